Context: an optimization exercise on an open-source flow, tuned for small area. The choices shown serve that exercise and are no tape-out recipe. Where RTL was checked, it was by simulation tests only, not by an equivalence proof against the original. The runs stand in the order in which they began. Some may have run side by side, so a run need not build on the results above it, and the first need not be the original design. Some runs may be left out. An edit can pass the tests and still lose a function that they never use. The RTL of runs 6, 7 and 25 was laid out without a check of its function.

**flow/config.mk**
```make
export PLATFORM = sky130hd
export DESIGN_NAME = vcpu_core
export DESIGN_NICKNAME = vcpu_core
export VERILOG_FILES = /design/flow/design.v
export SDC_FILE = /design/flow/constraint.sdc
export NUM_CORES = 4
export LEC_CHECK = 0
export CAP_MARGIN = 20
export CORE_MARGIN = 2
export CORE_UTILIZATION = 40
export SLEW_MARGIN = 20
```
**flow/run.sh**
```bash
#!/bin/bash
# synth_recipe.tcl (not shown) runs the flow's synth.tcl, then flattens the netlist and writes it again
# the make line also repeats each setting of config.mk as NAME=value (left out here)
make -C /OpenROAD-flow-scripts/flow DESIGN_CONFIG=/design/flow/config.mk WORK_HOME=/design/flow/orfs CLKGATE_MAP_FILE= SYNTH_SCRIPT=/design/flow/synth_recipe.tcl finish
```
**flow/constraint.sdc**
```tcl
create_clock -name core_clock -period 12.0 [get_ports {clk}]
set_input_delay 2.4000 -clock core_clock [delete_from_list [all_inputs] [get_ports {clk}]]
set_output_delay 2.4000 -clock core_clock [all_outputs]
set_load 0.01 [all_outputs]
```
**flow/design.v**
```verilog
module vcpu_core (
    input  wire        clk,
    input  wire        rst,
    input  wire [31:0] prog_len,
    input  wire        terminate,
    output wire        imem_req,
    output wire [31:0] imem_addr,
    input  wire        imem_ack,
    input  wire [31:0] imem_rdata,
    output wire        dmem_req,
    output wire        dmem_we,
    output wire [1:0]  dmem_size,
    output wire [31:0] dmem_addr,
    output wire [31:0] dmem_wdata,
    input  wire        dmem_ack,
    input  wire        dmem_err,
    input  wire [31:0] dmem_rdata,
    output reg         retire_valid,
    output wire [31:0] retire_pc,
    output wire [4:0]  retire_rd,
    output wire [31:0] retire_wdata,
    output reg         stopped,
    output wire [3:0]  exit_code,
    output wire [31:0] pc
);
    localparam [2:0] S_INIT   = 3'd0,    
                     S_FETCH  = 3'd1,
                     S_WAIT   = 3'd2,    
                     S_PRE    = 3'd3,
                     S_STEP   = 3'd4,
                     S_MEM    = 3'd5,
                     S_COMMIT = 3'd6,
                     S_STOP   = 3'd7;
    reg [2:0]  state;
    reg [4:0]  cnt;
    reg        flag;     
    reg [31:0] ir;
    reg [31:0] P;        
    reg [31:0] MA;       
    reg [31:0] MD;       
    reg [31:0] ACC;      
    reg [3:0]  xc;       
    reg        sa, sb;   
    reg        cond;     
    reg        fbad;     
    reg        fwrap;    
    reg        mis;      
    reg        c1, e1, c2, c3, e3, c4, nA, nB;
    wire st_init   = (state == S_INIT);
    wire st_fetch  = (state == S_FETCH);
    wire st_wait   = (state == S_WAIT);
    wire st_pre    = (state == S_PRE);
    wire st_step   = (state == S_STEP);
    wire st_mem    = (state == S_MEM);
    wire st_commit = (state == S_COMMIT);
    wire c0   = (cnt == 5'd0);
    wire last = (cnt == 5'd31);
    wire [5:0]  op    = ir[31:26];
    wire [4:0]  f_rd  = ir[25:21];
    wire [4:0]  f_rs  = ir[20:16];
    wire [4:0]  f_rs2 = ir[15:11];
    wire [10:0] fn    = ir[10:0];
    wire [4:0]  f5    = fn[4:0];
    wire rform  = (op == 6'h00);
    wire fz     = rform && (fn[10:5] == 6'd0);
    wire c_radd = fz && (f5[4:1] == 4'd0);
    wire c_sub  = fz && (f5 == 5'h01);
    wire c_mul  = fz && (f5 == 5'h02);
    wire c_div  = fz && (f5[4:2] == 3'd1);
    wire c_rlog = fz && (f5[4:2] == 3'd2);
    wire c_rslt = fz && (f5[4:1] == 4'd6);
    wire c_rsh  = fz && (f5[4:2] == 3'd4) && (f5[1:0] != 2'd3);
    wire c_jalr = fz && (f5 == 5'h18);
    wire c_addi = (op == 6'h01);
    wire c_islt = (op[5:1] == 5'b00001);
    wire c_ilog = (op == 6'h04) || (op == 6'h05) || (op == 6'h06);
    wire c_lui  = (op == 6'h07);
    wire c_ish  = (op == 6'h08) || (op == 6'h09) || (op == 6'h0A);
    wire c_load = (op == 6'h10) || (op == 6'h11) || (op == 6'h12) ||
                  (op == 6'h14) || (op == 6'h15);
    wire c_store= (op == 6'h18) || (op == 6'h19) || (op == 6'h1A);
    wire c_br   = (op[5:3] == 3'b100) && (op[2:1] != 2'b11);
    wire c_j    = (op[5:1] == 5'b11000);
    wire c_jal  = (op == 6'h31);
    wire c_halt = (op == 6'h3F);
    wire c_add  = c_radd || c_addi;
    wire c_log  = c_rlog || c_ilog;
    wire c_slt  = c_rslt || c_islt;
    wire c_sh   = c_rsh  || c_ish;
    wire valid  = c_add || c_log || c_slt || c_sh || c_lui || c_mul || c_div ||
                  c_jalr || c_load || c_store || c_br || c_j || c_halt;
    wire wr     = c_add || c_log || c_slt || c_sh || c_lui || c_mul || c_div ||
                  c_load || c_jal || c_jalr;
    wire [1:0] sel2 = rform ? fn[1:0] : op[1:0];
    wire       sgn  = ~fn[0];            
    wire       stopc = (xc != 4'd0);
    wire       wr_ok = wr && (!stopc || c_jal || c_jalr);
    wire [4:0] waddr = c_jal ? 5'd31 : f_rd;
    wire        wbit;
    wire        rf_we = st_commit && wr_ok;
    wire        wdat  = wbit && !st_init;
    wire [31:0] q0;
    assign q0[0] = 1'b0;
    genvar g;
    generate
        for (g = 1; g < 32; g = g + 1) begin : R
            reg [31:0] q;
            wire we = st_init || (rf_we && (waddr == g));
            always @(posedge clk)
                q <= {we ? wdat : q[0], q[31:1]};
            assign q0[g] = q[0];
        end
    endgenerate
    wire [4:0] rb_addr = rform ? f_rs2 : f_rd;
    wire ra = q0[f_rs];
    wire rb = q0[rb_addr];
    wire [4:0] ish   = (c_br || c_j) ? 5'd2 : c_lui ? 5'd16 : 5'd0;
    wire [4:0] ik    = cnt - ish;
    wire       under = (cnt < ish);
    wire [4:0] ilim  = c_j ? 5'd25 : 5'd15;
    wire       iover = (ik > ilim);
    wire       isgn  = c_j ? ir[25] : ir[15];
    wire [25:0] imm26 = ir[25:0];
    wire       immbit = under ? 1'b0 : iover ? (isgn && !c_ilog) : imm26[ik];
    wire opb = rform ? rb : immbit;
    wire x1   = c_br ? rb : ra;
    wire y1   = c_br ? ra : opb;
    wire inv1 = c_br || c_slt || c_sub;
    wire y1i  = y1 ^ inv1;
    wire c1e  = c0 ? inv1 : c1;
    wire sum1 = x1 ^ y1i ^ c1e;
    wire c1n  = (x1 & y1i) | (x1 & c1e) | (y1i & c1e);
    wire e1n  = (c0 | e1) & ~(x1 ^ y1);
    wire ltu  = ~c1n;
    wire lts  = (x1 ^ y1) ? x1 : ltu;
    wire slt_signed = rform ? ~fn[0] : ~op[0];
    wire condv = c_slt ? (slt_signed ? lts : ltu) :
                 (((op[2:1] == 2'd0) ? e1n : (op[2:1] == 2'd1) ? lts : ltu) ^ op[0]);
    wire b2    = (c_br && (st_pre || cond)) ? immbit : (cnt == 5'd2);
    wire c2e   = ~c0 & c2;
    wire pcsum = P[0] ^ b2 ^ c2e;
    wire c2n   = (P[0] & b2) | (P[0] & c2e) | (b2 & c2e);
    wire npc = st_init ? 1'b0 :
               stopc   ? P[0] :
               c_j     ? immbit :
               c_jalr  ? ra :
               (c_br && cond) ? pcsum :
               fwrap   ? 1'b0 : pcsum;
    wire c4e = (cnt == 5'd2) | ((cnt > 5'd2) & c4);
    wire n4  = npc ^ c4e;
    wire c4n = npc & c4e;
    wire tgt = c_j ? immbit : c_jalr ? ra : pcsum;
    wire x3  = st_pre ? tgt : n4;
    wire lb  = prog_len[cnt];
    wire c3e = c0 | c3;
    wire c3n = (x3 & ~lb) | (x3 & c3e) | (~lb & c3e);
    wire e3n = (c0 | e3) & ~(x3 ^ lb);
    wire nf_bad  = c4n | (c3n & ~e3n);
    wire nf_wrap = c4n | c3n;
    wire xa    = st_commit ? (fn[1] ? ACC[0] : MD[0]) : ra;
    wire nega  = sgn & (st_commit ? (fn[1] ? sa : (sa ^ sb)) : sa);
    wire nAe   = ~c0 & nA;
    wire outA  = xa ^ (nega & nAe);
    wire nBe   = ~c0 & nB;
    wire outB  = rb ^ (sgn & sb & nBe);
    wire dz    = ~(nBe | rb);
    wire [4:0] sam  = rform ? f_rs2 : ir[4:0];
    wire       sll  = (sel2 == 2'd0);
    wire [4:0] sidx = sll ? (5'd0 - sam) : sam;
    wire       shv  = sll ? (cnt >= sam) : (cnt <= ~sam);
    wire       shres = shv ? ACC[sidx] : (sel2[1] & sa);
    wire lres = (sel2 == 2'd0) ? (ra & opb) :
                (sel2 == 2'd1) ? (ra | opb) :
                (sel2 == 2'd2) ? (ra ^ opb) : ~(ra | opb);
    assign wbit = c_add  ? sum1 :
                  c_log  ? lres :
                  c_slt  ? (c0 & cond) :
                  c_lui  ? immbit :
                  c_sh   ? shres :
                  c_mul  ? ACC[0] :
                  c_div  ? outA :
                  c_load ? MD[0] : pcsum;
    wire [31:0] xs  = {ACC[30:0], c_div & MD[31]};
    wire [31:0] ys  = c_div ? ~MA : (MD[31] ? MA : 32'd0);
    wire [32:0] ss  = {1'b0, xs} + {1'b0, ys} + {32'd0, c_div};
    wire        sge = ACC[31] | ss[32];
    wire [31:0] ldv = op[1] ? dmem_rdata :
                      op[0] ? {{16{~op[2] & dmem_rdata[15]}}, dmem_rdata[15:0]} :
                              {{24{~op[2] & dmem_rdata[7]}},  dmem_rdata[7:0]};
    wire jge   = c3n;
    wire jmp   = c_j || c_jalr || (c_br && condv);
    wire [3:0] xc_pre = c_halt ? 4'd1 :
                        !valid ? 4'd7 :
                        (c_div && dz) ? 4'd3 :
                        (c_jalr && mis) ? 4'd5 :
                        (jmp && jge) ? 4'd6 : 4'd0;
    assign imem_req     = (st_fetch && !fbad) || (st_init && !flag);
    assign imem_addr    = P;
    assign dmem_req     = st_mem;
    assign dmem_we      = c_store;
    assign dmem_size    = {op[1], op[0] & ~op[1]};
    assign dmem_addr    = MA;
    assign dmem_wdata   = MD;
    assign retire_pc    = MA;
    assign retire_wdata = MD;
    assign retire_rd    = wr_ok ? waddr : 5'd0;
    assign exit_code    = xc;
    assign pc           = P;
    always @(posedge clk) begin
        c1 <= c1n;  e1 <= e1n;
        c2 <= c2n;
        c3 <= c3n;  e3 <= e3n;
        c4 <= c4n;
        nA <= nAe | xa;
        nB <= nBe | rb;
    end
    always @(posedge clk) begin
        if (rst) begin
            state        <= S_INIT;
            cnt          <= 5'd0;
            flag         <= 1'b0;
            P            <= 32'd0;
            stopped      <= 1'b0;
            retire_valid <= 1'b0;
        end else begin
            cnt          <= cnt + 5'd1;
            retire_valid <= 1'b0;
            if (st_pre)
                P <= {P[0], P[31:1]};
            else if (st_commit)
                P <= {npc, P[31:1]};
            if (st_commit)
                MA <= {P[0], MA[31:1]};
            else if (st_pre)
                MA <= {c_mul ? ra : c_div ? outB : sum1, MA[31:1]};
            if (st_commit)
                MD <= {wbit, MD[31:1]};
            else if (st_pre)
                MD <= {c_div ? outA : rb, MD[31:1]};
            else if (st_step)
                MD <= {MD[30:0], sge};
            else if (st_mem && dmem_ack && !dmem_err && c_load)
                MD <= ldv;
            if (st_step)
                ACC <= (c_mul | sge) ? ss[31:0] : xs;
            else
                ACC <= {st_pre ? (c_sh & ra) : ACC[0], ACC[31:1]};
            if (st_pre && c0)
                mis <= ra;
            else if (st_pre && cnt == 5'd1)
                mis <= mis | ra;
            case (state)
            S_INIT: begin
                if (imem_req && imem_ack) begin
                    ir   <= imem_rdata;
                    flag <= 1'b1;
                end
                if (last) begin
                    fbad  <= nf_bad;
                    fwrap <= nf_wrap;
                    sa    <= 1'b0;
                    sb    <= 1'b0;
                    if (terminate) begin
                        xc      <= 4'd2;
                        stopped <= 1'b1;
                        state   <= S_STOP;
                    end else if (nf_bad) begin
                        xc      <= 4'd8;
                        stopped <= 1'b1;
                        state   <= S_STOP;
                    end else if (flag || imem_ack) begin
                        state   <= S_PRE;
                    end else begin
                        state   <= S_FETCH;
                    end
                end
            end
            S_FETCH: begin
                if (terminate) begin
                    xc      <= 4'd2;
                    stopped <= 1'b1;
                    state   <= S_STOP;
                end else if (fbad) begin
                    xc      <= 4'd8;
                    stopped <= 1'b1;
                    state   <= S_STOP;
                end else if (imem_ack) begin
                    ir    <= imem_rdata;
                    flag  <= 1'b0;
                    state <= S_WAIT;
                end
            end
            S_WAIT: begin
                if (last) begin
                    if (!flag) begin
                        sa <= ra;
                        sb <= rb;
                    end
                    state <= flag ? S_COMMIT : S_PRE;
                end
            end
            S_PRE: begin
                if (last) begin
                    xc   <= xc_pre;
                    cond <= condv;
                    if (c_rsh)
                        ir[15:11] <= MD[5:1];
                    if (c_mul || (c_div && !dz))
                        state <= S_STEP;
                    else if (c_load || c_store)
                        state <= S_MEM;
                    else
                        state <= S_COMMIT;
                end
            end
            S_STEP: begin
                if (last)
                    state <= S_COMMIT;
            end
            S_MEM: begin
                if (dmem_ack) begin
                    if (dmem_err)
                        xc <= 4'd4;
                    flag  <= 1'b1;
                    state <= S_WAIT;
                end
            end
            S_COMMIT: begin
                if (last) begin
                    retire_valid <= 1'b1;
                    fbad  <= nf_bad;
                    fwrap <= nf_wrap;
                    if (stopc) begin
                        stopped <= 1'b1;
                        state   <= S_STOP;
                    end else begin
                        state   <= S_FETCH;
                    end
                end
            end
            default: ;
            endcase
        end
    end
endmodule
```
==> results.json, run 1 <==
{
  "vias_per_cell": 4.81,
  "post_cts_buffers": 0,
  "whs_path_depth": 0,
  "crit_buf_inv": 2,
  "synthTopCellsByCount": "dfxtp_1, nand2_1, nor2_1",
  "synth_edf_count": 138,
  "syn_to_final_growth_pct": 20.9,
  "critical-path-slowest-cell": "or3b_2",
  "max_freq_ghz": 0.124,
  "slew_headroom_pct": 22.8,
  "placed_cells": 3996,
  "period_share_pct": 67.1,
  "grt_max_degree": 94,
  "synth_nets": 2888,
  "cts.sink_count": 1181,
  "synth.distinct_cells": 83,
  "htree_levels": 3,
  "hold_class": "flip-flop to flip-flop",
  "cp_top_family": "simple AND/OR/NAND/NOR gates",
  "diodes": 0,
  "drt-wirelength-per-cell_um": 18.1,
  "crit_type": "flip-flop to primary output",
  "synth_area_mm2": 0.0344,
  "rsz0062_at_grt": "no",
  "critPathMaxStageDelay_ns": 0.86,
  "ys_ff_latch": 1181,
  "cts_inserted_buffers": 108,
  "routed_wl_um": 75900,
  "die_y_um": 297,
  "fin_crit_ns": 8.05,
  "drive_gt1_share_pct": 8.46,
  "utilization_pct": 48.8,
  "place_area_mm2": 0.0380,
  "hold_start": "R[4].q[17]$_DFF_P_",
  "grt_pass1_vias": 20070,
  "cts_resized": 0,
  "die-area_mm2": 0.0884,
  "timing.rr.start": "ir[28]$_DFFE_PP_",
  "root_buffer": "clkbuf_16",
  "drtIter0Drc": 1592,
  "ys_seq_area_share_pct": 72.7,
  "timing.reg2reg.worst_path_depth": 21,
  "async_flop_share_pct": 0,
  "drc": 0,
  "tightestPinTransition_ns": 1.15,
  "r2r-end": "ACC[29]$_DFFE_PN_",
  "ctsHoldBuffers": 0,
  "start_kind": "flip-flop",
  "maxCapViolCount": 0,
  "final-instance-count-excl-fill": 4192,
  "num_vias": 20152,
  "io_buffers": 309,
  "ant_nets": 0,
  "required_ns": 9.60,
  "synthTopCellsByArea": "dfxtp_1, edfxtp_1, nand2_1, a21oi_1, ha_1",
  "crit_chain": "or3_1, nor2_2, nand4b_1, or3b_2, inv_1, nor3_1, nand3_1, a211o_1, a21boi_0, clkdlybuf4s50_1",
  "cp-end-kind": "primary output",
  "yosysMostFrequentCell": "dfxtp_1",
  "ios": 310,
  "synth.avg_cell_area_um2": 12.6,
  "die_x_um": 297,
  "worstSetupPathDepth": 10,
  "track_usage_pct": 17.0,
  "path_max_fanout": 38,
  "hold_viol": 0,
  "cp_data_arrival_time_ns": 5.65,
  "fin_area_mm2": 0.0416,
  "worstSkewPairLatency_ns": 0.68,
  "syn_inst": 2723,
  "synth_top_area_cell": "dfxtp_1",
  "cts_tree": "built",
  "place_hpwl_um": 51900,
  "synth_top_area_share_pct": 60.6,
  "status": "complete, no violations",
  "floorplan.core_area_mm2": 0.0853,
  "synth_warnings": 1,
  "setup_viol": 0,
  "antenna_found_initial": 5,
  "rows": 107,
  "skew_ns": 0.0519,
  "synth_top_flop_cell": "dfxtp_1",
  "cts_buffer_depth": 3,
  "min_to": "R[4].q[16]$_DFF_P_",
  "firstDrtPassIters": 5,
  "initial_core_util_pct": 40.4,
  "gp_congestion": 0.854,
  "clkTransAtPathRegs_ns": 0.06,
  "r2r_slack_ns": 4.00,
  "grt_overflow_total": 0,
  "finalMaxSlewViolations": 0,
  "finalNetCount": 3128,
  "grt_pass1_wl_um": 118000,
  "totalNegativeSetupSlack_ns": 0
}
-- layout by cell type, fill, tap and decap left out, drive strengths merged, types with 8 or more instances in the layout --
cell type	count
buf	23
clkinv	22
nand2b	18
dfxtp	1043
and3	11
nor2b	21
nor3b	8
clkbuf	158
nor3	37
nand2	276
nor4	8
o21ai	127
ha	59
inv	58
nor2	167
mux2i	38
nand4	11
clkdlybuf4s50	308
a211oi	14
a21o	22
a21boi	8
nand3	44
xnor2	27
mux4	28
edfxtp	138
o31ai	26
a31oi	38
xor2	16
a21oi	165
and2	9
-- kinds of logic (layout without fill, tap and decap cells) --
kind of cell             count (synthesis)  in the layout  share of synthesized area, %
adder cells (fa/ha/maj)                 64             64                          2.41
AND/OR/NAND/NOR                        639            639                          8.36
AO/OA/AOI/OAI                          476            476                          8.47
flip-flops                            1181           1181                          72.7
XOR/XNOR                                43             43                          1.09
multiplexers                            71             71                          3.10
buffers and inverters                  249            574                          3.88
-- worst max-delay path by stage --
stage                     startpoint                end  slack (ns)
floorplan           ir[31]$_DFFE_PP_   ACC[0]$_DFFE_PN_        5.98
global route        ir[28]$_DFFE_PP_  ACC[29]$_DFFE_PN_        3.39
detailed placement  ir[28]$_DFFE_PP_  ACC[29]$_DFFE_PN_        4.11
global placement    ir[28]$_DFFE_PP_  ACC[29]$_DFFE_PN_        4.33
finish              ir[28]$_DFFE_PP_       retire_rd[2]        3.95
CTS                 ir[28]$_DFFE_PP_       retire_rd[2]        4.02
-- area by class of cell --
type	count	area (µm²)
clock buffers	158	3170
multi-input cells	1293	8120
flip-flops and latches	1181	25000
fillers	7458	43600
clock inverters	37	440
well taps	1144	1430
inverters	48	180
repair buffers	331	3270
-- stage by stage --
step / hold WS, ns / setup WS, ns
2_1_floorplan: 0.310 / 5.98
3_3_place_gp: 0.310 / 4.33
3_5_place_dp: 0.312 / 4.11
4_1_cts: 0.279 / 4.02
5_1_grt: 0.289 / 3.39
6_report: 0.289 / 3.95
-- state kept, by name, summed over array words and instances (netlist names), 3 cells and up --
name	flops
ACC	32
MA	32
MD	32
P	32
R.q	992
cnt	5
ir	32
state	3
xc	4
-- metal layers --
metal	track usage [%]	vias up	wire, µm
met5	0	-	25
met1	23.3	9702	34700
met4	5.47	4	2040
met2	27.1	611	34900
li1	-	9705	-
met3	3.10	130	4240
Power of run 1 is not shown: the default activity estimate is doubtful for this run.
==> run 2, diff against run 1 <==
--- a/flow/config.mk
+++ b/flow/config.mk
@@ -7,5 +7,7 @@
 export LEC_CHECK = 0
 export CAP_MARGIN = 20
 export CORE_MARGIN = 2
-export CORE_UTILIZATION = 40
+export CORE_UTILIZATION = 60
+export CTS_BUF_LIST = sky130_fd_sc_hd__clkbuf_8
+export CTS_CLUSTER_SIZE = 30
 export SLEW_MARGIN = 20
==> results.json, run 2 <==
{
  "status": "complete, no violations",
  "synth_top_area_share_pct": 60.6,
  "rsz0062_at_grt": "no",
  "fin_crit_ns": 7.92,
  "slew_headroom_pct": 21.7,
  "ctsHoldBuffers": 0,
  "antenna_found_initial": 4,
  "track_usage_pct": 27.3,
  "vias_per_cell": 5.38,
  "synth_area_mm2": 0.0344,
  "drt-wirelength-per-cell_um": 20.6,
  "drc": 0,
  "root_buffer": "clkbuf_8",
  "num_vias": 21035,
  "cts_resized": 0,
  "grt_max_degree": 93,
  "finalNetCount": 3182,
  "hold_class": "flip-flop to flip-flop",
  "final_cell_mix": "dfxtp_1, clkdlybuf4s50_1, nand2_1",
  "io_buffers": 309,
  "finalMaxSlewViolations": 0,
  "totalNegativeSetupSlack_ns": 0,
  "ys_seq_area_share_pct": 72.7,
  "synth-simple-area-share_pct": 8.36,
  "setup_viol": 0,
  "ant_nets": 0,
  "skew_ns": 0.0386,
  "largest_reg_flops": 992,
  "post_cts_buffers": 0,
  "synthTopCellsByCount": "dfxtp_1, nand2_1, nor2_1",
  "synth.avg_cell_area_um2": 12.6,
  "place_ws_ns": 4.68,
  "firstDrtPassIters": 7,
  "whs_path_depth": 0,
  "synth_nets": 2888,
  "crit_chain": "or3_1, nor2_2, nand4b_1, or3b_2, buf_4, inv_1, nor3_1, nand3_1, a211o_1, a21boi_0, clkdlybuf4s50_1",
  "timing.reg2reg.worst_path_depth": 23,
  "utilization_pct": 72.4,
  "final_common_cell": "dfxtp_1",
  "synth.distinct_cells": 83,
  "cp-end-kind": "primary output",
  "synthTopCellsByArea": "dfxtp_1, edfxtp_1, nand2_1, a21oi_1, ha_1",
  "largest_register": "R.q",
  "synth_compound_area_share_pct": 8.47,
  "die_y_um": 244,
  "place_hpwl_um": 52100,
  "cts_tree": "built",
  "clkTransAtPathRegs_ns": 0.07,
  "hold_ws_ns": 0.308,
  "start_kind": "flip-flop",
  "floorplan.core_area_mm2": 0.0566,
  "seqCellArea_mm2": 0.0250,
  "path_max_fanout": 38,
  "synth_top_flop_cell": "dfxtp_1",
  "maxCapViolCount": 0,
  "rows": 87,
  "critical-path-slowest-cell": "or3_1",
  "routed_wl_um": 80300,
  "ys_ff_latch": 1181,
  "syn_inst": 2723,
  "tightestPinTransition_ns": 1.17,
  "htree_levels": 4,
  "max_freq_ghz": 0.126,
  "cts_buffer_depth": 3,
  "grt_pass1_wl_um": 125000,
  "drtIter0Drc": 1459,
  "syn_to_final_growth_pct": 19.0,
  "synth.area.mux_share_pct": 3.10,
  "synthAdderAreaFrac_pct": 2.41,
  "synth_xor_area_share_pct": 1.09,
  "synth_edf_count": 138,
  "fillers": 3488,
  "critPathMaxStageDelay_ns": 0.65,
  "cp_data_arrival_time_ns": 5.52,
  "synth_comb_area_leader": "compound AO/OA/AOI/OAI gates",
  "gp_congestion": 0.927,
  "hold_viol": 0,
  "initial_core_util_pct": 60.8,
  "period_share_pct": 66.0,
  "cts_inserted_buffers": 164,
  "ios": 310,
  "die_x_um": 244,
  "yosysMostFrequentCell": "dfxtp_1",
  "grt_pass1_vias": 21343,
  "die-area_mm2": 0.0593,
  "worst_slack_ns": 4.08,
  "cts.sink_count": 1181,
  "grt_overflow_total": 0,
  "synth_top_area_cell": "dfxtp_1",
  "crit_type": "flip-flop to primary output",
  "worstSkewPairLatency_ns": 0.80,
  "synth_warnings": 1,
  "async_flop_share_pct": 0,
  "required_ns": 9.60,
  "multi_input_area_mm2": 0.00811,
  "drive_gt1_share_pct": 10.5
}
## run 2: cell count changes in the layout (fill, tap and decap cells not counted), moves of 4 or more
cell | before | now
clkbuf_16 | 114 | 0
inv_4 | 5 | 0
clkinv_16 | 4 | 0
clkbuf_8 | 15 | 210
clkbuf_1 | 29 | 0
inv_1 | 47 | 105
inv_12 | 0 | 4
## run 2: final cells by class
class / instances / share of cell area (%)
diodes: 1 / 0.00611
clock buffers: 210 / 7.06
clock inverters: 89 / 1.40
inverters: 48 / 0.440
multi-input cells: 1293 / 19.8
flip-flops and latches: 1181 / 61.1
well taps: 756 / 2.31
repair buffers: 329 / 7.90
## run 2: critical path, delay by kind of cell, from the launching register on
kind / cells / cell delay (ns)
DFF: 1 / 0.63
buffers and inverters: 3 / 1.12
AOI/OAI and AO/OA: 2 / 0.77
and+or+nand+nor: 6 / 2.19
## run 2: cell families (layout without fill, tap and decap cells)
| group | after synthesis | count (layout) |
|---|---|---|
| DFF | 1181 | 1181 |
| and+or+nand+nor | 639 | 639 |
| AOI/OAI and AO/OA | 476 | 476 |
| buffers and inverters | 249 | 676 |
| muxes | 71 | 71 |
| adders and majority gates | 64 | 64 |
| xor gates and xnor gates | 43 | 43 |
| other | 0 | 1 |
## run 2: worst paths after layout
kind / from / to / slack, ns
hold / removal: R[20].q[17]$_DFF_P_ / R[20].q[16]$_DFF_P_ / 0.31
setup reg to reg: ir[28]$_DFFE_PP_ / ACC[11]$_DFFE_PN_ / 4.63
hold reg to reg: R[20].q[17]$_DFF_P_ / R[20].q[16]$_DFF_P_ / 0.31
setup / recovery: ir[28]$_DFFE_PP_ / retire_rd[4] / 4.08
## run 2: layer usage
layer	wire [µm]	part of all wire (%)	vias to the layer above	track usage [%]
met5	49	0.061	-	0
li1	-	-	9851	-
met4	2360	2.9	8	10.7
met1	33300	41	10121	34.2
met3	5530	6.9	176	6.83
met2	39000	49	879	45.6
## run 2: per-stage QoR
step | instance area [µm²] | cells
2_1_floorplan | 34400 | 2723
3_3_place_gp | 37500 | 3607
3_5_place_dp | 37500 | 3607
4_1_cts | 41000 | 3906
5_1_grt | 41000 | 3906
6_report | 41000 | 3907
Power of run 2 is not shown: the default activity estimate is doubtful for this run.
==> run 3, diff against run 2 <==
--- a/flow/config.mk
+++ b/flow/config.mk
@@ -8,6 +8,5 @@
 export CAP_MARGIN = 20
 export CORE_MARGIN = 2
 export CORE_UTILIZATION = 60
-export CTS_BUF_LIST = sky130_fd_sc_hd__clkbuf_8
-export CTS_CLUSTER_SIZE = 30
+export CTS_BUF_LIST = sky130_fd_sc_hd__clkbuf_4
 export SLEW_MARGIN = 20
==> results.json, run 3 <==
{
  "worst_slack_ns": 3.70,
  "clkTransAtPathRegs_ns": 0.06,
  "start_kind": "flip-flop",
  "grtUsageMet1_pct": 33.3,
  "grt.busiest_layer": "met2",
  "critPathMaxStageDelay_ns": 0.65,
  "drtIter0Drc": 1415,
  "cts_inserted_buffers": 286,
  "place_ws_ns": 4.68,
  "synth.distinct_cells": 83,
  "skew_ns": 0.107,
  "cts.sink_count": 1181,
  "root_buffer": "clkbuf_4",
  "place_hpwl_um": 52100,
  "ctsHoldBuffers": 0,
  "slew_headroom_pct": 27.2,
  "final_common_cell": "dfxtp_1",
  "htree_levels": 5,
  "final_cell_mix": "dfxtp_1, clkbuf_4, clkdlybuf4s50_1",
  "synth.avg_cell_area_um2": 12.6,
  "hold_class": "flip-flop to flip-flop",
  "die_y_um": 244,
  "io_buffers": 309,
  "fillers": 3611,
  "track_usage_pct": 28.1,
  "firstDrtPassIters": 6,
  "crit_type": "flip-flop to primary output",
  "use_met2_pct": 47.3,
  "num_vias": 21749,
  "synth_top_flop_cell": "dfxtp_1",
  "synthTopCellsByArea": "dfxtp_1, edfxtp_1, nand2_1, a21oi_1, ha_1",
  "cts_resized": 0,
  "grt_pass1_wl_um": 128000,
  "synthTopCellsByCount": "dfxtp_1, nand2_1, nor2_1",
  "synth_top_area_share_pct": 60.6,
  "syn_inst": 2723,
  "ys_seq_area_share_pct": 72.7,
  "cp_top_family": "simple AND/OR/NAND/NOR gates",
  "die_x_um": 244,
  "finalNetCount": 3304,
  "use_met3_pct": 9.14,
  "fin_area_mm2": 0.0408,
  "setup_viol": 0,
  "cts_tree": "built",
  "yosysMostFrequentCell": "dfxtp_1",
  "synth_nets": 2888,
  "largest_register": "R.q",
  "synth_area_mm2": 0.0344,
  "cts_buffer_depth": 4,
  "largest_reg_flops": 992,
  "post_cts_buffers": 0,
  "synth_warnings": 1,
  "drc": 0,
  "cp-end-kind": "primary output",
  "routed_wl_um": 82600,
  "cp_data_arrival_time_ns": 5.90,
  "hold_viol": 0,
  "synth_top_area_cell": "dfxtp_1",
  "totalNegativeSetupSlack_ns": 0,
  "finalMaxSlewViolations": 0,
  "drive_gt1_share_pct": 15.1,
  "hold_ws_ns": 0.260,
  "required_ns": 9.60,
  "initial_core_util_pct": 60.8,
  "period_share_pct": 69.2,
  "place_area_mm2": 0.0375,
  "synth_edf_count": 138,
  "grt_overflow_total": 0,
  "async_flop_share_pct": 0,
  "maxCapViolCount": 0,
  "max_freq_ghz": 0.120,
  "gp_congestion": 0.927,
  "antenna_found_initial": 5,
  "tightestPinTransition_ns": 1.09,
  "crit_chain": "or3_1, nor2_2, nand4b_1, or3b_2, buf_4, inv_1, nor3_1, nand3_1, a211o_1, a21boi_0, clkdlybuf4s50_1",
  "critical-path-slowest-cell": "or3_1",
  "status": "complete, no violations",
  "rsz0062_at_grt": "no",
  "fin_crit_ns": 8.30,
  "vias_per_cell": 5.35,
  "ys_ff_latch": 1181,
  "floorplan.core_area_mm2": 0.0566,
  "die-area_mm2": 0.0593,
  "grt_pass1_vias": 22675,
  "path_max_fanout": 38,
  "drt-wirelength-per-cell_um": 20.3,
  "ant_nets": 0,
  "crit_buf_inv": 3,
  "syn_to_final_growth_pct": 18.5,
  "rows": 87,
  "grt_max_degree": 93,
  "ios": 310,
  "worstSkewPairLatency_ns": 1.06
}
[run 3: cell types whose count changed in the layout (fill, tap and decap cells not counted), moves of 3 or more]
cell      before  now
inv_12         4    0
clkinv_1       0   40
clkbuf_4       0  400
inv_1        105   47
diode_2        1    8
clkbuf_8     210    0
clkinv_2      14    2
clkinv_8       3    0
inv_6          4    0
inv_2          1    4
[run 3: through the flow]
stage | utilization, % | cells
2_1_floorplan | - | 2723
3_3_place_gp | 66.2 | 3607
3_5_place_dp | 66.2 | 3607
4_1_cts | 72.0 | 4056
5_1_grt | 72.0 | 4060
6_report | 72.1 | 4064
[run 3: cells by family (layout without fill, tap and decap cells)]
family / Yosys count / in the layout / synth area share (%)
other: 0 / 8 / 0
muxes: 71 / 71 / 3.10
xor gates and xnor gates: 43 / 43 / 1.09
and+or+nand+nor: 639 / 639 / 8.36
AOI/OAI and AO/OA: 476 / 476 / 8.47
buffers and inverters: 249 / 826 / 3.88
adders and majority gates: 64 / 64 / 2.41
DFF: 1181 / 1181 / 72.7
[run 3: cell type report]
| class | instances | area (µm²) | share of cell area (%) |
|---|---|---|---|
| diodes | 8 | 20.0 | 0.0491 |
| clock buffers | 400 | 3000 | 7.36 |
| clock inverters | 49 | 269 | 0.659 |
| inverters | 48 | 180 | 0.442 |
| multi-input cells | 1293 | 8110 | 19.9 |
| flip-flops and latches | 1181 | 25000 | 61.3 |
| well taps | 756 | 946 | 2.32 |
| repair buffers | 329 | 3240 | 7.94 |
[run 3: routing by layer]
layer | vias to the layer above | share of wire (%)
li1 | 10196 | -
met1 | 10352 | 40
met2 | 1001 | 50
met3 | 200 | 7.8
met4 | 0 | 2.9
met5 | - | 0
[run 3: final timing paths]
check	startpoint	to	slack, ns	cells past startpoint
hold reg to reg	R[23].q[20]$_DFF_P_	R[23].q[19]$_DFF_P_	0.26	0
hold / removal	R[23].q[20]$_DFF_P_	R[23].q[19]$_DFF_P_	0.26	0
setup reg to reg	ir[28]$_DFFE_PP_	ACC[11]$_DFFE_PN_	4.57	23
setup / recovery	ir[28]$_DFFE_PP_	retire_rd[4]	3.70	11
Power of run 3 is not shown: the default activity estimate is doubtful for this run.
==> run 4, diff against run 3 <==
==> flow/flow/run.sh (new file) <==
#!/bin/bash
# Standard ORFS layout, with two changes: the port buffers are buf_1 cells,
# and clock tree synthesis adds no dummy loads.
set -euo pipefail
export BUFFER_PORTS_ARGS="-buffer_cell sky130_fd_sc_hd__buf_1"
export CTS_ARGS="-sink_clustering_enable -repair_clock_nets -dont_use_dummy_load"
bash standard.sh finish > standard_flow.log 2>&1
==> flow/standard.sh (new file) <==
#!/bin/bash
# synth_recipe.tcl (not shown) runs the flow's synth.tcl, then flattens the netlist and writes it again
# the make line also repeats each setting of config.mk as NAME=value (left out here)
make -C /OpenROAD-flow-scripts/flow DESIGN_CONFIG=/design/flow/config.mk WORK_HOME=/design/flow/orfs CLKGATE_MAP_FILE= SYNTH_SCRIPT=/design/flow/synth_recipe.tcl "${@:-finish}"
--- a/flow/config.mk
+++ b/flow/config.mk
@@ -8,5 +8,4 @@
 export CAP_MARGIN = 20
 export CORE_MARGIN = 2
 export CORE_UTILIZATION = 60
-export CTS_BUF_LIST = sky130_fd_sc_hd__clkbuf_4
 export SLEW_MARGIN = 20
removed: flow/run.sh
==> results.json, run 4 <==
{
  "ant_nets": 0,
  "track_usage_pct": 26.8,
  "r2r-end": "ACC[29]$_DFFE_PN_",
  "maxCapViolCount": 0,
  "path_max_fanout": 45,
  "cts_tree": "built",
  "syn_to_final_growth_pct": 10.6,
  "slew_headroom_pct": 23.5,
  "ys_seq_area_share_pct": 72.7,
  "cts_buffer_depth": 3,
  "largest_reg_flops": 992,
  "drtIter0Drc": 1518,
  "floorplan.core_area_mm2": 0.0566,
  "start_kind": "flip-flop",
  "die-area_mm2": 0.0593,
  "synth_compound_area_share_pct": 8.47,
  "r2r_slack_ns": 4.24,
  "root_buffer": "clkbuf_16",
  "final_cell_mix": "dfxtp_1, buf_1, nand2_1",
  "whs_path_depth": 0,
  "synthTopCellsByCount": "dfxtp_1, nand2_1, nor2_1",
  "grt_pass1_vias": 20625,
  "cts_inserted_buffers": 100,
  "finalMaxSlewViolations": 0,
  "synth_top_flop_cell": "dfxtp_1",
  "synth_top_area_cell": "dfxtp_1",
  "synth.avg_cell_area_um2": 12.6,
  "worstSkewPairLatency_ns": 0.67,
  "clkTransAtPathRegs_ns": 0.07,
  "gp_congestion": 0.939,
  "synth-simple-area-share_pct": 8.36,
  "status": "complete, no violations",
  "synth_nets": 2888,
  "synth_xor_area_share_pct": 1.09,
  "hold_start": "R[2].q[3]$_DFF_P_",
  "period_share_pct": 64.7,
  "yosysMostFrequentCell": "dfxtp_1",
  "min_to": "R[2].q[2]$_DFF_P_",
  "skew_ns": 0.0905,
  "cp-end-kind": "flip-flop",
  "synth_warnings": 1,
  "drt-wirelength-per-cell_um": 21.4,
  "synth_top_area_share_pct": 60.6,
  "drc": 0,
  "syn_inst": 2723,
  "final_common_cell": "dfxtp_1",
  "num_vias": 20628,
  "post_cts_buffers": 0,
  "die_x_um": 244,
  "required_ns": 12.37,
  "async_flop_share_pct": 0,
  "tightestPinTransition_ns": 1.15,
  "io_buffers": 309,
  "timing.rr.start": "ir[28]$_DFFE_PP_",
  "timing.reg2reg.worst_path_depth": 24,
  "ctsHoldBuffers": 0,
  "antenna_found_initial": 4,
  "firstDrtPassIters": 6,
  "rsz0062_at_grt": "no",
  "initial_core_util_pct": 60.8,
  "largest_register": "R.q",
  "grt_overflow_total": 0,
  "drive_gt1_share_pct": 6.47,
  "place_hpwl_um": 50200,
  "synth_edf_count": 138,
  "fin_crit_ns": 7.76,
  "ios": 310,
  "vias_per_cell": 5.56,
  "die_y_um": 244,
  "cts_resized": 0,
  "synth.area.mux_share_pct": 3.10,
  "routed_wl_um": 79500,
  "synthAdderAreaFrac_pct": 2.41,
  "rows": 87,
  "synth.distinct_cells": 83,
  "crit_type": "flip-flop to flip-flop",
  "synth_comb_area_leader": "compound AO/OA/AOI/OAI gates",
  "ys_ff_latch": 1181,
  "hold_viol": 0,
  "hold_class": "flip-flop to flip-flop",
  "max_freq_ghz": 0.129,
  "grt_max_degree": 93,
  "grt_pass1_wl_um": 122000,
  "synth_area_mm2": 0.0344,
  "cp_data_arrival_time_ns": 8.13,
  "synthTopCellsByArea": "dfxtp_1, edfxtp_1, nand2_1, a21oi_1, ha_1",
  "totalNegativeSetupSlack_ns": 0,
  "setup_viol": 0,
  "htree_levels": 3,
  "finalNetCount": 3120,
  "cts.sink_count": 1181
}
==> run 4: cell counts after synthesis <==
No cell type changed its count.
==> run 4: layer usage <==
layer | routed length (µm) | vias to the layer above | track usage [%]
li1 | - | 9619 | -
met1 | 33600 | 9966 | 35.3
met2 | 38400 | 864 | 45.3
met3 | 4990 | 175 | 4.30
met4 | 2440 | 4 | 9.43
met5 | 24 | - | 0
==> run 4: metrics by stage <==
stage	instances	area (µm²)	setup WS [ns]	utilization, %	hold slack (ns)
after global placement	3609	35600	4.50	62.9	0.310
after floorplan	2723	34400	5.98	-	0.310
final	3711	38100	4.24	67.3	0.280
after global routing	3709	38100	3.81	67.3	0.265
after detailed placement	3609	35600	4.32	62.9	0.312
after CTS	3709	38100	4.31	67.3	0.264
==> run 4: kinds of logic (layout without fill, tap and decap cells) <==
| family | count (synthesis) | after routing |
|---|---|---|
| flops | 1181 | 1181 |
| simple gates | 639 | 639 |
| compound gates | 476 | 476 |
| buf+inv | 249 | 479 |
| mux | 71 | 71 |
| fa+ha+maj | 64 | 64 |
| xor+xnor | 43 | 43 |
| other cells | 0 | 2 |
==> run 4: final cells by class <==
class / count / area (µm²)
repair buffers: 331 / 1330
flip-flops and latches: 1181 / 25000
diodes: 2 / 5.00
well taps: 756 / 946
inverters: 48 / 180
multi-input cells: 1293 / 8110
clock buffers: 100 / 2500
fillers: 3884 / 18500
==> run 4: how the worst max path moves through the flow <==
stage,from,to,cells past startpoint
6_report,ir[28]$_DFFE_PP_,ACC[29]$_DFFE_PN_,24
5_1_grt,ir[28]$_DFFE_PP_,ACC[29]$_DFFE_PN_,24
4_1_cts,ir[28]$_DFFE_PP_,ACC[29]$_DFFE_PN_,24
3_5_place_dp,ir[28]$_DFFE_PP_,ACC[29]$_DFFE_PN_,24
3_3_place_gp,ir[28]$_DFFE_PP_,ACC[29]$_DFFE_PN_,24
2_1_floorplan,ir[31]$_DFFE_PP_,ACC[0]$_DFFE_PN_,25
==> run 4: worst max-delay path, stage by stage, from the launching register on <==
cell and delay, ns:
edfxtp_1 0.63, or3_1 0.67, nor2_2 0.42, nand4b_1 0.31, or3b_2 0.51, buf_4 0.26, and2_1 0.37, buf_4 0.29
nand2_1 0.09, o21ai_0 0.11, fa_1 0.44, inv_1 0.08, fa_1 0.18, nor2b_1 0.06, o21ai_0 0.23, a2111o_1 0.21
and3_1 0.19, o21ai_0 0.19, a221o_1 0.40, a21oi_1 0.30, o31a_1 0.22, nor2b_4 0.31, buf_4 0.48, nor2_1 0.18
a221o_1 0.34
Power of run 4 is not shown: the default activity estimate is doubtful for this run.
==> run 5, diff against run 4 <==
==> flow/flow/run.sh (replaced) <==
#!/bin/bash
# Standard ORFS layout, with two changes: the port buffers are buf_1 cells,
# and clock tree synthesis adds no dummy loads.
set -euo pipefail
export BUFFER_PORTS_ARGS="-buffer_cell sky130_fd_sc_hd__buf_1"
export CTS_ARGS="-sink_clustering_enable -repair_clock_nets -dont_use_dummy_load -buf_list sky130_fd_sc_hd__clkbuf_4"
bash standard.sh finish > standard_flow.log 2>&1
==> results.json, run 5 <==
{
  "totalNegativeSetupSlack_ns": 0,
  "synth-simple-area-share_pct": 8.36,
  "slew_headroom_pct": 27.6,
  "final_cell_mix": "dfxtp_1, buf_1, clkbuf_4",
  "clkTransAtPathRegs_ns": 0.07,
  "grt_max_degree": 93,
  "start_kind": "flip-flop",
  "hold_start": "R[21].q[11]$_DFF_P_",
  "rsz0062_at_grt": "no",
  "post_cts_buffers": 0,
  "status": "complete, no violations",
  "synth_edf_count": 138,
  "synthAdderAreaFrac_pct": 2.41,
  "r2r-end": "ACC[29]$_DFFE_PN_",
  "firstDrtPassIters": 6,
  "routed_wl_um": 75900,
  "maxCapViolCount": 0,
  "track_usage_pct": 26.0,
  "cts_inserted_buffers": 284,
  "multi_input_area_mm2": 0.00811,
  "min_to": "R[21].q[10]$_DFF_P_",
  "drtIter0Drc": 1291,
  "crit_type": "flip-flop to primary output",
  "seqCellArea_mm2": 0.0250,
  "hold_viol": 0,
  "synth_top_area_share_pct": 60.6,
  "finalMaxSlewViolations": 0,
  "fillers": 4137,
  "cts_resized": 0,
  "drive_gt1_share_pct": 12.0,
  "root_buffer": "clkbuf_4",
  "hold_class": "flip-flop to flip-flop",
  "drt-wirelength-per-cell_um": 19.5,
  "largest_register": "R.q",
  "synth.distinct_cells": 83,
  "timing.rr.start": "ir[28]$_DFFE_PP_",
  "synth.avg_cell_area_um2": 12.6,
  "io_buffers": 309,
  "vias_per_cell": 5.39,
  "ant_nets": 0,
  "grt_pass1_wl_um": 118000,
  "initial_core_util_pct": 60.8,
  "place_hpwl_um": 50200,
  "rows": 87,
  "setup_viol": 0,
  "yosysMostFrequentCell": "dfxtp_1",
  "synth_comb_area_leader": "compound AO/OA/AOI/OAI gates",
  "hold_ws_ns": 0.272,
  "htree_levels": 5,
  "die-area_mm2": 0.0593,
  "drc": 0,
  "cts.sink_count": 1181,
  "die_y_um": 244,
  "skew_ns": 0.0841,
  "fin_crit_ns": 8.06,
  "whs_path_depth": 0,
  "syn_inst": 2723,
  "die_x_um": 244,
  "path_max_fanout": 16,
  "grt_pass1_vias": 21490,
  "tightestPinTransition_ns": 1.08,
  "cts_tree": "built",
  "max_freq_ghz": 0.124,
  "synth_xor_area_share_pct": 1.09,
  "final_common_cell": "dfxtp_1",
  "finalNetCount": 3304,
  "synth_area_mm2": 0.0344,
  "ctsHoldBuffers": 0,
  "async_flop_share_pct": 0,
  "largest_reg_flops": 992,
  "synthTopCellsByArea": "dfxtp_1, edfxtp_1, nand2_1, a21oi_1, ha_1",
  "ys_ff_latch": 1181,
  "synthTopCellsByCount": "dfxtp_1, nand2_1, nor2_1",
  "grt_overflow_total": 0,
  "cts_buffer_depth": 4,
  "period_share_pct": 67.1,
  "synth_warnings": 1,
  "synth_compound_area_share_pct": 8.47,
  "ios": 310,
  "syn_to_final_growth_pct": 9.57,
  "gp_congestion": 0.939,
  "num_vias": 20997,
  "r2r_slack_ns": 4.22,
  "synth_top_flop_cell": "dfxtp_1",
  "required_ns": 9.60,
  "antenna_found_initial": 4,
  "floorplan.core_area_mm2": 0.0566,
  "synth_nets": 2888,
  "synth.area.mux_share_pct": 3.10,
  "cp-end-kind": "primary output",
  "synth_top_area_cell": "dfxtp_1",
  "timing.reg2reg.worst_path_depth": 24,
  "worstSkewPairLatency_ns": 1.03,
  "cp_data_arrival_time_ns": 5.66,
  "ys_seq_area_share_pct": 72.7
}
## run 5: worst max path at each step
stage                           startpoint                 to  slack, ns  cells after the start
after floorplan           ir[31]$_DFFE_PP_   ACC[0]$_DFFE_PN_       5.98                     25
after detailed placement  ir[28]$_DFFE_PP_  ACC[29]$_DFFE_PN_       4.32                     24
after CTS                 ir[28]$_DFFE_PP_       retire_rd[0]       3.98                     10
after global routing      ir[28]$_DFFE_PP_       retire_rd[0]       3.70                     10
after global placement    ir[28]$_DFFE_PP_  ACC[29]$_DFFE_PN_       4.50                     24
final                     ir[28]$_DFFE_PP_       retire_rd[0]       3.94                     10
## run 5: metal layers
metal	GRT usage (%)	vias to the layer above	part of all wire (%)
li1	-	10028	-
met1	32.6	10054	43
met2	43.0	816	49
met3	7.19	99	6.8
met4	9.67	0	1.8
met5	0	-	0
## run 5: cell type report
cell class | count | share of cell area [%]
antenna | 5 | 0.0332
sequential | 1181 | 66.3
tap | 756 | 2.51
timing repair buffer | 331 | 3.52
multi-input combinational | 1293 | 21.5
clock buffer | 284 | 5.65
inverter | 48 | 0.478
## run 5: through the flow
stage	cells	setup WS, ns	instance area, µm²	util [%]
after floorplan	2723	5.98	34400	-
after global placement	3609	4.50	35600	62.9
after detailed placement	3609	4.32	35600	62.9
after CTS	3893	3.98	37700	66.6
after global routing	3896	3.70	37700	66.6
final	3898	3.94	37700	66.6
## run 5: cell families (layout without fill, tap and decap cells)
logic type | after synthesis | in the layout
buf+inv | 249 | 663
fa+ha+maj | 64 | 64
other cells | 0 | 5
simple gates | 639 | 639
xor+xnor | 43 | 43
flops | 1181 | 1181
compound gates | 476 | 476
mux | 71 | 71
## run 5: worst max-delay path, stage by stage (launching register included)
cell and delay, ns:
edfxtp_1 0.63, or3_1 0.67, nor2_2 0.42, nand4_1 0.24, a2111oi_1 0.93, a41o_1 0.30, nor3_1 0.09, nand3_1 0.15
a211o_1 0.43, a21boi_0 0.61, buf_1 0.21
Power of run 5 is not shown: the default activity estimate is doubtful for this run.
==> run 6, diff against run 5 <==
--- a/flow/design.v
+++ b/flow/design.v
@@ -101,11 +101,13 @@
     wire        wdat  = wbit && !st_init;
     wire [31:0] q0;
     assign q0[0] = 1'b0;
+    wire [3:0] wlo = {4{st_init}} | ({4{rf_we}} & (4'b0001 << waddr[1:0]));
+    wire [7:0] whi = {8{st_init}} | (8'b00000001 << waddr[4:2]);
     genvar g;
     generate
         for (g = 1; g < 32; g = g + 1) begin : R
             reg [31:0] q;
-            wire we = st_init || (rf_we && (waddr == g));
+            wire we = wlo[g % 4] & whi[g / 4];
             always @(posedge clk)
                 q <= {we ? wdat : q[0], q[31:1]};
             assign q0[g] = q[0];
@@ -164,11 +166,12 @@
     wire nBe   = ~c0 & nB;
     wire outB  = rb ^ (sgn & sb & nBe);
     wire dz    = ~(nBe | rb);
-    wire [4:0] sam  = rform ? f_rs2 : ir[4:0];
-    wire       sll  = (sel2 == 2'd0);
-    wire [4:0] sidx = sll ? (5'd0 - sam) : sam;
-    wire       shv  = sll ? (cnt >= sam) : (cnt <= ~sam);
-    wire       shres = shv ? ACC[sidx] : (sel2[1] & sa);
+    wire [4:0] sam   = rform ? f_rs2 : ir[4:0];
+    wire       sll   = (sel2 == 2'd0);
+    wire       uselo = sll || (sam == 5'd0);
+    wire [4:0] sk    = uselo ? ~sam : (sam - 5'd1);
+    wire       sinv  = sel2[1] & sa;
+    wire       shres = (uselo ? ACC[0] : MD[0]) ^ sinv;
     wire lres = (sel2 == 2'd0) ? (ra & opb) :
                 (sel2 == 2'd1) ? (ra | opb) :
                 (sel2 == 2'd2) ? (ra ^ opb) : ~(ra | opb);
@@ -179,14 +182,15 @@
                   c_sh   ? shres :
                   c_mul  ? ACC[0] :
                   c_div  ? outA :
-                  c_load ? MD[0] : pcsum;
+                  c_load ? ldbit : pcsum;
     wire [31:0] xs  = {ACC[30:0], c_div & MD[31]};
-    wire [31:0] ys  = c_div ? ~MA : (MD[31] ? MA : 32'd0);
+    wire        bb  = c_sh ? (cnt == sk) : MD[31];
+    wire [31:0] ys  = c_div ? ~MA : (bb ? MA : 32'd0);
     wire [32:0] ss  = {1'b0, xs} + {1'b0, ys} + {32'd0, c_div};
     wire        sge = ACC[31] | ss[32];
-    wire [31:0] ldv = op[1] ? dmem_rdata :
-                      op[0] ? {{16{~op[2] & dmem_rdata[15]}}, dmem_rdata[15:0]} :
-                              {{24{~op[2] & dmem_rdata[7]}},  dmem_rdata[7:0]};
+    wire ld_in  = op[1] || (op[0] ? ~cnt[4] : (cnt[4:3] == 2'd0));
+    wire ldbit  = ld_in ? MD[0] : (~op[2] & sa);
+    wire ld_sg  = (cnt == {1'b0, op[0], 3'b111});
     wire jge   = c3n;
     wire jmp   = c_j || c_jalr || (c_br && condv);
     wire [3:0] xc_pre = c_halt ? 4'd1 :
@@ -232,19 +236,21 @@
             if (st_commit)
                 MA <= {P[0], MA[31:1]};
             else if (st_pre)
-                MA <= {c_mul ? ra : c_div ? outB : sum1, MA[31:1]};
+                MA <= {c_mul ? ra : c_sh ? (ra ^ sinv) : c_div ? outB : sum1, MA[31:1]};
             if (st_commit)
                 MD <= {wbit, MD[31:1]};
             else if (st_pre)
                 MD <= {c_div ? outA : rb, MD[31:1]};
             else if (st_step)
-                MD <= {MD[30:0], sge};
+                MD <= {MD[30:0], c_div ? sge : ACC[31]};
             else if (st_mem && dmem_ack && !dmem_err && c_load)
-                MD <= ldv;
+                MD <= dmem_rdata;
             if (st_step)
-                ACC <= (c_mul | sge) ? ss[31:0] : xs;
+                ACC <= (~c_div | sge) ? ss[31:0] : xs;
             else
-                ACC <= {st_pre ? (c_sh & ra) : ACC[0], ACC[31:1]};
+                ACC <= {~st_pre & ACC[0], ACC[31:1]};
+            if (st_commit && c_load && ld_sg)
+                sa <= MD[0];
             if (st_pre && c0)
                 mis <= ra;
             else if (st_pre && cnt == 5'd1)
@@ -305,7 +311,7 @@
                     cond <= condv;
                     if (c_rsh)
                         ir[15:11] <= MD[5:1];
-                    if (c_mul || (c_div && !dz))
+                    if (c_mul || c_sh || (c_div && !dz))
                         state <= S_STEP;
                     else if (c_load || c_store)
                         state <= S_MEM;
==> flow/flow/run.sh (replaced) <==
#!/bin/bash
# Standard ORFS layout, with two changes: the port buffers are buf_1 cells,
# and clock tree synthesis adds no dummy loads.
set -euo pipefail
export BUFFER_PORTS_ARGS="-buffer_cell sky130_fd_sc_hd__buf_1"
export CTS_ARGS="-sink_clustering_enable -repair_clock_nets -dont_use_dummy_load -buf_list sky130_fd_sc_hd__clkbuf_8 -sink_clustering_size 20 -sink_clustering_max_diameter 60"
bash standard.sh finish > standard_flow.log 2>&1
==> results.json, run 6 <==
{
  "cp_data_arrival_time_ns": 8.06,
  "synth_edf_count": 138,
  "yosysMostFrequentCell": "dfxtp_1",
  "slew_headroom_pct": 28.1,
  "worstSkewPairLatency_ns": 0.69,
  "grt_pass1_wl_um": 99400,
  "track_usage_pct": 21.4,
  "die_x_um": 242,
  "cts.sink_count": 1181,
  "final_cell_mix": "dfxtp_1, buf_1, nand2_1",
  "timing.rr.start": "ir[27]$_DFFE_PP_",
  "die-area_mm2": 0.0584,
  "io_buffers": 309,
  "synth_nets": 2729,
  "synth_area_mm2": 0.0339,
  "cts_buffer_depth": 3,
  "largest_register": "R.q",
  "initial_core_util_pct": 60.4,
  "synthTopCellsByArea": "dfxtp_1, edfxtp_1, nand2_1, buf_4, o21ai_0",
  "synth.avg_cell_area_um2": 13.2,
  "synth_top_area_cell": "dfxtp_1",
  "ios": 310,
  "fin_crit_ns": 7.69,
  "gp_congestion": 0.893,
  "clkTransAtPathRegs_ns": 0.11,
  "grt_max_degree": 95,
  "cts_resized": 0,
  "final_common_cell": "dfxtp_1",
  "cts_inserted_buffers": 77,
  "maxCapViolCount": 0,
  "ys_seq_area_share_pct": 73.8,
  "antenna_found_initial": 4,
  "setup_viol": 0,
  "synth_top_area_share_pct": 61.6,
  "hold_viol": 0,
  "place_area_mm2": 0.0351,
  "routed_wl_um": 62300,
  "drive_gt1_share_pct": 5.89,
  "htree_levels": 3,
  "critPathMaxStageDelay_ns": 0.71,
  "root_buffer": "clkbuf_8",
  "cp_common_cell": "a21oi_1",
  "path_max_fanout": 32,
  "async_flop_share_pct": 0,
  "floorplan.core_area_mm2": 0.0562,
  "syn_to_final_growth_pct": 6.60,
  "max_freq_ghz": 0.130,
  "ant_nets": 0,
  "status": "complete, no violations",
  "vias_per_cell": 5.28,
  "synthTopCellsByCount": "dfxtp_1, nand2_1, edfxtp_1",
  "tightestPinTransition_ns": 1.08,
  "die_y_um": 242,
  "required_ns": 12.37,
  "cp_top_family": "compound AO/OA/AOI/OAI gates",
  "setup.worst_path.start": "ir[27]$_DFFE_PP_",
  "num_vias": 18717,
  "drtIter0Drc": 1337,
  "ys_ff_latch": 1181,
  "crit_buf_inv": 3,
  "hold_start": "R[14].q[31]$_DFF_P_",
  "finalNetCount": 2940,
  "period_share_pct": 64.1,
  "cts_tree": "built",
  "fillers": 4286,
  "drc": 0,
  "cp-end-kind": "flip-flop",
  "skew_ns": 0.109,
  "critical-path-slowest-cell": "edfxtp_1",
  "rsz0062_at_grt": "no",
  "grt_pass1_vias": 17942,
  "crit_type": "flip-flop to flip-flop",
  "syn_inst": 2577,
  "fin_area_mm2": 0.0362,
  "place_hpwl_um": 42000,
  "post_cts_buffers": 0,
  "start_kind": "flip-flop",
  "drt-wirelength-per-cell_um": 17.6,
  "largest_reg_flops": 992,
  "synth_warnings": 1,
  "finalMaxSlewViolations": 0,
  "firstDrtPassIters": 7,
  "ctsHoldBuffers": 0,
  "totalNegativeSetupSlack_ns": 0,
  "synth_top_flop_cell": "dfxtp_1",
  "grt_overflow_total": 0,
  "rows": 87,
  "hold_class": "flip-flop to flip-flop",
  "synth.distinct_cells": 90
}
==> run 6: cells by family (layout without fill, tap and decap cells) <==
family                   after synthesis  after routing  synth area share [%]
flip-flops                          1181           1181                  73.8
AND/OR/NAND/NOR                      530            530                  7.24
AO/OA/AOI/OAI                        454            454                  8.64
buffers and inverters                230            439                  3.76
multiplexers                          84             84                  3.40
adder cells (fa/ha/maj)               50             50                  1.93
XOR/XNOR                              48             48                  1.24
other                                  0              6                     0
==> run 6: cell type report <==
type	count	area [µm²]	share of cell area [%]
diodes	6	15.0	0.0415
clock buffers	77	1060	2.93
inverters	33	124	0.343
multi-input cells	1166	7670	21.2
flip-flops and latches	1181	25000	69.2
well taps	756	946	2.62
repair buffers	329	1310	3.63
==> run 6: path summary, 6_finish.rpt <==
path	endpoint	slack, ns	cells after the start
min reg2reg	R[14].q[30]$_DFF_P_	0.22	0
max	ACC[10]$_DFFE_PN_	4.31	28
min	R[14].q[30]$_DFF_P_	0.22	0
max reg2reg	ACC[10]$_DFFE_PN_	4.31	28
==> run 6: stage by stage <==
| step | worst slack (ns) | hold WS, ns | utilization [%] | instances |
|---|---|---|---|---|
| finish | 4.31 | 0.225 | 64.4 | 3548 |
| global placement | 4.69 | 0.310 | 62.4 | 3465 |
| detailed placement | 4.39 | 0.312 | 62.4 | 3465 |
| floorplan | 5.45 | 0.310 | - | 2577 |
| global route | 3.76 | 0.222 | 64.3 | 3544 |
| CTS | 4.40 | 0.229 | 64.3 | 3542 |
==> run 6: layer usage <==
layer | global-route usage [%] | vias up | wire (µm)
li1 | - | 9160 | -
met3 | 3.62 | 126 | 3090
met1 | 32.5 | 8927 | 30800
met4 | 7.33 | 0 | 1950
met5 | 0 | - | 0
met2 | 31.2 | 504 | 26400
Power of run 6 is not shown: the default activity estimate is doubtful for this run.
==> run 7, diff against run 6 <==
==> flow/flow/run.sh (replaced) <==
#!/bin/bash
# Standard ORFS layout, with two changes: the port buffers are buf_1 cells,
# and clock tree synthesis adds no dummy loads.
set -euo pipefail
export BUFFER_PORTS_ARGS="-buffer_cell sky130_fd_sc_hd__buf_1"
export CTS_ARGS="-sink_clustering_enable -repair_clock_nets -dont_use_dummy_load -buf_list sky130_fd_sc_hd__clkbuf_16 -sink_clustering_size 32 -sink_clustering_max_diameter 60"
bash standard.sh finish > standard_flow.log 2>&1
==> results.json, run 7 <==
{
  "ys_ff_latch": 1181,
  "status": "complete, no violations",
  "synth_warnings": 1,
  "htree_levels": 2,
  "largest_reg_flops": 992,
  "required_ns": 12.30,
  "final_common_cell": "dfxtp_1",
  "critical-path-slowest-cell": "edfxtp_1",
  "hold_viol": 0,
  "synthTopCellsByArea": "dfxtp_1, edfxtp_1, nand2_1, buf_4, o21ai_0",
  "initial_core_util_pct": 60.4,
  "ant_nets": 0,
  "num_vias": 18643,
  "syn_to_final_growth_pct": 7.53,
  "grt_pass1_wl_um": 99600,
  "cts_inserted_buffers": 55,
  "floorplan.core_area_mm2": 0.0562,
  "synthTopCellsByCount": "dfxtp_1, nand2_1, edfxtp_1",
  "period_share_pct": 64.3,
  "grt_overflow_total": 0,
  "worstSkewPairLatency_ns": 0.64,
  "finalMaxSlewViolations": 0,
  "cts.sink_count": 1181,
  "synth_top_area_share_pct": 61.6,
  "setup_viol": 0,
  "synth_top_flop_cell": "dfxtp_1",
  "yosysMostFrequentCell": "dfxtp_1",
  "rsz0062_at_grt": "no",
  "synth_top_area_cell": "dfxtp_1",
  "die_y_um": 242,
  "die-area_mm2": 0.0584,
  "synth_area_mm2": 0.0339,
  "track_usage_pct": 21.3,
  "critPathMaxStageDelay_ns": 0.71,
  "grt_max_degree": 95,
  "crit_type": "flip-flop to flip-flop",
  "synth_nets": 2729,
  "path_max_fanout": 32,
  "clkTransAtPathRegs_ns": 0.10,
  "synth.avg_cell_area_um2": 13.2,
  "rows": 87,
  "antenna_found_initial": 4,
  "skew_ns": 0.0906,
  "ys_seq_area_share_pct": 73.8,
  "cp-end-kind": "flip-flop",
  "routed_wl_um": 62500,
  "drc": 0,
  "ios": 310,
  "root_buffer": "clkbuf_16",
  "fin_crit_ns": 7.72,
  "hold_class": "flip-flop to flip-flop",
  "ctsHoldBuffers": 0,
  "cts_resized": 0,
  "start_kind": "flip-flop",
  "final_cell_mix": "dfxtp_1, buf_1, nand2_1",
  "post_cts_buffers": 0,
  "cts_tree": "built",
  "syn_inst": 2577,
  "async_flop_share_pct": 0,
  "synth.distinct_cells": 90,
  "die_x_um": 242,
  "drtIter0Drc": 1282,
  "drt-wirelength-per-cell_um": 17.7,
  "max_freq_ghz": 0.130,
  "drive_gt1_share_pct": 5.14,
  "cp_data_arrival_time_ns": 8.03,
  "cp_common_cell": "a21oi_1",
  "finalNetCount": 2918,
  "synth_edf_count": 138,
  "fillers": 4244,
  "largest_register": "R.q",
  "totalNegativeSetupSlack_ns": 0,
  "cts_buffer_depth": 3,
  "io_buffers": 309,
  "tightestPinTransition_ns": 1.07,
  "grt_pass1_vias": 17802,
  "firstDrtPassIters": 5,
  "slew_headroom_pct": 28.5,
  "gp_congestion": 0.893,
  "place_hpwl_um": 42000,
  "vias_per_cell": 5.29,
  "maxCapViolCount": 0
}
## run 7: cell counts after synthesis
No cell type changed its count.
## run 7: path summary, 6_finish.rpt
path,slack (ns),endpoint,cells past startpoint,startpoint
worst max-delay path,4.28,ACC[10]$_DFFE_PN_,28,ir[27]$_DFFE_PP_
worst min-delay path,0.24,R[9].q[8]$_DFF_P_,0,R[9].q[9]$_DFF_P_
worst max register to register,4.28,ACC[10]$_DFFE_PN_,28,ir[27]$_DFFE_PP_
worst min register to register,0.24,R[9].q[8]$_DFF_P_,0,R[9].q[9]$_DFF_P_
## run 7: final cells by class
class | count | area (µm²) | share of cell area [%]
Clock buffer | 55 | 1380 | 3.77
Multi-Input combinational cell | 1166 | 7670 | 21.0
Inverter | 33 | 124 | 0.340
Timing Repair Buffer | 329 | 1310 | 3.60
Sequential cell | 1181 | 25000 | 68.6
Antenna cell | 6 | 15.0 | 0.0412
Tap cell | 756 | 946 | 2.59
## run 7: logic make-up (layout without fill, tap and decap cells)
kind of cell,count (synthesis),in the layout,synth area share [%]
DFF,1181,1181,73.8
and+or+nand+nor,530,530,7.24
AOI/OAI and AO/OA,454,454,8.64
buffers and inverters,230,417,3.76
muxes,84,84,3.40
adders and majority gates,50,50,1.93
xor gates and xnor gates,48,48,1.24
other,0,6,0
## run 7: critical path, delay by kind of cell (launching register included)
family | cells | cell delay (ns)
xor gates and xnor gates | 1 | 0.09
and+or+nand+nor | 7 | 1.50
muxes | 1 | 0.27
DFF | 1 | 0.71
adders and majority gates | 3 | 0.95
buffers and inverters | 3 | 0.83
AOI/OAI and AO/OA | 13 | 2.98
## run 7: per-stage QoR
| stage | util, % | worst slack (ns) | hold slack (ns) | std cells | instance area, µm² |
|---|---|---|---|---|---|
| floorplan | - | 5.45 | 0.310 | 2577 | 33900 |
| global placement | 62.4 | 4.69 | 0.310 | 3465 | 35100 |
| detailed placement | 62.4 | 4.39 | 0.312 | 3465 | 35100 |
| CTS | 64.9 | 4.37 | 0.225 | 3520 | 36400 |
| global route | 64.9 | 3.73 | 0.219 | 3521 | 36500 |
| finish | 64.9 | 4.28 | 0.241 | 3526 | 36500 |
## run 7: per-layer routing
metal	global-route usage, %	share of wire, %	wire, µm	vias to the layer above
met4	6.15	2.5	1540	0
met5	0	0	0	-
li1	-	-	-	9126
met1	32.4	49	30700	8918
met2	32.0	43	27100	503
met3	3.02	5.1	3210	96
Power of run 7 is not shown: the default activity estimate is doubtful for this run.
==> run 8, diff against run 7 <==
--- a/flow/design.v
+++ b/flow/design.v
@@ -45,7 +45,8 @@
     reg        fbad;     
     reg        fwrap;    
     reg        mis;      
-    reg        c1, e1, c2, c3, e3, c4, nA, nB;
+    reg        c1, e1, c2, c3, e3, c4, nA, nB, cr;
+    reg        rs;       
     wire st_init   = (state == S_INIT);
     wire st_fetch  = (state == S_FETCH);
     wire st_wait   = (state == S_WAIT);
@@ -159,7 +160,11 @@
     wire e3n = (c0 | e3) & ~(x3 ^ lb);
     wire nf_bad  = c4n | (c3n & ~e3n);
     wire nf_wrap = c4n | c3n;
-    wire xa    = st_commit ? (fn[1] ? ACC[0] : MD[0]) : ra;
+    wire cre    = ~c0 & cr;
+    wire cry    = rs & MA[0];
+    wire rembit = ACC[0] ^ cry ^ cre;
+    wire crn    = (ACC[0] & cry) | (ACC[0] & cre) | (cry & cre);
+    wire xa    = st_commit ? (fn[1] ? rembit : MD[0]) : ra;
     wire nega  = sgn & (st_commit ? (fn[1] ? sa : (sa ^ sb)) : sa);
     wire nAe   = ~c0 & nA;
     wire outA  = xa ^ (nega & nAe);
@@ -185,9 +190,10 @@
                   c_load ? ldbit : pcsum;
     wire [31:0] xs  = {ACC[30:0], c_div & MD[31]};
     wire        bb  = c_sh ? (cnt == sk) : MD[31];
-    wire [31:0] ys  = c_div ? ~MA : (bb ? MA : 32'd0);
-    wire [32:0] ss  = {1'b0, xs} + {1'b0, ys} + {32'd0, c_div};
-    wire        sge = ACC[31] | ss[32];
+    wire        dsub = c_div & ~rs;
+    wire [31:0] ys  = c_div ? (MA ^ {32{dsub}}) : (bb ? MA : 32'd0);
+    wire [32:0] ss  = {1'b0, xs} + {1'b0, ys} + {32'd0, dsub};
+    wire        rsn = ACC[31] ^ dsub ^ ss[32];
     wire ld_in  = op[1] || (op[0] ? ~cnt[4] : (cnt[4:3] == 2'd0));
     wire ldbit  = ld_in ? MD[0] : (~op[2] & sa);
     wire ld_sg  = (cnt == {1'b0, op[0], 3'b111});
@@ -216,6 +222,7 @@
         c3 <= c3n;  e3 <= e3n;
         c4 <= c4n;
         nA <= nAe | xa;
+        cr <= crn;
         nB <= nBe | rb;
     end
     always @(posedge clk) begin
@@ -242,11 +249,15 @@
             else if (st_pre)
                 MD <= {c_div ? outA : rb, MD[31:1]};
             else if (st_step)
-                MD <= {MD[30:0], c_div ? sge : ACC[31]};
+                MD <= {MD[30:0], c_div ? ~rsn : ACC[31]};
             else if (st_mem && dmem_ack && !dmem_err && c_load)
                 MD <= dmem_rdata;
+            if (st_pre)
+                rs <= 1'b0;
+            else if (st_step)
+                rs <= rsn;
             if (st_step)
-                ACC <= (~c_div | sge) ? ss[31:0] : xs;
+                ACC <= ss[31:0];
             else
                 ACC <= {~st_pre & ACC[0], ACC[31:1]};
             if (st_commit && c_load && ld_sg)
==> flow/flow/run.sh (replaced) <==
#!/bin/bash
# Standard ORFS layout, with two changes: the port buffers are buf_1 cells,
# and clock tree synthesis adds no dummy loads.
set -euo pipefail
export BUFFER_PORTS_ARGS="-buffer_cell sky130_fd_sc_hd__buf_1"
export CTS_ARGS="-sink_clustering_enable -repair_clock_nets -dont_use_dummy_load -buf_list sky130_fd_sc_hd__clkbuf_8 -sink_clustering_size 20 -sink_clustering_max_diameter 60"
bash standard.sh finish > standard_flow.log 2>&1
==> results.json, run 8 <==
{
  "start_kind": "flip-flop",
  "cp_data_arrival_time_ns": 8.58,
  "num_vias": 18322,
  "rows": 87,
  "place_hpwl_um": 43500,
  "synth_area_mm2": 0.0338,
  "grt_overflow_total": 0,
  "synth.distinct_cells": 101,
  "drc": 0,
  "antenna_found_initial": 2,
  "critPathMaxStageDelay_ns": 0.74,
  "synthTopCellsByArea": "dfxtp_1, edfxtp_1, nand2_1, buf_4, ha_1",
  "critical-path-slowest-cell": "nor2_1",
  "cts.sink_count": 1183,
  "finalMaxSlewViolations": 0,
  "whs_path_depth": 0,
  "status": "complete, no violations",
  "routed_wl_um": 64100,
  "root_buffer": "clkbuf_8",
  "finalNetCount": 2912,
  "path_max_fanout": 33,
  "drive_gt1_share_pct": 7.36,
  "synth_top_area_share_pct": 61.8,
  "synth_warnings": 1,
  "totalNegativeSetupSlack_ns": 0,
  "cts_tree": "built",
  "drtIter0Drc": 1046,
  "ios": 310,
  "ant_nets": 0,
  "timing.reg2reg.worst_path_depth": 26,
  "cp-end-kind": "flip-flop",
  "synth_edf_count": 139,
  "hold_class": "flip-flop to flip-flop",
  "floorplan.core_area_mm2": 0.0561,
  "vias_per_cell": 5.21,
  "synth_nets": 2691,
  "gp_congestion": 0.901,
  "cts_inserted_buffers": 76,
  "largest_reg_flops": 992,
  "htree_levels": 3,
  "largest_register": "R.q",
  "grt_pass1_wl_um": 97800,
  "ys_ff_latch": 1183,
  "ys_seq_area_share_pct": 74.1,
  "yosysMostFrequentCell": "dfxtp_1",
  "cts_resized": 0,
  "skew_ns": 0.110,
  "die_x_um": 241,
  "setup_viol": 0,
  "grt_pass1_vias": 17647,
  "firstDrtPassIters": 5,
  "worstSkewPairLatency_ns": 0.69,
  "grt_max_degree": 94,
  "crit_type": "flip-flop to flip-flop",
  "synth_top_area_cell": "dfxtp_1",
  "max_freq_ghz": 0.122,
  "drt-wirelength-per-cell_um": 18.2,
  "post_cts_buffers": 0,
  "maxCapViolCount": 0,
  "period_share_pct": 68.2,
  "initial_core_util_pct": 60.3,
  "io_buffers": 309,
  "track_usage_pct": 21.8,
  "final_common_cell": "dfxtp_1",
  "syn_inst": 2538,
  "syn_to_final_growth_pct": 6.67,
  "hold_viol": 0,
  "synthTopCellsByCount": "dfxtp_1, nand2_1, edfxtp_1",
  "cts_buffer_depth": 3,
  "die-area_mm2": 0.0583,
  "required_ns": 12.40,
  "cp_common_cell": "o21ai_0",
  "async_flop_share_pct": 0,
  "tightestPinTransition_ns": 1.02,
  "ctsHoldBuffers": 0,
  "die_y_um": 241,
  "slew_headroom_pct": 31.6,
  "fin_crit_ns": 8.19,
  "synth_top_flop_cell": "dfxtp_1",
  "clkTransAtPathRegs_ns": 0.12,
  "final_cell_mix": "dfxtp_1, buf_1, nand2_1",
  "rsz0062_at_grt": "no",
  "synth.avg_cell_area_um2": 13.3
}
## run 8: layer usage
metal	vias up	wire, µm	global-route usage [%]	share of wire [%]
met5	-	0	0	0
met4	0	1630	7.33	2.5
met3	118	2990	3.36	4.7
met2	483	29800	35.5	46
met1	8791	29700	30.0	46
li1	8930	-	-	-
## run 8: kinds of logic after synthesis
logic type	synth area share, %
flops	74.1
simple gates	7.76
compound gates	7.18
buf+inv	3.59
mux	4.13
fa+ha+maj	2.03
xor+xnor	1.17
## run 8: area by class of cell
class,count,area [µm²]
flip-flops and latches,1183,25100
fillers,4169,20000
multi-input cells,1135,7580
repair buffers,326,1290
clock buffers,76,1050
well taps,756,946
inverters,37,139
diodes,1,2.50
## run 8: critical path, delay by kind of cell, from the launching register on
family | cells | cell delay (ns)
AOI/OAI and AO/OA | 13 | 3.26
xor gates and xnor gates | 2 | 0.31
adders and majority gates | 2 | 0.52
buffers and inverters | 1 | 0.27
DFF | 1 | 0.65
muxes | 1 | 0.21
and+or+nand+nor | 7 | 2.68
## run 8: path summary, 6_finish.rpt
kind	startpoint	endpoint	slack, ns
max reg2reg	ir[28]$_DFFE_PP_	ACC[31]$_DFFE_PN_	3.81
min reg2reg	R[15].q[29]$_DFF_P_	R[15].q[28]$_DFF_P_	0.29
min	R[15].q[29]$_DFF_P_	R[15].q[28]$_DFF_P_	0.29
max	ir[28]$_DFFE_PP_	ACC[31]$_DFFE_PN_	3.81
## run 8: per-stage QoR
stage,util [%],std cells,hold WS (ns),worst slack [ns],instance area [µm²]
2_1_floorplan,-,2538,0.310,5.69,33800
3_3_place_gp,62.5,3437,0.310,4.19,35000
3_5_place_dp,62.5,3437,0.312,4.02,35000
4_1_cts,64.3,3513,0.289,3.99,36100
5_1_grt,64.3,3514,0.295,3.11,36100
6_report,64.3,3514,0.292,3.81,36100
Power of run 8 is not shown: the default activity estimate is doubtful for this run.
==> run 9, diff against run 8 <==
--- a/flow/config.mk
+++ b/flow/config.mk
@@ -5,6 +5,7 @@
 export SDC_FILE = /design/flow/constraint.sdc
 export NUM_CORES = 4
 export LEC_CHECK = 0
+export ABC_AREA = 1
 export CAP_MARGIN = 20
 export CORE_MARGIN = 2
 export CORE_UTILIZATION = 60
==> results.json, run 9 <==
{
  "synthTopCellsByArea": "dfxtp_1, edfxtp_1, o21ai_0, nand2_1, nor2_1",
  "syn_inst": 2833,
  "use_met2_pct": 40.0,
  "fin_crit_ns": 6.76,
  "hold_viol": 0,
  "grt_pass1_vias": 18826,
  "initial_core_util_pct": 60.8,
  "status": "complete, no violations",
  "synth_top_area_cell": "dfxtp_1",
  "path_max_fanout": 31,
  "timing.reg2reg.worst_path_depth": 35,
  "synth_area_mm2": 0.0337,
  "async_flop_share_pct": 0,
  "gp_congestion": 0.935,
  "root_buffer": "clkbuf_8",
  "use_met3_pct": 4.75,
  "synthTopCellsByCount": "dfxtp_1, nand2_1, o21ai_0",
  "required_ns": 12.36,
  "synth_top_area_share_pct": 62.1,
  "drive_gt1_share_pct": 4.71,
  "grtUsageMet1_pct": 33.2,
  "cp_data_arrival_time_ns": 7.12,
  "routed_wl_um": 71800,
  "grt_pass1_wl_um": 108000,
  "die-area_mm2": 0.0580,
  "ios": 310,
  "ys_ff_latch": 1183,
  "die_x_um": 241,
  "ant_nets": 0,
  "start_kind": "flip-flop",
  "cts_resized": 0,
  "antenna_found_initial": 5,
  "num_vias": 19860,
  "cts_tree": "built",
  "final_cell_mix": "dfxtp_1, nand2_1, buf_1",
  "syn_to_final_growth_pct": 6.56,
  "whs_path_depth": 0,
  "yosysMostFrequentCell": "dfxtp_1",
  "cp-end-kind": "flip-flop",
  "synth.avg_cell_area_um2": 11.9,
  "rows": 86,
  "largest_reg_flops": 992,
  "firstDrtPassIters": 6,
  "rsz0062_at_grt": "no",
  "cp_common_cell": "nand2_1",
  "largest_register": "R.q",
  "period_share_pct": 56.4,
  "grt_overflow_total": 0,
  "setup_viol": 0,
  "finalNetCount": 3211,
  "grt_max_degree": 72,
  "drtIter0Drc": 1429,
  "hold_ws_ns": 0.285,
  "ys_seq_area_share_pct": 74.5,
  "synth_top_flop_cell": "dfxtp_1",
  "drt-wirelength-per-cell_um": 18.9,
  "synth.distinct_cells": 58,
  "die_y_um": 241,
  "maxCapViolCount": 0,
  "final_common_cell": "dfxtp_1",
  "drc": 0,
  "clkTransAtPathRegs_ns": 0.11,
  "totalNegativeSetupSlack_ns": 0,
  "placed_cells": 3729,
  "grt.busiest_layer": "met2",
  "synth_nets": 2986,
  "tightestPinTransition_ns": 1.07,
  "place_hpwl_um": 50800,
  "floorplan.core_area_mm2": 0.0553,
  "finalMaxSlewViolations": 0,
  "critPathMaxStageDelay_ns": 0.61,
  "crit_type": "flip-flop to flip-flop",
  "slew_headroom_pct": 27.9,
  "hold_class": "flip-flop to flip-flop",
  "skew_ns": 0.116,
  "cts_buffer_depth": 3,
  "final-instance-count-excl-fill": 3808,
  "htree_levels": 3,
  "ctsHoldBuffers": 0,
  "max_freq_ghz": 0.148,
  "synth_edf_count": 139,
  "worstSkewPairLatency_ns": 0.69,
  "post_cts_buffers": 0,
  "io_buffers": 309,
  "synth_warnings": 1,
  "cts.sink_count": 1183,
  "vias_per_cell": 5.22,
  "track_usage_pct": 24.7,
  "critical-path-slowest-cell": "edfxtp_1",
  "cts_inserted_buffers": 74
}
-- run 9: cell count changes in the layout (fill, tap and decap cells not counted), sizes merged, moves of 17 or more --
cell	change
or3	-17
nor2	+81
a31oi	-47
mux2i	-46
nand3	+104
mux2	-39
nand2	+61
o21ai	+176
mux4	-22
nand4	+39
inv	+141
-- run 9: kinds of logic (layout without fill, tap and decap cells) --
logic type	after synthesis	in the layout	share of synthesized area (%)
other	0	4	0
AOI/OAI and AO/OA	441	441	7.22
DFF	1183	1183	74.5
adders and majority gates	51	51	2.01
and+or+nand+nor	762	762	9.93
xor gates and xnor gates	40	40	1.04
buffers and inverters	356	579	5.29
-- run 9: final cells by class --
| class | count | area, µm² |
|---|---|---|
| fillers | 4038 | 19400 |
| flip-flops and latches | 1183 | 25100 |
| multi-input cells | 1294 | 6840 |
| repair buffers | 325 | 1300 |
| clock buffers | 74 | 1020 |
| diodes | 4 | 10.0 |
| well taps | 748 | 936 |
| inverters | 180 | 678 |
-- run 9: worst max-delay path, delay by kind of cell (launching register included) --
kind,cells,cell delay [ns]
compound gates,15,3.09
xor+xnor,1,0.15
fa+ha+maj,2,0.62
buf+inv,5,0.71
flops,1,0.61
simple gates,12,1.22
-- run 9: per-stage QoR --
step                util (%)  worst slack, ns  instance area, µm²
finish                  64.8             5.24               35900
global placement        62.9             5.51               34800
detailed placement      62.9             5.31               34800
global route            64.8             4.49               35900
CTS                     64.8             5.26               35800
floorplan                  -             6.36               33700
-- run 9: per-layer routing --
metal	vias to the layer above	wire, µm
met4	2	2330
met1	9329	31300
met5	-	12
li1	9606	-
met2	789	33200
met3	134	4970
-- run 9: path summary, 6_finish.rpt --
kind / start / end / slack [ns]
max: ir[27]$_DFFE_PP_ / ACC[31]$_DFFE_PN_ / 5.24
min: R[24].q[1]$_DFF_P_ / R[24].q[0]$_DFF_P_ / 0.28
max reg2reg: ir[27]$_DFFE_PP_ / ACC[31]$_DFFE_PN_ / 5.24
min reg2reg: R[24].q[1]$_DFF_P_ / R[24].q[0]$_DFF_P_ / 0.28
Power of run 9 is not shown: the default activity estimate is doubtful for this run.
==> run 10, diff against run 9 <==
==> flow/flow/run.sh (replaced) <==
#!/bin/bash
# Standard ORFS layout, with two changes: the port buffers are buf_1 cells,
# and clock tree synthesis adds no dummy loads.
set -euo pipefail
export BUFFER_PORTS_ARGS="-buffer_cell sky130_fd_sc_hd__buf_1"
export CTS_ARGS="-sink_clustering_enable -repair_clock_nets -dont_use_dummy_load -buf_list sky130_fd_sc_hd__clkbuf_8 -sink_clustering_size 18 -sink_clustering_max_diameter 60"
bash standard.sh finish > standard_flow.log 2>&1
==> results.json, run 10 <==
{
  "status": "complete, no violations",
  "path_max_fanout": 31,
  "fin_area_mm2": 0.0359,
  "antenna_found_initial": 5,
  "ant_nets": 0,
  "required_ns": 12.39,
  "hold_ws_ns": 0.302,
  "die-area_mm2": 0.0580,
  "critical-path-slowest-cell": "edfxtp_1",
  "setup_viol": 0,
  "cp_top_family": "compound AO/OA/AOI/OAI gates",
  "finalMaxSlewViolations": 0,
  "synth.distinct_cells": 58,
  "synth_top_flop_cell": "dfxtp_1",
  "cts_resized": 0,
  "crit_type": "flip-flop to flip-flop",
  "drtIter0Drc": 1335,
  "gp_congestion": 0.935,
  "firstDrtPassIters": 5,
  "hold_class": "flip-flop to flip-flop",
  "htree_levels": 3,
  "yosysMostFrequentCell": "dfxtp_1",
  "place_ws_ns": 5.31,
  "final_cell_mix": "dfxtp_1, nand2_1, buf_1",
  "drive_gt1_share_pct": 4.87,
  "synth_warnings": 1,
  "crit_buf_inv": 6,
  "r2r_slack_ns": 5.30,
  "synth_area_mm2": 0.0337,
  "fillers": 4034,
  "grt_pass1_wl_um": 109000,
  "finalNetCount": 3216,
  "place_area_mm2": 0.0348,
  "slew_headroom_pct": 31.3,
  "post_cts_buffers": 0,
  "cts_buffer_depth": 3,
  "ctsHoldBuffers": 0,
  "worst_slack_ns": 5.30,
  "ios": 310,
  "io_buffers": 309,
  "start_kind": "flip-flop",
  "async_flop_share_pct": 0,
  "ys_seq_area_share_pct": 74.5,
  "max_freq_ghz": 0.149,
  "drc": 0,
  "worstSkewPairLatency_ns": 0.69,
  "largest_register": "R.q",
  "synthTopCellsByCount": "dfxtp_1, nand2_1, o21ai_0",
  "clkTransAtPathRegs_ns": 0.09,
  "period_share_pct": 55.8,
  "synth_nets": 2986,
  "synth_top_area_share_pct": 62.1,
  "synthTopCellsByArea": "dfxtp_1, edfxtp_1, o21ai_0, nand2_1, nor2_1",
  "synth.avg_cell_area_um2": 11.9,
  "totalNegativeSetupSlack_ns": 0,
  "cp-end-kind": "flip-flop",
  "die_x_um": 241,
  "cts_tree": "built",
  "track_usage_pct": 24.8,
  "final_common_cell": "dfxtp_1",
  "cts_inserted_buffers": 79,
  "syn_to_final_growth_pct": 6.76,
  "rsz0062_at_grt": "no",
  "vias_per_cell": 5.20,
  "grt_pass1_vias": 18899,
  "maxCapViolCount": 0,
  "grt_overflow_total": 0,
  "floorplan.core_area_mm2": 0.0553,
  "cts.sink_count": 1183,
  "initial_core_util_pct": 60.8,
  "synth_edf_count": 139,
  "place_hpwl_um": 50800,
  "hold_viol": 0,
  "critPathMaxStageDelay_ns": 0.55,
  "cp_common_cell": "nand2_1",
  "syn_inst": 2833,
  "routed_wl_um": 71900,
  "rows": 86,
  "die_y_um": 241,
  "num_vias": 19844,
  "tightestPinTransition_ns": 1.02,
  "grt_max_degree": 72,
  "ys_ff_latch": 1183,
  "largest_reg_flops": 992,
  "synth_top_area_cell": "dfxtp_1",
  "fin_crit_ns": 6.70,
  "cp_data_arrival_time_ns": 7.09,
  "skew_ns": 0.0738,
  "root_buffer": "clkbuf_8",
  "drt-wirelength-per-cell_um": 18.9
}
## run 10: cell counts after synthesis
No cell type changed its count.
## run 10: worst register-to-register path, delay by kind of cell, from the launching register on
| kind | cells | cell delay [ns] |
|---|---|---|
| AO/OA/AOI/OAI | 15 | 2.47 |
| AND/OR/NAND/NOR | 12 | 1.43 |
| XOR/XNOR | 1 | 0.14 |
| flip-flops | 1 | 0.55 |
| adder cells (fa/ha/maj) | 3 | 0.86 |
| buffers and inverters | 6 | 1.02 |
## run 10: worst paths after layout
path,start,cells past startpoint,endpoint
worst max-delay path,ir[27]$_DFFE_PP_,37,ACC[30]$_DFFE_PN_
worst min-delay path,R[14].q[20]$_DFF_P_,0,R[14].q[19]$_DFF_P_
worst min register to register,R[14].q[20]$_DFF_P_,0,R[14].q[19]$_DFF_P_
worst max register to register,ir[27]$_DFFE_PP_,37,ACC[30]$_DFFE_PN_
## run 10: through the flow
| step | std cells | utilization [%] |
|---|---|---|
| after floorplan | 2833 | - |
| after global placement | 3729 | 62.9 |
| after detailed placement | 3729 | 62.9 |
| after CTS | 3808 | 64.9 |
| after global routing | 3810 | 64.9 |
| final | 3813 | 65.0 |
## run 10: layout make-up
| class | count | area (µm²) | area share [%] |
|---|---|---|---|
| Tap cell | 748 | 936 | 2.60 |
| Timing Repair Buffer | 325 | 1300 | 3.62 |
| Multi-Input combinational cell | 1294 | 6840 | 19.0 |
| Antenna cell | 4 | 10.0 | 0.0279 |
| Clock buffer | 79 | 1090 | 3.03 |
| Inverter | 180 | 678 | 1.89 |
| Sequential cell | 1183 | 25100 | 69.8 |
## run 10: cell families after synthesis
| family | count (synthesis) | share of synthesized area [%] |
|---|---|---|
| flip-flops | 1183 | 74.5 |
| adder cells (fa/ha/maj) | 51 | 2.01 |
| buffers and inverters | 356 | 5.29 |
| XOR/XNOR | 40 | 1.04 |
| AND/OR/NAND/NOR | 762 | 9.93 |
| AO/OA/AOI/OAI | 441 | 7.22 |
## run 10: routing by layer
| metal | wire [µm] | up-vias | GRT usage, % | part of all wire, % |
|---|---|---|---|---|
| met1 | 31400 | 9321 | 33.4 | 44 |
| met4 | 2100 | 2 | 8.74 | 2.9 |
| li1 | - | 9620 | - | - |
| met2 | 33400 | 775 | 40.0 | 46 |
| met5 | 16 | - | 0 | 0.022 |
| met3 | 5030 | 126 | 5.10 | 7.0 |
Power of run 10 is not shown: the default activity estimate is doubtful for this run.
==> run 11, diff against run 10 <==
==> flow/flow/run.sh (replaced) <==
#!/bin/bash
set -euo pipefail
export BUFFER_PORTS_ARGS="-buffer_cell sky130_fd_sc_hd__buf_1"
export CTS_ARGS="-sink_clustering_enable -repair_clock_nets -dont_use_dummy_load -buf_list sky130_fd_sc_hd__clkbuf_8 -sink_clustering_size 18 -sink_clustering_max_diameter 60"
bash standard.sh finish > standard_flow.log 2>&1
==> results.json, run 11 <==
{
  "status": "complete, no violations",
  "syn_inst": 2833,
  "root_buffer": "clkbuf_8",
  "grt_overflow_total": 0,
  "grt_max_degree": 72,
  "hold_class": "flip-flop to flip-flop",
  "synth_area_mm2": 0.0337,
  "syn_to_final_growth_pct": 6.76,
  "die_x_um": 241,
  "synth_top_flop_cell": "dfxtp_1",
  "synth_edf_count": 139,
  "skew_ns": 0.0738,
  "cp_data_arrival_time_ns": 7.09,
  "die-area_mm2": 0.0580,
  "firstDrtPassIters": 5,
  "setup_viol": 0,
  "cts_tree": "built",
  "critPathMaxStageDelay_ns": 0.55,
  "drive_gt1_share_pct": 4.87,
  "largest_register": "R.q",
  "drc": 0,
  "cts_inserted_buffers": 79,
  "maxCapViolCount": 0,
  "hold_ws_ns": 0.302,
  "ys_seq_area_share_pct": 74.5,
  "floorplan.core_area_mm2": 0.0553,
  "post_cts_buffers": 0,
  "period_share_pct": 55.8,
  "antenna_found_initial": 5,
  "timing.rr.start": "ir[27]$_DFFE_PP_",
  "synth_top_area_share_pct": 62.1,
  "vias_per_cell": 5.20,
  "routed_wl_um": 71900,
  "setup.worst_path.start": "ir[27]$_DFFE_PP_",
  "async_flop_share_pct": 0,
  "grt_pass1_vias": 18899,
  "synth_top_area_cell": "dfxtp_1",
  "hold_viol": 0,
  "start_kind": "flip-flop",
  "required_ns": 12.39,
  "path_max_fanout": 31,
  "cp_top_family": "compound AO/OA/AOI/OAI gates",
  "gp_congestion": 0.935,
  "ios": 310,
  "yosysMostFrequentCell": "dfxtp_1",
  "r2r_slack_ns": 5.30,
  "fin_crit_ns": 6.70,
  "finalNetCount": 3216,
  "timing.reg2reg.worst_path_depth": 37,
  "cts.sink_count": 1183,
  "multi_input_area_mm2": 0.00684,
  "track_usage_pct": 24.8,
  "cts_buffer_depth": 3,
  "r2r-end": "ACC[30]$_DFFE_PN_",
  "totalNegativeSetupSlack_ns": 0,
  "hold_start": "R[14].q[20]$_DFF_P_",
  "largest_reg_flops": 992,
  "ant_nets": 0,
  "fillers": 4034,
  "finalMaxSlewViolations": 0,
  "synth_nets": 2986,
  "min_to": "R[14].q[19]$_DFF_P_",
  "whs_path_depth": 0,
  "seqCellArea_mm2": 0.0251,
  "crit_buf_inv": 6,
  "io_buffers": 309,
  "tightestPinTransition_ns": 1.02,
  "worstSkewPairLatency_ns": 0.69,
  "rsz0062_at_grt": "no",
  "max_freq_ghz": 0.149,
  "cp_common_cell": "nand2_1",
  "synth.distinct_cells": 58,
  "drtIter0Drc": 1335,
  "cp-end-kind": "flip-flop",
  "crit_type": "flip-flop to flip-flop",
  "initial_core_util_pct": 60.8,
  "die_y_um": 241,
  "cts_resized": 0,
  "htree_levels": 3,
  "grt_pass1_wl_um": 109000,
  "synth_warnings": 1,
  "synthTopCellsByCount": "dfxtp_1, nand2_1, o21ai_0",
  "rows": 86,
  "critical-path-slowest-cell": "edfxtp_1",
  "drt-wirelength-per-cell_um": 18.9,
  "synth.avg_cell_area_um2": 11.9,
  "place_hpwl_um": 50800,
  "clkTransAtPathRegs_ns": 0.09,
  "final_common_cell": "dfxtp_1",
  "num_vias": 19844,
  "ctsHoldBuffers": 0,
  "final_cell_mix": "dfxtp_1, nand2_1, buf_1",
  "synthTopCellsByArea": "dfxtp_1, edfxtp_1, o21ai_0, nand2_1, nor2_1",
  "slew_headroom_pct": 31.3,
  "ys_ff_latch": 1183
}
==> run 11: cell counts in the layout (fill, tap and decap cells not counted) <==
Identical to the previous run, type by type.
==> run 11: worst max-delay path by stage <==
stage	cells after the start	end	slack, ns
after detailed placement	37	ACC[30]$_DFFE_PN_	5.31
final	37	ACC[30]$_DFFE_PN_	5.30
after global placement	35	ACC[30]$_DFFE_PN_	5.51
after CTS	37	ACC[30]$_DFFE_PN_	5.34
after floorplan	35	xc[0]$_DFFE_PP_	6.36
after global routing	35	ACC[30]$_DFFE_PN_	4.58
==> run 11: logic make-up after synthesis <==
logic type      Yosys count  share of synthesized area (%)
xor+xnor                 40                           1.04
simple gates            762                           9.93
flops                  1183                           74.5
compound gates          441                           7.22
fa+ha+maj                51                           2.01
buf+inv                 356                           5.29
==> run 11: layer usage <==
metal | track usage [%] | part of all wire (%) | up-vias
met4 | 8.74 | 2.9 | 2
met1 | 33.4 | 44 | 9321
li1 | - | - | 9620
met2 | 40.0 | 46 | 775
met3 | 5.10 | 7.0 | 126
met5 | 0 | 0.022 | -
==> run 11: layout make-up <==
class                      instances  area share (%)
inverter                         180            1.89
timing repair buffer             325            3.62
sequential                      1183            69.8
antenna                            4          0.0279
multi-input combinational       1294            19.0
tap                              748            2.60
clock buffer                      79            3.03
==> run 11: stage by stage <==
| stage | cell area, µm² | utilization (%) | setup slack [ns] | std cells |
|---|---|---|---|---|
| floorplan | 33700 | - | 6.36 | 2833 |
| finish | 35900 | 65.0 | 5.30 | 3813 |
| global placement | 34800 | 62.9 | 5.51 | 3729 |
| CTS | 35900 | 64.9 | 5.34 | 3808 |
| global route | 35900 | 64.9 | 4.58 | 3810 |
| detailed placement | 34800 | 62.9 | 5.31 | 3729 |
Power of run 11 is not shown: the default activity estimate is doubtful for this run.
==> run 12, diff against run 11 <==
--- a/flow/design.v
+++ b/flow/design.v
@@ -117,14 +117,20 @@
     wire [4:0] rb_addr = rform ? f_rs2 : f_rd;
     wire ra = q0[f_rs];
     wire rb = q0[rb_addr];
-    wire [4:0] ish   = (c_br || c_j) ? 5'd2 : c_lui ? 5'd16 : 5'd0;
-    wire [4:0] ik    = cnt - ish;
-    wire       under = (cnt < ish);
-    wire [4:0] ilim  = c_j ? 5'd25 : 5'd15;
-    wire       iover = (ik > ilim);
-    wire       isgn  = c_j ? ir[25] : ir[15];
-    wire [25:0] imm26 = ir[25:0];
-    wire       immbit = under ? 1'b0 : iover ? (isgn && !c_ilog) : imm26[ik];
+    wire [3:0] clo = cnt[3:0];
+    wire       m16 = ir[clo];
+    wire [9:0] ir10 = ir[25:16];
+    wire       m10 = ir10[clo];
+    wire       ubit = ~cnt[4] ? m16 :
+                      c_j     ? ((clo <= 4'd9) ? m10 : ir[25]) :
+                                (ir[15] & ~c_ilog);
+    reg        ud1, ud2;
+    always @(posedge clk) begin
+        ud1 <= ubit;
+        ud2 <= ud1;
+    end
+    wire       immbit = c_lui ? (cnt[4] & m16) :
+                        (c_br || c_j) ? ((cnt[4:1] != 4'd0) & ud2) : ubit;
     wire opb = rform ? rb : immbit;
     wire x1   = c_br ? rb : ra;
     wire y1   = c_br ? ra : opb;
==> results.json, run 12 <==
{
  "synth_top_flop_cell": "dfxtp_1",
  "cp_data_arrival_time_ns": 7.13,
  "io_buffers": 309,
  "initial_core_util_pct": 60.8,
  "maxCapViolCount": 0,
  "synth_nets": 2969,
  "status": "complete, no violations",
  "synth_top_area_cell": "dfxtp_1",
  "ctsHoldBuffers": 0,
  "finalMaxSlewViolations": 0,
  "path_max_fanout": 32,
  "ant_nets": 0,
  "track_usage_pct": 23.4,
  "rows": 86,
  "skew_ns": 0.104,
  "grt_max_degree": 81,
  "num_vias": 19598,
  "grt_pass1_vias": 18580,
  "hold_start": "R[21].q[5]$_DFF_P_",
  "root_buffer": "clkbuf_8",
  "fillers": 4137,
  "synthTopCellsByArea": "dfxtp_1, edfxtp_1, nand2_1, o21ai_0, nand3_1",
  "synth.avg_cell_area_um2": 11.9,
  "synth_area_mm2": 0.0336,
  "seqCellArea_mm2": 0.0251,
  "r2r-end": "ACC[30]$_DFFE_PN_",
  "drt-wirelength-per-cell_um": 17.9,
  "max_freq_ghz": 0.150,
  "die_y_um": 241,
  "finalNetCount": 3203,
  "htree_levels": 3,
  "critical-path-slowest-cell": "edfxtp_1",
  "routed_wl_um": 68300,
  "die-area_mm2": 0.0580,
  "async_flop_share_pct": 0,
  "setup.worst_path.start": "ir[27]$_DFFE_PP_",
  "totalNegativeSetupSlack_ns": 0,
  "synth_edf_count": 139,
  "crit_end": "ACC[30]$_DFFE_PN_",
  "ios": 310,
  "synth_top_area_share_pct": 62.3,
  "slew_headroom_pct": 29.8,
  "synthTopCellsByCount": "dfxtp_1, nand2_1, o21ai_0",
  "critPathMaxStageDelay_ns": 0.56,
  "synth_warnings": 1,
  "tightestPinTransition_ns": 1.05,
  "syn_to_final_growth_pct": 6.70,
  "gp_congestion": 0.914,
  "largest_reg_flops": 992,
  "drtIter0Drc": 1460,
  "timing.reg2reg.worst_path_depth": 36,
  "firstDrtPassIters": 5,
  "start_kind": "flip-flop",
  "drc": 0,
  "required_ns": 12.45,
  "r2r_slack_ns": 5.32,
  "final_common_cell": "dfxtp_1",
  "floorplan.core_area_mm2": 0.0553,
  "yosysMostFrequentCell": "dfxtp_1",
  "timing.rr.start": "ir[27]$_DFFE_PP_",
  "multi_input_area_mm2": 0.00681,
  "cp_common_cell": "nand2_2",
  "largest_register": "R.q",
  "cts_tree": "built",
  "ys_ff_latch": 1185,
  "grt_overflow_total": 0,
  "ys_seq_area_share_pct": 74.7,
  "clkTransAtPathRegs_ns": 0.10,
  "hold_viol": 0,
  "grt_pass1_wl_um": 104000,
  "vias_per_cell": 5.15,
  "crit_type": "flip-flop to flip-flop",
  "fin_crit_ns": 6.68,
  "cts.sink_count": 1185,
  "worstSkewPairLatency_ns": 0.71,
  "hold_class": "flip-flop to flip-flop",
  "die_x_um": 241,
  "post_cts_buffers": 0,
  "rsz0062_at_grt": "no",
  "drive_gt1_share_pct": 5.21,
  "cts_buffer_depth": 3,
  "setup_viol": 0,
  "cts_resized": 0,
  "syn_inst": 2820,
  "cp-end-kind": "flip-flop",
  "place_hpwl_um": 47900,
  "antenna_found_initial": 6,
  "period_share_pct": 55.7,
  "cts_inserted_buffers": 80,
  "final_cell_mix": "dfxtp_1, nand2_1, buf_1",
  "synth.distinct_cells": 56
}
## run 12: critical path: cells and delay by family, from the launching register on
family	cells	cell delay (ns)
AOI/OAI and AO/OA	14	2.49
xor gates and xnor gates	1	0.14
adders and majority gates	3	0.86
buffers and inverters	4	0.62
DFF	1	0.56
and+or+nand+nor	14	1.77
## run 12: per-stage QoR
step           std cells  util (%)  hold WS, ns  worst slack (ns)  area, µm²
2_1_floorplan       2820         -        0.310              6.47      33600
3_3_place_gp        3719      62.8        0.310              5.62      34700
3_5_place_dp        3719      62.8        0.312              5.38      34700
4_1_cts             3799      64.8        0.279              5.28      35800
5_1_grt             3801      64.9        0.279              4.68      35900
6_report            3803      64.9        0.289              5.32      35900
## run 12: final cells by class
| class | count | share of cell area (%) |
|---|---|---|
| clock buffers | 80 | 3.07 |
| repair buffers | 322 | 3.56 |
| well taps | 748 | 2.61 |
| flip-flops and latches | 1185 | 70.0 |
| inverters | 169 | 1.77 |
| diodes | 3 | 0.0209 |
| multi-input cells | 1296 | 19.0 |
## run 12: cell families after synthesis
family                     Yosys count  synth area share (%)
xor gates and xnor gates            39                  1.02
buffers and inverters              339                  5.18
muxes                                1                0.0335
and+or+nand+nor                    783                  10.2
adders and majority gates           47                  1.86
DFF                               1185                  74.7
AOI/OAI and AO/OA                  426                  7.04
## run 12: metal layers
metal / track usage (%) / vias to the layer above / routed length, µm / part of all wire, %
li1: - / 9567 / - / -
met1: 33.3 / 9176 / 31200 / 46
met2: 36.4 / 703 / 30600 / 45
met5: 0 / - / 46 / 0.067
met4: 8.10 / 8 / 2180 / 3.2
met3: 4.24 / 144 / 4260 / 6.2
## run 12: how the worst min path moves through the flow
| stage | endpoint | slack [ns] | cells after the start |
|---|---|---|---|
| 2_1_floorplan | R[10].q[0]$_DFF_P_ | 0.31 | 0 |
| 4_1_cts | R[21].q[4]$_DFF_P_ | 0.28 | 0 |
| 5_1_grt | R[21].q[4]$_DFF_P_ | 0.28 | 0 |
| 6_report | R[21].q[4]$_DFF_P_ | 0.29 | 0 |
| 3_3_place_gp | R[18].q[13]$_DFF_P_ | 0.31 | 0 |
| 3_5_place_dp | R[13].q[28]$_DFF_P_ | 0.31 | 0 |
Power of run 12 is not shown: the default activity estimate is doubtful for this run.
==> run 13, diff against run 12 <==
--- a/flow/config.mk
+++ b/flow/config.mk
@@ -6,7 +6,7 @@
 export NUM_CORES = 4
 export LEC_CHECK = 0
 export ABC_AREA = 1
-export CAP_MARGIN = 20
+export CAP_MARGIN = 5
 export CORE_MARGIN = 2
 export CORE_UTILIZATION = 60
-export SLEW_MARGIN = 20
+export SLEW_MARGIN = 5
==> results.json, run 13 <==
{
  "status": "complete, no violations",
  "slew_headroom_pct": 25.3,
  "min_to": "R[21].q[4]$_DFF_P_",
  "ys_seq_area_share_pct": 74.7,
  "whs_path_depth": 0,
  "async_flop_share_pct": 0,
  "drc": 0,
  "grt_max_degree": 81,
  "ctsHoldBuffers": 0,
  "floorplan.core_area_mm2": 0.0553,
  "rsz0062_at_grt": "no",
  "skew_ns": 0.104,
  "htree_levels": 3,
  "worstSkewPairLatency_ns": 0.71,
  "totalNegativeSetupSlack_ns": 0,
  "grt_pass1_wl_um": 104000,
  "vias_per_cell": 5.17,
  "r2r-end": "ACC[30]$_DFFE_PN_",
  "synth_area_mm2": 0.0336,
  "multi_input_area_mm2": 0.00681,
  "routed_wl_um": 68300,
  "hold_viol": 0,
  "rows": 86,
  "clkTransAtPathRegs_ns": 0.10,
  "synth.distinct_cells": 56,
  "root_buffer": "clkbuf_8",
  "placed_cells": 3719,
  "finalMaxSlewViolations": 0,
  "crit_type": "flip-flop to flip-flop",
  "die_x_um": 241,
  "post_cts_buffers": 0,
  "drive_gt1_share_pct": 5.18,
  "gp_congestion": 0.914,
  "utilization_pct": 64.8,
  "io_buffers": 309,
  "cts.sink_count": 1185,
  "cp_data_arrival_time_ns": 7.15,
  "timing.reg2reg.worst_path_depth": 36,
  "cts_tree": "built",
  "initial_core_util_pct": 60.8,
  "drt-wirelength-per-cell_um": 18.0,
  "required_ns": 12.46,
  "synth.avg_cell_area_um2": 11.9,
  "place_ws_ns": 5.38,
  "final-instance-count-excl-fill": 3802,
  "start_kind": "flip-flop",
  "cts_inserted_buffers": 80,
  "track_usage_pct": 23.4,
  "yosysMostFrequentCell": "dfxtp_1",
  "grt_pass1_vias": 18580,
  "die-area_mm2": 0.0580,
  "firstDrtPassIters": 6,
  "synth_edf_count": 139,
  "synth_warnings": 1,
  "ios": 310,
  "cp_common_cell": "nand2_2",
  "cts_resized": 0,
  "num_vias": 19648,
  "cts_buffer_depth": 3,
  "critical-path-slowest-cell": "edfxtp_1",
  "critPathMaxStageDelay_ns": 0.57,
  "synth_top_flop_cell": "dfxtp_1",
  "antenna_found_initial": 6,
  "final_common_cell": "dfxtp_1",
  "max_freq_ghz": 0.149,
  "hold_class": "flip-flop to flip-flop",
  "ys_ff_latch": 1185,
  "tightestPinTransition_ns": 1.11,
  "largest_reg_flops": 992,
  "path_max_fanout": 32,
  "synthTopCellsByCount": "dfxtp_1, nand2_1, o21ai_0",
  "fillers": 4139,
  "worst_slack_ns": 5.30,
  "die_y_um": 241,
  "finalNetCount": 3202,
  "r2r_slack_ns": 5.30,
  "synth_top_area_share_pct": 62.3,
  "seqCellArea_mm2": 0.0251,
  "maxCapViolCount": 0,
  "drtIter0Drc": 1369,
  "syn_inst": 2820,
  "final_cell_mix": "dfxtp_1, nand2_1, buf_1",
  "cp-end-kind": "flip-flop",
  "largest_register": "R.q",
  "grt_overflow_total": 0,
  "setup_viol": 0,
  "synth_top_area_cell": "dfxtp_1",
  "timing.rr.start": "ir[27]$_DFFE_PP_",
  "fin_crit_ns": 6.70,
  "synthTopCellsByArea": "dfxtp_1, edfxtp_1, nand2_1, o21ai_0, nand3_1",
  "period_share_pct": 55.8,
  "synth_nets": 2969,
  "ant_nets": 0,
  "syn_to_final_growth_pct": 6.62,
  "place_hpwl_um": 47900,
  "hold_start": "R[21].q[5]$_DFF_P_"
}
-- run 13: cell counts after synthesis --
Identical to the previous run, type by type.
-- run 13: worst max path at each step --
stage / start / to / slack (ns) / cells past startpoint
after floorplan: ir[27]$_DFFE_PP_ / ACC[30]$_DFFE_PN_ / 6.47 / 37
after global placement: ir[27]$_DFFE_PP_ / ACC[30]$_DFFE_PN_ / 5.62 / 36
after detailed placement: ir[27]$_DFFE_PP_ / ACC[30]$_DFFE_PN_ / 5.38 / 36
after CTS: ir[27]$_DFFE_PP_ / ACC[30]$_DFFE_PN_ / 5.28 / 36
after global routing: ir[27]$_DFFE_PP_ / ACC[30]$_DFFE_PN_ / 4.68 / 36
final: ir[27]$_DFFE_PP_ / ACC[30]$_DFFE_PN_ / 5.30 / 36
-- run 13: layout make-up --
cell class	instances	share of cell area, %
sequential	1185	70.0
inverter	169	1.77
timing repair buffer	321	3.49
tap	748	2.61
antenna	3	0.0209
multi-input combinational	1296	19.0
clock buffer	80	3.07
-- run 13: cells by family after synthesis --
family	after synthesis	synth area share, %
AND/OR/NAND/NOR	783	10.2
buffers and inverters	339	5.18
multiplexers	1	0.0335
flip-flops	1185	74.7
AO/OA/AOI/OAI	426	7.04
adder cells (fa/ha/maj)	47	1.86
XOR/XNOR	39	1.02
-- run 13: metal layers --
metal | up-vias | GRT usage [%] | part of all wire (%)
met1 | 9274 | 33.3 | 46
li1 | 9556 | - | -
met4 | 8 | 8.10 | 3.2
met2 | 670 | 36.4 | 45
met3 | 140 | 4.24 | 5.8
met5 | - | 0 | 0.063
-- run 13: worst max-delay path: cells and delay by family, from the launching register on --
family	cells	cell delay [ns]
compound gates	14	2.49
xor+xnor	1	0.14
buf+inv	4	0.61
simple gates	14	1.79
fa+ha+maj	3	0.87
flops	1	0.57
-- run 13: through the flow --
step | hold WS (ns) | area, µm²
final | 0.290 | 35900
after global routing | 0.279 | 35800
after CTS | 0.279 | 35800
after detailed placement | 0.312 | 34700
after global placement | 0.310 | 34700
after floorplan | 0.310 | 33600
Power of run 13 is not shown: the default activity estimate is doubtful for this run.
==> run 14, diff against run 13 <==
==> flow/flow/run.sh (replaced) <==
#!/bin/bash
# Standard ORFS layout through standard.sh, with these changes:
# - synthesis is the standard flow's own script (synth_recipe.tcl, same passes, flattening
#   and names) with abc's combinational mapping run from flow/area.abc (an
#   area-oriented script) instead of ORFS's abc script; registers are mapped
#   before abc and are unchanged;
# - the port buffers are buf_1 cells;
set -euo pipefail
here=$(pwd)
{ head -n 1 synth_recipe.tcl; cat flow/abc_map.tcl; tail -n +2 synth_recipe.tcl; } > my_synth.tcl
export MY_ABC_SCRIPT="$here/flow/area.abc"
export BUFFER_PORTS_ARGS="-buffer_cell sky130_fd_sc_hd__buf_1"
export CTS_ARGS="-sink_clustering_enable -repair_clock_nets -dont_use_dummy_load -buf_list sky130_fd_sc_hd__clkbuf_8 -sink_clustering_size 18 -sink_clustering_max_diameter 60"
bash standard.sh SYNTH_SCRIPT="$here/my_synth.tcl" ADDER_MAP_FILE= finish > standard_flow.log 2>&1
==> flow/flow/abc_map.tcl (new file) <==
# Run abc's combinational mapping with the script in $MY_ABC_SCRIPT (when set)
# instead of the ORFS script: same liberty, dont_use cells, constraints and
# delay target. abc -dff calls pass through unchanged.
proc abc {args} {
  if {[lsearch -exact $args -dff] >= 0 || ![info exists ::env(MY_ABC_SCRIPT)]} {
    yosys abc {*}$args
    return
  }
  set out {}
  set skip 0
  foreach a $args {
    if {$skip} { set skip 0; continue }
    if {$a eq "-script"} { set skip 1; continue }
    lappend out $a
  }
  if {$::env(MY_ABC_SCRIPT) ne ""} { lappend out -script $::env(MY_ABC_SCRIPT) }
  puts "abc_map.tcl: abc $out"
  yosys abc {*}$out
}
==> flow/flow/area.abc (new file) <==
strash
&get -n
&fraig -x
&put
scorr
dc2
strash
&get -n
&dch -f
&nf -R 1000
&put
--- a/flow/config.mk
+++ b/flow/config.mk
@@ -5,7 +5,7 @@
 export SDC_FILE = /design/flow/constraint.sdc
 export NUM_CORES = 4
 export LEC_CHECK = 0
-export ABC_AREA = 1
+export ABC_CLOCK_PERIOD_IN_PS = 12000
 export CAP_MARGIN = 5
 export CORE_MARGIN = 2
 export CORE_UTILIZATION = 60
==> results.json, run 14 <==
{
  "vias_per_cell": 5.28,
  "fillers": 3866,
  "die_y_um": 235,
  "placed_cells": 3295,
  "worstSkewPairLatency_ns": 0.68,
  "synthTopCellsByArea": "dfxtp_1, edfxtp_1, nand2_1, nor2_1, a21oi_1",
  "synth_nets": 2479,
  "yosysMostFrequentCell": "dfxtp_1",
  "totalNegativeSetupSlack_ns": 0,
  "grt_max_degree": 66,
  "finalMaxSlewViolations": 0,
  "finalNetCount": 2792,
  "place_ws_ns": 1.95,
  "maxCapViolCount": 0,
  "synth_warnings": 1,
  "ys_ff_latch": 1185,
  "clkTransAtPathRegs_ns": 0.10,
  "num_vias": 17854,
  "grt_pass1_vias": 16820,
  "ant_nets": 0,
  "final-instance-count-excl-fill": 3380,
  "firstDrtPassIters": 7,
  "ios": 310,
  "drive_gt1_share_pct": 4.50,
  "worst_slack_ns": 1.75,
  "synth_top_area_share_pct": 65.4,
  "async_flop_share_pct": 0,
  "drc": 0,
  "max_freq_ghz": 0.0976,
  "floorplan.core_area_mm2": 0.0527,
  "die-area_mm2": 0.0552,
  "initial_core_util_pct": 60.8,
  "critical-path-slowest-cell": "edfxtp_1",
  "io_buffers": 309,
  "synth_top_flop_cell": "dfxtp_1",
  "largest_reg_flops": 992,
  "final_common_cell": "dfxtp_1",
  "synthAdderAreaFrac_pct": 0.469,
  "synth.area.mux_share_pct": 1.57,
  "cts_resized": 0,
  "synth_compound_area_share_pct": 7.73,
  "hold_class": "flip-flop to flip-flop",
  "skew_ns": 0.0911,
  "setup_viol": 0,
  "die_x_um": 235,
  "status": "complete, no violations",
  "synth_top_area_cell": "dfxtp_1",
  "synth_area_mm2": 0.0320,
  "rows": 84,
  "start_kind": "flip-flop",
  "hold_viol": 0,
  "cp_data_arrival_time_ns": 10.64,
  "cts_inserted_buffers": 81,
  "synth_comb_area_leader": "compound AO/OA/AOI/OAI gates",
  "grt_pass1_wl_um": 94300,
  "antenna_found_initial": 0,
  "cp-end-kind": "flip-flop",
  "synth.avg_cell_area_um2": 13.5,
  "tightestPinTransition_ns": 1.26,
  "grt_overflow_total": 0,
  "syn_to_final_growth_pct": 8.17,
  "gp_congestion": 0.881,
  "syn_inst": 2377,
  "synth_edf_count": 139,
  "path_max_fanout": 31,
  "cts_buffer_depth": 3,
  "drtIter0Drc": 1307,
  "routed_wl_um": 60600,
  "ctsHoldBuffers": 0,
  "seqCellArea_mm2": 0.0251,
  "cp_top_family": "compound AO/OA/AOI/OAI gates",
  "slew_headroom_pct": 15.8,
  "place_hpwl_um": 41400,
  "crit_buf_inv": 3,
  "synth-simple-area-share_pct": 7.30,
  "synth.distinct_cells": 55,
  "required_ns": 12.39,
  "crit_type": "flip-flop to flip-flop",
  "fin_crit_ns": 10.25,
  "rsz0062_at_grt": "no",
  "cp_common_cell": "a21oi_1",
  "critPathMaxStageDelay_ns": 0.56,
  "multi_input_area_mm2": 0.00611,
  "htree_levels": 3,
  "cts.sink_count": 1185,
  "post_cts_buffers": 0,
  "drt-wirelength-per-cell_um": 17.9,
  "root_buffer": "clkbuf_8",
  "ys_seq_area_share_pct": 78.4,
  "final_cell_mix": "dfxtp_1, buf_1, nand2_1",
  "largest_register": "R.q",
  "cts_tree": "built",
  "synthTopCellsByCount": "dfxtp_1, nand2_1, nor2_1",
  "track_usage_pct": 21.7,
  "period_share_pct": 85.4,
  "synth_xor_area_share_pct": 1.81
}
run 14: kinds of logic (layout without fill, tap and decap cells):
logic type      after synthesis  after routing
buf+inv                     131            442
xor+xnor                     66             66
other cells                   0              4
simple gates                550            550
fa+ha+maj                    15             15
compound gates              395            395
flops                      1185           1185
mux                          35             35
run 14: layout make-up:
cell class | instances | area share [%]
sequential | 1185 | 72.5
multi-input combinational | 1061 | 17.6
timing repair buffer | 327 | 3.74
clock buffer | 81 | 3.22
tap | 688 | 2.49
inverter | 34 | 0.369
antenna | 4 | 0.0289
run 14: metal layers:
metal / track usage [%] / part of all wire, % / routed length [µm] / up-vias
li1: - / - / - / 8609
met1: 32.2 / 48 / 29000 / 8575
met2: 33.0 / 44 / 26800 / 568
met3: 3.76 / 5.5 / 3350 / 102
met4: 5.83 / 2.4 / 1470 / 0
met5: 0 / 0 / 0 / -
run 14: metrics by stage:
stage / instance area, µm² / hold slack, ns / utilization, %
finish: 34600 / 0.273 / 65.8
global route: 34600 / 0.282 / 65.8
CTS: 34600 / 0.271 / 65.8
detailed placement: 33500 / 0.312 / 63.6
global placement: 33500 / 0.310 / 63.6
floorplan: 32000 / 0.310 / -
run 14: path summary, 6_finish.rpt:
check	slack (ns)	cells after the start	startpoint	end
min	0.27	0	R[9].q[21]$_DFF_P_	R[9].q[20]$_DFF_P_
max	1.75	41	ir[27]$_DFFE_PP_	MD[0]$_DFFE_PP_
max reg2reg	1.75	41	ir[27]$_DFFE_PP_	MD[0]$_DFFE_PP_
min reg2reg	0.27	0	R[9].q[21]$_DFF_P_	R[9].q[20]$_DFF_P_
Power of run 14 is not shown: the default activity estimate is doubtful for this run.
==> run 15, diff against run 14 <==
--- a/flow/flow/run.sh
+++ b/flow/flow/run.sh
@@ -11,4 +11,4 @@
 export MY_ABC_SCRIPT="$here/flow/area.abc"
 export BUFFER_PORTS_ARGS="-buffer_cell sky130_fd_sc_hd__buf_1"
 export CTS_ARGS="-sink_clustering_enable -repair_clock_nets -dont_use_dummy_load -buf_list sky130_fd_sc_hd__clkbuf_8 -sink_clustering_size 18 -sink_clustering_max_diameter 60"
-bash standard.sh SYNTH_SCRIPT="$here/my_synth.tcl" ADDER_MAP_FILE= finish > standard_flow.log 2>&1
+bash standard.sh SYNTH_SCRIPT="$here/my_synth.tcl" finish > standard_flow.log 2>&1
--- a/flow/config.mk
+++ b/flow/config.mk
@@ -6,7 +6,7 @@
 export NUM_CORES = 4
 export LEC_CHECK = 0
 export ABC_CLOCK_PERIOD_IN_PS = 12000
-export CAP_MARGIN = 5
+export CAP_MARGIN = 20
 export CORE_MARGIN = 2
 export CORE_UTILIZATION = 60
-export SLEW_MARGIN = 5
+export SLEW_MARGIN = 20
==> results.json, run 15 <==
{
  "synth_top_area_cell": "dfxtp_1",
  "cts_buffer_depth": 3,
  "period_share_pct": 83.5,
  "max_freq_ghz": 0.0998,
  "worstSkewPairLatency_ns": 0.70,
  "fin_crit_ns": 10.02,
  "drt-wirelength-per-cell_um": 19.0,
  "start_kind": "flip-flop",
  "hold_viol": 0,
  "place_hpwl_um": 43700,
  "io_buffers": 309,
  "synth_nets": 2470,
  "firstDrtPassIters": 6,
  "hold_class": "flip-flop to flip-flop",
  "routed_wl_um": 63100,
  "largest_reg_flops": 992,
  "rows": 84,
  "cts_resized": 0,
  "gp_congestion": 0.879,
  "whs_path_depth": 0,
  "antenna_found_initial": 7,
  "synth.distinct_cells": 51,
  "vias_per_cell": 5.28,
  "slew_headroom_pct": 30.5,
  "status": "complete, no violations",
  "finalNetCount": 2788,
  "cp_data_arrival_time_ns": 10.39,
  "use_met3_pct": 4.73,
  "critical-path-slowest-cell": "or4_1",
  "cts_inserted_buffers": 80,
  "maxCapViolCount": 0,
  "rsz0062_at_grt": "no",
  "num_vias": 17587,
  "hold_start": "R[15].q[1]$_DFF_P_",
  "async_flop_share_pct": 0,
  "required_ns": 12.37,
  "ant_nets": 0,
  "synth_top_area_share_pct": 65.2,
  "use_met2_pct": 34.4,
  "post_cts_buffers": 0,
  "tightestPinTransition_ns": 1.03,
  "yosysMostFrequentCell": "dfxtp_1",
  "initial_core_util_pct": 60.8,
  "r2r_slack_ns": 1.98,
  "cts_tree": "built",
  "ctsHoldBuffers": 0,
  "die_y_um": 235,
  "root_buffer": "clkbuf_8",
  "syn_to_final_growth_pct": 8.35,
  "synthTopCellsByCount": "dfxtp_1, nand2_1, nor2_1",
  "synth_top_flop_cell": "dfxtp_1",
  "grt_pass1_wl_um": 96900,
  "timing.rr.start": "ir[30]$_DFFE_PP_",
  "grt_pass1_vias": 16722,
  "synth_warnings": 1,
  "r2r-end": "MD[0]$_DFFE_PP_",
  "cts.sink_count": 1185,
  "min_to": "R[15].q[0]$_DFF_P_",
  "cp_top_family": "compound AO/OA/AOI/OAI gates",
  "synthTopCellsByArea": "dfxtp_1, edfxtp_1, buf_4, o21ai_0, nand2_1",
  "drtIter0Drc": 1129,
  "die_x_um": 235,
  "setup_viol": 0,
  "grt.busiest_layer": "met2",
  "finalMaxSlewViolations": 0,
  "final_common_cell": "dfxtp_1",
  "floorplan.core_area_mm2": 0.0528,
  "grt_overflow_total": 0,
  "ios": 310,
  "totalNegativeSetupSlack_ns": 0,
  "ys_ff_latch": 1185,
  "synth_edf_count": 139,
  "clkTransAtPathRegs_ns": 0.10,
  "final_cell_mix": "dfxtp_1, buf_1, nand2_1",
  "track_usage_pct": 22.7,
  "grt_max_degree": 67,
  "htree_levels": 3,
  "ys_seq_area_share_pct": 78.2,
  "syn_inst": 2321,
  "synth_area_mm2": 0.0321,
  "grtUsageMet1_pct": 33.1,
  "skew_ns": 0.0973,
  "critPathMaxStageDelay_ns": 0.55,
  "crit_type": "flip-flop to flip-flop",
  "path_max_fanout": 32,
  "die-area_mm2": 0.0554,
  "cp-end-kind": "flip-flop",
  "largest_register": "R.q",
  "crit_buf_inv": 3,
  "drive_gt1_share_pct": 5.16,
  "drc": 0,
  "synth.avg_cell_area_um2": 13.8,
  "timing.reg2reg.worst_path_depth": 51
}
run 15: cells by family after synthesis:
logic type,after synthesis,synth area share [%]
compound gates,406,7.73
xor+xnor,43,1.17
fa+ha+maj,47,1.95
buf+inv,130,2.65
flops,1185,78.2
mux,30,1.68
simple gates,480,6.59
run 15: metrics by stage:
| stage | setup slack, ns | std cells | instance area, µm² | utilization [%] | hold WS [ns] |
|---|---|---|---|---|---|
| floorplan | 2.52 | 2321 | 32100 | - | 0.310 |
| global placement | 2.25 | 3244 | 33600 | 63.7 | 0.310 |
| detailed placement | 1.90 | 3244 | 33600 | 63.7 | 0.312 |
| CTS | 1.83 | 3324 | 34700 | 65.8 | 0.276 |
| global route | 0.873 | 3327 | 34800 | 65.9 | 0.271 |
| finish | 1.98 | 3329 | 34800 | 65.9 | 0.273 |
run 15: cell type report:
type                       count  area, µm²
antenna                        4       10.0
clock buffer                  80       1100
inverter                      33        124
sequential                  1185      25100
tap                          688        861
fill                        3861      18000
timing repair buffer         333       1360
multi-input combinational   1006       6210
run 15: layer usage:
layer	wire (µm)	part of all wire (%)
met4	1740	2.8
met3	3740	5.9
met5	63	0.10
met1	29800	47
met2	27800	44
run 15: how the worst max path moves through the flow:
| stage | slack [ns] | end | cells after the start | from |
|---|---|---|---|---|
| after floorplan | 2.52 | MD[0]$_DFFE_PP_ | 50 | ir[31]$_DFFE_PP_ |
| after global placement | 2.25 | MD[0]$_DFFE_PP_ | 51 | ir[31]$_DFFE_PP_ |
| after detailed placement | 1.90 | MD[0]$_DFFE_PP_ | 51 | ir[31]$_DFFE_PP_ |
| after CTS | 1.83 | MD[0]$_DFFE_PP_ | 51 | ir[31]$_DFFE_PP_ |
| after global routing | 0.87 | MD[0]$_DFFE_PP_ | 51 | ir[30]$_DFFE_PP_ |
| final | 1.98 | MD[0]$_DFFE_PP_ | 51 | ir[30]$_DFFE_PP_ |
Power of run 15 is not shown: the default activity estimate is doubtful for this run.
==> run 16, diff against run 15 <==
--- a/flow/design.v
+++ b/flow/design.v
@@ -229,6 +229,10 @@
         c4 <= c4n;
         nA <= nAe | xa;
         cr <= crn;
+        if (st_step)
+            ACC <= ss[31:0];
+        else
+            ACC <= {~st_pre & ACC[0], ACC[31:1]};
         nB <= nBe | rb;
     end
     always @(posedge clk) begin
@@ -262,10 +266,6 @@
                 rs <= 1'b0;
             else if (st_step)
                 rs <= rsn;
-            if (st_step)
-                ACC <= ss[31:0];
-            else
-                ACC <= {~st_pre & ACC[0], ACC[31:1]};
             if (st_commit && c_load && ld_sg)
                 sa <= MD[0];
             if (st_pre && c0)
--- a/flow/flow/run.sh
+++ b/flow/flow/run.sh
@@ -11,4 +11,4 @@
 export MY_ABC_SCRIPT="$here/flow/area.abc"
 export BUFFER_PORTS_ARGS="-buffer_cell sky130_fd_sc_hd__buf_1"
 export CTS_ARGS="-sink_clustering_enable -repair_clock_nets -dont_use_dummy_load -buf_list sky130_fd_sc_hd__clkbuf_8 -sink_clustering_size 18 -sink_clustering_max_diameter 60"
-bash standard.sh SYNTH_SCRIPT="$here/my_synth.tcl" finish > standard_flow.log 2>&1
+bash standard.sh SYNTH_SCRIPT="$here/my_synth.tcl" ADDER_MAP_FILE= finish > standard_flow.log 2>&1
==> flow/flow/area.abc (replaced) <==
strash
&get -n
&fraig -x
&put
scorr
dc2
strash
&get -n
&dch -f
&nf -R 1000
&put
strash
dch -f
&get -n
&nf -R 1000
&put
strash
dch -f
&get -n
&nf -R 1000
&put
--- a/flow/config.mk
+++ b/flow/config.mk
@@ -6,7 +6,7 @@
 export NUM_CORES = 4
 export LEC_CHECK = 0
 export ABC_CLOCK_PERIOD_IN_PS = 12000
-export CAP_MARGIN = 20
+export CAP_MARGIN = 5
 export CORE_MARGIN = 2
 export CORE_UTILIZATION = 60
-export SLEW_MARGIN = 20
+export SLEW_MARGIN = 5
==> results.json, run 16 <==
{
  "cts_inserted_buffers": 79,
  "die_x_um": 233,
  "synth_edf_count": 107,
  "root_buffer": "clkbuf_8",
  "post_cts_buffers": 0,
  "synth_area_mm2": 0.0314,
  "track_usage_pct": 21.9,
  "finalNetCount": 2712,
  "firstDrtPassIters": 5,
  "start_kind": "flip-flop",
  "slew_headroom_pct": 15.0,
  "fillers": 3712,
  "ctsHoldBuffers": 0,
  "hold_viol": 0,
  "tightestPinTransition_ns": 1.27,
  "die_y_um": 233,
  "synth.avg_cell_area_um2": 13.7,
  "rows": 83,
  "yosysMostFrequentCell": "dfxtp_1",
  "final_common_cell": "dfxtp_1",
  "totalNegativeSetupSlack_ns": 0,
  "synth.distinct_cells": 57,
  "worstSkewPairLatency_ns": 0.68,
  "initial_core_util_pct": 61.0,
  "gp_congestion": 0.863,
  "largest_reg_flops": 992,
  "ys_seq_area_share_pct": 78.9,
  "routed_wl_um": 60200,
  "cp_data_arrival_time_ns": 11.08,
  "drc": 0,
  "syn_to_final_growth_pct": 8.39,
  "finalMaxSlewViolations": 0,
  "vias_per_cell": 5.18,
  "critical-path-slowest-cell": "edfxtp_1",
  "rsz0062_at_grt": "no",
  "cts_buffer_depth": 3,
  "htree_levels": 3,
  "cp-end-kind": "flip-flop",
  "synth_warnings": 1,
  "grt_pass1_vias": 16174,
  "placed_cells": 3209,
  "io_buffers": 309,
  "ys_ff_latch": 1185,
  "place_hpwl_um": 41100,
  "final-instance-count-excl-fill": 3291,
  "grt_overflow_total": 0,
  "hold_class": "flip-flop to flip-flop",
  "ios": 310,
  "cts_tree": "built",
  "maxCapViolCount": 0,
  "antenna_found_initial": 6,
  "synth_top_area_cell": "dfxtp_1",
  "largest_register": "R.q",
  "grt_pass1_wl_um": 90800,
  "synth_top_flop_cell": "dfxtp_1",
  "synthTopCellsByArea": "dfxtp_1, edfxtp_1, buf_4, nand2_1, o21ai_0",
  "grt_max_degree": 66,
  "num_vias": 17042,
  "cp_common_cell": "a21oi_1",
  "max_freq_ghz": 0.0931,
  "required_ns": 12.34,
  "drive_gt1_share_pct": 4.83,
  "setup_viol": 0,
  "synth_nets": 2393,
  "status": "complete, no violations",
  "final_cell_mix": "dfxtp_1, buf_1, nand2_1",
  "cts.sink_count": 1185,
  "drt-wirelength-per-cell_um": 18.3,
  "clkTransAtPathRegs_ns": 0.10,
  "die-area_mm2": 0.0542,
  "skew_ns": 0.0830,
  "path_max_fanout": 32,
  "fin_crit_ns": 10.74,
  "drtIter0Drc": 1245,
  "synthTopCellsByCount": "dfxtp_1, nand2_1, nor2_1",
  "utilization_pct": 66.2,
  "period_share_pct": 89.5,
  "ant_nets": 0,
  "floorplan.core_area_mm2": 0.0515,
  "async_flop_share_pct": 0,
  "syn_inst": 2291,
  "synth_top_area_share_pct": 68.6,
  "crit_type": "flip-flop to flip-flop",
  "critPathMaxStageDelay_ns": 0.51
}
run 16: timing repair:
item                                    4_1_cts  5_1_grt
gates resized for setup                       0        3
endpoints found under the hold margin         0        0
endpoints found under the setup margin        0        2
run 16: metal layers:
layer	part of all wire, %	global-route usage, %	vias to the layer above
met5	0.063	0	-
met4	2.0	5.51	6
met3	5.4	4.36	84
met2	44	32.9	496
met1	48	32.7	8155
li1	-	-	8301
run 16: worst paths after layout:
kind | cells after the start | start | slack (ns) | end
setup / recovery | 53 | ir[29]$_DFFE_PP_ | 1.26 | MD[0]$_DFFE_PP_
setup reg to reg | 53 | ir[29]$_DFFE_PP_ | 1.26 | MD[0]$_DFFE_PP_
hold / removal | 0 | R[30].q[12]$_DFF_P_ | 0.27 | R[30].q[11]$_DFF_P_
hold reg to reg | 0 | R[30].q[12]$_DFF_P_ | 0.27 | R[30].q[11]$_DFF_P_
run 16: cell families (layout without fill, tap and decap cells):
| family | Yosys count | in the layout | synth area share, % |
|---|---|---|---|
| AND/OR/NAND/NOR | 463 | 463 | 6.49 |
| flip-flops | 1185 | 1185 | 78.9 |
| AO/OA/AOI/OAI | 403 | 403 | 7.92 |
| buffers and inverters | 122 | 439 | 2.61 |
| other | 0 | 3 | 0 |
| multiplexers | 55 | 55 | 2.30 |
| XOR/XNOR | 57 | 57 | 1.63 |
| adder cells (fa/ha/maj) | 6 | 6 | 0.191 |
run 16: critical path, delay by kind of cell, from the launching register on:
family | cells | cell delay, ns
xor+xnor | 3 | 0.62
buf+inv | 2 | 0.41
flops | 1 | 0.51
compound gates | 26 | 4.59
simple gates | 19 | 3.35
fa+ha+maj | 3 | 0.92
run 16: stage by stage:
step,hold slack (ns),area [µm²],worst slack [ns]
after global routing,0.282,34100,0.0279
after global placement,0.310,33000,1.58
after detailed placement,0.312,33000,1.20
final,0.272,34100,1.26
after floorplan,0.310,31400,1.80
after CTS,0.273,34100,1.12
run 16: layout make-up:
cell class | count | area, µm² | share of cell area (%)
sequential | 1185 | 24800 | 72.8
inverter | 25 | 93.8 | 0.275
tap | 680 | 851 | 2.50
multi-input combinational | 984 | 5890 | 17.3
clock buffer | 79 | 1090 | 3.19
timing repair buffer | 335 | 1360 | 3.98
antenna | 3 | 7.51 | 0.0220
Power of run 16 is not shown: the default activity estimate is doubtful for this run.
==> run 17, diff against run 16 <==
--- a/flow/flow/area.abc
+++ b/flow/flow/area.abc
@@ -19,3 +19,13 @@
 &get -n
 &nf -R 1000
 &put
+strash
+dch -f
+&get -n
+&nf -R 1000
+&put
+strash
+dch -f
+&get -n
+&nf -R 1000
+&put
==> results.json, run 17 <==
{
  "die_y_um": 233,
  "synth.distinct_cells": 57,
  "root_buffer": "clkbuf_8",
  "grt_max_degree": 77,
  "async_flop_share_pct": 0,
  "status": "complete, no violations",
  "setup_viol": 0,
  "cts_buffer_depth": 3,
  "path_max_fanout": 5,
  "synth_top_area_cell": "dfxtp_1",
  "die-area_mm2": 0.0541,
  "rows": 83,
  "clkTransAtPathRegs_ns": 0.12,
  "floorplan.core_area_mm2": 0.0515,
  "ys_seq_area_share_pct": 79.1,
  "slew_headroom_pct": 22.1,
  "firstDrtPassIters": 6,
  "hold_class": "flip-flop to flip-flop",
  "cp_common_cell": "maj3_2",
  "synthTopCellsByArea": "dfxtp_1, edfxtp_1, o21ai_0, buf_4, nand2_1",
  "final_common_cell": "dfxtp_1",
  "final_cell_mix": "dfxtp_1, buf_1, nand2_1",
  "num_vias": 17537,
  "die_x_um": 233,
  "cts.sink_count": 1185,
  "cts_inserted_buffers": 80,
  "yosysMostFrequentCell": "dfxtp_1",
  "hold_viol": 0,
  "routed_wl_um": 62400,
  "crit_buf_inv": 3,
  "syn_to_final_growth_pct": 9.79,
  "synth_nets": 2391,
  "required_ns": 12.31,
  "critical-path-slowest-cell": "edfxtp_1",
  "hold_start": "R[27].q[31]$_DFF_P_",
  "largest_reg_flops": 992,
  "finalMaxSlewViolations": 0,
  "seqCellArea_mm2": 0.0248,
  "max_freq_ghz": 0.0878,
  "grt_overflow_total": 0,
  "setup.worst_path.start": "ir[30]$_DFFE_PP_",
  "ios": 310,
  "antenna_found_initial": 1,
  "io_buffers": 309,
  "grt_pass1_wl_um": 94000,
  "maxCapViolCount": 0,
  "grt_pass1_vias": 16702,
  "period_share_pct": 94.9,
  "cp-end-kind": "flip-flop",
  "htree_levels": 3,
  "place_hpwl_um": 43400,
  "track_usage_pct": 22.9,
  "cp_data_arrival_time_ns": 11.69,
  "synth_top_area_share_pct": 68.8,
  "rsz0062_at_grt": "no",
  "finalNetCount": 2746,
  "fillers": 3632,
  "worstSkewPairLatency_ns": 0.67,
  "synth_area_mm2": 0.0314,
  "gp_congestion": 0.881,
  "synth_edf_count": 107,
  "initial_core_util_pct": 60.9,
  "drt-wirelength-per-cell_um": 18.8,
  "cp_top_family": "adder cells",
  "multi_input_area_mm2": 0.00593,
  "ys_ff_latch": 1185,
  "cts_tree": "built",
  "tightestPinTransition_ns": 1.17,
  "drtIter0Drc": 1329,
  "critPathMaxStageDelay_ns": 0.47,
  "largest_register": "R.q",
  "synth.avg_cell_area_um2": 13.7,
  "synth_warnings": 1,
  "drive_gt1_share_pct": 7.19,
  "fin_crit_ns": 11.38,
  "skew_ns": 0.103,
  "synth_top_flop_cell": "dfxtp_1",
  "crit_type": "flip-flop to flip-flop",
  "ant_nets": 0,
  "timing.rr.start": "ir[30]$_DFFE_PP_",
  "start_kind": "flip-flop",
  "synthTopCellsByCount": "dfxtp_1, o21ai_0, nand2_1",
  "drc": 0,
  "syn_inst": 2289,
  "vias_per_cell": 5.28,
  "utilization_pct": 66.8
}
## run 17: through the flow
step / hold slack [ns] / cell area (µm²) / setup WS [ns] / TNS (ns) / std cells
3_5_place_dp: 0.312 / 33100 / -0.521 / -0.728 / 3236
3_3_place_gp: 0.310 / 33100 / -0.0826 / -0.0826 / 3236
5_1_grt: 0.248 / 34400 / 0.0736 / 0 / 3322
2_1_floorplan: 0.310 / 31400 / 0.0263 / 0 / 2289
6_report: 0.245 / 34400 / 0.616 / 0 / 3323
4_1_cts: 0.236 / 34300 / 0.0280 / 0 / 3319
## run 17: worst paths after layout
kind / to / slack, ns / cells past startpoint
max: MD[0]$_DFFE_PP_ / 0.62 / 53
max reg2reg: MD[0]$_DFFE_PP_ / 0.62 / 53
min reg2reg: R[27].q[30]$_DFF_P_ / 0.25 / 0
min: R[27].q[30]$_DFF_P_ / 0.25 / 0
## run 17: final cells by class
type	instances	share of cell area, %
multi-input combinational	973	17.2
antenna	1	0.00727
sequential	1185	72.0
tap	680	2.47
inverter	35	0.382
clock buffer	80	3.20
timing repair buffer	369	4.68
## run 17: cells by family after synthesis
kind of cell	count (synthesis)	share of synthesized area, %
AO/OA/AOI/OAI	483	9.73
XOR/XNOR	48	1.43
adder cells (fa/ha/maj)	17	0.543
buffers and inverters	132	2.74
flip-flops	1185	79.1
multiplexers	21	0.726
AND/OR/NAND/NOR	403	5.75
## run 17: routing by layer
| layer | share of wire, % | track usage, % | vias to the layer above |
|---|---|---|---|
| met4 | 2.3 | 7.50 | 2 |
| met5 | 0.021 | 0 | - |
| met1 | 48 | 34.5 | 8389 |
| met2 | 43 | 32.8 | 578 |
| met3 | 6.6 | 5.01 | 99 |
| li1 | - | - | 8469 |
## run 17: what timing repair did
action,in CTS,in global routing
setup buffers,2,3
endpoints found under the setup margin,2,6
gates resized for setup,16,34
pin swaps,8,13
gates cloned,1,0
hold buffers,0,0
Power of run 17 is not shown: the default activity estimate is doubtful for this run.
==> run 18, diff against run 17 <==
--- a/flow/flow/run.sh
+++ b/flow/flow/run.sh
@@ -10,5 +10,5 @@
 { head -n 1 synth_recipe.tcl; cat flow/abc_map.tcl; tail -n +2 synth_recipe.tcl; } > my_synth.tcl
 export MY_ABC_SCRIPT="$here/flow/area.abc"
 export BUFFER_PORTS_ARGS="-buffer_cell sky130_fd_sc_hd__buf_1"
-export CTS_ARGS="-sink_clustering_enable -repair_clock_nets -dont_use_dummy_load -buf_list sky130_fd_sc_hd__clkbuf_8 -sink_clustering_size 18 -sink_clustering_max_diameter 60"
+export CTS_ARGS="-sink_clustering_enable -repair_clock_nets -dont_use_dummy_load -buf_list sky130_fd_sc_hd__clkbuf_8 -sink_clustering_size 19 -sink_clustering_max_diameter 60"
 bash standard.sh SYNTH_SCRIPT="$here/my_synth.tcl" ADDER_MAP_FILE= finish > standard_flow.log 2>&1
==> flow/flow/area.abc (replaced) <==
strash
&get -n
&fraig -x
&put
scorr
dc2
strash
&get -n
&dch -f
&nf -R 1000
&put
strash
dch -f
&get -n
&nf -R 1000
&put
strash
dch -f
&get -n
&nf -R 1000
&put
--- a/flow/config.mk
+++ b/flow/config.mk
@@ -8,5 +8,5 @@
 export ABC_CLOCK_PERIOD_IN_PS = 12000
 export CAP_MARGIN = 5
 export CORE_MARGIN = 2
-export CORE_UTILIZATION = 60
+export CORE_UTILIZATION = 65
 export SLEW_MARGIN = 5
==> results.json, run 18 <==
{
  "status": "complete, no violations",
  "hold_class": "flip-flop to flip-flop",
  "die_y_um": 224,
  "ys_seq_area_share_pct": 78.9,
  "async_flop_share_pct": 0,
  "whs_path_depth": 0,
  "setup.worst_path.start": "ir[30]$_DFFE_PP_",
  "die_x_um": 224,
  "rows": 80,
  "synth_top_area_cell": "dfxtp_1",
  "clkTransAtPathRegs_ns": 0.11,
  "finalMaxSlewViolations": 0,
  "cp_common_cell": "a21oi_1",
  "track_usage_pct": 24.4,
  "yosysMostFrequentCell": "dfxtp_1",
  "die-area_mm2": 0.0501,
  "tightestPinTransition_ns": 1.25,
  "grt_overflow_total": 0,
  "ctsHoldBuffers": 0,
  "floorplan.core_area_mm2": 0.0477,
  "synth.distinct_cells": 57,
  "cts_tree": "built",
  "crit_end": "MD[0]$_DFFE_PP_",
  "drt-wirelength-per-cell_um": 19.0,
  "fin_crit_ns": 10.93,
  "grt_max_degree": 79,
  "place_hpwl_um": 41300,
  "synth_warnings": 1,
  "fillers": 3147,
  "io_buffers": 309,
  "synth.avg_cell_area_um2": 13.7,
  "finalNetCount": 2709,
  "worstSkewPairLatency_ns": 0.70,
  "slew_headroom_pct": 16.8,
  "synth_top_flop_cell": "dfxtp_1",
  "critPathMaxStageDelay_ns": 0.49,
  "ant_nets": 0,
  "r2r_slack_ns": 1.07,
  "critical-path-slowest-cell": "edfxtp_1",
  "maxCapViolCount": 0,
  "ios": 310,
  "cp_data_arrival_time_ns": 11.33,
  "num_vias": 17255,
  "post_cts_buffers": 0,
  "timing.reg2reg.worst_path_depth": 53,
  "synthTopCellsByCount": "dfxtp_1, nand2_1, nor2_1",
  "antenna_found_initial": 6,
  "max_freq_ghz": 0.0915,
  "cts_resized": 0,
  "drtIter0Drc": 1309,
  "setup_viol": 0,
  "syn_inst": 2291,
  "synth_top_area_share_pct": 68.6,
  "syn_to_final_growth_pct": 7.97,
  "utilization_pct": 71.1,
  "htree_levels": 3,
  "vias_per_cell": 5.35,
  "ys_ff_latch": 1185,
  "cts_inserted_buffers": 75,
  "routed_wl_um": 61300,
  "hold_ws_ns": 0.291,
  "start_kind": "flip-flop",
  "drc": 0,
  "synth_area_mm2": 0.0314,
  "required_ns": 12.40,
  "initial_core_util_pct": 65.9,
  "totalNegativeSetupSlack_ns": 0,
  "gp_congestion": 0.866,
  "firstDrtPassIters": 6,
  "period_share_pct": 91.1,
  "largest_register": "R.q",
  "cts.sink_count": 1185,
  "rsz0062_at_grt": "no",
  "final_cell_mix": "dfxtp_1, buf_1, nand2_1",
  "skew_ns": 0.0868,
  "cts_buffer_depth": 3,
  "final_common_cell": "dfxtp_1",
  "largest_reg_flops": 992,
  "grt_pass1_vias": 16761,
  "timing.rr.start": "ir[30]$_DFFE_PP_",
  "hold_viol": 0,
  "crit_type": "flip-flop to flip-flop",
  "root_buffer": "clkbuf_8",
  "synthTopCellsByArea": "dfxtp_1, edfxtp_1, buf_4, nand2_1, o21ai_0",
  "synth_edf_count": 107,
  "r2r-end": "MD[0]$_DFFE_PP_",
  "path_max_fanout": 32,
  "place_ws_ns": 1.21,
  "synth_nets": 2393,
  "grt_pass1_wl_um": 93300,
  "cp-end-kind": "flip-flop",
  "worst_slack_ns": 1.07,
  "drive_gt1_share_pct": 4.61
}
## run 18: how the worst min path moves through the flow
stage / startpoint / endpoint / slack [ns]
final: R[20].q[7]$_DFF_P_ / R[20].q[6]$_DFF_P_ / 0.29
after detailed placement: R[12].q[31]$_DFF_P_ / R[12].q[30]$_DFF_P_ / 0.31
after global routing: R[20].q[7]$_DFF_P_ / R[20].q[6]$_DFF_P_ / 0.29
after floorplan: R[10].q[1]$_DFF_P_ / R[10].q[0]$_DFF_P_ / 0.31
after CTS: R[29].q[22]$_DFF_P_ / R[29].q[21]$_DFF_P_ / 0.28
after global placement: R[5].q[23]$_DFF_P_ / R[5].q[22]$_DFF_P_ / 0.31
## run 18: cell families (layout without fill, tap and decap cells)
family	after synthesis	count (layout)	share of synthesized area (%)
muxes	55	55	2.30
xor gates and xnor gates	57	57	1.63
and+or+nand+nor	463	463	6.49
adders and majority gates	6	6	0.191
AOI/OAI and AO/OA	403	403	7.92
buffers and inverters	122	436	2.61
DFF	1185	1185	78.9
other	0	8	0
## run 18: layer usage
metal	part of all wire, %	GRT usage (%)	vias to the layer above
met3	5.9	5.08	121
li1	-	-	8316
met1	46	34.8	8235
met5	0.055	0	-
met4	2.6	7.68	6
met2	46	37.7	577
## run 18: cell type report
cell class                 instances  area [µm²]  area share, %
multi-input combinational        984        5870           17.3
sequential                      1185       24800           73.0
clock buffer                      75        1030           3.04
timing repair buffer             336        1360           4.01
tap                              615         769           2.27
antenna                            8        20.0         0.0590
inverter                          25        93.8          0.276
## run 18: critical path: cells and delay by family (launching register included)
| kind | cells | cell delay [ns] |
|---|---|---|
| simple gates | 19 | 3.59 |
| xor+xnor | 3 | 0.60 |
| buf+inv | 2 | 0.42 |
| flops | 1 | 0.49 |
| compound gates | 26 | 4.64 |
| fa+ha+maj | 3 | 0.94 |
## run 18: metrics by stage
stage,area (µm²),std cells
finish,33900,3228
CTS,33900,3220
global placement,32900,3145
global route,33900,3225
detailed placement,32900,3145
floorplan,31400,2291
Power of run 18 is not shown: the default activity estimate is doubtful for this run.
==> run 19, diff against run 18 <==
--- a/flow/config.mk
+++ b/flow/config.mk
@@ -9,4 +9,5 @@
 export CAP_MARGIN = 5
 export CORE_MARGIN = 2
 export CORE_UTILIZATION = 65
+export PLACE_DENSITY = 0.72
 export SLEW_MARGIN = 5
==> results.json, run 19 <==
{
  "grt_pass1_wl_um": 99800,
  "status": "complete, no violations",
  "crit_type": "flip-flop to flip-flop",
  "maxCapViolCount": 0,
  "whs_path_depth": 0,
  "hold_class": "flip-flop to flip-flop",
  "firstDrtPassIters": 6,
  "synthTopCellsByCount": "dfxtp_1, nand2_1, nor2_1",
  "largest_reg_flops": 992,
  "path_max_fanout": 32,
  "synth_edf_count": 107,
  "synth_top_flop_cell": "dfxtp_1",
  "gp_congestion": 0.871,
  "synth_top_area_cell": "dfxtp_1",
  "syn_inst": 2291,
  "cts.sink_count": 1185,
  "floorplan.core_area_mm2": 0.0477,
  "slew_headroom_pct": 16.9,
  "synth_warnings": 1,
  "vias_per_cell": 5.42,
  "synth_nets": 2393,
  "synthTopCellsByArea": "dfxtp_1, edfxtp_1, buf_4, nand2_1, o21ai_0",
  "cts_tree": "built",
  "ios": 310,
  "cts_buffer_depth": 3,
  "antenna_found_initial": 3,
  "initial_core_util_pct": 65.9,
  "grt_pass1_vias": 17099,
  "cp_data_arrival_time_ns": 11.26,
  "synth_area_mm2": 0.0314,
  "hold_viol": 0,
  "min_to": "R[1].q[17]$_DFF_P_",
  "root_buffer": "clkbuf_8",
  "largest_register": "R.q",
  "grt_max_degree": 66,
  "setup_viol": 0,
  "num_vias": 17457,
  "routed_wl_um": 66400,
  "ys_ff_latch": 1185,
  "grt_overflow_total": 0,
  "period_share_pct": 91.2,
  "fin_crit_ns": 10.94,
  "ant_nets": 0,
  "worst_slack_ns": 1.06,
  "syn_to_final_growth_pct": 8.01,
  "ctsHoldBuffers": 0,
  "synth.distinct_cells": 57,
  "tightestPinTransition_ns": 1.23,
  "fillers": 3030,
  "max_freq_ghz": 0.0914,
  "die-area_mm2": 0.0501,
  "utilization_pct": 71.1,
  "ys_seq_area_share_pct": 78.9,
  "critical-path-slowest-cell": "edfxtp_1",
  "critPathMaxStageDelay_ns": 0.49,
  "drt-wirelength-per-cell_um": 20.6,
  "die_y_um": 224,
  "r2r-end": "MD[0]$_DFFE_PP_",
  "drive_gt1_share_pct": 4.76,
  "die_x_um": 224,
  "cts_inserted_buffers": 77,
  "skew_ns": 0.103,
  "r2r_slack_ns": 1.06,
  "synth.avg_cell_area_um2": 13.7,
  "drtIter0Drc": 1487,
  "place_area_mm2": 0.0329,
  "rsz0062_at_grt": "no",
  "place_ws_ns": 0.807,
  "timing.reg2reg.worst_path_depth": 53,
  "final_cell_mix": "dfxtp_1, buf_1, nand2_1",
  "timing.rr.start": "ir[30]$_DFFE_PP_",
  "cp-end-kind": "flip-flop",
  "track_usage_pct": 26.4,
  "clkTransAtPathRegs_ns": 0.11,
  "worstSkewPairLatency_ns": 0.68,
  "final_common_cell": "dfxtp_1",
  "required_ns": 12.31,
  "hold_start": "R[1].q[18]$_DFF_P_",
  "htree_levels": 3,
  "drc": 0,
  "start_kind": "flip-flop",
  "totalNegativeSetupSlack_ns": 0,
  "cp_common_cell": "a21oi_1",
  "finalMaxSlewViolations": 0,
  "finalNetCount": 2710,
  "async_flop_share_pct": 0,
  "fin_area_mm2": 0.0340,
  "yosysMostFrequentCell": "dfxtp_1",
  "rows": 80,
  "io_buffers": 309,
  "synth_top_area_share_pct": 68.6,
  "place_hpwl_um": 45700
}
[run 19: cell counts after synthesis]
Identical to the previous run, type by type.
[run 19: cell families after synthesis]
| group | count (synthesis) | synth area share [%] |
|---|---|---|
| XOR/XNOR | 57 | 1.63 |
| AO/OA/AOI/OAI | 403 | 7.92 |
| buffers and inverters | 122 | 2.61 |
| flip-flops | 1185 | 78.9 |
| AND/OR/NAND/NOR | 463 | 6.49 |
| adder cells (fa/ha/maj) | 6 | 0.191 |
| multiplexers | 55 | 2.30 |
[run 19: repair_timing]
| item | in CTS | in global routing |
|---|---|---|
| resized for setup | 0 | 4 |
| setup buffers | 0 | 0 |
| endpoints found under the setup margin | 0 | 3 |
[run 19: stage by stage]
step                hold slack (ns)  instances
global route                  0.256       3221
detailed placement            0.312       3144
floorplan                     0.310       2291
finish                        0.259       3222
global placement              0.310       3144
CTS                           0.259       3221
[run 19: worst max path at each step]
stage	startpoint	end	slack [ns]	cells past startpoint
5_1_grt	ir[30]$_DFFE_PP_	MD[0]$_DFFE_PP_	0.01	53
2_1_floorplan	ir[30]$_DFFE_PP_	MD[0]$_DFFE_PP_	1.80	52
3_5_place_dp	ir[30]$_DFFE_PP_	MD[0]$_DFFE_PP_	0.81	53
6_report	ir[30]$_DFFE_PP_	MD[0]$_DFFE_PP_	1.06	53
4_1_cts	ir[30]$_DFFE_PP_	MD[0]$_DFFE_PP_	0.72	53
3_3_place_gp	ir[30]$_DFFE_PP_	MD[0]$_DFFE_PP_	1.56	53
[run 19: final cells by class]
type                       instances  area (µm²)  share of cell area, %
multi-input combinational        984        5890                   17.3
timing repair buffer             335        1360                   3.99
inverter                          25        93.8                  0.276
tap                              615         769                   2.27
clock buffer                      77        1060                   3.12
antenna                            1        2.50                0.00737
sequential                      1185       24800                   73.0
[run 19: per-layer routing]
metal / track usage (%) / share of wire [%]
met1: 38.0 / 46
met2: 41.6 / 46
met3: 4.88 / 5.4
met4: 7.31 / 2.3
met5: 0 / 0.017
[run 19: worst max-delay path: cells and delay by family (launching register included)]
family	cells	cell delay, ns
AOI/OAI and AO/OA	26	4.70
and+or+nand+nor	19	3.40
adders and majority gates	3	1.02
xor gates and xnor gates	3	0.59
DFF	1	0.49
buffers and inverters	2	0.44
Power of run 19 is not shown: the default activity estimate is doubtful for this run.
==> run 20, diff against run 19 <==
--- a/flow/config.mk
+++ b/flow/config.mk
@@ -9,5 +9,5 @@
 export CAP_MARGIN = 5
 export CORE_MARGIN = 2
 export CORE_UTILIZATION = 65
-export PLACE_DENSITY = 0.72
+export GPL_TIMING_DRIVEN = 0
 export SLEW_MARGIN = 5
==> results.json, run 20 <==
{
  "synth_warnings": 1,
  "largest_register": "R.q",
  "synth.avg_cell_area_um2": 13.7,
  "die_y_um": 224,
  "required_ns": 12.38,
  "tightestPinTransition_ns": 1.30,
  "rows": 80,
  "die_x_um": 224,
  "async_flop_share_pct": 0,
  "setup_viol": 0,
  "firstDrtPassIters": 6,
  "cts_tree": "built",
  "grt_pass1_vias": 16920,
  "place_hpwl_um": 41600,
  "final_cell_mix": "dfxtp_1, buf_1, nand2_1",
  "whs_path_depth": 0,
  "cts_buffer_depth": 3,
  "critical-path-slowest-cell": "edfxtp_1",
  "path_max_fanout": 14,
  "clkTransAtPathRegs_ns": 0.10,
  "drc": 0,
  "syn_inst": 2291,
  "synth_area_mm2": 0.0314,
  "synth_top_flop_cell": "dfxtp_1",
  "worst_slack_ns": 1.03,
  "cts_inserted_buffers": 76,
  "die-area_mm2": 0.0501,
  "critPathMaxStageDelay_ns": 0.50,
  "vias_per_cell": 5.30,
  "grt_pass1_wl_um": 92100,
  "timing.reg2reg.worst_path_depth": 52,
  "r2r_slack_ns": 1.03,
  "drt-wirelength-per-cell_um": 18.3,
  "maxCapViolCount": 0,
  "io_buffers": 309,
  "drtIter0Drc": 1305,
  "final_common_cell": "dfxtp_1",
  "ios": 310,
  "start_kind": "flip-flop",
  "synthTopCellsByCount": "dfxtp_1, nand2_1, nor2_1",
  "hold_class": "flip-flop to flip-flop",
  "num_vias": 17514,
  "root_buffer": "clkbuf_8",
  "synthTopCellsByArea": "dfxtp_1, edfxtp_1, buf_4, nand2_1, o21ai_0",
  "hold_viol": 0,
  "timing.rr.start": "ir[30]$_DFFE_PP_",
  "initial_core_util_pct": 65.9,
  "crit_type": "flip-flop to flip-flop",
  "synth_nets": 2393,
  "period_share_pct": 91.4,
  "finalNetCount": 2795,
  "routed_wl_um": 60400,
  "track_usage_pct": 23.9,
  "antenna_found_initial": 2,
  "finalMaxSlewViolations": 0,
  "r2r-end": "MD[0]$_DFFE_PP_",
  "max_freq_ghz": 0.0912,
  "cp-end-kind": "flip-flop",
  "ys_ff_latch": 1185,
  "synth_top_area_share_pct": 68.6,
  "final-instance-count-excl-fill": 3307,
  "cp_data_arrival_time_ns": 11.34,
  "hold_start": "R[26].q[27]$_DFF_P_",
  "min_to": "R[26].q[26]$_DFF_P_",
  "grt_overflow_total": 0,
  "cp_common_cell": "a21oi_1",
  "drive_gt1_share_pct": 8.10,
  "synth_top_area_cell": "dfxtp_1",
  "cts.sink_count": 1185,
  "largest_reg_flops": 992,
  "placed_cells": 3228,
  "synth_edf_count": 107,
  "skew_ns": 0.0738,
  "syn_to_final_growth_pct": 10.5,
  "place_ws_ns": 0.296,
  "fin_crit_ns": 10.97,
  "status": "complete, no violations",
  "ctsHoldBuffers": 0,
  "worstSkewPairLatency_ns": 0.69,
  "gp_congestion": 0.854,
  "floorplan.core_area_mm2": 0.0477,
  "rsz0062_at_grt": "no",
  "ant_nets": 0,
  "ys_seq_area_share_pct": 78.9,
  "yosysMostFrequentCell": "dfxtp_1",
  "htree_levels": 3,
  "grt_max_degree": 48,
  "slew_headroom_pct": 13.5,
  "synth.distinct_cells": 57
}
[run 20: cell counts after synthesis]
Identical to the previous run, type by type.
[run 20: layout make-up]
class,instances,area (µm²)
diodes,1,2.50
plain buffers,97,728
clock buffers,76,1050
fillers,3047,13000
inverters,25,93.8
multi-input cells,985,5950
flip-flops and latches,1185,24800
well taps,615,769
repair buffers,323,1370
[run 20: worst max-delay path: cells and delay by family, from the launching register on]
family          cells  cell delay, ns
xor+xnor            3            0.63
simple gates       19            3.63
fa+ha+maj           3            0.97
buf+inv             1            0.10
compound gates     26            4.86
flops               1            0.50
[run 20: kinds of logic after synthesis]
family	share of synthesized area, %
AOI/OAI and AO/OA	7.92
xor gates and xnor gates	1.63
adders and majority gates	0.191
buffers and inverters	2.61
DFF	78.9
muxes	2.30
and+or+nand+nor	6.49
[run 20: timing repair]
item,4_1_cts,5_1_grt
gates resized for setup,0,6
endpoints found under the setup margin,0,6
setup buffers,0,1
[run 20: worst max path at each step]
| stage | end | cells past startpoint | slack [ns] | start |
|---|---|---|---|---|
| 6_report | MD[0]$_DFFE_PP_ | 52 | 1.03 | ir[30]$_DFFE_PP_ |
| 4_1_cts | MD[0]$_DFFE_PP_ | 52 | 0.12 | ir[30]$_DFFE_PP_ |
| 3_5_place_dp | MD[0]$_DFFE_PP_ | 52 | 0.30 | ir[30]$_DFFE_PP_ |
| 5_1_grt | MD[0]$_DFFE_PP_ | 52 | 0.11 | ir[30]$_DFFE_PP_ |
| 3_3_place_gp | MD[0]$_DFFE_PP_ | 49 | -0.88 | ir[30]$_DFFE_PP_ |
| 2_1_floorplan | MD[0]$_DFFE_PP_ | 52 | 1.80 | ir[30]$_DFFE_PP_ |
[run 20: metrics by stage]
step	utilization [%]	instance area (µm²)	setup TNS, ns	hold WS, ns
CTS	72.7	34700	0	0.265
finish	72.8	34800	0	0.276
detailed placement	70.5	33700	0	0.312
global route	72.8	34800	0	0.275
global placement	69.9	33400	-1.71	0.310
floorplan	-	31400	0	0.310
[run 20: metal layers]
layer | GRT usage [%] | vias up | share of wire [%]
met4 | 8.60 | 0 | 2.9
met3 | 3.53 | 118 | 4.9
met1 | 34.2 | 8384 | 46
met2 | 37.3 | 528 | 46
li1 | - | 8484 | -
met5 | 0 | - | 0
Power of run 20 is not shown: the default activity estimate is doubtful for this run.
==> run 21, diff against run 20 <==
--- a/flow/flow/run.sh
+++ b/flow/flow/run.sh
@@ -10,5 +10,5 @@
 { head -n 1 synth_recipe.tcl; cat flow/abc_map.tcl; tail -n +2 synth_recipe.tcl; } > my_synth.tcl
 export MY_ABC_SCRIPT="$here/flow/area.abc"
 export BUFFER_PORTS_ARGS="-buffer_cell sky130_fd_sc_hd__buf_1"
-export CTS_ARGS="-sink_clustering_enable -repair_clock_nets -dont_use_dummy_load -buf_list sky130_fd_sc_hd__clkbuf_8 -sink_clustering_size 19 -sink_clustering_max_diameter 60"
+export CTS_ARGS="-sink_clustering_enable -repair_clock_nets -dont_use_dummy_load -buf_list sky130_fd_sc_hd__clkbuf_16 -sink_clustering_size 40 -sink_clustering_max_diameter 40"
 bash standard.sh SYNTH_SCRIPT="$here/my_synth.tcl" ADDER_MAP_FILE= finish > standard_flow.log 2>&1
--- a/flow/config.mk
+++ b/flow/config.mk
@@ -9,5 +9,4 @@
 export CAP_MARGIN = 5
 export CORE_MARGIN = 2
 export CORE_UTILIZATION = 65
-export GPL_TIMING_DRIVEN = 0
 export SLEW_MARGIN = 5
==> results.json, run 21 <==
{
  "gp_congestion": 0.866,
  "critical-path-slowest-cell": "edfxtp_1",
  "synth_edf_count": 107,
  "totalNegativeSetupSlack_ns": 0,
  "synth_nets": 2393,
  "rsz0062_at_grt": "no",
  "rows": 80,
  "die_x_um": 224,
  "num_vias": 17777,
  "skew_ns": 0.102,
  "cts_tree": "built",
  "grt_pass1_vias": 18043,
  "ant_nets": 0,
  "fin_area_mm2": 0.0353,
  "fin_crit_ns": 10.91,
  "synth_top_area_share_pct": 68.6,
  "period_share_pct": 90.9,
  "die_y_um": 224,
  "yosysMostFrequentCell": "dfxtp_1",
  "cts_buffer_depth": 3,
  "worstSkewPairLatency_ns": 0.66,
  "place_hpwl_um": 41300,
  "crit_type": "flip-flop to flip-flop",
  "syn_to_final_growth_pct": 12.3,
  "floorplan.core_area_mm2": 0.0477,
  "cts_inserted_buffers": 97,
  "place_area_mm2": 0.0329,
  "cp_common_cell": "a21oi_1",
  "root_buffer": "clkbuf_16",
  "synth_warnings": 1,
  "status": "complete, no violations",
  "grt_pass1_wl_um": 104000,
  "synth.avg_cell_area_um2": 13.7,
  "critPathMaxStageDelay_ns": 0.48,
  "async_flop_share_pct": 0,
  "final_common_cell": "dfxtp_1",
  "hold_viol": 0,
  "max_freq_ghz": 0.0916,
  "synth.distinct_cells": 57,
  "largest_register": "R.q",
  "finalNetCount": 2731,
  "ys_seq_area_share_pct": 78.9,
  "ios": 310,
  "ys_ff_latch": 1185,
  "diodes": 0,
  "syn_inst": 2291,
  "firstDrtPassIters": 6,
  "routed_wl_um": 68200,
  "slew_headroom_pct": 13.1,
  "ctsHoldBuffers": 0,
  "antenna_found_initial": 4,
  "maxCapViolCount": 0,
  "cts.sink_count": 1185,
  "synth_top_flop_cell": "dfxtp_1",
  "setup_viol": 0,
  "required_ns": 12.26,
  "clkTransAtPathRegs_ns": 0.10,
  "synthTopCellsByArea": "dfxtp_1, edfxtp_1, buf_4, nand2_1, o21ai_0",
  "largest_reg_flops": 992,
  "drive_gt1_share_pct": 5.44,
  "synthTopCellsByCount": "dfxtp_1, nand2_1, nor2_1",
  "cp-end-kind": "flip-flop",
  "die-area_mm2": 0.0501,
  "initial_core_util_pct": 65.9,
  "final_cell_mix": "dfxtp_1, buf_1, nand2_1",
  "synth_area_mm2": 0.0314,
  "hold_class": "flip-flop to flip-flop",
  "io_buffers": 309,
  "vias_per_cell": 5.48,
  "tightestPinTransition_ns": 1.30,
  "drtIter0Drc": 1517,
  "htree_levels": 3,
  "track_usage_pct": 27.3,
  "grt_overflow_total": 0,
  "synth_top_area_cell": "dfxtp_1",
  "drt-wirelength-per-cell_um": 21.0,
  "drc": 0,
  "finalMaxSlewViolations": 0,
  "path_max_fanout": 32,
  "cp_data_arrival_time_ns": 11.18,
  "start_kind": "flip-flop",
  "grt_max_degree": 79,
  "fillers": 2895
}
-- run 21: timing repair --
item / in CTS / in global routing
setup buffers: 0 / 0
endpoints found under the hold margin: 0 / 0
endpoints found under the setup margin: 0 / 1
gates resized for setup: 0 / 2
-- run 21: metal layers --
| metal | GRT usage, % | part of all wire (%) |
|---|---|---|
| met5 | 0 | 0.050 |
| met2 | 44.3 | 48 |
| met4 | 9.78 | 3.2 |
| met3 | 5.29 | 6.0 |
| met1 | 36.8 | 43 |
-- run 21: cell type report --
type                            count  area, µm²  area share, %
Sequential cell                  1185      24800           70.2
Multi-Input combinational cell    984       5880           16.6
Clock buffer                       97       2430           6.87
Timing Repair Buffer              336       1360           3.86
Tap cell                          615        769           2.18
Inverter                           25       93.8          0.266
-- run 21: worst paths after layout --
| kind | from | to | slack [ns] | cells past startpoint |
|---|---|---|---|---|
| max | ir[30]$_DFFE_PP_ | MD[0]$_DFFE_PP_ | 1.09 | 53 |
| min | R[24].q[5]$_DFF_P_ | R[24].q[4]$_DFF_P_ | 0.28 | 0 |
| max reg2reg | ir[30]$_DFFE_PP_ | MD[0]$_DFFE_PP_ | 1.09 | 53 |
| min reg2reg | R[24].q[5]$_DFF_P_ | R[24].q[4]$_DFF_P_ | 0.28 | 0 |
-- run 21: cells by family (layout without fill, tap and decap cells) --
family                     Yosys count  after routing  share of synthesized area [%]
buffers and inverters              122            458                           2.61
adders and majority gates            6              6                          0.191
muxes                               55             55                           2.30
and+or+nand+nor                    463            463                           6.49
AOI/OAI and AO/OA                  403            403                           7.92
DFF                               1185           1185                           78.9
xor gates and xnor gates            57             57                           1.63
-- run 21: through the flow --
stage | std cells | setup slack (ns) | hold slack, ns | util [%]
2_1_floorplan | 2291 | 1.80 | 0.310 | -
3_3_place_gp | 3145 | 1.47 | 0.310 | 68.9
3_5_place_dp | 3145 | 1.21 | 0.312 | 68.9
4_1_cts | 3242 | 1.03 | 0.287 | 74.0
5_1_grt | 3242 | 0.0871 | 0.282 | 74.0
6_report | 3242 | 1.09 | 0.282 | 74.0
-- run 21: critical path: cells and delay by family (launching register included) --
family / cells / cell delay, ns
compound gates: 26 / 4.63
simple gates: 19 / 3.46
fa+ha+maj: 3 / 0.94
xor+xnor: 3 / 0.60
flops: 1 / 0.48
buf+inv: 2 / 0.44
Power of run 21 is not shown: the default activity estimate is doubtful for this run.
==> run 22, diff against run 21 <==
--- a/flow/flow/run.sh
+++ b/flow/flow/run.sh
@@ -10,5 +10,5 @@
 { head -n 1 synth_recipe.tcl; cat flow/abc_map.tcl; tail -n +2 synth_recipe.tcl; } > my_synth.tcl
 export MY_ABC_SCRIPT="$here/flow/area.abc"
 export BUFFER_PORTS_ARGS="-buffer_cell sky130_fd_sc_hd__buf_1"
-export CTS_ARGS="-sink_clustering_enable -repair_clock_nets -dont_use_dummy_load -buf_list sky130_fd_sc_hd__clkbuf_16 -sink_clustering_size 40 -sink_clustering_max_diameter 40"
+export CTS_ARGS="-sink_clustering_enable -repair_clock_nets -dont_use_dummy_load -buf_list sky130_fd_sc_hd__clkbuf_8 -sink_clustering_size 22 -sink_clustering_max_diameter 40"
 bash standard.sh SYNTH_SCRIPT="$here/my_synth.tcl" ADDER_MAP_FILE= finish > standard_flow.log 2>&1
==> results.json, run 22 <==
{
  "vias_per_cell": 5.32,
  "synth.avg_cell_area_um2": 13.7,
  "critPathMaxStageDelay_ns": 0.49,
  "routed.top_layer": "met5",
  "path_max_fanout": 32,
  "max_freq_ghz": 0.0915,
  "worstSkewPairLatency_ns": 0.73,
  "finalMaxSlewViolations": 0,
  "crit_type": "flip-flop to flip-flop",
  "synth_area_mm2": 0.0314,
  "critical-path-slowest-cell": "edfxtp_1",
  "synthTopCellsByArea": "dfxtp_1, edfxtp_1, buf_4, nand2_1, o21ai_0",
  "skew_ns": 0.116,
  "syn_to_final_growth_pct": 8.93,
  "cts_tree": "built",
  "synth_nets": 2393,
  "grt_max_degree": 79,
  "firstDrtPassIters": 8,
  "fillers": 3103,
  "drtIter0Drc": 1351,
  "cts_resized": 0,
  "die_x_um": 224,
  "cp_common_cell": "a21oi_1",
  "place_ws_ns": 1.21,
  "grt_pass1_wl_um": 94000,
  "synth_top_area_share_pct": 68.6,
  "fin_crit_ns": 10.93,
  "route.met3.wl_um": 3830,
  "synth_warnings": 1,
  "ios": 310,
  "largest_reg_flops": 992,
  "period_share_pct": 91.0,
  "ys_seq_area_share_pct": 78.9,
  "met2_length_um": 28300,
  "ctsHoldBuffers": 0,
  "cp_data_arrival_time_ns": 11.26,
  "final_common_cell": "dfxtp_1",
  "synth.distinct_cells": 57,
  "met1_length_um": 27800,
  "tightestPinTransition_ns": 1.27,
  "cp-end-kind": "flip-flop",
  "worst_slack_ns": 1.07,
  "die-area_mm2": 0.0501,
  "synth_top_area_cell": "dfxtp_1",
  "synthTopCellsByCount": "dfxtp_1, nand2_1, nor2_1",
  "cts_buffer_depth": 3,
  "maxCapViolCount": 0,
  "floorplan.core_area_mm2": 0.0477,
  "post_cts_buffers": 0,
  "drive_gt1_share_pct": 5.44,
  "synth_top_flop_cell": "dfxtp_1",
  "final_cell_mix": "dfxtp_1, buf_1, nand2_1",
  "required_ns": 12.33,
  "root_buffer": "clkbuf_8",
  "cts.sink_count": 1185,
  "crit_buf_inv": 2,
  "slew_headroom_pct": 15.4,
  "start_kind": "flip-flop",
  "routed_wl_um": 61700,
  "antenna_found_initial": 4,
  "grt_pass1_vias": 16911,
  "track_usage_pct": 24.6,
  "place_hpwl_um": 41300,
  "cp_top_family": "compound AO/OA/AOI/OAI gates",
  "setup_viol": 0,
  "ys_ff_latch": 1185,
  "initial_core_util_pct": 65.9,
  "die_y_um": 224,
  "htree_levels": 3,
  "clkTransAtPathRegs_ns": 0.12,
  "status": "complete, no violations",
  "totalNegativeSetupSlack_ns": 0,
  "async_flop_share_pct": 0,
  "ant_nets": 0,
  "hold_class": "flip-flop to flip-flop",
  "syn_inst": 2291,
  "drc": 0,
  "gp_congestion": 0.866,
  "hold_viol": 0,
  "cts_inserted_buffers": 98,
  "rows": 80,
  "grt_overflow_total": 0,
  "yosysMostFrequentCell": "dfxtp_1",
  "largest_register": "R.q",
  "io_buffers": 309,
  "rsz0062_at_grt": "no",
  "num_vias": 17273,
  "finalNetCount": 2732,
  "drt-wirelength-per-cell_um": 19.0,
  "synth_edf_count": 107
}
run 22: per-stage QoR:
step | instance area (µm²) | utilization (%) | hold WS [ns] | instances
6_report | 34300 | 71.7 | 0.255 | 3246
4_1_cts | 34200 | 71.7 | 0.255 | 3243
5_1_grt | 34200 | 71.7 | 0.244 | 3243
2_1_floorplan | 31400 | - | 0.310 | 2291
3_5_place_dp | 32900 | 68.9 | 0.312 | 3145
3_3_place_gp | 32900 | 68.9 | 0.310 | 3145
run 22: layer usage:
| metal | global-route usage (%) | vias to the layer above |
|---|---|---|
| li1 | - | 8349 |
| met1 | 34.9 | 8197 |
| met2 | 38.1 | 585 |
| met3 | 5.12 | 136 |
| met4 | 8.34 | 6 |
| met5 | 0 | - |
run 22: worst paths after layout:
| kind | startpoint | end | slack, ns | depth (start not counted) |
|---|---|---|---|---|
| worst max-delay path | ir[30]$_DFFE_PP_ | MD[0]$_DFFE_PP_ | 1.07 | 53 |
| worst min-delay path | R[24].q[5]$_DFF_P_ | R[24].q[4]$_DFF_P_ | 0.25 | 0 |
| worst max register to register | ir[30]$_DFFE_PP_ | MD[0]$_DFFE_PP_ | 1.07 | 53 |
| worst min register to register | R[24].q[5]$_DFF_P_ | R[24].q[4]$_DFF_P_ | 0.25 | 0 |
run 22: cell families after synthesis:
group	Yosys count	share of synthesized area, %
adders and majority gates	6	0.191
xor gates and xnor gates	57	1.63
DFF	1185	78.9
buffers and inverters	122	2.61
AOI/OAI and AO/OA	403	7.92
and+or+nand+nor	463	6.49
muxes	55	2.30
run 22: area by class of cell:
| cell class | count | area (µm²) | area share [%] |
|---|---|---|---|
| diodes | 3 | 7.51 | 0.0219 |
| inverters | 25 | 93.8 | 0.274 |
| multi-input cells | 984 | 5870 | 17.2 |
| clock buffers | 98 | 1350 | 3.94 |
| well taps | 615 | 769 | 2.25 |
| repair buffers | 336 | 1360 | 3.98 |
| flip-flops and latches | 1185 | 24800 | 72.4 |
run 22: worst register-to-register path: cells and delay by family (launching register included):
kind	cells	cell delay [ns]
AO/OA/AOI/OAI	26	4.61
AND/OR/NAND/NOR	19	3.55
XOR/XNOR	3	0.60
adder cells (fa/ha/maj)	3	0.92
flip-flops	1	0.49
buffers and inverters	2	0.41
Power of run 22 is not shown: the default activity estimate is doubtful for this run.
==> run 23, diff against run 22 <==
==> flow/flow/run.sh (replaced) <==
#!/bin/bash
# Standard ORFS layout through standard.sh, with these changes:
# - synthesis is the standard flow's own script (synth_recipe.tcl: same passes, flattening
#   and names), except that abc's combinational mapping runs the script in
#   flow/area.abc (an area-oriented script; see flow/abc_map.tcl) instead of
#   ORFS's, and ORFS's full-adder extraction is skipped (ADDER_MAP_FILE empty)
#   so abc maps the adders too; registers are mapped before abc and are the
#   standard synthesis's;
# - the port buffers are buf_1 cells;
set -euo pipefail
here=$(pwd)
{ head -n 1 synth_recipe.tcl; cat flow/abc_map.tcl; tail -n +2 synth_recipe.tcl; } > my_synth.tcl
export MY_ABC_SCRIPT="$here/flow/area.abc"
export BUFFER_PORTS_ARGS="-buffer_cell sky130_fd_sc_hd__buf_1"
export CTS_ARGS="-sink_clustering_enable -repair_clock_nets -dont_use_dummy_load -buf_list sky130_fd_sc_hd__clkbuf_8 -sink_clustering_size 19 -sink_clustering_max_diameter 60"
bash standard.sh SYNTH_SCRIPT="$here/my_synth.tcl" ADDER_MAP_FILE= finish > standard_flow.log 2>&1
==> results.json, run 23 <==
{
  "routed_wl_um": 61300,
  "timing.reg2reg.worst_path_depth": 53,
  "synth_nets": 2393,
  "largest_reg_flops": 992,
  "tightestPinTransition_ns": 1.25,
  "fin_crit_ns": 10.93,
  "grt_pass1_wl_um": 93300,
  "num_vias": 17255,
  "cp_common_cell": "a21oi_1",
  "use_met3_pct": 5.08,
  "drtIter0Drc": 1309,
  "clkTransAtPathRegs_ns": 0.11,
  "whs_path_depth": 0,
  "synth_top_area_share_pct": 68.6,
  "status": "complete, no violations",
  "fin_area_mm2": 0.0339,
  "die_x_um": 224,
  "skew_ns": 0.0868,
  "hold_class": "flip-flop to flip-flop",
  "start_kind": "flip-flop",
  "crit_type": "flip-flop to flip-flop",
  "synth_edf_count": 107,
  "cp-end-kind": "flip-flop",
  "largest_register": "R.q",
  "cp_data_arrival_time_ns": 11.33,
  "cts_buffer_depth": 3,
  "cts_tree": "built",
  "grtUsageMet1_pct": 34.8,
  "ios": 310,
  "synth_top_area_cell": "dfxtp_1",
  "path_max_fanout": 32,
  "r2r-end": "MD[0]$_DFFE_PP_",
  "place_hpwl_um": 41300,
  "hold_viol": 0,
  "maxCapViolCount": 0,
  "r2r_slack_ns": 1.07,
  "synth_warnings": 1,
  "use_met2_pct": 37.7,
  "drc": 0,
  "min_to": "R[20].q[6]$_DFF_P_",
  "slew_headroom_pct": 16.8,
  "drt-wirelength-per-cell_um": 19.0,
  "max_freq_ghz": 0.0915,
  "yosysMostFrequentCell": "dfxtp_1",
  "vias_per_cell": 5.35,
  "synthTopCellsByCount": "dfxtp_1, nand2_1, nor2_1",
  "critPathMaxStageDelay_ns": 0.49,
  "antenna_found_initial": 6,
  "worst_slack_ns": 1.07,
  "syn_inst": 2291,
  "floorplan.core_area_mm2": 0.0477,
  "grt_max_degree": 79,
  "totalNegativeSetupSlack_ns": 0,
  "final_common_cell": "dfxtp_1",
  "hold_start": "R[20].q[7]$_DFF_P_",
  "io_buffers": 309,
  "synth_top_flop_cell": "dfxtp_1",
  "critical-path-slowest-cell": "edfxtp_1",
  "finalMaxSlewViolations": 0,
  "final_cell_mix": "dfxtp_1, buf_1, nand2_1",
  "place_area_mm2": 0.0329,
  "synth.avg_cell_area_um2": 13.7,
  "timing.rr.start": "ir[30]$_DFFE_PP_",
  "root_buffer": "clkbuf_8",
  "ant_nets": 0,
  "htree_levels": 3,
  "gp_congestion": 0.866,
  "post_cts_buffers": 0,
  "rsz0062_at_grt": "no",
  "rows": 80,
  "cts.sink_count": 1185,
  "utilization_pct": 71.1,
  "track_usage_pct": 24.4,
  "firstDrtPassIters": 6,
  "synth.distinct_cells": 57,
  "die-area_mm2": 0.0501,
  "syn_to_final_growth_pct": 7.97,
  "synth_area_mm2": 0.0314,
  "setup_viol": 0,
  "required_ns": 12.40,
  "grt_overflow_total": 0,
  "grt_pass1_vias": 16761,
  "die_y_um": 224,
  "place_ws_ns": 1.21,
  "grt.busiest_layer": "met2",
  "worstSkewPairLatency_ns": 0.70,
  "period_share_pct": 91.1,
  "synthTopCellsByArea": "dfxtp_1, edfxtp_1, buf_4, nand2_1, o21ai_0",
  "cts_inserted_buffers": 75,
  "drive_gt1_share_pct": 4.61,
  "ys_seq_area_share_pct": 78.9,
  "async_flop_share_pct": 0,
  "initial_core_util_pct": 65.9,
  "ys_ff_latch": 1185,
  "finalNetCount": 2709
}
-- run 23: cell counts after synthesis --
Identical to the previous run, type by type.
-- run 23: logic make-up after synthesis --
family | Yosys count | synth area share, %
flip-flops | 1185 | 78.9
AND/OR/NAND/NOR | 463 | 6.49
buffers and inverters | 122 | 2.61
XOR/XNOR | 57 | 1.63
AO/OA/AOI/OAI | 403 | 7.92
adder cells (fa/ha/maj) | 6 | 0.191
multiplexers | 55 | 2.30
-- run 23: layer usage --
layer	up-vias	wire, µm
met1	8235	28000
met2	577	28100
met5	-	34
li1	8316	-
met3	121	3610
met4	6	1610
-- run 23: area by class of cell --
cell class                 count  area (µm²)
sequential                  1185       24800
clock buffer                  75        1030
tap                          615         769
multi-input combinational    984        5870
timing repair buffer         336        1360
fill                        3147       13800
inverter                      25        93.8
antenna                        8        20.0
-- run 23: how the worst max path moves through the flow --
stage                           from         endpoint  slack [ns]  cells past startpoint
global placement    ir[30]$_DFFE_PP_  MD[0]$_DFFE_PP_        1.47                     53
detailed placement  ir[30]$_DFFE_PP_  MD[0]$_DFFE_PP_        1.21                     53
global route        ir[30]$_DFFE_PP_  MD[0]$_DFFE_PP_         0.1                     53
CTS                 ir[30]$_DFFE_PP_  MD[0]$_DFFE_PP_        1.18                     53
floorplan           ir[30]$_DFFE_PP_  MD[0]$_DFFE_PP_        1.80                     52
finish              ir[30]$_DFFE_PP_  MD[0]$_DFFE_PP_        1.07                     53
-- run 23: timing repair --
action	in CTS	in global routing
resized for setup	0	1
endpoints found under the setup margin	0	1
hold buffers	0	0
-- run 23: critical path: cells and delay by family, from the launching register on --
| kind | cells | cell delay, ns |
|---|---|---|
| AO/OA/AOI/OAI | 26 | 4.64 |
| AND/OR/NAND/NOR | 19 | 3.59 |
| adder cells (fa/ha/maj) | 3 | 0.94 |
| XOR/XNOR | 3 | 0.60 |
| flip-flops | 1 | 0.49 |
| buffers and inverters | 2 | 0.42 |
-- run 23: per-stage QoR --
stage                     cells  hold slack, ns
after detailed placement   3145           0.312
after global routing       3225           0.291
final                      3228           0.291
after floorplan            2291           0.310
after global placement     3145           0.310
after CTS                  3220           0.285
Power of run 23 is not shown: the default activity estimate is doubtful for this run.
==> run 24, diff against run 23 <==
==> flow/flow/area.abc (replaced) <==
strash
&get -n
&fraig -x
&put
scorr
dc2
strash
&get -n
&dch -f
&nf -R 1000
&put
strash
dch
&get -n
&nf -R 1000
&put
strash
dch
&get -n
&nf -R 1000
&put
==> results.json, run 24 <==
{
  "status": "complete, no violations",
  "cts_inserted_buffers": 77,
  "syn_to_final_growth_pct": 7.84,
  "synth.avg_cell_area_um2": 13.7,
  "totalNegativeSetupSlack_ns": 0,
  "place_hpwl_um": 43500,
  "critical-path-slowest-cell": "edfxtp_1",
  "track_usage_pct": 25.4,
  "die_x_um": 224,
  "drtIter0Drc": 1073,
  "rows": 80,
  "worstSkewPairLatency_ns": 0.68,
  "maxCapViolCount": 0,
  "final_cell_mix": "dfxtp_1, buf_1, nor2_1",
  "synth_top_area_cell": "dfxtp_1",
  "required_ns": 12.39,
  "ant_nets": 0,
  "num_vias": 17435,
  "start_kind": "flip-flop",
  "worst_slack_ns": 1.34,
  "synthTopCellsByArea": "dfxtp_1, edfxtp_1, nor2_1, buf_4, a21oi_1",
  "skew_ns": 0.0776,
  "grt.busiest_layer": "met2",
  "synth_area_mm2": 0.0315,
  "finalNetCount": 2704,
  "firstDrtPassIters": 6,
  "floorplan.core_area_mm2": 0.0477,
  "timing.reg2reg.worst_path_depth": 52,
  "synth.distinct_cells": 58,
  "cts_buffer_depth": 3,
  "whs_path_depth": 0,
  "synth_top_area_share_pct": 68.6,
  "fillers": 3027,
  "cp_data_arrival_time_ns": 11.05,
  "grtUsageMet1_pct": 34.8,
  "die-area_mm2": 0.0502,
  "synthTopCellsByCount": "dfxtp_1, nor2_1, nand2_1",
  "crit_type": "flip-flop to flip-flop",
  "syn_inst": 2290,
  "period_share_pct": 88.8,
  "io_buffers": 309,
  "path_max_fanout": 31,
  "drc": 0,
  "max_freq_ghz": 0.0938,
  "synth_nets": 2392,
  "largest_reg_flops": 992,
  "slew_headroom_pct": 17.7,
  "routed_wl_um": 63300,
  "synth_edf_count": 107,
  "grt_pass1_wl_um": 97400,
  "initial_core_util_pct": 65.9,
  "async_flop_share_pct": 0,
  "place_ws_ns": 1.57,
  "root_buffer": "clkbuf_8",
  "die_y_um": 224,
  "synth_warnings": 1,
  "ctsHoldBuffers": 0,
  "ios": 310,
  "critPathMaxStageDelay_ns": 0.49,
  "htree_levels": 3,
  "grt_max_degree": 65,
  "fin_crit_ns": 10.66,
  "use_met3_pct": 3.76,
  "r2r_slack_ns": 1.34,
  "hold_class": "flip-flop to flip-flop",
  "ys_seq_area_share_pct": 78.8,
  "synth_top_flop_cell": "dfxtp_1",
  "vias_per_cell": 5.42,
  "grt_overflow_total": 0,
  "cp-end-kind": "flip-flop",
  "use_met2_pct": 41.0,
  "finalMaxSlewViolations": 0,
  "yosysMostFrequentCell": "dfxtp_1",
  "cts_tree": "built",
  "r2r-end": "MD[0]$_DFFE_PP_",
  "post_cts_buffers": 0,
  "final_common_cell": "dfxtp_1",
  "grt_pass1_vias": 17237,
  "tightestPinTransition_ns": 1.23,
  "cts_resized": 0,
  "ys_ff_latch": 1185,
  "drive_gt1_share_pct": 4.50,
  "rsz0062_at_grt": "no",
  "hold_start": "R[22].q[16]$_DFF_P_",
  "drt-wirelength-per-cell_um": 19.7,
  "hold_viol": 0,
  "min_to": "R[22].q[15]$_DFF_P_",
  "largest_register": "R.q",
  "gp_congestion": 0.845,
  "setup_viol": 0,
  "antenna_found_initial": 3,
  "cts.sink_count": 1185,
  "clkTransAtPathRegs_ns": 0.10,
  "timing.rr.start": "ir[31]$_DFFE_PP_"
}
==> run 24: per-layer routing <==
metal / part of all wire, % / vias to the layer above
met1: 45 / 8353
li1: - / 8312
met5: 0 / -
met2: 47 / 623
met3: 5.4 / 147
met4: 3.4 / 0
==> run 24: cell type report <==
| type | instances | area, µm² | area share (%) |
|---|---|---|---|
| timing repair buffer | 330 | 1320 | 3.88 |
| antenna | 2 | 5.00 | 0.0148 |
| inverter | 25 | 93.8 | 0.277 |
| multi-input combinational | 983 | 5890 | 17.4 |
| tap | 615 | 769 | 2.27 |
| clock buffer | 77 | 1060 | 3.12 |
| sequential | 1185 | 24800 | 73.1 |
==> run 24: cell families after synthesis <==
family	after synthesis	synth area share (%)
flops	1185	78.8
simple gates	526	7.33
compound gates	348	7.40
buf+inv	122	2.61
xor+xnor	55	1.53
mux	50	2.20
fa+ha+maj	4	0.127
==> run 24: worst max-delay path by stage <==
stage	from	end	slack [ns]	cells after the start
5_1_grt	ir[31]$_DFFE_PP_	MD[0]$_DFFE_PP_	0.21	52
3_5_place_dp	ir[30]$_DFFE_PP_	MD[0]$_DFFE_PP_	1.57	52
2_1_floorplan	ir[30]$_DFFE_PP_	MD[0]$_DFFE_PP_	2.39	50
6_report	ir[31]$_DFFE_PP_	MD[0]$_DFFE_PP_	1.34	52
4_1_cts	ir[31]$_DFFE_PP_	MD[0]$_DFFE_PP_	1.48	52
3_3_place_gp	ir[31]$_DFFE_PP_	MD[0]$_DFFE_PP_	1.90	52
==> run 24: per-stage QoR <==
step	utilization (%)	instances	cell area, µm²	hold slack [ns]
after global placement	68.8	3138	32900	0.310
final	71.1	3217	33900	0.273
after CTS	71.0	3215	33900	0.281
after floorplan	-	2290	31500	0.310
after global routing	71.1	3217	33900	0.279
after detailed placement	68.8	3138	32900	0.312
==> run 24: worst max-delay path: cells and delay by family, from the launching register on <==
kind,cells,cell delay (ns)
xor gates and xnor gates,1,0.11
DFF,1,0.49
adders and majority gates,3,1.22
and+or+nand+nor,18,2.97
AOI/OAI and AO/OA,26,4.90
buffers and inverters,4,0.71
Power of run 24 is not shown: the default activity estimate is doubtful for this run.
==> run 25, diff against run 24 <==
--- a/flow/design.v
+++ b/flow/design.v
@@ -194,10 +194,13 @@
                   c_mul  ? ACC[0] :
                   c_div  ? outA :
                   c_load ? ldbit : pcsum;
-    wire [31:0] xs  = {ACC[30:0], c_div & MD[31]};
+    reg         sdv;
+    always @(posedge clk)
+        sdv <= c_div;
+    wire [31:0] xs  = {ACC[30:0], sdv & MD[31]};
     wire        bb  = c_sh ? (cnt == sk) : MD[31];
-    wire        dsub = c_div & ~rs;
-    wire [31:0] ys  = c_div ? (MA ^ {32{dsub}}) : (bb ? MA : 32'd0);
+    wire        dsub = sdv & ~rs;
+    wire [31:0] ys  = sdv ? (MA ^ {32{dsub}}) : (bb ? MA : 32'd0);
     wire [32:0] ss  = {1'b0, xs} + {1'b0, ys} + {32'd0, dsub};
     wire        rsn = ACC[31] ^ dsub ^ ss[32];
     wire ld_in  = op[1] || (op[0] ? ~cnt[4] : (cnt[4:3] == 2'd0));
@@ -259,7 +262,7 @@
             else if (st_pre)
                 MD <= {c_div ? outA : rb, MD[31:1]};
             else if (st_step)
-                MD <= {MD[30:0], c_div ? ~rsn : ACC[31]};
+                MD <= {MD[30:0], sdv ? ~rsn : ACC[31]};
             else if (st_mem && dmem_ack && !dmem_err && c_load)
                 MD <= dmem_rdata;
             if (st_pre)
==> flow/flow/area.abc (replaced) <==
strash
&get -n
&fraig -x
&put
scorr
dc2
strash
&get -n
&dc2
&dch -f
&nf -R 1000
&put
strash
&get -n
&dc2
&dch -f
&nf -R 1000
&put
strash
&get -n
&dch -f
&nf -R 1000
&put
==> results.json, run 25 <==
{
  "synth_top_area_cell": "dfxtp_1",
  "period_share_pct": 93.3,
  "critPathMaxStageDelay_ns": 0.54,
  "synth.avg_cell_area_um2": 13.8,
  "gp_congestion": 0.893,
  "io_buffers": 309,
  "vias_per_cell": 5.38,
  "timing.rr.start": "ir[29]$_DFFE_PP_",
  "fin_crit_ns": 11.19,
  "worstSkewPairLatency_ns": 0.69,
  "final_cell_mix": "dfxtp_1, buf_1, nor2_1",
  "cts_inserted_buffers": 77,
  "synth_top_flop_cell": "dfxtp_1",
  "ios": 310,
  "fillers": 3118,
  "path_max_fanout": 7,
  "die_x_um": 224,
  "syn_to_final_growth_pct": 8.23,
  "firstDrtPassIters": 7,
  "synth_warnings": 1,
  "clkTransAtPathRegs_ns": 0.11,
  "synth_nets": 2370,
  "track_usage_pct": 24.5,
  "setup_viol": 0,
  "cp-end-kind": "flip-flop",
  "cp_data_arrival_time_ns": 11.53,
  "antenna_found_initial": 8,
  "place_area_mm2": 0.0328,
  "cts_buffer_depth": 3,
  "hold_viol": 0,
  "async_flop_share_pct": 0,
  "synth.distinct_cells": 52,
  "synth_top_area_share_pct": 68.9,
  "hold_start": "ud1$_DFF_P_",
  "drc": 0,
  "largest_reg_flops": 992,
  "fin_area_mm2": 0.0339,
  "yosysMostFrequentCell": "dfxtp_1",
  "synthTopCellsByArea": "dfxtp_1, edfxtp_1, buf_4, nor2_1, a21oi_1",
  "ys_ff_latch": 1186,
  "ant_nets": 0,
  "largest_register": "R.q",
  "cts.sink_count": 1186,
  "synth_edf_count": 107,
  "critical-path-slowest-cell": "edfxtp_1",
  "htree_levels": 3,
  "drive_gt1_share_pct": 4.94,
  "maxCapViolCount": 0,
  "synthTopCellsByCount": "dfxtp_1, nor2_1, nand2_1",
  "grt_overflow_total": 0,
  "routed_wl_um": 61600,
  "grt_pass1_vias": 16639,
  "finalMaxSlewViolations": 0,
  "floorplan.core_area_mm2": 0.0476,
  "rows": 80,
  "required_ns": 12.34,
  "setup.worst_path.start": "ir[29]$_DFFE_PP_",
  "die_y_um": 224,
  "cp_common_cell": "o21ai_0",
  "syn_inst": 2268,
  "hold_class": "flip-flop to flip-flop",
  "num_vias": 17294,
  "die-area_mm2": 0.0500,
  "utilization_pct": 71.2,
  "max_freq_ghz": 0.0894,
  "drt-wirelength-per-cell_um": 19.2,
  "root_buffer": "clkbuf_8",
  "skew_ns": 0.104,
  "cts_tree": "built",
  "grt_max_degree": 65,
  "tightestPinTransition_ns": 1.33,
  "slew_headroom_pct": 10.8,
  "synth_area_mm2": 0.0313,
  "start_kind": "flip-flop",
  "place_hpwl_um": 42800,
  "crit_type": "flip-flop to flip-flop",
  "finalNetCount": 2694,
  "drtIter0Drc": 1295,
  "initial_core_util_pct": 65.8,
  "final_common_cell": "dfxtp_1",
  "status": "complete, no violations",
  "totalNegativeSetupSlack_ns": 0,
  "grt_pass1_wl_um": 93600,
  "ys_seq_area_share_pct": 79.2
}
## run 25: layout make-up
cell class	count	area [µm²]	area share, %
flip-flops and latches	1186	24800	73.1
multi-input cells	970	5800	17.1
repair buffers	342	1410	4.15
clock buffers	77	1060	3.12
well taps	615	769	2.27
inverters	15	56.3	0.166
diodes	7	17.5	0.0516
## run 25: logic make-up (layout without fill, tap and decap cells)
family / Yosys count / after routing / synth area share (%)
AO/OA/AOI/OAI: 375 / 375 / 7.42
XOR/XNOR: 54 / 54 / 1.51
adder cells (fa/ha/maj): 6 / 6 / 0.192
buffers and inverters: 112 / 434 / 2.50
flip-flops: 1186 / 1186 / 79.2
multiplexers: 55 / 55 / 2.24
other: 0 / 7 / 0
AND/OR/NAND/NOR: 480 / 480 / 6.98
## run 25: worst paths after layout
kind,end,slack [ns],depth (start not counted)
max,MD[0]$_DFFE_PP_,0.81,51
min,ud2$_DFF_P_,0.24,0
max reg2reg,MD[0]$_DFFE_PP_,0.81,51
min reg2reg,ud2$_DFF_P_,0.24,0
## run 25: critical path, delay by kind of cell, from the launching register on
family,cells,cell delay [ns]
AOI/OAI and AO/OA,29,5.94
xor gates and xnor gates,2,0.37
adders and majority gates,4,1.44
DFF,1,0.54
and+or+nand+nor,16,2.63
## run 25: through the flow
step,cells,setup WS [ns],hold WS [ns]
global route,3208,-0.0273,0.241
detailed placement,3121,0.359,0.312
global placement,3121,0.806,0.310
CTS,3198,0.249,0.237
floorplan,2268,1.36,0.310
finish,3212,0.809,0.241
## run 25: metal layers
layer,share of wire [%],GRT usage [%]
met1,45,34.6
met2,45,37.8
met3,6.6,5.13
met4,3.0,9.01
met5,0.081,0
## run 25: what timing repair did
action | 4_1_cts | 5_1_grt
resized for setup | 0 | 7
endpoints found under the setup margin | 0 | 4
hold buffers | 0 | 0
setup buffers | 0 | 7
Power of run 25 is not shown: the default activity estimate is doubtful for this run.

-- what the ideal ports hide --
In the flow no input, the clock included, has a driving cell. The finished layouts below were timed again as built, in two steps. Step 1 sets driving cells, clkbuf_16 on the clock port and buf_2 on the other inputs (assumed; they add their load-dependent delay and slew). Step 2 also shifts input and output timing later by t, the mid clock arrival at the registers, as if the neighbouring blocks saw the same clock. Three values: no drivers, after step 1, after step 2; two values: the first two.
| run | t (ns) | setup slack, ns | worst setup path at the end | cell pins on the clock port's net |
|---|---|---|---|---|
| run 1 | 0.712 | 3.952 / 3.891 / 3.998 | register to register | 1 |
| run 2 | 0.839 | 4.080 / 4.024 / 4.627 | register to register | 1 |
| run 3 | 1.067 | 3.701 / 3.643 / 4.568 | register to register | 1 |
| run 4 | 0.686 | 4.240 / 4.240 / 4.240 | register to register | 1 |
| run 5 | 1.056 | 3.943 / 3.884 / 4.218 | register to register | 1 |
| run 6 | 0.699 | 4.312 / 4.312 / 4.312 | register to register | 1 |
| run 7 | 0.662 | 4.278 / 4.278 / 4.278 | register to register | 1 |
| run 8 | 0.694 | 3.813 / 3.813 / 3.813 | register to register | 1 |
| run 9 | 0.696 | 5.236 / 5.236 / 5.236 | register to register | 1 |
| run 10 | 0.707 | 5.302 / 5.302 / 5.302 | register to register | 1 |
| run 11 | 0.707 | 5.302 / 5.302 / 5.302 | register to register | 1 |
| run 12 | 0.715 | 5.322 / 5.322 / 5.322 | register to register | 1 |
| run 13 | 0.718 | 5.302 / 5.302 / 5.302 | register to register | 1 |
| run 14 | 0.701 | 1.754 / 1.754 / 1.754 | register to register | 1 |
| run 15 | 0.717 | 1.981 / 1.981 / 1.981 | register to register | 1 |
| run 16 | 0.705 | 1.261 / 1.261 / 1.261 | register to register | 1 |
| run 17 | 0.684 | 0.616 / 0.616 / 0.616 | register to register | 1 |
| run 18 | 0.712 | 1.073 / 1.073 / 1.073 | register to register | 1 |
| run 19 | 0.696 | 1.056 / 1.056 / 1.056 | register to register | 1 |
| run 20 | 0.706 | 1.034 / 1.034 / 1.034 | register to register | 1 |
| run 21 | 0.670 | 1.087 / 1.087 / 1.087 | register to register | 1 |
| run 22 | 0.728 | 1.074 / 1.074 / 1.074 | register to register | 1 |
| run 23 | 0.712 | 1.073 / 1.073 / 1.073 | register to register | 1 |
| run 24 | 0.701 | 1.342 / 1.342 / 1.342 | register to register | 1 |
| run 25 | 0.696 | 0.809 / 0.809 / 0.809 | register to register | 1 |
After both steps every run listed still meets setup and hold.
